What follows belongs to an exercise in optimizing a design on an open flow for small area, a short achievable clock period and few clock cycles; a production flow would make more cautious choices. Where RTL was checked, it was by simulation tests only, not by an equivalence proof against the original. Order is by start time. A run may have started before the one above it ended, and the first run may already hold edits. Not every run is shown, and edits may drop behaviour that the tests do not exercise. Function not checked in run 3: the RTL went through the layout flow alone. Power figures rest on the tool's default switching activity, not on a simulated workload.

===== config.mk =====
export PLATFORM = sky130hd
export DESIGN_NAME = vrd
export DESIGN_NICKNAME = vrd
export VERILOG_FILES = /design/flow/design.v
export SDC_FILE = /design/flow/constraint.sdc
export NUM_CORES = 4
export LEC_CHECK = 0
export CAP_MARGIN = 20
export CORE_MARGIN = 2
export CORE_UTILIZATION = 40
export SLEW_MARGIN = 20
export SYNTH_MEMORY_MAX_BITS = 16384

===== constraint.sdc =====
create_clock -name core_clock -period 10.0 [get_ports {clk}]
set_input_delay 2.0000 -clock core_clock [delete_from_list [all_inputs] [get_ports {clk}]]
set_output_delay 2.0000 -clock core_clock [all_outputs]
set_load 0.01 [all_outputs]

===== design.v =====
module vrd_scan (
    input  wire [2:0] shape,    
    input  wire       regime,
    input  wire [5:0] cursor,   
    output reg  [5:0] pos
);
    always @(*) begin
        case ({shape, regime, cursor})
            {3'd0, 1'b0, 6'd0}: pos = 6'd0;
            {3'd0, 1'b0, 6'd1}: pos = 6'd1;
            {3'd0, 1'b0, 6'd2}: pos = 6'd8;
            {3'd0, 1'b0, 6'd3}: pos = 6'd16;
            {3'd0, 1'b0, 6'd4}: pos = 6'd9;
            {3'd0, 1'b0, 6'd5}: pos = 6'd2;
            {3'd0, 1'b0, 6'd6}: pos = 6'd3;
            {3'd0, 1'b0, 6'd7}: pos = 6'd10;
            {3'd0, 1'b0, 6'd8}: pos = 6'd17;
            {3'd0, 1'b0, 6'd9}: pos = 6'd24;
            {3'd0, 1'b0, 6'd10}: pos = 6'd32;
            {3'd0, 1'b0, 6'd11}: pos = 6'd25;
            {3'd0, 1'b0, 6'd12}: pos = 6'd18;
            {3'd0, 1'b0, 6'd13}: pos = 6'd11;
            {3'd0, 1'b0, 6'd14}: pos = 6'd4;
            {3'd0, 1'b0, 6'd15}: pos = 6'd5;
            {3'd0, 1'b0, 6'd16}: pos = 6'd12;
            {3'd0, 1'b0, 6'd17}: pos = 6'd19;
            {3'd0, 1'b0, 6'd18}: pos = 6'd26;
            {3'd0, 1'b0, 6'd19}: pos = 6'd33;
            {3'd0, 1'b0, 6'd20}: pos = 6'd40;
            {3'd0, 1'b0, 6'd21}: pos = 6'd48;
            {3'd0, 1'b0, 6'd22}: pos = 6'd41;
            {3'd0, 1'b0, 6'd23}: pos = 6'd34;
            {3'd0, 1'b0, 6'd24}: pos = 6'd27;
            {3'd0, 1'b0, 6'd25}: pos = 6'd20;
            {3'd0, 1'b0, 6'd26}: pos = 6'd13;
            {3'd0, 1'b0, 6'd27}: pos = 6'd6;
            {3'd0, 1'b0, 6'd28}: pos = 6'd7;
            {3'd0, 1'b0, 6'd29}: pos = 6'd14;
            {3'd0, 1'b0, 6'd30}: pos = 6'd21;
            {3'd0, 1'b0, 6'd31}: pos = 6'd28;
            {3'd0, 1'b0, 6'd32}: pos = 6'd35;
            {3'd0, 1'b0, 6'd33}: pos = 6'd42;
            {3'd0, 1'b0, 6'd34}: pos = 6'd49;
            {3'd0, 1'b0, 6'd35}: pos = 6'd56;
            {3'd0, 1'b0, 6'd36}: pos = 6'd57;
            {3'd0, 1'b0, 6'd37}: pos = 6'd50;
            {3'd0, 1'b0, 6'd38}: pos = 6'd43;
            {3'd0, 1'b0, 6'd39}: pos = 6'd36;
            {3'd0, 1'b0, 6'd40}: pos = 6'd29;
            {3'd0, 1'b0, 6'd41}: pos = 6'd22;
            {3'd0, 1'b0, 6'd42}: pos = 6'd15;
            {3'd0, 1'b0, 6'd43}: pos = 6'd23;
            {3'd0, 1'b0, 6'd44}: pos = 6'd30;
            {3'd0, 1'b0, 6'd45}: pos = 6'd37;
            {3'd0, 1'b0, 6'd46}: pos = 6'd44;
            {3'd0, 1'b0, 6'd47}: pos = 6'd51;
            {3'd0, 1'b0, 6'd48}: pos = 6'd58;
            {3'd0, 1'b0, 6'd49}: pos = 6'd59;
            {3'd0, 1'b0, 6'd50}: pos = 6'd52;
            {3'd0, 1'b0, 6'd51}: pos = 6'd45;
            {3'd0, 1'b0, 6'd52}: pos = 6'd38;
            {3'd0, 1'b0, 6'd53}: pos = 6'd31;
            {3'd0, 1'b0, 6'd54}: pos = 6'd39;
            {3'd0, 1'b0, 6'd55}: pos = 6'd46;
            {3'd0, 1'b0, 6'd56}: pos = 6'd53;
            {3'd0, 1'b0, 6'd57}: pos = 6'd60;
            {3'd0, 1'b0, 6'd58}: pos = 6'd61;
            {3'd0, 1'b0, 6'd59}: pos = 6'd54;
            {3'd0, 1'b0, 6'd60}: pos = 6'd47;
            {3'd0, 1'b0, 6'd61}: pos = 6'd55;
            {3'd0, 1'b0, 6'd62}: pos = 6'd62;
            {3'd0, 1'b0, 6'd63}: pos = 6'd63;
            {3'd0, 1'b1, 6'd0}: pos = 6'd0;
            {3'd0, 1'b1, 6'd1}: pos = 6'd8;
            {3'd0, 1'b1, 6'd2}: pos = 6'd1;
            {3'd0, 1'b1, 6'd3}: pos = 6'd2;
            {3'd0, 1'b1, 6'd4}: pos = 6'd9;
            {3'd0, 1'b1, 6'd5}: pos = 6'd16;
            {3'd0, 1'b1, 6'd6}: pos = 6'd24;
            {3'd0, 1'b1, 6'd7}: pos = 6'd17;
            {3'd0, 1'b1, 6'd8}: pos = 6'd10;
            {3'd0, 1'b1, 6'd9}: pos = 6'd3;
            {3'd0, 1'b1, 6'd10}: pos = 6'd4;
            {3'd0, 1'b1, 6'd11}: pos = 6'd11;
            {3'd0, 1'b1, 6'd12}: pos = 6'd18;
            {3'd0, 1'b1, 6'd13}: pos = 6'd25;
            {3'd0, 1'b1, 6'd14}: pos = 6'd32;
            {3'd0, 1'b1, 6'd15}: pos = 6'd40;
            {3'd0, 1'b1, 6'd16}: pos = 6'd33;
            {3'd0, 1'b1, 6'd17}: pos = 6'd26;
            {3'd0, 1'b1, 6'd18}: pos = 6'd19;
            {3'd0, 1'b1, 6'd19}: pos = 6'd12;
            {3'd0, 1'b1, 6'd20}: pos = 6'd5;
            {3'd0, 1'b1, 6'd21}: pos = 6'd6;
            {3'd0, 1'b1, 6'd22}: pos = 6'd13;
            {3'd0, 1'b1, 6'd23}: pos = 6'd20;
            {3'd0, 1'b1, 6'd24}: pos = 6'd27;
            {3'd0, 1'b1, 6'd25}: pos = 6'd34;
            {3'd0, 1'b1, 6'd26}: pos = 6'd41;
            {3'd0, 1'b1, 6'd27}: pos = 6'd48;
            {3'd0, 1'b1, 6'd28}: pos = 6'd56;
            {3'd0, 1'b1, 6'd29}: pos = 6'd49;
            {3'd0, 1'b1, 6'd30}: pos = 6'd42;
            {3'd0, 1'b1, 6'd31}: pos = 6'd35;
            {3'd0, 1'b1, 6'd32}: pos = 6'd28;
            {3'd0, 1'b1, 6'd33}: pos = 6'd21;
            {3'd0, 1'b1, 6'd34}: pos = 6'd14;
            {3'd0, 1'b1, 6'd35}: pos = 6'd7;
            {3'd0, 1'b1, 6'd36}: pos = 6'd15;
            {3'd0, 1'b1, 6'd37}: pos = 6'd22;
            {3'd0, 1'b1, 6'd38}: pos = 6'd29;
            {3'd0, 1'b1, 6'd39}: pos = 6'd36;
            {3'd0, 1'b1, 6'd40}: pos = 6'd43;
            {3'd0, 1'b1, 6'd41}: pos = 6'd50;
            {3'd0, 1'b1, 6'd42}: pos = 6'd57;
            {3'd0, 1'b1, 6'd43}: pos = 6'd58;
            {3'd0, 1'b1, 6'd44}: pos = 6'd51;
            {3'd0, 1'b1, 6'd45}: pos = 6'd44;
            {3'd0, 1'b1, 6'd46}: pos = 6'd37;
            {3'd0, 1'b1, 6'd47}: pos = 6'd30;
            {3'd0, 1'b1, 6'd48}: pos = 6'd23;
            {3'd0, 1'b1, 6'd49}: pos = 6'd31;
            {3'd0, 1'b1, 6'd50}: pos = 6'd38;
            {3'd0, 1'b1, 6'd51}: pos = 6'd45;
            {3'd0, 1'b1, 6'd52}: pos = 6'd52;
            {3'd0, 1'b1, 6'd53}: pos = 6'd59;
            {3'd0, 1'b1, 6'd54}: pos = 6'd60;
            {3'd0, 1'b1, 6'd55}: pos = 6'd53;
            {3'd0, 1'b1, 6'd56}: pos = 6'd46;
            {3'd0, 1'b1, 6'd57}: pos = 6'd39;
            {3'd0, 1'b1, 6'd58}: pos = 6'd47;
            {3'd0, 1'b1, 6'd59}: pos = 6'd54;
            {3'd0, 1'b1, 6'd60}: pos = 6'd61;
            {3'd0, 1'b1, 6'd61}: pos = 6'd62;
            {3'd0, 1'b1, 6'd62}: pos = 6'd55;
            {3'd0, 1'b1, 6'd63}: pos = 6'd63;
            {3'd3, 1'b0, 6'd0}: pos = 6'd0;
            {3'd3, 1'b0, 6'd1}: pos = 6'd1;
            {3'd3, 1'b0, 6'd2}: pos = 6'd8;
            {3'd3, 1'b0, 6'd3}: pos = 6'd16;
            {3'd3, 1'b0, 6'd4}: pos = 6'd9;
            {3'd3, 1'b0, 6'd5}: pos = 6'd2;
            {3'd3, 1'b0, 6'd6}: pos = 6'd3;
            {3'd3, 1'b0, 6'd7}: pos = 6'd10;
            {3'd3, 1'b0, 6'd8}: pos = 6'd17;
            {3'd3, 1'b0, 6'd9}: pos = 6'd24;
            {3'd3, 1'b0, 6'd10}: pos = 6'd25;
            {3'd3, 1'b0, 6'd11}: pos = 6'd18;
            {3'd3, 1'b0, 6'd12}: pos = 6'd11;
            {3'd3, 1'b0, 6'd13}: pos = 6'd4;
            {3'd3, 1'b0, 6'd14}: pos = 6'd5;
            {3'd3, 1'b0, 6'd15}: pos = 6'd12;
            {3'd3, 1'b0, 6'd16}: pos = 6'd19;
            {3'd3, 1'b0, 6'd17}: pos = 6'd26;
            {3'd3, 1'b0, 6'd18}: pos = 6'd27;
            {3'd3, 1'b0, 6'd19}: pos = 6'd20;
            {3'd3, 1'b0, 6'd20}: pos = 6'd13;
            {3'd3, 1'b0, 6'd21}: pos = 6'd6;
            {3'd3, 1'b0, 6'd22}: pos = 6'd7;
            {3'd3, 1'b0, 6'd23}: pos = 6'd14;
            {3'd3, 1'b0, 6'd24}: pos = 6'd21;
            {3'd3, 1'b0, 6'd25}: pos = 6'd28;
            {3'd3, 1'b0, 6'd26}: pos = 6'd29;
            {3'd3, 1'b0, 6'd27}: pos = 6'd22;
            {3'd3, 1'b0, 6'd28}: pos = 6'd15;
            {3'd3, 1'b0, 6'd29}: pos = 6'd23;
            {3'd3, 1'b0, 6'd30}: pos = 6'd30;
            {3'd3, 1'b0, 6'd31}: pos = 6'd31;
            {3'd3, 1'b1, 6'd0}: pos = 6'd0;
            {3'd3, 1'b1, 6'd1}: pos = 6'd8;
            {3'd3, 1'b1, 6'd2}: pos = 6'd1;
            {3'd3, 1'b1, 6'd3}: pos = 6'd2;
            {3'd3, 1'b1, 6'd4}: pos = 6'd9;
            {3'd3, 1'b1, 6'd5}: pos = 6'd16;
            {3'd3, 1'b1, 6'd6}: pos = 6'd24;
            {3'd3, 1'b1, 6'd7}: pos = 6'd17;
            {3'd3, 1'b1, 6'd8}: pos = 6'd10;
            {3'd3, 1'b1, 6'd9}: pos = 6'd3;
            {3'd3, 1'b1, 6'd10}: pos = 6'd4;
            {3'd3, 1'b1, 6'd11}: pos = 6'd11;
            {3'd3, 1'b1, 6'd12}: pos = 6'd18;
            {3'd3, 1'b1, 6'd13}: pos = 6'd25;
            {3'd3, 1'b1, 6'd14}: pos = 6'd26;
            {3'd3, 1'b1, 6'd15}: pos = 6'd19;
            {3'd3, 1'b1, 6'd16}: pos = 6'd12;
            {3'd3, 1'b1, 6'd17}: pos = 6'd5;
            {3'd3, 1'b1, 6'd18}: pos = 6'd6;
            {3'd3, 1'b1, 6'd19}: pos = 6'd13;
            {3'd3, 1'b1, 6'd20}: pos = 6'd20;
            {3'd3, 1'b1, 6'd21}: pos = 6'd27;
            {3'd3, 1'b1, 6'd22}: pos = 6'd28;
            {3'd3, 1'b1, 6'd23}: pos = 6'd21;
            {3'd3, 1'b1, 6'd24}: pos = 6'd14;
            {3'd3, 1'b1, 6'd25}: pos = 6'd7;
            {3'd3, 1'b1, 6'd26}: pos = 6'd15;
            {3'd3, 1'b1, 6'd27}: pos = 6'd22;
            {3'd3, 1'b1, 6'd28}: pos = 6'd29;
            {3'd3, 1'b1, 6'd29}: pos = 6'd30;
            {3'd3, 1'b1, 6'd30}: pos = 6'd23;
            {3'd3, 1'b1, 6'd31}: pos = 6'd31;
            {3'd6, 1'b0, 6'd0}: pos = 6'd0;
            {3'd6, 1'b0, 6'd1}: pos = 6'd1;
            {3'd6, 1'b0, 6'd2}: pos = 6'd4;
            {3'd6, 1'b0, 6'd3}: pos = 6'd8;
            {3'd6, 1'b0, 6'd4}: pos = 6'd5;
            {3'd6, 1'b0, 6'd5}: pos = 6'd2;
            {3'd6, 1'b0, 6'd6}: pos = 6'd3;
            {3'd6, 1'b0, 6'd7}: pos = 6'd6;
            {3'd6, 1'b0, 6'd8}: pos = 6'd9;
            {3'd6, 1'b0, 6'd9}: pos = 6'd12;
            {3'd6, 1'b0, 6'd10}: pos = 6'd16;
            {3'd6, 1'b0, 6'd11}: pos = 6'd13;
            {3'd6, 1'b0, 6'd12}: pos = 6'd10;
            {3'd6, 1'b0, 6'd13}: pos = 6'd7;
            {3'd6, 1'b0, 6'd14}: pos = 6'd11;
            {3'd6, 1'b0, 6'd15}: pos = 6'd14;
            {3'd6, 1'b0, 6'd16}: pos = 6'd17;
            {3'd6, 1'b0, 6'd17}: pos = 6'd20;
            {3'd6, 1'b0, 6'd18}: pos = 6'd24;
            {3'd6, 1'b0, 6'd19}: pos = 6'd21;
            {3'd6, 1'b0, 6'd20}: pos = 6'd18;
            {3'd6, 1'b0, 6'd21}: pos = 6'd15;
            {3'd6, 1'b0, 6'd22}: pos = 6'd19;
            {3'd6, 1'b0, 6'd23}: pos = 6'd22;
            {3'd6, 1'b0, 6'd24}: pos = 6'd25;
            {3'd6, 1'b0, 6'd25}: pos = 6'd28;
            {3'd6, 1'b0, 6'd26}: pos = 6'd29;
            {3'd6, 1'b0, 6'd27}: pos = 6'd26;
            {3'd6, 1'b0, 6'd28}: pos = 6'd23;
            {3'd6, 1'b0, 6'd29}: pos = 6'd27;
            {3'd6, 1'b0, 6'd30}: pos = 6'd30;
            {3'd6, 1'b0, 6'd31}: pos = 6'd31;
            {3'd6, 1'b1, 6'd0}: pos = 6'd0;
            {3'd6, 1'b1, 6'd1}: pos = 6'd4;
            {3'd6, 1'b1, 6'd2}: pos = 6'd1;
            {3'd6, 1'b1, 6'd3}: pos = 6'd2;
            {3'd6, 1'b1, 6'd4}: pos = 6'd5;
            {3'd6, 1'b1, 6'd5}: pos = 6'd8;
            {3'd6, 1'b1, 6'd6}: pos = 6'd12;
            {3'd6, 1'b1, 6'd7}: pos = 6'd9;
            {3'd6, 1'b1, 6'd8}: pos = 6'd6;
            {3'd6, 1'b1, 6'd9}: pos = 6'd3;
            {3'd6, 1'b1, 6'd10}: pos = 6'd7;
            {3'd6, 1'b1, 6'd11}: pos = 6'd10;
            {3'd6, 1'b1, 6'd12}: pos = 6'd13;
            {3'd6, 1'b1, 6'd13}: pos = 6'd16;
            {3'd6, 1'b1, 6'd14}: pos = 6'd20;
            {3'd6, 1'b1, 6'd15}: pos = 6'd17;
            {3'd6, 1'b1, 6'd16}: pos = 6'd14;
            {3'd6, 1'b1, 6'd17}: pos = 6'd11;
            {3'd6, 1'b1, 6'd18}: pos = 6'd15;
            {3'd6, 1'b1, 6'd19}: pos = 6'd18;
            {3'd6, 1'b1, 6'd20}: pos = 6'd21;
            {3'd6, 1'b1, 6'd21}: pos = 6'd24;
            {3'd6, 1'b1, 6'd22}: pos = 6'd28;
            {3'd6, 1'b1, 6'd23}: pos = 6'd25;
            {3'd6, 1'b1, 6'd24}: pos = 6'd22;
            {3'd6, 1'b1, 6'd25}: pos = 6'd19;
            {3'd6, 1'b1, 6'd26}: pos = 6'd23;
            {3'd6, 1'b1, 6'd27}: pos = 6'd26;
            {3'd6, 1'b1, 6'd28}: pos = 6'd29;
            {3'd6, 1'b1, 6'd29}: pos = 6'd30;
            {3'd6, 1'b1, 6'd30}: pos = 6'd27;
            {3'd6, 1'b1, 6'd31}: pos = 6'd31;
            {3'd7, 1'b0, 6'd0}: pos = 6'd0;
            {3'd7, 1'b0, 6'd1}: pos = 6'd1;
            {3'd7, 1'b0, 6'd2}: pos = 6'd4;
            {3'd7, 1'b0, 6'd3}: pos = 6'd8;
            {3'd7, 1'b0, 6'd4}: pos = 6'd5;
            {3'd7, 1'b0, 6'd5}: pos = 6'd2;
            {3'd7, 1'b0, 6'd6}: pos = 6'd3;
            {3'd7, 1'b0, 6'd7}: pos = 6'd6;
            {3'd7, 1'b0, 6'd8}: pos = 6'd9;
            {3'd7, 1'b0, 6'd9}: pos = 6'd12;
            {3'd7, 1'b0, 6'd10}: pos = 6'd13;
            {3'd7, 1'b0, 6'd11}: pos = 6'd10;
            {3'd7, 1'b0, 6'd12}: pos = 6'd7;
            {3'd7, 1'b0, 6'd13}: pos = 6'd11;
            {3'd7, 1'b0, 6'd14}: pos = 6'd14;
            {3'd7, 1'b0, 6'd15}: pos = 6'd15;
            {3'd7, 1'b1, 6'd0}: pos = 6'd0;
            {3'd7, 1'b1, 6'd1}: pos = 6'd4;
            {3'd7, 1'b1, 6'd2}: pos = 6'd1;
            {3'd7, 1'b1, 6'd3}: pos = 6'd2;
            {3'd7, 1'b1, 6'd4}: pos = 6'd5;
            {3'd7, 1'b1, 6'd5}: pos = 6'd8;
            {3'd7, 1'b1, 6'd6}: pos = 6'd12;
            {3'd7, 1'b1, 6'd7}: pos = 6'd9;
            {3'd7, 1'b1, 6'd8}: pos = 6'd6;
            {3'd7, 1'b1, 6'd9}: pos = 6'd3;
            {3'd7, 1'b1, 6'd10}: pos = 6'd7;
            {3'd7, 1'b1, 6'd11}: pos = 6'd10;
            {3'd7, 1'b1, 6'd12}: pos = 6'd13;
            {3'd7, 1'b1, 6'd13}: pos = 6'd14;
            {3'd7, 1'b1, 6'd14}: pos = 6'd11;
            {3'd7, 1'b1, 6'd15}: pos = 6'd15;
            default: pos = 6'd0;
        endcase
    end
endmodule
module vrd (
    input  wire        clk,
    input  wire        rst,           
    input  wire        cmd_valid,
    output wire        cmd_ready,
    input  wire [35:0] cmd_word,
    output wire        rsp_valid,
    input  wire        rsp_ready,
    output wire [35:0] rsp_word,
    output wire        irq,
    output wire        sym_req,
    output wire [1:0]  sym_class,
    output wire        sym_regime,
    input  wire        sym_ack,
    input  wire [3:0]  sym_data,
    output wire        coef_req,
    output wire [2:0]  coef_cs,
    input  wire        coef_ack,
    input  wire        coef_err,
    input  wire        coef_last,
    input  wire [31:0] coef_skip,
    input  wire [31:0] coef_value,
    output wire        itx_req,
    output wire        itx_op,        
    output wire [2:0]  itx_shape,
    output wire        itx_kind,      
    output wire [5:0]  itx_idx,
    output wire [15:0] itx_coef,
    input  wire        itx_ack,
    input  wire [15:0] itx_res,
    output wire        mem_req,
    output wire        mem_we,
    output wire [31:0] mem_addr,
    output wire [7:0]  mem_wdata,
    input  wire        mem_ack,
    input  wire [7:0]  mem_rdata
);
    localparam [3:0] OP_NOP = 4'd0, OP_SETQ = 4'd1, OP_SETCTX = 4'd2, OP_SETBASE = 4'd3,
                     OP_SETSTRIDE = 4'd4, OP_DECBLK = 4'd5, OP_CLRACC = 4'd6,
                     OP_RDREG = 4'd7, OP_RDBLK = 4'd8, OP_CLRERR = 4'd9;
    localparam [3:0] ST_OK = 4'd0, ST_ILLCMD = 4'd1, ST_UNCFG = 4'd2, ST_QZERO = 4'd3,
                     ST_STREAM = 4'd4, ST_REFUSED = 4'd5;
    localparam [2:0] SH_FULL = 3'd0, SH_PAIR8x4 = 3'd3, SH_PAIR4x8 = 3'd6, SH_QUAD = 3'd7;
    localparam [3:0] S_IDLE     = 4'd0,
                     S_EXEC     = 4'd1,
                     S_SEL_TT   = 4'd2,
                     S_SEL_PAT  = 4'd3,
                     S_SUB      = 4'd4,
                     S_PULL     = 4'd5,
                     S_PLACE    = 4'd6,
                     S_SUBDONE  = 4'd7,
                     S_ITX_SEND = 4'd8,
                     S_RES      = 4'd9,
                     S_MRD      = 4'd10,
                     S_MWR      = 4'd11,
                     S_FINISH   = 4'd12,
                     S_RSP      = 4'd13;
    reg [3:0]  state;
    reg [7:0]  q_mquant;
    reg        q_halfqp;
    reg        q_pquant;
    reg        c_regime;
    reg [2:0]  c_cs;
    reg        c_patf;
    reg        c_resred;
    reg [31:0] dstbase;
    reg [31:0] dststride;
    reg [3:0]  cfgv;
    reg [31:0] ttacc;
    reg        res_valid;
    reg [3:0]  res_subpat;
    reg [2:0]  res_shape;
    reg [7:0]  res_pat;
    reg [6:0]  placed [0:3];
    reg        err;
    reg [3:0]  errcode;
    reg [1:0]  errsub;
    reg [31:0] cmdcnt;
    reg [7:0]  quant;
    reg [8:0]  scale;
    reg [15:0] blk [0:63];
    reg [3:0]  cur_op;
    reg [31:0] cur_data;
    reg [2:0]  raw;
    reg [2:0]  wshape;
    reg [3:0]  wsubpat;
    reg [1:0]  k;
    reg [32:0] cursor;
    reg [6:0]  cnt;
    reg        c_err;
    reg        c_last;
    reg [31:0] c_skip;
    reg [31:0] c_value;
    reg [5:0]  pidx;           
    reg [15:0] res_sample;
    reg [7:0]  old_pix;
    reg [35:0] rsp_reg;
    wire [2:0] d_ttcode  = cur_data[2:0];
    wire       d_noshape = cur_data[3];
    wire       d_first   = cur_data[4];
    wire       d_skipblk = cur_data[5];
    wire       d_ttout   = cur_data[6];
    wire [2:0] d_n       = cur_data[10:8];
    wire [31:0] reg_qctx   = {22'd0, q_pquant, q_halfqp, q_mquant};
    wire [31:0] reg_ctx    = {26'd0, c_resred, c_patf, c_cs, c_regime};
    wire [31:0] reg_result = {16'd0, res_valid, res_subpat, res_shape, res_pat};
    wire [31:0] reg_placed = {1'b0, placed[3], 1'b0, placed[2], 1'b0, placed[1], 1'b0, placed[0]};
    wire [31:0] reg_status = {16'd0, cfgv, 2'd0, errsub, errcode, 3'd0, err};
    wire [31:0] reg_work   = {8'd0, quant, 7'd0, scale};
    reg [31:0] regval;
    always @(*) begin
        case (cur_data[3:0])
            4'd0:    regval = reg_qctx;
            4'd1:    regval = reg_ctx;
            4'd2:    regval = dstbase;
            4'd3:    regval = dststride;
            4'd4:    regval = ttacc;
            4'd5:    regval = reg_result;
            4'd6:    regval = reg_placed;
            4'd7:    regval = reg_status;
            4'd8:    regval = cmdcnt;
            4'd9:    regval = reg_work;
            default: regval = 32'd0;
        endcase
    end
    reg [31:0] rsvmask;
    always @(*) begin
        case (cur_op)
            OP_NOP, OP_CLRACC, OP_CLRERR: rsvmask = 32'hFFFFFFFF;
            OP_SETQ:                      rsvmask = 32'hFFFFFC00;
            OP_SETCTX:                    rsvmask = 32'hFFFFFFC0;
            OP_SETBASE, OP_SETSTRIDE:     rsvmask = 32'h00000000;
            OP_DECBLK:                    rsvmask = 32'hFFFFF880;
            OP_RDREG:                     rsvmask = 32'hFFFFFFF0;
            OP_RDBLK:                     rsvmask = 32'hFFFFFFC0;
            default:                      rsvmask = 32'hFFFFFFFF;
        endcase
    end
    wire admitted_while_err = (cur_op == OP_NOP) || (cur_op == OP_RDREG) ||
                              (cur_op == OP_RDBLK) || (cur_op == OP_CLRERR);
    wire refused = err && !admitted_while_err;
    wire illegal = (cur_op >= 4'd10) ||
                   ((cur_data & rsvmask) != 32'd0) ||
                   (cur_op == OP_RDREG && cur_data[3:0] >= 4'd10) ||
                   (cur_op == OP_DECBLK && d_noshape && d_ttcode != 3'd0);
    wire [31:0] status_after_illcmd = err ? reg_status
                                          : {16'd0, cfgv, 2'd0, 2'd0, ST_ILLCMD, 3'd0, 1'b1};
    wire [31:0] status_after_uncfg  = {16'd0, cfgv, 2'd0, 2'd0, ST_UNCFG, 3'd0, 1'b1};
    wire [31:0] status_after_qzero  = {16'd0, cfgv, 2'd0, 2'd0, ST_QZERO, 3'd0, 1'b1};
    wire [31:0] status_after_stream = {16'd0, cfgv, 2'd0, k, ST_STREAM, 3'd0, 1'b1};
    wire        mq_neg     = q_mquant[7];
    wire [7:0]  quant_next = mq_neg ? (~q_mquant + 8'd1) : q_mquant;    
    wire        mq_pos     = !mq_neg && (q_mquant != 8'd0);
    wire [8:0]  scale_next = {quant_next, 1'b0} + {8'd0, (mq_pos & q_halfqp)};
    reg [2:0] nsub;          
    reg [6:0] cap;           
    reg       wide;          
    reg [2:0] x0, y0;        
    reg       empty;         
    always @(*) begin
        case (wshape)
            SH_FULL: begin
                nsub = 3'd1; cap = 7'd64; wide = 1'b1;
                x0 = 3'd0; y0 = 3'd0;
                empty = 1'b0;
            end
            SH_PAIR8x4: begin
                nsub = 3'd2; cap = 7'd32; wide = 1'b1;
                x0 = 3'd0; y0 = {k[0], 2'b00};
                empty = wsubpat[1 - k[0]];
            end
            SH_PAIR4x8: begin
                nsub = 3'd2; cap = 7'd32; wide = 1'b0;
                x0 = {k[0], 2'b00}; y0 = 3'd0;
                empty = wsubpat[1 - k[0]];
            end
            default: begin  
                nsub = 3'd4; cap = 7'd16; wide = 1'b0;
                x0 = {k[0], 2'b00}; y0 = {k[1], 2'b00};
                empty = wsubpat[3 - k];
            end
        endcase
    end
    wire [32:0] cur_sum = cursor + {1'b0, c_skip};
    wire        overrun = (cur_sum >= {26'd0, cap});
    wire [5:0] scan_pos;
    vrd_scan u_scan (
        .shape  (wshape),
        .regime (c_regime),
        .cursor (cur_sum[5:0]),
        .pos    (scan_pos)
    );
    wire [2:0] place_row = wide ? scan_pos[5:3] : scan_pos[4:2];
    wire [2:0] place_col = wide ? scan_pos[2:0] : {1'b0, scan_pos[1:0]};
    wire [5:0] place_cell = {y0 + place_row, x0 + place_col};
    wire signed [40:0] deq_prod = $signed(c_value) * $signed({1'b0, scale});
    wire signed [15:0] deq_t    = deq_prod[15:0];
    wire signed [15:0] deq_bias = deq_t[15] ? -$signed({8'd0, quant}) : $signed({8'd0, quant});
    wire signed [15:0] deq_val  = q_pquant ? deq_t : (deq_t + deq_bias);
    wire [2:0] pix_row  = wide ? pidx[5:3] : pidx[4:2];
    wire [2:0] pix_col  = wide ? pidx[2:0] : {1'b0, pidx[1:0]};
    wire [2:0] blk_row  = y0 + pix_row;
    wire [2:0] blk_col  = x0 + pix_col;
    wire [5:0] pix_cell = {blk_row, blk_col};
    wire signed [31:0] row_offset = $signed(dststride) * $signed({29'd0, blk_row});
    wire [31:0]        pix_addr   = dstbase + row_offset + {29'd0, blk_col};
    wire signed [17:0] pix_sum = $signed({10'd0, old_pix}) + $signed({{2{res_sample[15]}}, res_sample});
    wire [7:0]         pix_new = pix_sum[17] ? 8'd0 :
                                 (pix_sum > 18'sd255) ? 8'd255 : pix_sum[7:0];
    wire last_idx = ({1'b0, pidx} == cap - 7'd1);
    reg [3:0] pat;
    always @(*) begin
        case (wshape)
            SH_FULL:    pat = 4'hF;
            SH_QUAD:    pat = ~wsubpat;
            SH_PAIR8x4: pat = ~{wsubpat[1], wsubpat[1], wsubpat[0], wsubpat[0]};
            default:    pat = ~{wsubpat[1], wsubpat[0], wsubpat[1], wsubpat[0]};
        endcase
    end
    wire raw_generic  = (raw == 3'd3) || (raw == 3'd6);
    wire read_pat2    = raw_generic || (d_noshape && (!d_first || c_patf ||
                                                      (c_resred && !d_first)));
    wire [3:0] orient_subpat = (raw == 3'd2 || raw == 3'd5) ? 4'b0010 : 4'b0001;
    reg  [2:0] raw_norm;
    always @(*) begin
        case (raw)
            3'd0:             raw_norm = SH_FULL;
            3'd1, 3'd2, 3'd3: raw_norm = SH_PAIR8x4;
            3'd4, 3'd5, 3'd6: raw_norm = SH_PAIR4x8;
            default:          raw_norm = SH_QUAD;
        endcase
    end
    assign cmd_ready  = (state == S_IDLE);
    assign rsp_valid  = (state == S_RSP);
    assign rsp_word   = rsp_reg;
    assign irq        = err;
    wire   pat_read   = (raw == 3'd7) || ((raw != 3'd0) && read_pat2);
    assign sym_req    = (state == S_SEL_TT) || ((state == S_SEL_PAT) && pat_read);
    assign sym_class  = (state == S_SEL_TT) ? 2'd0 : ((raw == 3'd7) ? 2'd1 : 2'd2);
    assign sym_regime = c_regime;
    assign coef_req   = (state == S_PULL);
    assign coef_cs    = c_cs;
    assign itx_req    = (state == S_ITX_SEND) || (state == S_RES);
    assign itx_op     = (state == S_RES);
    assign itx_shape  = wshape;
    assign itx_kind   = (cnt == 7'd1);
    assign itx_idx    = pidx;
    assign itx_coef   = blk[pix_cell];
    assign mem_req    = (state == S_MRD) || (state == S_MWR);
    assign mem_we     = (state == S_MWR);
    assign mem_addr   = pix_addr;
    assign mem_wdata  = pix_new;
    wire blk_clear = (state == S_EXEC) && !refused && !illegal && (cur_op == OP_DECBLK) &&
                     (cfgv == 4'b1111) && (q_mquant != 8'd0);
    wire [15:0] rd_cell = blk[cur_data[5:0]];
    wire blk_write = (state == S_PLACE) && !c_err && !overrun;
    integer i;
    always @(posedge clk) begin
        if (blk_clear) begin
            for (i = 0; i < 64; i = i + 1)
                blk[i] <= 16'd0;
        end else if (blk_write) begin
            blk[place_cell] <= deq_val;
        end
    end
    always @(posedge clk) begin
        if (rst) begin
            state      <= S_IDLE;
            q_mquant   <= 8'd0;
            q_halfqp   <= 1'b0;
            q_pquant   <= 1'b0;
            c_regime   <= 1'b0;
            c_cs       <= 3'd0;
            c_patf     <= 1'b0;
            c_resred   <= 1'b0;
            dstbase    <= 32'd0;
            dststride  <= 32'd0;
            cfgv       <= 4'd0;
            ttacc      <= 32'd0;
            res_valid  <= 1'b0;
            res_subpat <= 4'd0;
            res_shape  <= 3'd0;
            res_pat    <= 8'd0;
            placed[0]  <= 7'd0;
            placed[1]  <= 7'd0;
            placed[2]  <= 7'd0;
            placed[3]  <= 7'd0;
            err        <= 1'b0;
            errcode    <= 4'd0;
            errsub     <= 2'd0;
            cmdcnt     <= 32'd0;
            quant      <= 8'd0;
            scale      <= 9'd0;
            rsp_reg    <= 36'd0;
        end else begin
            case (state)
            S_IDLE: begin
                if (cmd_valid) begin
                    cur_op   <= cmd_word[35:32];
                    cur_data <= cmd_word[31:0];
                    state    <= S_EXEC;
                end
            end
            S_EXEC: begin
                state <= S_RSP;
                if (refused) begin
                    rsp_reg <= {ST_REFUSED, reg_status};
                end else if (illegal) begin
                    if (!err) begin
                        err     <= 1'b1;
                        errcode <= ST_ILLCMD;
                        errsub  <= 2'd0;
                    end
                    rsp_reg <= {ST_ILLCMD, status_after_illcmd};
                end else begin
                    case (cur_op)
                    OP_NOP: begin
                        rsp_reg <= {ST_OK, 32'd0};
                        cmdcnt  <= cmdcnt + 32'd1;
                    end
                    OP_SETQ: begin
                        q_mquant <= cur_data[7:0];
                        q_halfqp <= cur_data[8];
                        q_pquant <= cur_data[9];
                        cfgv[0]  <= 1'b1;
                        rsp_reg  <= {ST_OK, 32'd0};
                        cmdcnt   <= cmdcnt + 32'd1;
                    end
                    OP_SETCTX: begin
                        c_regime <= cur_data[0];
                        c_cs     <= cur_data[3:1];
                        c_patf   <= cur_data[4];
                        c_resred <= cur_data[5];
                        cfgv[1]  <= 1'b1;
                        rsp_reg  <= {ST_OK, 32'd0};
                        cmdcnt   <= cmdcnt + 32'd1;
                    end
                    OP_SETBASE: begin
                        dstbase <= cur_data;
                        cfgv[2] <= 1'b1;
                        rsp_reg <= {ST_OK, 32'd0};
                        cmdcnt  <= cmdcnt + 32'd1;
                    end
                    OP_SETSTRIDE: begin
                        dststride <= cur_data;
                        cfgv[3]   <= 1'b1;
                        rsp_reg   <= {ST_OK, 32'd0};
                        cmdcnt    <= cmdcnt + 32'd1;
                    end
                    OP_CLRACC: begin
                        ttacc   <= 32'd0;
                        rsp_reg <= {ST_OK, 32'd0};
                        cmdcnt  <= cmdcnt + 32'd1;
                    end
                    OP_RDREG: begin
                        rsp_reg <= {ST_OK, regval};
                        cmdcnt  <= cmdcnt + 32'd1;
                    end
                    OP_RDBLK: begin
                        rsp_reg <= {ST_OK, {{16{rd_cell[15]}}, rd_cell}};
                        cmdcnt  <= cmdcnt + 32'd1;
                    end
                    OP_CLRERR: begin
                        err     <= 1'b0;
                        errcode <= 4'd0;
                        errsub  <= 2'd0;
                        rsp_reg <= {ST_OK, 32'd0};
                        cmdcnt  <= cmdcnt + 32'd1;
                    end
                    default: begin  
                        if (cfgv != 4'b1111) begin
                            err     <= 1'b1;
                            errcode <= ST_UNCFG;
                            errsub  <= 2'd0;
                            rsp_reg <= {ST_UNCFG, status_after_uncfg};
                        end else if (q_mquant == 8'd0) begin
                            err     <= 1'b1;
                            errcode <= ST_QZERO;
                            errsub  <= 2'd0;
                            rsp_reg <= {ST_QZERO, status_after_qzero};
                        end else begin
                            placed[0]  <= 7'd0;
                            placed[1]  <= 7'd0;
                            placed[2]  <= 7'd0;
                            placed[3]  <= 7'd0;
                            res_valid  <= 1'b0;
                            res_subpat <= 4'd0;
                            res_shape  <= 3'd0;
                            res_pat    <= 8'd0;
                            quant      <= quant_next;
                            scale      <= scale_next;
                            raw        <= d_ttcode;
                            k          <= 2'd0;
                            state      <= d_noshape ? S_SEL_TT : S_SEL_PAT;
                        end
                    end
                    endcase
                end
            end
            S_SEL_TT: begin
                if (sym_ack) begin
                    raw   <= sym_data[2:0];
                    state <= S_SEL_PAT;
                end
            end
            S_SEL_PAT: begin
                wshape <= raw_norm;
                if (raw == 3'd0) begin
                    wsubpat <= 4'd0;
                    state   <= S_SUB;
                end else if (raw == 3'd7) begin
                    if (sym_ack) begin
                        wsubpat <= ~sym_data;
                        state   <= S_SUB;
                    end
                end else if (read_pat2) begin
                    if (sym_ack) begin
                        wsubpat <= (sym_data[1:0] == 2'd0) ? 4'd0 : {2'd0, sym_data[1:0] ^ 2'b11};
                        state   <= S_SUB;
                    end
                end else begin
                    wsubpat <= orient_subpat;
                    state   <= S_SUB;
                end
            end
            S_SUB: begin
                if ({1'b0, k} >= nsub) begin
                    state <= S_FINISH;
                end else if (empty) begin
                    k <= k + 2'd1;
                    if (k == 2'd3)
                        state <= S_FINISH;
                end else begin
                    cursor <= 33'd0;
                    cnt    <= 7'd0;
                    state  <= S_PULL;
                end
            end
            S_PULL: begin
                if (coef_ack) begin
                    c_err   <= coef_err;
                    c_last  <= coef_last;
                    c_skip  <= coef_skip;
                    c_value <= coef_value;
                    state   <= S_PLACE;
                end
            end
            S_PLACE: begin
                if (c_err) begin
                    placed[k] <= cnt;
                    if (!err) begin
                        err     <= 1'b1;
                        errcode <= ST_STREAM;
                        errsub  <= k;
                    end
                    rsp_reg <= {ST_STREAM, status_after_stream};
                    state   <= S_RSP;
                end else if (overrun) begin
                    state <= S_SUBDONE;
                end else begin
                    cursor <= cur_sum + 33'd1;
                    cnt    <= cnt + 7'd1;
                    state  <= c_last ? S_SUBDONE : S_PULL;
                end
            end
            S_SUBDONE: begin
                placed[k] <= cnt;
                pidx      <= 6'd0;
                if (d_skipblk) begin
                    k <= k + 2'd1;
                    state <= (k == 2'd3) ? S_FINISH : S_SUB;
                end else begin
                    state <= S_ITX_SEND;
                end
            end
            S_ITX_SEND: begin
                if (itx_ack) begin
                    if (last_idx) begin
                        pidx  <= 6'd0;
                        state <= S_RES;
                    end else begin
                        pidx <= pidx + 6'd1;
                    end
                end
            end
            S_RES: begin
                if (itx_ack) begin
                    res_sample <= itx_res;
                    state      <= S_MRD;
                end
            end
            S_MRD: begin
                if (mem_ack) begin
                    old_pix <= mem_rdata;
                    state   <= S_MWR;
                end
            end
            S_MWR: begin
                if (mem_ack) begin
                    if (last_idx) begin
                        k     <= k + 2'd1;
                        state <= (k == 2'd3) ? S_FINISH : S_SUB;
                    end else begin
                        pidx  <= pidx + 6'd1;
                        state <= S_RES;
                    end
                end
            end
            S_FINISH: begin
                if (d_ttout)
                    ttacc <= ttacc | ({29'd0, wshape} << {d_n, 2'b00});
                res_valid  <= 1'b1;
                res_subpat <= wsubpat;
                res_shape  <= wshape;
                res_pat    <= {4'd0, pat};
                rsp_reg    <= {ST_OK, 16'd0, 1'b1, wsubpat, wshape, 4'd0, pat};
                cmdcnt     <= cmdcnt + 32'd1;
                state      <= S_RSP;
            end
            S_RSP: begin
                if (rsp_ready)
                    state <= S_IDLE;
            end
            default: state <= S_IDLE;
            endcase
        end
    end
endmodule

===== run.sh =====
#!/bin/bash
# synth_recipe.tcl (not shown) runs the flow's synth.tcl, then flattens the netlist and writes it again
# the make line also repeats each setting of config.mk as NAME=value (left out here)
make -C /OpenROAD-flow-scripts/flow DESIGN_CONFIG=/design/flow/config.mk WORK_HOME=/design/flow/orfs CLKGATE_MAP_FILE= SYNTH_SCRIPT=/design/flow/synth_recipe.tcl finish

==> results.yml, run 1 <==
sta:
  worst_slew_pin_slew_ns: 1.28
  finalWorstSetupSlack_ns: 0.424
  post-route-period-util_pct: 95.8
  whs_ns: 0.452
  fin_crit_ns: 9.58
  setup_viol: 0
  grt_setup_unrepaired: "no"
  maxSlewHeadroom_pct: 14.1
  hold_viol_final: 0
  drv_slew: 0
  clock_skew_ns: 0.0548
  fin_tns_setup_ns: 0
  clock.fmax_ghz: 0.104
synth:
  synth.distinct_cells: 85
  yosysSeqAreaShare_pct: 50.1
  synth-main-ff-cell: "edfxtp_1"
  post_synth_fa_ha_maj_area_fraction_pct: 6.39
  synth_xor_area_share_pct: 1.96
  synth_compound_area_share_pct: 6.53
  syn_nets: 7103
  ys_async_sr_fraction_pct: 0
  syn_inst: 6627
  yosys_warnings: 2
  synth.area.mux_share_pct: 18.7
  netlist_area_mm2: 0.0819
  avgSynthCellArea_um2: 12.4
  synth-edff-count: 1220
  synth-simple-area-share_pct: 13.1
  synth_seq_cells: 1438
  synth_comb_area_leader: "multiplexers"
clocking:
  root_buffer: "clkbuf_16"
  hold_buffers: 0
  cts-htree-levels: 4
  cts_inserted_buffers: 157
  cts_tree: "built"
  clock_latency_ns: 0.84
  cts.sinks: 1438
  clkTransAtPathRegs_ns: 0.06
  cts_max_path_buffers: 3
worst_hold_path:
  hold_class: "reg -> reg"
drt:
  vias: 59000
  wl_per_cell_um: 29.1
  via_per_inst: 6.17
  drtPass1Iterations: 9
  postRouteAntennaNets: 0
  drcViolationCount: 0
  routed_wl_um: 278000
  dr.first_iter.drc_count: 7753
critical_path:
  r2r-end: "blk[21][14]"
  crit_arrival_ns: 7.58
  cp_max_fo: 27
  crit_end: "mem_addr[30]"
  critical_path_depth: 28
  worstSetupEndpointType: "output pin"
  cpLargestDelayFamily: "compound AO/OA/AOI/OAI gates"
  cp_slowest_stage_delay_ns: 0.55
  path_buf_inv: 5
  slowest_stage: "clkdlybuf4s50_1"
  critPathKind: "reg -> out"
  cp.required_ns: 8.00
  cp-start-kind: "flop"
  rrSetupSlack_ns: 0.66
  cp-startpoint: "wshape[1]"
  r2r_start: "quant[1]"
  r2r_cells: 36
run_status:
  status: "timing/DRC/antenna clean"
power:
  p_per_area_mw_per_mm2: 164
  p_total_mw: 15.3
  ir_worst_vdd_v: 0.000220
  p_leak_nw: 27.6
job:
  cap_violations: 0
grt:
  met1_usage_pct: 33.6
  grt_antenna_before_repair: 22
  grt_pass1_vias: 58000
  grtUsageTotal_pct: 26.4
  met2_usage_pct: 41.6
  grt_pass1_wl_um: 403000
  grt_max_degree: 101
  met3_usage_pct: 7.06
  gr-total-overflow: 0
  busiest_layer: "met2"
cells_and_area:
  drive_above_1_share_pct: 18.3
  fin_cells: 9558
  fin_area_mm2: 0.0934
  finalCoreUtilization_pct: 45.8
  area_growth_pct: 14.1
  nFillCells: 18200
  layout_common_cells: "nor2_1 (1278), edfxtp_1 (1220), mux4_2 (658)"
  final_net_count: 7205
  layout_commonest_cell: "nor2_1"
  largest_reg_flops: 1024
placed_design:
  dp_cells: 9251
  dp_slack_ns: 0.420
  place_congestion: 0.940
  dpl.hpwl_um: 183000
  io_buffers: 237
  place_area_mm2: 0.0878
floorplan:
  start_util_pct: 40.1
  die_area_mm2: 0.208
  die_y_um: 456
  fp.dieW_um: 456
  core_area_mm2: 0.204
  ios: 255
  rows: 166
[worst reg2reg max path: cells and delay by family, from the launching register on]
family,cells,cell delay (ns)
compound gates,11,2.13
xor+xnor,3,0.54
fa+ha+maj,9,3.93
buf+inv,6,1.06
flops,1,0.52
mux,1,0.18
simple gates,6,0.69
[timing repair]
| item | CTS | global route |
|---|---|---|
| setup buffers | 0 | 4 |
| setup endpoints to repair | 5 | 21 |
| gates resized for setup | 6 | 16 |
| gates cloned | 0 | 0 |
| pin swaps | 1 | 6 |
[synth_stat cells (27+ instances only)]
library cell | count | area [um^2]
buf_1 | 67 | 251
nor2b_1 | 66 | 413
dfxtp_1 | 218 | 4360
a31oi_1 | 61 | 382
nand3_1 | 60 | 300
a21o_1 | 44 | 330
a22oi_1 | 65 | 488
a222oi_1 | 27 | 270
ha_1 | 210 | 2630
or3_1 | 27 | 169
mux2i_1 | 46 | 460
and2_1 | 141 | 882
nand2_1 | 533 | 2000
edfxtp_1 | 1220 | 36600
xor2_1 | 56 | 490
a211oi_1 | 47 | 353
a21oi_1 | 277 | 1390
clkbuf_1 | 430 | 1610
xnor2_1 | 122 | 1070
o21ai_0 | 145 | 726
nor3_1 | 115 | 576
and3_1 | 49 | 307
mux4_2 | 658 | 14800
nand4_1 | 46 | 288
o21a_1 | 32 | 240
nor2_1 | 1282 | 4810
fa_1 | 128 | 2560
inv_1 | 162 | 608
nand2b_1 | 31 | 194
[area by class of cell]
cell class | instances | area (um^2) | share of cell area, %
Antenna cell | 8 | 20.0 | 0.0214
Clock buffer | 186 | 4110 | 4.40
Clock inverter | 106 | 1310 | 1.40
Inverter | 166 | 623 | 0.667
Multi-Input combinational cell | 4501 | 38700 | 41.4
Sequential cell | 1438 | 41000 | 43.9
Tap cell | 2688 | 3360 | 3.60
Timing Repair Buffer | 465 | 4270 | 4.57
[logic make-up after synthesis]
group,Yosys count
AO/OA/AOI/OAI,842
XOR/XNOR,180
adder cells (fa/ha/maj),342
buffers and inverters,688
flip-flops,1438
multiplexers,710
other,1
AND/OR/NAND/NOR,2426
[worst min-delay path by stage]
stage,from,to,cells after the start
floorplan,res_shape[2],res_shape[2],2
global placement,rsp_reg[31],rsp_reg[31],2
detailed placement,res_pat[3],res_pat[3],2
CTS,res_pat[3],res_pat[3],2
global route,res_pat[3],res_pat[3],2
finish,rsp_reg[18],rsp_reg[18],2
[routing by layer]
layer	share of wire, %	vias to the layer above	wire (um)
met1	36	29800	102000
met3	11	659	31800
met5	0.026	-	71
met4	5.5	10	15300
met2	47	3664	130000
li1	-	24900	-
[power breakdown]
group	internal, mW	switching, mW	total, mW	leakage (nW)
clock	3.57	2.59	6.16	2.63
sequential	6.55	0.229	6.78	10.6
combinational	0.890	1.46	2.35	14.4
Testbench counts, summed over its fixed seeds: cycles 138,179.
==> run 2, diff against run 1 <==
==> design.v (replaced) <==
module vrd_scan (
    input  wire [2:0] shape,    
    input  wire       regime,
    input  wire [5:0] cursor,   
    output reg  [5:0] pos
);
    always @(*) begin
        case ({shape, regime, cursor})
            {3'd0, 1'b0, 6'd0}: pos = 6'd0;
            {3'd0, 1'b0, 6'd1}: pos = 6'd1;
            {3'd0, 1'b0, 6'd2}: pos = 6'd8;
            {3'd0, 1'b0, 6'd3}: pos = 6'd16;
            {3'd0, 1'b0, 6'd4}: pos = 6'd9;
            {3'd0, 1'b0, 6'd5}: pos = 6'd2;
            {3'd0, 1'b0, 6'd6}: pos = 6'd3;
            {3'd0, 1'b0, 6'd7}: pos = 6'd10;
            {3'd0, 1'b0, 6'd8}: pos = 6'd17;
            {3'd0, 1'b0, 6'd9}: pos = 6'd24;
            {3'd0, 1'b0, 6'd10}: pos = 6'd32;
            {3'd0, 1'b0, 6'd11}: pos = 6'd25;
            {3'd0, 1'b0, 6'd12}: pos = 6'd18;
            {3'd0, 1'b0, 6'd13}: pos = 6'd11;
            {3'd0, 1'b0, 6'd14}: pos = 6'd4;
            {3'd0, 1'b0, 6'd15}: pos = 6'd5;
            {3'd0, 1'b0, 6'd16}: pos = 6'd12;
            {3'd0, 1'b0, 6'd17}: pos = 6'd19;
            {3'd0, 1'b0, 6'd18}: pos = 6'd26;
            {3'd0, 1'b0, 6'd19}: pos = 6'd33;
            {3'd0, 1'b0, 6'd20}: pos = 6'd40;
            {3'd0, 1'b0, 6'd21}: pos = 6'd48;
            {3'd0, 1'b0, 6'd22}: pos = 6'd41;
            {3'd0, 1'b0, 6'd23}: pos = 6'd34;
            {3'd0, 1'b0, 6'd24}: pos = 6'd27;
            {3'd0, 1'b0, 6'd25}: pos = 6'd20;
            {3'd0, 1'b0, 6'd26}: pos = 6'd13;
            {3'd0, 1'b0, 6'd27}: pos = 6'd6;
            {3'd0, 1'b0, 6'd28}: pos = 6'd7;
            {3'd0, 1'b0, 6'd29}: pos = 6'd14;
            {3'd0, 1'b0, 6'd30}: pos = 6'd21;
            {3'd0, 1'b0, 6'd31}: pos = 6'd28;
            {3'd0, 1'b0, 6'd32}: pos = 6'd35;
            {3'd0, 1'b0, 6'd33}: pos = 6'd42;
            {3'd0, 1'b0, 6'd34}: pos = 6'd49;
            {3'd0, 1'b0, 6'd35}: pos = 6'd56;
            {3'd0, 1'b0, 6'd36}: pos = 6'd57;
            {3'd0, 1'b0, 6'd37}: pos = 6'd50;
            {3'd0, 1'b0, 6'd38}: pos = 6'd43;
            {3'd0, 1'b0, 6'd39}: pos = 6'd36;
            {3'd0, 1'b0, 6'd40}: pos = 6'd29;
            {3'd0, 1'b0, 6'd41}: pos = 6'd22;
            {3'd0, 1'b0, 6'd42}: pos = 6'd15;
            {3'd0, 1'b0, 6'd43}: pos = 6'd23;
            {3'd0, 1'b0, 6'd44}: pos = 6'd30;
            {3'd0, 1'b0, 6'd45}: pos = 6'd37;
            {3'd0, 1'b0, 6'd46}: pos = 6'd44;
            {3'd0, 1'b0, 6'd47}: pos = 6'd51;
            {3'd0, 1'b0, 6'd48}: pos = 6'd58;
            {3'd0, 1'b0, 6'd49}: pos = 6'd59;
            {3'd0, 1'b0, 6'd50}: pos = 6'd52;
            {3'd0, 1'b0, 6'd51}: pos = 6'd45;
            {3'd0, 1'b0, 6'd52}: pos = 6'd38;
            {3'd0, 1'b0, 6'd53}: pos = 6'd31;
            {3'd0, 1'b0, 6'd54}: pos = 6'd39;
            {3'd0, 1'b0, 6'd55}: pos = 6'd46;
            {3'd0, 1'b0, 6'd56}: pos = 6'd53;
            {3'd0, 1'b0, 6'd57}: pos = 6'd60;
            {3'd0, 1'b0, 6'd58}: pos = 6'd61;
            {3'd0, 1'b0, 6'd59}: pos = 6'd54;
            {3'd0, 1'b0, 6'd60}: pos = 6'd47;
            {3'd0, 1'b0, 6'd61}: pos = 6'd55;
            {3'd0, 1'b0, 6'd62}: pos = 6'd62;
            {3'd0, 1'b0, 6'd63}: pos = 6'd63;
            {3'd0, 1'b1, 6'd0}: pos = 6'd0;
            {3'd0, 1'b1, 6'd1}: pos = 6'd8;
            {3'd0, 1'b1, 6'd2}: pos = 6'd1;
            {3'd0, 1'b1, 6'd3}: pos = 6'd2;
            {3'd0, 1'b1, 6'd4}: pos = 6'd9;
            {3'd0, 1'b1, 6'd5}: pos = 6'd16;
            {3'd0, 1'b1, 6'd6}: pos = 6'd24;
            {3'd0, 1'b1, 6'd7}: pos = 6'd17;
            {3'd0, 1'b1, 6'd8}: pos = 6'd10;
            {3'd0, 1'b1, 6'd9}: pos = 6'd3;
            {3'd0, 1'b1, 6'd10}: pos = 6'd4;
            {3'd0, 1'b1, 6'd11}: pos = 6'd11;
            {3'd0, 1'b1, 6'd12}: pos = 6'd18;
            {3'd0, 1'b1, 6'd13}: pos = 6'd25;
            {3'd0, 1'b1, 6'd14}: pos = 6'd32;
            {3'd0, 1'b1, 6'd15}: pos = 6'd40;
            {3'd0, 1'b1, 6'd16}: pos = 6'd33;
            {3'd0, 1'b1, 6'd17}: pos = 6'd26;
            {3'd0, 1'b1, 6'd18}: pos = 6'd19;
            {3'd0, 1'b1, 6'd19}: pos = 6'd12;
            {3'd0, 1'b1, 6'd20}: pos = 6'd5;
            {3'd0, 1'b1, 6'd21}: pos = 6'd6;
            {3'd0, 1'b1, 6'd22}: pos = 6'd13;
            {3'd0, 1'b1, 6'd23}: pos = 6'd20;
            {3'd0, 1'b1, 6'd24}: pos = 6'd27;
            {3'd0, 1'b1, 6'd25}: pos = 6'd34;
            {3'd0, 1'b1, 6'd26}: pos = 6'd41;
            {3'd0, 1'b1, 6'd27}: pos = 6'd48;
            {3'd0, 1'b1, 6'd28}: pos = 6'd56;
            {3'd0, 1'b1, 6'd29}: pos = 6'd49;
            {3'd0, 1'b1, 6'd30}: pos = 6'd42;
            {3'd0, 1'b1, 6'd31}: pos = 6'd35;
            {3'd0, 1'b1, 6'd32}: pos = 6'd28;
            {3'd0, 1'b1, 6'd33}: pos = 6'd21;
            {3'd0, 1'b1, 6'd34}: pos = 6'd14;
            {3'd0, 1'b1, 6'd35}: pos = 6'd7;
            {3'd0, 1'b1, 6'd36}: pos = 6'd15;
            {3'd0, 1'b1, 6'd37}: pos = 6'd22;
            {3'd0, 1'b1, 6'd38}: pos = 6'd29;
            {3'd0, 1'b1, 6'd39}: pos = 6'd36;
            {3'd0, 1'b1, 6'd40}: pos = 6'd43;
            {3'd0, 1'b1, 6'd41}: pos = 6'd50;
            {3'd0, 1'b1, 6'd42}: pos = 6'd57;
            {3'd0, 1'b1, 6'd43}: pos = 6'd58;
            {3'd0, 1'b1, 6'd44}: pos = 6'd51;
            {3'd0, 1'b1, 6'd45}: pos = 6'd44;
            {3'd0, 1'b1, 6'd46}: pos = 6'd37;
            {3'd0, 1'b1, 6'd47}: pos = 6'd30;
            {3'd0, 1'b1, 6'd48}: pos = 6'd23;
            {3'd0, 1'b1, 6'd49}: pos = 6'd31;
            {3'd0, 1'b1, 6'd50}: pos = 6'd38;
            {3'd0, 1'b1, 6'd51}: pos = 6'd45;
            {3'd0, 1'b1, 6'd52}: pos = 6'd52;
            {3'd0, 1'b1, 6'd53}: pos = 6'd59;
            {3'd0, 1'b1, 6'd54}: pos = 6'd60;
            {3'd0, 1'b1, 6'd55}: pos = 6'd53;
            {3'd0, 1'b1, 6'd56}: pos = 6'd46;
            {3'd0, 1'b1, 6'd57}: pos = 6'd39;
            {3'd0, 1'b1, 6'd58}: pos = 6'd47;
            {3'd0, 1'b1, 6'd59}: pos = 6'd54;
            {3'd0, 1'b1, 6'd60}: pos = 6'd61;
            {3'd0, 1'b1, 6'd61}: pos = 6'd62;
            {3'd0, 1'b1, 6'd62}: pos = 6'd55;
            {3'd0, 1'b1, 6'd63}: pos = 6'd63;
            {3'd3, 1'b0, 6'd0}: pos = 6'd0;
            {3'd3, 1'b0, 6'd1}: pos = 6'd1;
            {3'd3, 1'b0, 6'd2}: pos = 6'd8;
            {3'd3, 1'b0, 6'd3}: pos = 6'd16;
            {3'd3, 1'b0, 6'd4}: pos = 6'd9;
            {3'd3, 1'b0, 6'd5}: pos = 6'd2;
            {3'd3, 1'b0, 6'd6}: pos = 6'd3;
            {3'd3, 1'b0, 6'd7}: pos = 6'd10;
            {3'd3, 1'b0, 6'd8}: pos = 6'd17;
            {3'd3, 1'b0, 6'd9}: pos = 6'd24;
            {3'd3, 1'b0, 6'd10}: pos = 6'd25;
            {3'd3, 1'b0, 6'd11}: pos = 6'd18;
            {3'd3, 1'b0, 6'd12}: pos = 6'd11;
            {3'd3, 1'b0, 6'd13}: pos = 6'd4;
            {3'd3, 1'b0, 6'd14}: pos = 6'd5;
            {3'd3, 1'b0, 6'd15}: pos = 6'd12;
            {3'd3, 1'b0, 6'd16}: pos = 6'd19;
            {3'd3, 1'b0, 6'd17}: pos = 6'd26;
            {3'd3, 1'b0, 6'd18}: pos = 6'd27;
            {3'd3, 1'b0, 6'd19}: pos = 6'd20;
            {3'd3, 1'b0, 6'd20}: pos = 6'd13;
            {3'd3, 1'b0, 6'd21}: pos = 6'd6;
            {3'd3, 1'b0, 6'd22}: pos = 6'd7;
            {3'd3, 1'b0, 6'd23}: pos = 6'd14;
            {3'd3, 1'b0, 6'd24}: pos = 6'd21;
            {3'd3, 1'b0, 6'd25}: pos = 6'd28;
            {3'd3, 1'b0, 6'd26}: pos = 6'd29;
            {3'd3, 1'b0, 6'd27}: pos = 6'd22;
            {3'd3, 1'b0, 6'd28}: pos = 6'd15;
            {3'd3, 1'b0, 6'd29}: pos = 6'd23;
            {3'd3, 1'b0, 6'd30}: pos = 6'd30;
            {3'd3, 1'b0, 6'd31}: pos = 6'd31;
            {3'd3, 1'b1, 6'd0}: pos = 6'd0;
            {3'd3, 1'b1, 6'd1}: pos = 6'd8;
            {3'd3, 1'b1, 6'd2}: pos = 6'd1;
            {3'd3, 1'b1, 6'd3}: pos = 6'd2;
            {3'd3, 1'b1, 6'd4}: pos = 6'd9;
            {3'd3, 1'b1, 6'd5}: pos = 6'd16;
            {3'd3, 1'b1, 6'd6}: pos = 6'd24;
            {3'd3, 1'b1, 6'd7}: pos = 6'd17;
            {3'd3, 1'b1, 6'd8}: pos = 6'd10;
            {3'd3, 1'b1, 6'd9}: pos = 6'd3;
            {3'd3, 1'b1, 6'd10}: pos = 6'd4;
            {3'd3, 1'b1, 6'd11}: pos = 6'd11;
            {3'd3, 1'b1, 6'd12}: pos = 6'd18;
            {3'd3, 1'b1, 6'd13}: pos = 6'd25;
            {3'd3, 1'b1, 6'd14}: pos = 6'd26;
            {3'd3, 1'b1, 6'd15}: pos = 6'd19;
            {3'd3, 1'b1, 6'd16}: pos = 6'd12;
            {3'd3, 1'b1, 6'd17}: pos = 6'd5;
            {3'd3, 1'b1, 6'd18}: pos = 6'd6;
            {3'd3, 1'b1, 6'd19}: pos = 6'd13;
            {3'd3, 1'b1, 6'd20}: pos = 6'd20;
            {3'd3, 1'b1, 6'd21}: pos = 6'd27;
            {3'd3, 1'b1, 6'd22}: pos = 6'd28;
            {3'd3, 1'b1, 6'd23}: pos = 6'd21;
            {3'd3, 1'b1, 6'd24}: pos = 6'd14;
            {3'd3, 1'b1, 6'd25}: pos = 6'd7;
            {3'd3, 1'b1, 6'd26}: pos = 6'd15;
            {3'd3, 1'b1, 6'd27}: pos = 6'd22;
            {3'd3, 1'b1, 6'd28}: pos = 6'd29;
            {3'd3, 1'b1, 6'd29}: pos = 6'd30;
            {3'd3, 1'b1, 6'd30}: pos = 6'd23;
            {3'd3, 1'b1, 6'd31}: pos = 6'd31;
            {3'd6, 1'b0, 6'd0}: pos = 6'd0;
            {3'd6, 1'b0, 6'd1}: pos = 6'd1;
            {3'd6, 1'b0, 6'd2}: pos = 6'd4;
            {3'd6, 1'b0, 6'd3}: pos = 6'd8;
            {3'd6, 1'b0, 6'd4}: pos = 6'd5;
            {3'd6, 1'b0, 6'd5}: pos = 6'd2;
            {3'd6, 1'b0, 6'd6}: pos = 6'd3;
            {3'd6, 1'b0, 6'd7}: pos = 6'd6;
            {3'd6, 1'b0, 6'd8}: pos = 6'd9;
            {3'd6, 1'b0, 6'd9}: pos = 6'd12;
            {3'd6, 1'b0, 6'd10}: pos = 6'd16;
            {3'd6, 1'b0, 6'd11}: pos = 6'd13;
            {3'd6, 1'b0, 6'd12}: pos = 6'd10;
            {3'd6, 1'b0, 6'd13}: pos = 6'd7;
            {3'd6, 1'b0, 6'd14}: pos = 6'd11;
            {3'd6, 1'b0, 6'd15}: pos = 6'd14;
            {3'd6, 1'b0, 6'd16}: pos = 6'd17;
            {3'd6, 1'b0, 6'd17}: pos = 6'd20;
            {3'd6, 1'b0, 6'd18}: pos = 6'd24;
            {3'd6, 1'b0, 6'd19}: pos = 6'd21;
            {3'd6, 1'b0, 6'd20}: pos = 6'd18;
            {3'd6, 1'b0, 6'd21}: pos = 6'd15;
            {3'd6, 1'b0, 6'd22}: pos = 6'd19;
            {3'd6, 1'b0, 6'd23}: pos = 6'd22;
            {3'd6, 1'b0, 6'd24}: pos = 6'd25;
            {3'd6, 1'b0, 6'd25}: pos = 6'd28;
            {3'd6, 1'b0, 6'd26}: pos = 6'd29;
            {3'd6, 1'b0, 6'd27}: pos = 6'd26;
            {3'd6, 1'b0, 6'd28}: pos = 6'd23;
            {3'd6, 1'b0, 6'd29}: pos = 6'd27;
            {3'd6, 1'b0, 6'd30}: pos = 6'd30;
            {3'd6, 1'b0, 6'd31}: pos = 6'd31;
            {3'd6, 1'b1, 6'd0}: pos = 6'd0;
            {3'd6, 1'b1, 6'd1}: pos = 6'd4;
            {3'd6, 1'b1, 6'd2}: pos = 6'd1;
            {3'd6, 1'b1, 6'd3}: pos = 6'd2;
            {3'd6, 1'b1, 6'd4}: pos = 6'd5;
            {3'd6, 1'b1, 6'd5}: pos = 6'd8;
            {3'd6, 1'b1, 6'd6}: pos = 6'd12;
            {3'd6, 1'b1, 6'd7}: pos = 6'd9;
            {3'd6, 1'b1, 6'd8}: pos = 6'd6;
            {3'd6, 1'b1, 6'd9}: pos = 6'd3;
            {3'd6, 1'b1, 6'd10}: pos = 6'd7;
            {3'd6, 1'b1, 6'd11}: pos = 6'd10;
            {3'd6, 1'b1, 6'd12}: pos = 6'd13;
            {3'd6, 1'b1, 6'd13}: pos = 6'd16;
            {3'd6, 1'b1, 6'd14}: pos = 6'd20;
            {3'd6, 1'b1, 6'd15}: pos = 6'd17;
            {3'd6, 1'b1, 6'd16}: pos = 6'd14;
            {3'd6, 1'b1, 6'd17}: pos = 6'd11;
            {3'd6, 1'b1, 6'd18}: pos = 6'd15;
            {3'd6, 1'b1, 6'd19}: pos = 6'd18;
            {3'd6, 1'b1, 6'd20}: pos = 6'd21;
            {3'd6, 1'b1, 6'd21}: pos = 6'd24;
            {3'd6, 1'b1, 6'd22}: pos = 6'd28;
            {3'd6, 1'b1, 6'd23}: pos = 6'd25;
            {3'd6, 1'b1, 6'd24}: pos = 6'd22;
            {3'd6, 1'b1, 6'd25}: pos = 6'd19;
            {3'd6, 1'b1, 6'd26}: pos = 6'd23;
            {3'd6, 1'b1, 6'd27}: pos = 6'd26;
            {3'd6, 1'b1, 6'd28}: pos = 6'd29;
            {3'd6, 1'b1, 6'd29}: pos = 6'd30;
            {3'd6, 1'b1, 6'd30}: pos = 6'd27;
            {3'd6, 1'b1, 6'd31}: pos = 6'd31;
            {3'd7, 1'b0, 6'd0}: pos = 6'd0;
            {3'd7, 1'b0, 6'd1}: pos = 6'd1;
            {3'd7, 1'b0, 6'd2}: pos = 6'd4;
            {3'd7, 1'b0, 6'd3}: pos = 6'd8;
            {3'd7, 1'b0, 6'd4}: pos = 6'd5;
            {3'd7, 1'b0, 6'd5}: pos = 6'd2;
            {3'd7, 1'b0, 6'd6}: pos = 6'd3;
            {3'd7, 1'b0, 6'd7}: pos = 6'd6;
            {3'd7, 1'b0, 6'd8}: pos = 6'd9;
            {3'd7, 1'b0, 6'd9}: pos = 6'd12;
            {3'd7, 1'b0, 6'd10}: pos = 6'd13;
            {3'd7, 1'b0, 6'd11}: pos = 6'd10;
            {3'd7, 1'b0, 6'd12}: pos = 6'd7;
            {3'd7, 1'b0, 6'd13}: pos = 6'd11;
            {3'd7, 1'b0, 6'd14}: pos = 6'd14;
            {3'd7, 1'b0, 6'd15}: pos = 6'd15;
            {3'd7, 1'b1, 6'd0}: pos = 6'd0;
            {3'd7, 1'b1, 6'd1}: pos = 6'd4;
            {3'd7, 1'b1, 6'd2}: pos = 6'd1;
            {3'd7, 1'b1, 6'd3}: pos = 6'd2;
            {3'd7, 1'b1, 6'd4}: pos = 6'd5;
            {3'd7, 1'b1, 6'd5}: pos = 6'd8;
            {3'd7, 1'b1, 6'd6}: pos = 6'd12;
            {3'd7, 1'b1, 6'd7}: pos = 6'd9;
            {3'd7, 1'b1, 6'd8}: pos = 6'd6;
            {3'd7, 1'b1, 6'd9}: pos = 6'd3;
            {3'd7, 1'b1, 6'd10}: pos = 6'd7;
            {3'd7, 1'b1, 6'd11}: pos = 6'd10;
            {3'd7, 1'b1, 6'd12}: pos = 6'd13;
            {3'd7, 1'b1, 6'd13}: pos = 6'd14;
            {3'd7, 1'b1, 6'd14}: pos = 6'd11;
            {3'd7, 1'b1, 6'd15}: pos = 6'd15;
            default: pos = 6'd0;
        endcase
    end
endmodule
module vrd (
    input  wire        clk,
    input  wire        rst,           
    input  wire        cmd_valid,
    output wire        cmd_ready,
    input  wire [35:0] cmd_word,
    output wire        rsp_valid,
    input  wire        rsp_ready,
    output wire [35:0] rsp_word,
    output wire        irq,
    output wire        sym_req,
    output wire [1:0]  sym_class,
    output wire        sym_regime,
    input  wire        sym_ack,
    input  wire [3:0]  sym_data,
    output wire        coef_req,
    output wire [2:0]  coef_cs,
    input  wire        coef_ack,
    input  wire        coef_err,
    input  wire        coef_last,
    input  wire [31:0] coef_skip,
    input  wire [31:0] coef_value,
    output wire        itx_req,
    output wire        itx_op,        
    output wire [2:0]  itx_shape,
    output wire        itx_kind,      
    output wire [5:0]  itx_idx,
    output wire [15:0] itx_coef,
    input  wire        itx_ack,
    input  wire [15:0] itx_res,
    output wire        mem_req,
    output wire        mem_we,
    output wire [31:0] mem_addr,
    output wire [7:0]  mem_wdata,
    input  wire        mem_ack,
    input  wire [7:0]  mem_rdata
);
    localparam [3:0] OP_NOP = 4'd0, OP_SETQ = 4'd1, OP_SETCTX = 4'd2, OP_SETBASE = 4'd3,
                     OP_SETSTRIDE = 4'd4, OP_DECBLK = 4'd5, OP_CLRACC = 4'd6,
                     OP_RDREG = 4'd7, OP_RDBLK = 4'd8, OP_CLRERR = 4'd9;
    localparam [2:0] ST_OK = 3'd0, ST_ILLCMD = 3'd1, ST_UNCFG = 3'd2, ST_QZERO = 3'd3,
                     ST_STREAM = 3'd4, ST_REFUSED = 3'd5;
    localparam [2:0] SH_FULL = 3'd0, SH_PAIR8x4 = 3'd3, SH_PAIR4x8 = 3'd6, SH_QUAD = 3'd7;
    reg [7:0]  q_mquant;
    reg        q_halfqp;
    reg        q_pquant;
    reg        c_regime;
    reg [2:0]  c_cs;
    reg        c_patf;
    reg        c_resred;
    reg [31:0] dstbase;
    reg [31:0] dststride;
    reg [3:0]  cfgv;
    reg [23:0] ttacc3;         
    reg        res_valid;      
    reg [6:0]  placed0, placed1, placed2, placed3;
    reg        err;
    reg [2:0]  errcode;
    reg [1:0]  errsub;
    reg [31:0] cmdcnt;
    reg [7:0]  quant;
    reg        scale0;         
    reg [15:0] blk [0:63];
    reg [63:0] bval;           
    reg        crdy;           
    reg        st_exec;        
    reg [3:0]  op;
    reg [10:0] cd;             
    reg        cd_hi;          
    reg        st_sym, st_pull, st_bub1, st_bub2, st_fin, fin_err;
    reg        r_itx, r_itxop, r_mem, r_memwe;
    reg [1:0]  r_class;
    reg [2:0]  wshape;
    reg [3:0]  wsubpat;
    reg [1:0]  k;
    reg [6:0]  cur;
    reg [5:0]  pidx;
    reg        r_kind;
    reg [15:0] r_coef;
    reg [31:0] r_addr;
    reg [8:0]  r_res;          
    reg [7:0]  r_wdata;
    reg        r_rspv;
    reg [34:0] r_rsp;
    reg        we0;
    reg [5:0]  pos0;
    reg [15:0] v0;
    reg [1:0]  k0;
    reg        we1;
    reg [5:0]  cell1;
    reg [15:0] t1;
    wire st_beat = r_itx & ~r_itxop;
    wire st_res  = r_itx &  r_itxop;
    wire st_mrd  = r_mem & ~r_memwe;
    wire st_mwr  = r_mem &  r_memwe;
    wire d_noshape = cd[3];
    wire d_first   = cd[4];
    wire d_skipblk = cd[5];
    wire d_ttout   = cd[6];
    wire [2:0] d_n = cd[10:8];
    assign cmd_ready  = crdy;
    assign rsp_valid  = r_rspv;
    assign rsp_word   = {1'b0, r_rsp};
    assign irq        = err;
    assign sym_req    = st_sym;
    assign sym_class  = r_class;
    assign sym_regime = c_regime;
    assign coef_req   = st_pull;
    assign coef_cs    = c_cs;
    assign itx_req    = r_itx;
    assign itx_op     = r_itxop;
    assign itx_shape  = wshape;
    assign itx_kind   = r_kind;
    assign itx_idx    = pidx;
    assign itx_coef   = r_coef;
    assign mem_req    = r_mem;
    assign mem_we     = r_memwe;
    assign mem_addr   = r_addr;
    assign mem_wdata  = r_wdata;
    reg [3:0] pat;
    always @(*) begin
        case (wshape)
            SH_FULL:    pat = 4'hF;
            SH_QUAD:    pat = ~wsubpat;
            SH_PAIR8x4: pat = ~{wsubpat[1], wsubpat[1], wsubpat[0], wsubpat[0]};
            default:    pat = ~{wsubpat[1], wsubpat[0], wsubpat[1], wsubpat[0]};
        endcase
    end
    wire [31:0] reg_ttacc  = {1'b0, ttacc3[23:21], 1'b0, ttacc3[20:18], 1'b0, ttacc3[17:15],
                              1'b0, ttacc3[14:12], 1'b0, ttacc3[11:9],  1'b0, ttacc3[8:6],
                              1'b0, ttacc3[5:3],   1'b0, ttacc3[2:0]};
    wire [31:0] reg_result = res_valid ? {16'd0, 1'b1, wsubpat, wshape, 4'd0, pat} : 32'd0;
    wire [31:0] reg_status = {16'd0, cfgv, 2'd0, errsub, 1'b0, errcode, 3'd0, err};
    reg [31:0] regval;
    always @(*) begin
        case (cd[3:0])
            4'd0:    regval = {22'd0, q_pquant, q_halfqp, q_mquant};
            4'd1:    regval = {26'd0, c_resred, c_patf, c_cs, c_regime};
            4'd2:    regval = dstbase;
            4'd3:    regval = dststride;
            4'd4:    regval = reg_ttacc;
            4'd5:    regval = reg_result;
            4'd6:    regval = {1'b0, placed3, 1'b0, placed2, 1'b0, placed1, 1'b0, placed0};
            4'd7:    regval = reg_status;
            4'd8:    regval = cmdcnt;
            default: regval = {8'd0, quant, 7'd0, quant, scale0};
        endcase
    end
    reg rsv;
    always @(*) begin
        case (op)
            OP_SETQ:                  rsv = cd_hi | cd[10];
            OP_SETCTX, OP_RDBLK:      rsv = cd_hi | (|cd[10:6]);
            OP_SETBASE, OP_SETSTRIDE: rsv = 1'b0;
            OP_DECBLK:                rsv = cd_hi | cd[7];
            OP_RDREG:                 rsv = cd_hi | (|cd[10:4]);
            default:                  rsv = cd_hi | (|cd);
        endcase
    end
    wire admitted = (op == OP_NOP) | (op == OP_RDREG) | (op == OP_RDBLK) | (op == OP_CLRERR);
    wire refused  = err & ~admitted;
    wire illegal  = (op >= 4'd10) | rsv | ((op == OP_RDREG) & (cd[3:0] >= 4'd10)) |
                    ((op == OP_DECBLK) & d_noshape & (cd[2:0] != 3'd0));
    wire dec_go   = (op == OP_DECBLK) & (cfgv == 4'b1111) & (q_mquant != 8'd0);
    function [2:0] norm_shape(input [2:0] raw);
        case (raw)
            3'd0:             norm_shape = SH_FULL;
            3'd1, 3'd2, 3'd3: norm_shape = SH_PAIR8x4;
            3'd4, 3'd5, 3'd6: norm_shape = SH_PAIR4x8;
            default:          norm_shape = SH_QUAD;
        endcase
    endfunction
    wire wide = ~wshape[2];                
    reg       has_nxt;
    reg [1:0] nxt_k;
    always @(*) begin
        has_nxt = 1'b0;
        nxt_k   = 2'd0;
        case (wshape)
            SH_PAIR8x4, SH_PAIR4x8: begin
                has_nxt = (k == 2'd0) & ~wsubpat[0];
                nxt_k   = 2'd1;
            end
            SH_QUAD: begin
                if (k == 2'd0 && !wsubpat[2]) begin
                    has_nxt = 1'b1; nxt_k = 2'd1;
                end else if (k <= 2'd1 && !wsubpat[1]) begin
                    has_nxt = 1'b1; nxt_k = 2'd2;
                end else if (k <= 2'd2 && !wsubpat[0]) begin
                    has_nxt = 1'b1; nxt_k = 2'd3;
                end
            end
            default: ;
        endcase
    end
    function [5:0] cell_of(input [2:0] shp, input [1:0] kk, input [5:0] p);
        if (!shp[2])
            cell_of = {p[5] | (shp[0] & kk[0]), p[4:0]};
        else
            cell_of = {p[4] | (shp[0] & kk[1]), p[3:2], kk[0], p[1:0]};
    endfunction
    wire last_idx = wshape == SH_FULL ? (pidx == 6'd63) :
                    wshape == SH_QUAD ? (pidx[3:0] == 4'd15) : (pidx[4:0] == 5'd31);
    wire last_col = wide ? (pidx[2:0] == 3'd7) : (pidx[1:0] == 2'd3);
    wire [7:0] cur_sum = {1'b0, cur} + {1'b0, coef_skip[6:0]};
    wire       big     = (|coef_skip[31:7]) | cur_sum[7];
    wire       overrun = big | (wshape == SH_FULL ? cur_sum[6] :
                                wshape == SH_QUAD ? (|cur_sum[6:4]) : (|cur_sum[6:5]));
    wire       place   = ~coef_err & ~overrun;
    wire       sub_end = overrun | coef_last;
    reg [6:0] placed_k;
    always @(*) begin
        case (k)
            2'd0: placed_k = placed0;
            2'd1: placed_k = placed1;
            2'd2: placed_k = placed2;
            default: placed_k = placed3;
        endcase
    end
    wire [5:0] scan_pos;
    vrd_scan u_scan (
        .shape  (wshape),
        .regime (c_regime),
        .cursor (pos0),
        .pos    (scan_pos)
    );
    wire [15:0] t_next = v0 * {quant, scale0};
    wire [15:0] deq_val = q_pquant ? t1 : (t1[15] ? t1 - {8'd0, quant} : t1 + {8'd0, quant});
    wire [5:0] pidx_inc = pidx + 6'd1;
    wire [5:0] rsel = st_exec ? cd[5:0] : cell_of(wshape, k, st_beat ? pidx_inc : 6'd0);
    wire [15:0] rd_raw = bval[rsel] ? blk[rsel] : 16'd0;
    wire [15:0] rd_val = (we1 && cell1 == rsel) ? deq_val : rd_raw;
    wire        y0b = (wshape == SH_PAIR8x4 & k[0]) | (wshape == SH_QUAD & k[1]);
    wire        x0b = wshape[2] & k[0];
    wire [31:0] add_a = st_bub1 ? dstbase : r_addr;
    wire [31:0] add_b = st_bub1 ? (y0b ? {dststride[29:0], 2'b00} : 32'd0)
                                : (last_col ? dststride : 32'd0);
    wire [31:0] add_c = st_bub1 ? {29'd0, x0b, 2'b00}
                                : (last_col ? (wide ? 32'hFFFFFFF9 : 32'hFFFFFFFD) : 32'd1);
    wire [31:0] csa_s = add_a ^ add_b ^ add_c;
    wire [31:0] csa_c = (add_a & add_b) | (add_a & add_c) | (add_b & add_c);
    wire [31:0] addr_next = csa_s + {csa_c[30:0], 1'b0};
    wire        res_hi = ~itx_res[15] & ((|itx_res[14:8]) | (&itx_res[7:0]));
    wire        res_lo =  itx_res[15] & ~((&itx_res[14:8]) & (|itx_res[7:0]));
    wire [8:0]  res_sat = res_hi ? 9'd255 : res_lo ? 9'h101 : itx_res[8:0];
    wire [9:0]  pix_sum = {2'b00, mem_rdata} + {r_res[8], r_res};
    wire [7:0]  pix_new = pix_sum[9] ? 8'd0 : pix_sum[8] ? 8'd255 : pix_sum[7:0];
    always @(posedge clk) begin
        if (we1)
            blk[cell1] <= deq_val;
    end
    wire blk_clear = st_exec & ~r_rspv & ~refused & ~illegal & dec_go;
    always @(posedge clk) begin
        if (blk_clear)
            bval <= 64'd0;
        else if (we1)
            bval[cell1] <= 1'b1;
    end
    always @(posedge clk) begin
        v0    <= coef_value[15:0];
        pos0  <= cur_sum[5:0];
        k0    <= k;
        cell1 <= cell_of(wshape, k0, scan_pos);
        t1    <= t_next;
    end
    wire finish_ok = st_mwr & mem_ack & last_idx & ~has_nxt;
    always @(posedge clk) begin
        if (rst) begin
            q_mquant  <= 8'd0;
            q_halfqp  <= 1'b0;
            q_pquant  <= 1'b0;
            c_regime  <= 1'b0;
            c_cs      <= 3'd0;
            c_patf    <= 1'b0;
            c_resred  <= 1'b0;
            dstbase   <= 32'd0;
            dststride <= 32'd0;
            cfgv      <= 4'd0;
            ttacc3    <= 24'd0;
            res_valid <= 1'b0;
            wshape    <= 3'd0;
            wsubpat   <= 4'd0;
            placed0   <= 7'd0;
            placed1   <= 7'd0;
            placed2   <= 7'd0;
            placed3   <= 7'd0;
            err       <= 1'b0;
            errcode   <= 3'd0;
            errsub    <= 2'd0;
            cmdcnt    <= 32'd0;
            quant     <= 8'd0;
            scale0    <= 1'b0;
            crdy      <= 1'b1;
            st_exec   <= 1'b0;
            st_sym    <= 1'b0;
            st_pull   <= 1'b0;
            st_bub1   <= 1'b0;
            st_bub2   <= 1'b0;
            st_fin    <= 1'b0;
            r_itx     <= 1'b0;
            r_mem     <= 1'b0;
            r_rspv    <= 1'b0;
            we0       <= 1'b0;
            we1       <= 1'b0;
        end else begin
            we0 <= st_pull & coef_ack & place;
            we1 <= we0;
            if (r_rspv && rsp_ready)
                r_rspv <= 1'b0;
            if (crdy && cmd_valid) begin
                crdy    <= 1'b0;
                st_exec <= 1'b1;
                op      <= cmd_word[35:32];
                cd      <= cmd_word[10:0];
                cd_hi   <= |cmd_word[31:11];
                if (cmd_word[35:32] == OP_SETBASE && !err) begin
                    dstbase <= cmd_word[31:0];
                    cfgv[2] <= 1'b1;
                end
                if (cmd_word[35:32] == OP_SETSTRIDE && !err) begin
                    dststride <= cmd_word[31:0];
                    cfgv[3]   <= 1'b1;
                end
            end
            if (st_exec && !r_rspv) begin
                st_exec <= 1'b0;
                if (refused) begin
                    r_rspv <= 1'b1;
                    r_rsp  <= {ST_REFUSED, reg_status};
                    crdy   <= 1'b1;
                end else if (illegal) begin
                    r_rspv <= 1'b1;
                    crdy   <= 1'b1;
                    if (!err) begin
                        err     <= 1'b1;
                        errcode <= ST_ILLCMD;
                        errsub  <= 2'd0;
                        r_rsp   <= {ST_ILLCMD, 16'd0, cfgv, 2'd0, 2'd0, 1'b0, ST_ILLCMD, 3'd0, 1'b1};
                    end else begin
                        r_rsp   <= {ST_ILLCMD, reg_status};
                    end
                end else if (op == OP_DECBLK) begin
                    if (cfgv != 4'b1111) begin
                        r_rspv  <= 1'b1;
                        crdy    <= 1'b1;
                        err     <= 1'b1;
                        errcode <= ST_UNCFG;
                        errsub  <= 2'd0;
                        r_rsp   <= {ST_UNCFG, 16'd0, cfgv, 2'd0, 2'd0, 1'b0, ST_UNCFG, 3'd0, 1'b1};
                    end else if (q_mquant == 8'd0) begin
                        r_rspv  <= 1'b1;
                        crdy    <= 1'b1;
                        err     <= 1'b1;
                        errcode <= ST_QZERO;
                        errsub  <= 2'd0;
                        r_rsp   <= {ST_QZERO, 16'd0, cfgv, 2'd0, 2'd0, 1'b0, ST_QZERO, 3'd0, 1'b1};
                    end else begin
                        placed0   <= 7'd0;
                        placed1   <= 7'd0;
                        placed2   <= 7'd0;
                        placed3   <= 7'd0;
                        res_valid <= 1'b0;
                        quant     <= q_mquant[7] ? (~q_mquant + 8'd1) : q_mquant;
                        scale0    <= ~q_mquant[7] & q_halfqp;
                        cur       <= 7'd0;
                        fin_err   <= 1'b0;
                        wshape    <= norm_shape(cd[2:0]);
                        if (d_noshape) begin
                            st_sym  <= 1'b1;
                            r_class <= 2'd0;
                        end else begin
                            case (cd[2:0])
                                3'd0: begin
                                    wsubpat <= 4'd0;
                                    k       <= 2'd0;
                                    st_pull <= 1'b1;
                                end
                                3'd7: begin
                                    st_sym  <= 1'b1;
                                    r_class <= 2'd1;
                                end
                                3'd3, 3'd6: begin
                                    st_sym  <= 1'b1;
                                    r_class <= 2'd2;
                                end
                                3'd2, 3'd5: begin
                                    wsubpat <= 4'b0010;
                                    k       <= 2'd1;
                                    st_pull <= 1'b1;
                                end
                                default: begin
                                    wsubpat <= 4'b0001;
                                    k       <= 2'd0;
                                    st_pull <= 1'b1;
                                end
                            endcase
                        end
                    end
                end else begin
                    r_rspv <= 1'b1;
                    crdy   <= 1'b1;
                    cmdcnt <= cmdcnt + 32'd1;
                    r_rsp  <= {ST_OK, 32'd0};
                    case (op)
                        OP_SETQ: begin
                            q_mquant <= cd[7:0];
                            q_halfqp <= cd[8];
                            q_pquant <= cd[9];
                            cfgv[0]  <= 1'b1;
                        end
                        OP_SETCTX: begin
                            c_regime <= cd[0];
                            c_cs     <= cd[3:1];
                            c_patf   <= cd[4];
                            c_resred <= cd[5];
                            cfgv[1]  <= 1'b1;
                        end
                        OP_CLRACC: ttacc3 <= 24'd0;
                        OP_RDREG:  r_rsp <= {ST_OK, regval};
                        OP_RDBLK:  r_rsp <= {ST_OK, {16{rd_raw[15]}}, rd_raw};
                        OP_CLRERR: begin
                            err     <= 1'b0;
                            errcode <= 3'd0;
                            errsub  <= 2'd0;
                        end
                        default: ;
                    endcase
                end
            end
            if (st_sym && sym_ack) begin
                case (r_class)
                    2'd0: begin
                        wshape <= norm_shape(sym_data[2:0]);
                        if (sym_data[2:0] == 3'd0) begin
                            wsubpat <= 4'd0;
                            k       <= 2'd0;
                            st_sym  <= 1'b0;
                            st_pull <= 1'b1;
                        end else if (sym_data[2:0] == 3'd7) begin
                            r_class <= 2'd1;
                        end else if (sym_data[2:0] == 3'd3 || sym_data[2:0] == 3'd6 ||
                                     !d_first || c_patf) begin
                            r_class <= 2'd2;
                        end else begin
                            st_sym  <= 1'b0;
                            st_pull <= 1'b1;
                            if (sym_data[2:0] == 3'd2 || sym_data[2:0] == 3'd5) begin
                                wsubpat <= 4'b0010;
                                k       <= 2'd1;
                            end else begin
                                wsubpat <= 4'b0001;
                                k       <= 2'd0;
                            end
                        end
                    end
                    2'd1: begin
                        wsubpat <= ~sym_data;
                        st_sym  <= 1'b0;
                        st_pull <= |sym_data;
                        st_fin  <= ~(|sym_data);
                        k <= sym_data[3] ? 2'd0 : sym_data[2] ? 2'd1 : sym_data[1] ? 2'd2 : 2'd3;
                    end
                    default: begin
                        wsubpat <= (sym_data[1:0] == 2'd0) ? 4'd0 : {2'd0, sym_data[1:0] ^ 2'b11};
                        st_sym  <= 1'b0;
                        st_pull <= 1'b1;
                        k       <= (sym_data[1:0] == 2'd1) ? 2'd1 : 2'd0;
                    end
                endcase
            end
            if (st_pull && coef_ack) begin
                if (coef_err) begin
                    st_pull <= 1'b0;
                    st_fin  <= 1'b1;
                    fin_err <= 1'b1;
                end else begin
                    if (!overrun) begin
                        cur <= cur_sum[6:0] + 7'd1;
                        case (k)
                            2'd0: placed0 <= placed0 + 7'd1;
                            2'd1: placed1 <= placed1 + 7'd1;
                            2'd2: placed2 <= placed2 + 7'd1;
                            default: placed3 <= placed3 + 7'd1;
                        endcase
                    end
                    if (sub_end) begin
                        if (!d_skipblk) begin
                            st_pull <= 1'b0;
                            st_bub1 <= 1'b1;
                        end else if (has_nxt) begin
                            k   <= nxt_k;
                            cur <= 7'd0;
                        end else begin
                            st_pull <= 1'b0;
                            st_fin  <= 1'b1;
                        end
                    end
                end
            end
            if (st_bub1) begin
                st_bub1 <= 1'b0;
                st_bub2 <= 1'b1;
                r_kind  <= (placed_k == 7'd1);
                r_addr  <= addr_next;
            end
            if (st_bub2) begin
                st_bub2  <= 1'b0;
                r_itx    <= 1'b1;
                r_itxop  <= 1'b0;
                pidx     <= 6'd0;
                r_coef   <= rd_val;
            end
            if (st_beat && itx_ack) begin
                if (last_idx) begin
                    r_itxop <= 1'b1;
                    pidx    <= 6'd0;
                end else begin
                    pidx    <= pidx_inc;
                    r_coef  <= rd_val;
                end
            end
            if (st_res && itx_ack) begin
                r_itx   <= 1'b0;
                r_mem   <= 1'b1;
                r_memwe <= 1'b0;
                r_res   <= res_sat;
            end
            if (st_mrd && mem_ack) begin
                r_memwe <= 1'b1;
                r_wdata <= pix_new;
            end
            if (st_mwr && mem_ack) begin
                r_mem <= 1'b0;
                if (!last_idx) begin
                    pidx    <= pidx_inc;
                    r_itx   <= 1'b1;
                    r_addr  <= addr_next;
                end else if (has_nxt) begin
                    k       <= nxt_k;
                    cur     <= 7'd0;
                    st_pull <= 1'b1;
                end
            end
            if (finish_ok || (st_fin && !fin_err && !we0 && !we1)) begin
                st_fin    <= 1'b0;
                r_rspv    <= 1'b1;
                crdy      <= 1'b1;
                res_valid <= 1'b1;
                cmdcnt    <= cmdcnt + 32'd1;
                r_rsp     <= {ST_OK, 16'd0, 1'b1, wsubpat, wshape, 4'd0, pat};
                if (d_ttout)
                    ttacc3 <= ttacc3 | ({21'd0, wshape} << (d_n * 3));
            end
            if (st_fin && fin_err && !we0 && !we1) begin
                st_fin <= 1'b0;
                r_rspv <= 1'b1;
                crdy   <= 1'b1;
                if (!err) begin
                    err     <= 1'b1;
                    errcode <= ST_STREAM;
                    errsub  <= k;
                    r_rsp   <= {ST_STREAM, 16'd0, cfgv, 2'd0, k, 1'b0, ST_STREAM, 3'd0, 1'b1};
                end else begin
                    r_rsp   <= {ST_STREAM, reg_status};
                end
            end
        end
    end
endmodule
==> run 2 against run 1 <==
Effect of this change: via count shrank 9.0%; clock skew down 0.00067 ns; non-clock buffer count decreased by 48; sequential power fell by 1%; worst setup slack better by 2.8 ns; hold slack got worse by 0.00098 ns; core utilization is 0.22 points higher; total power fell by 9.8%; die area is 13% lower; critical endpoint is now r_addr[30]; final cell count shrank 4.5%; highest routed layer is now met4.
==> results.yml, run 2 <==
drt:
  postRouteAntennaNets: 0
  routed_wl_um: 232000
  dr.first_iter.drc_count: 5378
  via_per_inst: 5.88
  drcViolationCount: 0
  drtPass1Iterations: 8
  vias: 53700
  wl_per_cell_um: 25.4
cells_and_area:
  fin_area_mm2: 0.0811
  layout_commonest_cell: "nand2_1"
  multi_input_area_mm2: 0.0275
  seqCellArea_mm2: 0.0411
  nFillCells: 16000
  area_growth_pct: 14.3
  largest_reg_flops: 1024
  final_net_count: 7008
  layout_common_cells: "nand2_1 (1170), edfxtp_1 (1161), nor2_1 (389)"
  fin_cells: 9125
  drive_above_1_share_pct: 7.46
  finalCoreUtilization_pct: 46.0
  largest-register: "blk"
grt:
  grtUsageTotal_pct: 25.0
  grt_antenna_before_repair: 4
  grt_pass1_vias: 51000
  grt_max_degree: 134
  gr-total-overflow: 0
  grt_pass1_wl_um: 338000
sta:
  post-route-period-util_pct: 67.3
  setup_viol: 0
  fin_tns_setup_ns: 0
  fin_crit_ns: 6.73
  hold_viol_final: 0
  clock_skew_ns: 0.0542
  clock.fmax_ghz: 0.149
  whs_ns: 0.451
  grt_setup_unrepaired: "no"
  maxSlewHeadroom_pct: 22.6
  drv_slew: 0
  worst_slew_pin_slew_ns: 1.15
  finalWorstSetupSlack_ns: 3.27
worst_hold_path:
  hp-start: "c_resred"
  hold_depth: 2
  hold_end: "c_resred"
  hold_class: "reg -> reg"
power:
  combPwrFrac_pct: 9.3
  seqPwrFrac_pct: 48.6
  p_leak_nw: 28.6
  swShare_pct: 25.4
  p_clk_share_pct: 42.1
  p_total_mw: 13.8
  p_per_area_mw_per_mm2: 170
  ir_worst_vdd_v: 0.000207
  internal_power_mw: 10.3
  p_sw_mw: 3.50
clocking:
  cts_max_path_buffers: 3
  cts_resized: 0
  clock_latency_ns: 0.82
  postCtsSetupRepairBufs: 0
  clkTransAtPathRegs_ns: 0.06
  root_buffer: "clkbuf_16"
  cts-htree-levels: 4
  hold_buffers: 0
  cts_inserted_buffers: 160
  cts.sinks: 1474
  cts_tree: "built"
critical_path:
  crit_arrival_ns: 7.30
  worstSetupEndpointType: "flop"
  cp-start-kind: "flop"
  rrSetupSlack_ns: 3.27
  r2r_cells: 18
  critPathKind: "reg -> reg"
  r2r-end: "r_addr[30]"
  r2r_start: "pidx[0]"
  cp.required_ns: 10.57
  cp_max_fo: 34
placed_design:
  dp_slack_ns: 2.94
  dpl.hpwl_um: 150000
  place_area_mm2: 0.0760
  io_buffers: 237
  dp_cells: 8835
  place_congestion: 0.969
floorplan:
  die_area_mm2: 0.181
  core_area_mm2: 0.176
  ios: 255
  die_y_um: 425
  fp.dieW_um: 425
  rows: 154
  start_util_pct: 40.3
synth:
  synth_common_cells: "nand2_1 (1175), edfxtp_1 (1161), nor2_1 (393)"
  ys_async_sr_fraction_pct: 0
  syn_nets: 6889
  syn_inst: 6538
  netlist_area_mm2: 0.0710
  synth_top_area_share_pct: 49.1
  synth-main-ff-cell: "edfxtp_1"
  avgSynthCellArea_um2: 10.9
  post-synth-top-count-cell: "nand2_1"
  synth_seq_cells: 1474
  synth_area_leader_cell: "edfxtp_1"
  yosys_warnings: 2
  yosysSeqAreaShare_pct: 58.0
  synthTopCellsByArea: "edfxtp_1 (49%), dfxtp_1 (8.8%), nand2_1 (6.2%), fa_1 (2.8%), a211oi_1 (2.6%)"
  synth.distinct_cells: 95
  synth-edff-count: 1161
job:
  cap_violations: 0
run_status:
  status: "timing/DRC/antenna clean"
run 2: cell count changes after synthesis, sizes merged, moves of 76 or more:
cell and delta:
a21oi +76, dfxtp +95, ha -97, buf +99
clkbuf -161, a311oi +128, nor2 -890, nand2 +643
nand3 +111, mux4 -653, a211oi +198, and3 +214
run 2: final cells by class:
cell class | count | share of cell area [%]
sequential | 1474 | 50.7
multi-input combinational | 4408 | 33.9
clock buffer | 209 | 5.30
timing repair buffer | 417 | 4.67
tap | 2340 | 3.61
clock inverter | 78 | 0.959
inverter | 196 | 0.908
antenna | 3 | 0.00925
run 2: cell families (layout without fill, tap and decap cells):
family,Yosys count,in the layout,synth area share [%]
compound gates,1510,1510,14.4
flops,1474,1474,58.0
other cells,1,4,0.00528
fa+ha+maj,215,215,4.84
buf+inv,656,900,3.75
xor+xnor,106,106,1.31
simple gates,2443,2443,15.7
mux,133,133,1.99
run 2: how the worst max path moves through the flow:
stage	slack, ns	depth (start not counted)	end	from
CTS	2.91	18	r_addr[30]	pidx[0]
detailed placement	2.94	18	r_addr[30]	pidx[0]
global route	2.94	18	r_addr[30]	pidx[0]
floorplan	2.63	12	blk[0][11]	quant[0]
global placement	2.98	18	r_addr[30]	pidx[0]
finish	3.27	18	r_addr[30]	pidx[0]
run 2: metal layers:
| layer | track usage, % | vias to the layer above | wire [um] |
|---|---|---|---|
| li1 | - | 24400 | - |
| met1 | 31.7 | 26600 | 91300 |
| met5 | 0 | - | 0 |
| met3 | 4.02 | 525 | 16200 |
| met4 | 12.9 | 0 | 12900 |
| met2 | 41.2 | 2181 | 112000 |
run 2: critical path: stages, from the launching register on:
cell and delay, ns:
edfxtp_1 0.53, ha_1 0.32, ha_1 0.21, mux2i_1 0.52, or2_2 0.81, inv_2 0.50, a22o_1 0.37, fa_1 0.54
ha_1 0.34, a211oi_1 0.08, o211ai_1 0.24, a41oi_1 0.26, nor3_1 0.32, o32ai_1 0.14, buf_4 0.17, o31ai_1 0.51
a211oi_1 0.19, xnor2_1 0.16, mux2_2 0.26
run 2: power groups by stage:
stage	sequential [mW]	clock [mW]	combinational, mW
after floorplan	6.75	0	0.809
after global placement	6.83	0	1.24
after detailed placement	6.83	0	1.25
after CTS	6.70	5.87	1.26
after global routing	6.70	6.10	1.38
final	6.70	5.80	1.28
Testbench counts for the RTL of run 2, summed over its fixed seeds: cycles 129,187.
==> run 3, diff against run 2 <==
--- a/design.v
+++ b/design.v
@@ -4,297 +4,166 @@
     input  wire [5:0] cursor,   
-    output reg  [5:0] pos
+    output wire [2:0] row,
+    output wire [2:0] col
 );
+    reg  [1:0] sel;
     always @(*) begin
-        case ({shape, regime, cursor})
-            {3'd0, 1'b0, 6'd0}: pos = 6'd0;
-            {3'd0, 1'b0, 6'd1}: pos = 6'd1;
-            {3'd0, 1'b0, 6'd2}: pos = 6'd8;
-            {3'd0, 1'b0, 6'd3}: pos = 6'd16;
-            {3'd0, 1'b0, 6'd4}: pos = 6'd9;
-            {3'd0, 1'b0, 6'd5}: pos = 6'd2;
-            {3'd0, 1'b0, 6'd6}: pos = 6'd3;
-            {3'd0, 1'b0, 6'd7}: pos = 6'd10;
-            {3'd0, 1'b0, 6'd8}: pos = 6'd17;
-            {3'd0, 1'b0, 6'd9}: pos = 6'd24;
-            {3'd0, 1'b0, 6'd10}: pos = 6'd32;
-            {3'd0, 1'b0, 6'd11}: pos = 6'd25;
-            {3'd0, 1'b0, 6'd12}: pos = 6'd18;
-            {3'd0, 1'b0, 6'd13}: pos = 6'd11;
-            {3'd0, 1'b0, 6'd14}: pos = 6'd4;
-            {3'd0, 1'b0, 6'd15}: pos = 6'd5;
-            {3'd0, 1'b0, 6'd16}: pos = 6'd12;
-            {3'd0, 1'b0, 6'd17}: pos = 6'd19;
-            {3'd0, 1'b0, 6'd18}: pos = 6'd26;
-            {3'd0, 1'b0, 6'd19}: pos = 6'd33;
-            {3'd0, 1'b0, 6'd20}: pos = 6'd40;
-            {3'd0, 1'b0, 6'd21}: pos = 6'd48;
-            {3'd0, 1'b0, 6'd22}: pos = 6'd41;
-            {3'd0, 1'b0, 6'd23}: pos = 6'd34;
-            {3'd0, 1'b0, 6'd24}: pos = 6'd27;
-            {3'd0, 1'b0, 6'd25}: pos = 6'd20;
-            {3'd0, 1'b0, 6'd26}: pos = 6'd13;
-            {3'd0, 1'b0, 6'd27}: pos = 6'd6;
-            {3'd0, 1'b0, 6'd28}: pos = 6'd7;
-            {3'd0, 1'b0, 6'd29}: pos = 6'd14;
-            {3'd0, 1'b0, 6'd30}: pos = 6'd21;
-            {3'd0, 1'b0, 6'd31}: pos = 6'd28;
-            {3'd0, 1'b0, 6'd32}: pos = 6'd35;
-            {3'd0, 1'b0, 6'd33}: pos = 6'd42;
-            {3'd0, 1'b0, 6'd34}: pos = 6'd49;
-            {3'd0, 1'b0, 6'd35}: pos = 6'd56;
-            {3'd0, 1'b0, 6'd36}: pos = 6'd57;
-            {3'd0, 1'b0, 6'd37}: pos = 6'd50;
-            {3'd0, 1'b0, 6'd38}: pos = 6'd43;
-            {3'd0, 1'b0, 6'd39}: pos = 6'd36;
-            {3'd0, 1'b0, 6'd40}: pos = 6'd29;
-            {3'd0, 1'b0, 6'd41}: pos = 6'd22;
-            {3'd0, 1'b0, 6'd42}: pos = 6'd15;
-            {3'd0, 1'b0, 6'd43}: pos = 6'd23;
-            {3'd0, 1'b0, 6'd44}: pos = 6'd30;
-            {3'd0, 1'b0, 6'd45}: pos = 6'd37;
-            {3'd0, 1'b0, 6'd46}: pos = 6'd44;
-            {3'd0, 1'b0, 6'd47}: pos = 6'd51;
-            {3'd0, 1'b0, 6'd48}: pos = 6'd58;
-            {3'd0, 1'b0, 6'd49}: pos = 6'd59;
-            {3'd0, 1'b0, 6'd50}: pos = 6'd52;
-            {3'd0, 1'b0, 6'd51}: pos = 6'd45;
-            {3'd0, 1'b0, 6'd52}: pos = 6'd38;
-            {3'd0, 1'b0, 6'd53}: pos = 6'd31;
-            {3'd0, 1'b0, 6'd54}: pos = 6'd39;
-            {3'd0, 1'b0, 6'd55}: pos = 6'd46;
-            {3'd0, 1'b0, 6'd56}: pos = 6'd53;
-            {3'd0, 1'b0, 6'd57}: pos = 6'd60;
-            {3'd0, 1'b0, 6'd58}: pos = 6'd61;
-            {3'd0, 1'b0, 6'd59}: pos = 6'd54;
-            {3'd0, 1'b0, 6'd60}: pos = 6'd47;
-            {3'd0, 1'b0, 6'd61}: pos = 6'd55;
-            {3'd0, 1'b0, 6'd62}: pos = 6'd62;
-            {3'd0, 1'b0, 6'd63}: pos = 6'd63;
-            {3'd0, 1'b1, 6'd0}: pos = 6'd0;
-            {3'd0, 1'b1, 6'd1}: pos = 6'd8;
-            {3'd0, 1'b1, 6'd2}: pos = 6'd1;
-            {3'd0, 1'b1, 6'd3}: pos = 6'd2;
-            {3'd0, 1'b1, 6'd4}: pos = 6'd9;
-            {3'd0, 1'b1, 6'd5}: pos = 6'd16;
-            {3'd0, 1'b1, 6'd6}: pos = 6'd24;
-            {3'd0, 1'b1, 6'd7}: pos = 6'd17;
-            {3'd0, 1'b1, 6'd8}: pos = 6'd10;
-            {3'd0, 1'b1, 6'd9}: pos = 6'd3;
-            {3'd0, 1'b1, 6'd10}: pos = 6'd4;
-            {3'd0, 1'b1, 6'd11}: pos = 6'd11;
-            {3'd0, 1'b1, 6'd12}: pos = 6'd18;
-            {3'd0, 1'b1, 6'd13}: pos = 6'd25;
-            {3'd0, 1'b1, 6'd14}: pos = 6'd32;
-            {3'd0, 1'b1, 6'd15}: pos = 6'd40;
-            {3'd0, 1'b1, 6'd16}: pos = 6'd33;
-            {3'd0, 1'b1, 6'd17}: pos = 6'd26;
-            {3'd0, 1'b1, 6'd18}: pos = 6'd19;
-            {3'd0, 1'b1, 6'd19}: pos = 6'd12;
-            {3'd0, 1'b1, 6'd20}: pos = 6'd5;
-            {3'd0, 1'b1, 6'd21}: pos = 6'd6;
-            {3'd0, 1'b1, 6'd22}: pos = 6'd13;
-            {3'd0, 1'b1, 6'd23}: pos = 6'd20;
-            {3'd0, 1'b1, 6'd24}: pos = 6'd27;
-            {3'd0, 1'b1, 6'd25}: pos = 6'd34;
-            {3'd0, 1'b1, 6'd26}: pos = 6'd41;
-            {3'd0, 1'b1, 6'd27}: pos = 6'd48;
-            {3'd0, 1'b1, 6'd28}: pos = 6'd56;
-            {3'd0, 1'b1, 6'd29}: pos = 6'd49;
-            {3'd0, 1'b1, 6'd30}: pos = 6'd42;
-            {3'd0, 1'b1, 6'd31}: pos = 6'd35;
-            {3'd0, 1'b1, 6'd32}: pos = 6'd28;
-            {3'd0, 1'b1, 6'd33}: pos = 6'd21;
-            {3'd0, 1'b1, 6'd34}: pos = 6'd14;
-            {3'd0, 1'b1, 6'd35}: pos = 6'd7;
-            {3'd0, 1'b1, 6'd36}: pos = 6'd15;
-            {3'd0, 1'b1, 6'd37}: pos = 6'd22;
-            {3'd0, 1'b1, 6'd38}: pos = 6'd29;
-            {3'd0, 1'b1, 6'd39}: pos = 6'd36;
-            {3'd0, 1'b1, 6'd40}: pos = 6'd43;
-            {3'd0, 1'b1, 6'd41}: pos = 6'd50;
-            {3'd0, 1'b1, 6'd42}: pos = 6'd57;
-            {3'd0, 1'b1, 6'd43}: pos = 6'd58;
-            {3'd0, 1'b1, 6'd44}: pos = 6'd51;
-            {3'd0, 1'b1, 6'd45}: pos = 6'd44;
-            {3'd0, 1'b1, 6'd46}: pos = 6'd37;
-            {3'd0, 1'b1, 6'd47}: pos = 6'd30;
-            {3'd0, 1'b1, 6'd48}: pos = 6'd23;
-            {3'd0, 1'b1, 6'd49}: pos = 6'd31;
-            {3'd0, 1'b1, 6'd50}: pos = 6'd38;
-            {3'd0, 1'b1, 6'd51}: pos = 6'd45;
-            {3'd0, 1'b1, 6'd52}: pos = 6'd52;
-            {3'd0, 1'b1, 6'd53}: pos = 6'd59;
-            {3'd0, 1'b1, 6'd54}: pos = 6'd60;
-            {3'd0, 1'b1, 6'd55}: pos = 6'd53;
-            {3'd0, 1'b1, 6'd56}: pos = 6'd46;
-            {3'd0, 1'b1, 6'd57}: pos = 6'd39;
-            {3'd0, 1'b1, 6'd58}: pos = 6'd47;
-            {3'd0, 1'b1, 6'd59}: pos = 6'd54;
-            {3'd0, 1'b1, 6'd60}: pos = 6'd61;
-            {3'd0, 1'b1, 6'd61}: pos = 6'd62;
-            {3'd0, 1'b1, 6'd62}: pos = 6'd55;
-            {3'd0, 1'b1, 6'd63}: pos = 6'd63;
-            {3'd3, 1'b0, 6'd0}: pos = 6'd0;
-            {3'd3, 1'b0, 6'd1}: pos = 6'd1;
-            {3'd3, 1'b0, 6'd2}: pos = 6'd8;
-            {3'd3, 1'b0, 6'd3}: pos = 6'd16;
-            {3'd3, 1'b0, 6'd4}: pos = 6'd9;
-            {3'd3, 1'b0, 6'd5}: pos = 6'd2;
-            {3'd3, 1'b0, 6'd6}: pos = 6'd3;
-            {3'd3, 1'b0, 6'd7}: pos = 6'd10;
-            {3'd3, 1'b0, 6'd8}: pos = 6'd17;
-            {3'd3, 1'b0, 6'd9}: pos = 6'd24;
-            {3'd3, 1'b0, 6'd10}: pos = 6'd25;
-            {3'd3, 1'b0, 6'd11}: pos = 6'd18;
-            {3'd3, 1'b0, 6'd12}: pos = 6'd11;
-            {3'd3, 1'b0, 6'd13}: pos = 6'd4;
-            {3'd3, 1'b0, 6'd14}: pos = 6'd5;
-            {3'd3, 1'b0, 6'd15}: pos = 6'd12;
-            {3'd3, 1'b0, 6'd16}: pos = 6'd19;
-            {3'd3, 1'b0, 6'd17}: pos = 6'd26;
-            {3'd3, 1'b0, 6'd18}: pos = 6'd27;
-            {3'd3, 1'b0, 6'd19}: pos = 6'd20;
-            {3'd3, 1'b0, 6'd20}: pos = 6'd13;
-            {3'd3, 1'b0, 6'd21}: pos = 6'd6;
-            {3'd3, 1'b0, 6'd22}: pos = 6'd7;
-            {3'd3, 1'b0, 6'd23}: pos = 6'd14;
-            {3'd3, 1'b0, 6'd24}: pos = 6'd21;
-            {3'd3, 1'b0, 6'd25}: pos = 6'd28;
-            {3'd3, 1'b0, 6'd26}: pos = 6'd29;
-            {3'd3, 1'b0, 6'd27}: pos = 6'd22;
-            {3'd3, 1'b0, 6'd28}: pos = 6'd15;
-            {3'd3, 1'b0, 6'd29}: pos = 6'd23;
-            {3'd3, 1'b0, 6'd30}: pos = 6'd30;
-            {3'd3, 1'b0, 6'd31}: pos = 6'd31;
-            {3'd3, 1'b1, 6'd0}: pos = 6'd0;
-            {3'd3, 1'b1, 6'd1}: pos = 6'd8;
-            {3'd3, 1'b1, 6'd2}: pos = 6'd1;
-            {3'd3, 1'b1, 6'd3}: pos = 6'd2;
-            {3'd3, 1'b1, 6'd4}: pos = 6'd9;
-            {3'd3, 1'b1, 6'd5}: pos = 6'd16;
-            {3'd3, 1'b1, 6'd6}: pos = 6'd24;
-            {3'd3, 1'b1, 6'd7}: pos = 6'd17;
-            {3'd3, 1'b1, 6'd8}: pos = 6'd10;
-            {3'd3, 1'b1, 6'd9}: pos = 6'd3;
-            {3'd3, 1'b1, 6'd10}: pos = 6'd4;
-            {3'd3, 1'b1, 6'd11}: pos = 6'd11;
-            {3'd3, 1'b1, 6'd12}: pos = 6'd18;
-            {3'd3, 1'b1, 6'd13}: pos = 6'd25;
-            {3'd3, 1'b1, 6'd14}: pos = 6'd26;
-            {3'd3, 1'b1, 6'd15}: pos = 6'd19;
-            {3'd3, 1'b1, 6'd16}: pos = 6'd12;
-            {3'd3, 1'b1, 6'd17}: pos = 6'd5;
-            {3'd3, 1'b1, 6'd18}: pos = 6'd6;
-            {3'd3, 1'b1, 6'd19}: pos = 6'd13;
-            {3'd3, 1'b1, 6'd20}: pos = 6'd20;
-            {3'd3, 1'b1, 6'd21}: pos = 6'd27;
-            {3'd3, 1'b1, 6'd22}: pos = 6'd28;
-            {3'd3, 1'b1, 6'd23}: pos = 6'd21;
-            {3'd3, 1'b1, 6'd24}: pos = 6'd14;
-            {3'd3, 1'b1, 6'd25}: pos = 6'd7;
-            {3'd3, 1'b1, 6'd26}: pos = 6'd15;
-            {3'd3, 1'b1, 6'd27}: pos = 6'd22;
-            {3'd3, 1'b1, 6'd28}: pos = 6'd29;
-            {3'd3, 1'b1, 6'd29}: pos = 6'd30;
-            {3'd3, 1'b1, 6'd30}: pos = 6'd23;
-            {3'd3, 1'b1, 6'd31}: pos = 6'd31;
-            {3'd6, 1'b0, 6'd0}: pos = 6'd0;
-            {3'd6, 1'b0, 6'd1}: pos = 6'd1;
-            {3'd6, 1'b0, 6'd2}: pos = 6'd4;
-            {3'd6, 1'b0, 6'd3}: pos = 6'd8;
-            {3'd6, 1'b0, 6'd4}: pos = 6'd5;
-            {3'd6, 1'b0, 6'd5}: pos = 6'd2;
-            {3'd6, 1'b0, 6'd6}: pos = 6'd3;
-            {3'd6, 1'b0, 6'd7}: pos = 6'd6;
-            {3'd6, 1'b0, 6'd8}: pos = 6'd9;
-            {3'd6, 1'b0, 6'd9}: pos = 6'd12;
-            {3'd6, 1'b0, 6'd10}: pos = 6'd16;
-            {3'd6, 1'b0, 6'd11}: pos = 6'd13;
-            {3'd6, 1'b0, 6'd12}: pos = 6'd10;
-            {3'd6, 1'b0, 6'd13}: pos = 6'd7;
-            {3'd6, 1'b0, 6'd14}: pos = 6'd11;
-            {3'd6, 1'b0, 6'd15}: pos = 6'd14;
-            {3'd6, 1'b0, 6'd16}: pos = 6'd17;
-            {3'd6, 1'b0, 6'd17}: pos = 6'd20;
-            {3'd6, 1'b0, 6'd18}: pos = 6'd24;
-            {3'd6, 1'b0, 6'd19}: pos = 6'd21;
-            {3'd6, 1'b0, 6'd20}: pos = 6'd18;
-            {3'd6, 1'b0, 6'd21}: pos = 6'd15;
-            {3'd6, 1'b0, 6'd22}: pos = 6'd19;
-            {3'd6, 1'b0, 6'd23}: pos = 6'd22;
-            {3'd6, 1'b0, 6'd24}: pos = 6'd25;
-            {3'd6, 1'b0, 6'd25}: pos = 6'd28;
-            {3'd6, 1'b0, 6'd26}: pos = 6'd29;
-            {3'd6, 1'b0, 6'd27}: pos = 6'd26;
-            {3'd6, 1'b0, 6'd28}: pos = 6'd23;
-            {3'd6, 1'b0, 6'd29}: pos = 6'd27;
-            {3'd6, 1'b0, 6'd30}: pos = 6'd30;
-            {3'd6, 1'b0, 6'd31}: pos = 6'd31;
-            {3'd6, 1'b1, 6'd0}: pos = 6'd0;
-            {3'd6, 1'b1, 6'd1}: pos = 6'd4;
-            {3'd6, 1'b1, 6'd2}: pos = 6'd1;
-            {3'd6, 1'b1, 6'd3}: pos = 6'd2;
-            {3'd6, 1'b1, 6'd4}: pos = 6'd5;
-            {3'd6, 1'b1, 6'd5}: pos = 6'd8;
-            {3'd6, 1'b1, 6'd6}: pos = 6'd12;
-            {3'd6, 1'b1, 6'd7}: pos = 6'd9;
-            {3'd6, 1'b1, 6'd8}: pos = 6'd6;
-            {3'd6, 1'b1, 6'd9}: pos = 6'd3;
-            {3'd6, 1'b1, 6'd10}: pos = 6'd7;
-            {3'd6, 1'b1, 6'd11}: pos = 6'd10;
-            {3'd6, 1'b1, 6'd12}: pos = 6'd13;
-            {3'd6, 1'b1, 6'd13}: pos = 6'd16;
-            {3'd6, 1'b1, 6'd14}: pos = 6'd20;
-            {3'd6, 1'b1, 6'd15}: pos = 6'd17;
-            {3'd6, 1'b1, 6'd16}: pos = 6'd14;
-            {3'd6, 1'b1, 6'd17}: pos = 6'd11;
-            {3'd6, 1'b1, 6'd18}: pos = 6'd15;
-            {3'd6, 1'b1, 6'd19}: pos = 6'd18;
-            {3'd6, 1'b1, 6'd20}: pos = 6'd21;
-            {3'd6, 1'b1, 6'd21}: pos = 6'd24;
-            {3'd6, 1'b1, 6'd22}: pos = 6'd28;
-            {3'd6, 1'b1, 6'd23}: pos = 6'd25;
-            {3'd6, 1'b1, 6'd24}: pos = 6'd22;
-            {3'd6, 1'b1, 6'd25}: pos = 6'd19;
-            {3'd6, 1'b1, 6'd26}: pos = 6'd23;
-            {3'd6, 1'b1, 6'd27}: pos = 6'd26;
-            {3'd6, 1'b1, 6'd28}: pos = 6'd29;
-            {3'd6, 1'b1, 6'd29}: pos = 6'd30;
-            {3'd6, 1'b1, 6'd30}: pos = 6'd27;
-            {3'd6, 1'b1, 6'd31}: pos = 6'd31;
-            {3'd7, 1'b0, 6'd0}: pos = 6'd0;
-            {3'd7, 1'b0, 6'd1}: pos = 6'd1;
-            {3'd7, 1'b0, 6'd2}: pos = 6'd4;
-            {3'd7, 1'b0, 6'd3}: pos = 6'd8;
-            {3'd7, 1'b0, 6'd4}: pos = 6'd5;
-            {3'd7, 1'b0, 6'd5}: pos = 6'd2;
-            {3'd7, 1'b0, 6'd6}: pos = 6'd3;
-            {3'd7, 1'b0, 6'd7}: pos = 6'd6;
-            {3'd7, 1'b0, 6'd8}: pos = 6'd9;
-            {3'd7, 1'b0, 6'd9}: pos = 6'd12;
-            {3'd7, 1'b0, 6'd10}: pos = 6'd13;
-            {3'd7, 1'b0, 6'd11}: pos = 6'd10;
-            {3'd7, 1'b0, 6'd12}: pos = 6'd7;
-            {3'd7, 1'b0, 6'd13}: pos = 6'd11;
-            {3'd7, 1'b0, 6'd14}: pos = 6'd14;
-            {3'd7, 1'b0, 6'd15}: pos = 6'd15;
-            {3'd7, 1'b1, 6'd0}: pos = 6'd0;
-            {3'd7, 1'b1, 6'd1}: pos = 6'd4;
-            {3'd7, 1'b1, 6'd2}: pos = 6'd1;
-            {3'd7, 1'b1, 6'd3}: pos = 6'd2;
-            {3'd7, 1'b1, 6'd4}: pos = 6'd5;
-            {3'd7, 1'b1, 6'd5}: pos = 6'd8;
-            {3'd7, 1'b1, 6'd6}: pos = 6'd12;
-            {3'd7, 1'b1, 6'd7}: pos = 6'd9;
-            {3'd7, 1'b1, 6'd8}: pos = 6'd6;
-            {3'd7, 1'b1, 6'd9}: pos = 6'd3;
-            {3'd7, 1'b1, 6'd10}: pos = 6'd7;
-            {3'd7, 1'b1, 6'd11}: pos = 6'd10;
-            {3'd7, 1'b1, 6'd12}: pos = 6'd13;
-            {3'd7, 1'b1, 6'd13}: pos = 6'd14;
-            {3'd7, 1'b1, 6'd14}: pos = 6'd11;
-            {3'd7, 1'b1, 6'd15}: pos = 6'd15;
-            default: pos = 6'd0;
+        case (shape)
+            3'd0:    sel = regime ? 2'd0 : 2'd0;
+            3'd3:    sel = regime ? 2'd2 : 2'd1;
+            3'd6:    sel = regime ? 2'd1 : 2'd2;
+            default: sel = 2'd3;
         endcase
     end
+    reg [5:0] rc;
+    always @(*) begin
+        case ({sel, cursor})
+            {2'd0, 6'd0}: rc = {3'd0, 3'd0};
+            {2'd0, 6'd1}: rc = {3'd0, 3'd1};
+            {2'd0, 6'd2}: rc = {3'd1, 3'd0};
+            {2'd0, 6'd3}: rc = {3'd2, 3'd0};
+            {2'd0, 6'd4}: rc = {3'd1, 3'd1};
+            {2'd0, 6'd5}: rc = {3'd0, 3'd2};
+            {2'd0, 6'd6}: rc = {3'd0, 3'd3};
+            {2'd0, 6'd7}: rc = {3'd1, 3'd2};
+            {2'd0, 6'd8}: rc = {3'd2, 3'd1};
+            {2'd0, 6'd9}: rc = {3'd3, 3'd0};
+            {2'd0, 6'd10}: rc = {3'd4, 3'd0};
+            {2'd0, 6'd11}: rc = {3'd3, 3'd1};
+            {2'd0, 6'd12}: rc = {3'd2, 3'd2};
+            {2'd0, 6'd13}: rc = {3'd1, 3'd3};
+            {2'd0, 6'd14}: rc = {3'd0, 3'd4};
+            {2'd0, 6'd15}: rc = {3'd0, 3'd5};
+            {2'd0, 6'd16}: rc = {3'd1, 3'd4};
+            {2'd0, 6'd17}: rc = {3'd2, 3'd3};
+            {2'd0, 6'd18}: rc = {3'd3, 3'd2};
+            {2'd0, 6'd19}: rc = {3'd4, 3'd1};
+            {2'd0, 6'd20}: rc = {3'd5, 3'd0};
+            {2'd0, 6'd21}: rc = {3'd6, 3'd0};
+            {2'd0, 6'd22}: rc = {3'd5, 3'd1};
+            {2'd0, 6'd23}: rc = {3'd4, 3'd2};
+            {2'd0, 6'd24}: rc = {3'd3, 3'd3};
+            {2'd0, 6'd25}: rc = {3'd2, 3'd4};
+            {2'd0, 6'd26}: rc = {3'd1, 3'd5};
+            {2'd0, 6'd27}: rc = {3'd0, 3'd6};
+            {2'd0, 6'd28}: rc = {3'd0, 3'd7};
+            {2'd0, 6'd29}: rc = {3'd1, 3'd6};
+            {2'd0, 6'd30}: rc = {3'd2, 3'd5};
+            {2'd0, 6'd31}: rc = {3'd3, 3'd4};
+            {2'd0, 6'd32}: rc = {3'd4, 3'd3};
+            {2'd0, 6'd33}: rc = {3'd5, 3'd2};
+            {2'd0, 6'd34}: rc = {3'd6, 3'd1};
+            {2'd0, 6'd35}: rc = {3'd7, 3'd0};
+            {2'd0, 6'd36}: rc = {3'd7, 3'd1};
+            {2'd0, 6'd37}: rc = {3'd6, 3'd2};
+            {2'd0, 6'd38}: rc = {3'd5, 3'd3};
+            {2'd0, 6'd39}: rc = {3'd4, 3'd4};
+            {2'd0, 6'd40}: rc = {3'd3, 3'd5};
+            {2'd0, 6'd41}: rc = {3'd2, 3'd6};
+            {2'd0, 6'd42}: rc = {3'd1, 3'd7};
+            {2'd0, 6'd43}: rc = {3'd2, 3'd7};
+            {2'd0, 6'd44}: rc = {3'd3, 3'd6};
+            {2'd0, 6'd45}: rc = {3'd4, 3'd5};
+            {2'd0, 6'd46}: rc = {3'd5, 3'd4};
+            {2'd0, 6'd47}: rc = {3'd6, 3'd3};
+            {2'd0, 6'd48}: rc = {3'd7, 3'd2};
+            {2'd0, 6'd49}: rc = {3'd7, 3'd3};
+            {2'd0, 6'd50}: rc = {3'd6, 3'd4};
+            {2'd0, 6'd51}: rc = {3'd5, 3'd5};
+            {2'd0, 6'd52}: rc = {3'd4, 3'd6};
+            {2'd0, 6'd53}: rc = {3'd3, 3'd7};
+            {2'd0, 6'd54}: rc = {3'd4, 3'd7};
+            {2'd0, 6'd55}: rc = {3'd5, 3'd6};
+            {2'd0, 6'd56}: rc = {3'd6, 3'd5};
+            {2'd0, 6'd57}: rc = {3'd7, 3'd4};
+            {2'd0, 6'd58}: rc = {3'd7, 3'd5};
+            {2'd0, 6'd59}: rc = {3'd6, 3'd6};
+            {2'd0, 6'd60}: rc = {3'd5, 3'd7};
+            {2'd0, 6'd61}: rc = {3'd6, 3'd7};
+            {2'd0, 6'd62}: rc = {3'd7, 3'd6};
+            {2'd0, 6'd63}: rc = {3'd7, 3'd7};
+            {2'd1, 6'd0}: rc = {3'd0, 3'd0};
+            {2'd1, 6'd1}: rc = {3'd0, 3'd1};
+            {2'd1, 6'd2}: rc = {3'd1, 3'd0};
+            {2'd1, 6'd3}: rc = {3'd2, 3'd0};
+            {2'd1, 6'd4}: rc = {3'd1, 3'd1};
+            {2'd1, 6'd5}: rc = {3'd0, 3'd2};
+            {2'd1, 6'd6}: rc = {3'd0, 3'd3};
+            {2'd1, 6'd7}: rc = {3'd1, 3'd2};
+            {2'd1, 6'd8}: rc = {3'd2, 3'd1};
+            {2'd1, 6'd9}: rc = {3'd3, 3'd0};
+            {2'd1, 6'd10}: rc = {3'd3, 3'd1};
+            {2'd1, 6'd11}: rc = {3'd2, 3'd2};
+            {2'd1, 6'd12}: rc = {3'd1, 3'd3};
+            {2'd1, 6'd13}: rc = {3'd0, 3'd4};
+            {2'd1, 6'd14}: rc = {3'd0, 3'd5};
+            {2'd1, 6'd15}: rc = {3'd1, 3'd4};
+            {2'd1, 6'd16}: rc = {3'd2, 3'd3};
+            {2'd1, 6'd17}: rc = {3'd3, 3'd2};
+            {2'd1, 6'd18}: rc = {3'd3, 3'd3};
+            {2'd1, 6'd19}: rc = {3'd2, 3'd4};
+            {2'd1, 6'd20}: rc = {3'd1, 3'd5};
+            {2'd1, 6'd21}: rc = {3'd0, 3'd6};
+            {2'd1, 6'd22}: rc = {3'd0, 3'd7};
+            {2'd1, 6'd23}: rc = {3'd1, 3'd6};
+            {2'd1, 6'd24}: rc = {3'd2, 3'd5};
+            {2'd1, 6'd25}: rc = {3'd3, 3'd4};
+            {2'd1, 6'd26}: rc = {3'd3, 3'd5};
+            {2'd1, 6'd27}: rc = {3'd2, 3'd6};
+            {2'd1, 6'd28}: rc = {3'd1, 3'd7};
+            {2'd1, 6'd29}: rc = {3'd2, 3'd7};
+            {2'd1, 6'd30}: rc = {3'd3, 3'd6};
+            {2'd1, 6'd31}: rc = {3'd3, 3'd7};
+            {2'd2, 6'd0}: rc = {3'd0, 3'd0};
+            {2'd2, 6'd1}: rc = {3'd0, 3'd1};
+            {2'd2, 6'd2}: rc = {3'd1, 3'd0};
+            {2'd2, 6'd3}: rc = {3'd2, 3'd0};
+            {2'd2, 6'd4}: rc = {3'd1, 3'd1};
+            {2'd2, 6'd5}: rc = {3'd0, 3'd2};
+            {2'd2, 6'd6}: rc = {3'd0, 3'd3};
+            {2'd2, 6'd7}: rc = {3'd1, 3'd2};
+            {2'd2, 6'd8}: rc = {3'd2, 3'd1};
+            {2'd2, 6'd9}: rc = {3'd3, 3'd0};
+            {2'd2, 6'd10}: rc = {3'd4, 3'd0};
+            {2'd2, 6'd11}: rc = {3'd3, 3'd1};
+            {2'd2, 6'd12}: rc = {3'd2, 3'd2};
+            {2'd2, 6'd13}: rc = {3'd1, 3'd3};
+            {2'd2, 6'd14}: rc = {3'd2, 3'd3};
+            {2'd2, 6'd15}: rc = {3'd3, 3'd2};
+            {2'd2, 6'd16}: rc = {3'd4, 3'd1};
+            {2'd2, 6'd17}: rc = {3'd5, 3'd0};
+            {2'd2, 6'd18}: rc = {3'd6, 3'd0};
+            {2'd2, 6'd19}: rc = {3'd5, 3'd1};
+            {2'd2, 6'd20}: rc = {3'd4, 3'd2};
+            {2'd2, 6'd21}: rc = {3'd3, 3'd3};
+            {2'd2, 6'd22}: rc = {3'd4, 3'd3};
+            {2'd2, 6'd23}: rc = {3'd5, 3'd2};
+            {2'd2, 6'd24}: rc = {3'd6, 3'd1};
+            {2'd2, 6'd25}: rc = {3'd7, 3'd0};
+            {2'd2, 6'd26}: rc = {3'd7, 3'd1};
+            {2'd2, 6'd27}: rc = {3'd6, 3'd2};
+            {2'd2, 6'd28}: rc = {3'd5, 3'd3};
+            {2'd2, 6'd29}: rc = {3'd6, 3'd3};
+            {2'd2, 6'd30}: rc = {3'd7, 3'd2};
+            {2'd2, 6'd31}: rc = {3'd7, 3'd3};
+            {2'd3, 6'd0}: rc = {3'd0, 3'd0};
+            {2'd3, 6'd1}: rc = {3'd0, 3'd1};
+            {2'd3, 6'd2}: rc = {3'd1, 3'd0};
+            {2'd3, 6'd3}: rc = {3'd2, 3'd0};
+            {2'd3, 6'd4}: rc = {3'd1, 3'd1};
+            {2'd3, 6'd5}: rc = {3'd0, 3'd2};
+            {2'd3, 6'd6}: rc = {3'd0, 3'd3};
+            {2'd3, 6'd7}: rc = {3'd1, 3'd2};
+            {2'd3, 6'd8}: rc = {3'd2, 3'd1};
+            {2'd3, 6'd9}: rc = {3'd3, 3'd0};
+            {2'd3, 6'd10}: rc = {3'd3, 3'd1};
+            {2'd3, 6'd11}: rc = {3'd2, 3'd2};
+            {2'd3, 6'd12}: rc = {3'd1, 3'd3};
+            {2'd3, 6'd13}: rc = {3'd2, 3'd3};
+            {2'd3, 6'd14}: rc = {3'd3, 3'd2};
+            {2'd3, 6'd15}: rc = {3'd3, 3'd3};
+            default: rc = 6'd0;
+        endcase
+    end
+    assign row = regime ? rc[2:0] : rc[5:3];
+    assign col = regime ? rc[5:3] : rc[2:0];
 endmodule
@@ -377,2 +246,4 @@
     reg [5:0]  pidx;
+    reg [5:0]  pnx;            
+    reg        lcol;           
     reg        r_kind;
@@ -503,3 +374,4 @@
                     wshape == SH_QUAD ? (pidx[3:0] == 4'd15) : (pidx[4:0] == 5'd31);
-    wire last_col = wide ? (pidx[2:0] == 3'd7) : (pidx[1:0] == 2'd3);
+    wire last_col = lcol;
+    wire inc_last_col = wide ? (pidx_inc[2:0] == 3'd7) : (pidx_inc[1:0] == 2'd3);
     wire [7:0] cur_sum = {1'b0, cur} + {1'b0, coef_skip[6:0]};
@@ -519,3 +391,3 @@
     end
-    wire [5:0] scan_pos;
+    wire [2:0] scan_row, scan_col;
     vrd_scan u_scan (
@@ -524,9 +396,44 @@
         .cursor (pos0),
-        .pos    (scan_pos)
+        .row    (scan_row),
+        .col    (scan_col)
     );
-    wire [15:0] t_next = v0 * {quant, scale0};
+    wire       y0b_0 = (wshape == SH_PAIR8x4 & k0[0]) | (wshape == SH_QUAD & k0[1]);
+    wire       x0b_0 = wshape[2] & k0[0];
+    wire [5:0] place_cell = {scan_row[2] | y0b_0, scan_row[1:0], scan_col[2] | x0b_0, scan_col[1:0]};
+    wire [8:0]  scl = {quant, scale0};
+    wire [15:0] pp0 = v0 & {16{scl[0]}};
+    wire [15:0] pp1 = {v0[14:0], 1'b0} & {16{scl[1]}};
+    wire [15:0] pp2 = {v0[13:0], 2'b0} & {16{scl[2]}};
+    wire [15:0] pp3 = {v0[12:0], 3'b0} & {16{scl[3]}};
+    wire [15:0] pp4 = {v0[11:0], 4'b0} & {16{scl[4]}};
+    wire [15:0] pp5 = {v0[10:0], 5'b0} & {16{scl[5]}};
+    wire [15:0] pp6 = {v0[9:0],  6'b0} & {16{scl[6]}};
+    wire [15:0] pp7 = {v0[8:0],  7'b0} & {16{scl[7]}};
+    wire [15:0] pp8 = {v0[7:0],  8'b0} & {16{scl[8]}};
+    wire [15:0] l1s0 = pp0 ^ pp1 ^ pp2;
+    wire [15:0] l1c0 = {((pp0[14:0] & pp1[14:0]) | (pp0[14:0] & pp2[14:0]) | (pp1[14:0] & pp2[14:0])), 1'b0};
+    wire [15:0] l1s1 = pp3 ^ pp4 ^ pp5;
+    wire [15:0] l1c1 = {((pp3[14:0] & pp4[14:0]) | (pp3[14:0] & pp5[14:0]) | (pp4[14:0] & pp5[14:0])), 1'b0};
+    wire [15:0] l1s2 = pp6 ^ pp7 ^ pp8;
+    wire [15:0] l1c2 = {((pp6[14:0] & pp7[14:0]) | (pp6[14:0] & pp8[14:0]) | (pp7[14:0] & pp8[14:0])), 1'b0};
+    wire [15:0] l2s0 = l1s0 ^ l1c0 ^ l1s1;
+    wire [15:0] l2c0 = {((l1s0[14:0] & l1c0[14:0]) | (l1s0[14:0] & l1s1[14:0]) | (l1c0[14:0] & l1s1[14:0])), 1'b0};
+    wire [15:0] l2s1 = l1c1 ^ l1s2 ^ l1c2;
+    wire [15:0] l2c1 = {((l1c1[14:0] & l1s2[14:0]) | (l1c1[14:0] & l1c2[14:0]) | (l1s2[14:0] & l1c2[14:0])), 1'b0};
+    wire [15:0] l3s0 = l2s0 ^ l2c0 ^ l2s1;
+    wire [15:0] l3c0 = {((l2s0[14:0] & l2c0[14:0]) | (l2s0[14:0] & l2s1[14:0]) | (l2c0[14:0] & l2s1[14:0])), 1'b0};
+    wire [15:0] l4s0 = l3s0 ^ l3c0 ^ l2c1;
+    wire [15:0] l4c0 = {((l3s0[14:0] & l3c0[14:0]) | (l3s0[14:0] & l2c1[14:0]) | (l3c0[14:0] & l2c1[14:0])), 1'b0};
+    wire [15:0] t_next = l4s0 + l4c0;
     wire [15:0] deq_val = q_pquant ? t1 : (t1[15] ? t1 - {8'd0, quant} : t1 + {8'd0, quant});
     wire [5:0] pidx_inc = pidx + 6'd1;
-    wire [5:0] rsel = st_exec ? cd[5:0] : cell_of(wshape, k, st_beat ? pidx_inc : 6'd0);
-    wire [15:0] rd_raw = bval[rsel] ? blk[rsel] : 16'd0;
+    wire [5:0] rsel = st_exec ? cd[5:0] : cell_of(wshape, k, pnx);
+    wire [63:0] rd_hot = 64'd1 << rsel;
+    reg  [15:0] rd_raw;
+    integer i;
+    always @(*) begin
+        rd_raw = 16'd0;
+        for (i = 0; i < 64; i = i + 1)
+            rd_raw = rd_raw | (blk[i] & {16{rd_hot[i] & bval[i]}});
+    end
     wire [15:0] rd_val = (we1 && cell1 == rsel) ? deq_val : rd_raw;
@@ -562,3 +469,3 @@
         k0    <= k;
-        cell1 <= cell_of(wshape, k0, scan_pos);
+        cell1 <= place_cell;
         t1    <= t_next;
@@ -804,2 +711,3 @@
                 r_addr  <= addr_next;
+                pnx     <= 6'd0;
             end
@@ -811,2 +719,3 @@
                 r_coef   <= rd_val;
+                pnx      <= 6'd1;
             end
@@ -816,2 +725,3 @@
                     pidx    <= 6'd0;
+                    lcol    <= 1'b0;
                 end else begin
@@ -819,2 +729,3 @@
                     r_coef  <= rd_val;
+                    pnx     <= pnx + 6'd1;
                 end
@@ -835,2 +746,3 @@
                     pidx    <= pidx_inc;
+                    lcol    <= inc_last_col;
                     r_itx   <= 1'b1;
--- a/config.mk
+++ b/config.mk
@@ -9,3 +9,4 @@
 export CORE_MARGIN = 2
-export CORE_UTILIZATION = 40
+export CORE_UTILIZATION = 55
+export SETUP_SLACK_MARGIN = 5
 export SLEW_MARGIN = 20
==> run 3 against run 2 <==
Effect of this change: still clean; critical endpoint is now r_coef[0]; fmax is 32% higher; final area is 3.5% lower; total power is 2.2% lower; synthesized cell count is 14% lower; sequential power hardly changed.
==> results.yml, run 3 <==
clocking:
  cts.sinks: 1481
  cts_inserted_buffers: 154
  clkTransAtPathRegs_ns: 0.06
  cts_tree: "built"
  cts_max_path_buffers: 3
  cts-htree-levels: 4
  root_buffer: "clkbuf_16"
  clock_latency_ns: 0.83
critical_path:
  cpLargestDelayFamily: "simple AND/OR/NAND/NOR gates"
  crit_path_frequent_cell: "mux2_2"
  cp-start-kind: "flop"
  r2r_cells: 10
  rrSetupSlack_ns: 4.89
  crit_chain: "buf_4 -> mux2_2 -> mux2_2 -> o2111a_1 -> a22oi_1 -> o211ai_1 -> nor4_1 -> nand4b_1 -> mux2i_1 -> a21oi_1"
  cp.required_ns: 10.53
  crit_arrival_ns: 5.64
  critPathKind: "reg -> reg"
  cp_max_fo: 20
  slowest_stage: "nor4_1"
  path_buf_inv: 1
  cp_slowest_stage_delay_ns: 1.05
  r2r-end: "r_coef[0]"
  r2r_start: "wshape[2]"
  worstSetupEndpointType: "flop"
cells_and_area:
  largest_reg_flops: 1024
  final_net_count: 6232
  area_growth_pct: 15.8
  drive_above_1_share_pct: 10.8
  finalCoreUtilization_pct: 64.3
  layout_common_cells: "edfxtp_1 (1168), nand2_1 (416), nor2_1 (355)"
  layout_commonest_cell: "edfxtp_1"
  seqCellArea_mm2: 0.0414
  largest-register: "blk"
  multi_input_area_mm2: 0.0251
  nFillCells: 9357
synth:
  synth-main-ff-cell: "edfxtp_1"
  synth-edff-count: 1168
  netlist_area_mm2: 0.0676
  synth_top_area_share_pct: 51.9
  synthTopCellsByArea: "edfxtp_1 (52%), dfxtp_1 (9.3%), fa_1 (3.0%), a22oi_1 (2.9%), a21oi_1 (2.4%)"
  syn_nets: 5964
  synth_area_leader_cell: "edfxtp_1"
  post-synth-top-count-cell: "edfxtp_1"
  avgSynthCellArea_um2: 12.0
  post_synth_fa_ha_maj_area_fraction_pct: 5.05
  synth_seq_cells: 1481
  yosys_warnings: 2
  synth_compound_area_share_pct: 14.2
  synth-simple-area-share_pct: 13.2
  synth.area.mux_share_pct: 1.60
  synth.distinct_cells: 91
  yosysSeqAreaShare_pct: 61.1
  synth_comb_area_leader: "compound AO/OA/AOI/OAI gates"
  syn_inst: 5615
  synth_xor_area_share_pct: 1.70
  ys_async_sr_fraction_pct: 0
  synth_common_cells: "edfxtp_1 (1168), nand2_1 (417), nor2_1 (415)"
sta:
  drv_slew: 0
  setup_viol: 0
  fin_crit_ns: 5.11
  fin_tns_setup_ns: 0
  hold_viol_final: 0
  worst_slew_pin_slew_ns: 1.24
  clock.fmax_ghz: 0.196
  post-route-period-util_pct: 51.1
  grt_setup_unrepaired: "no"
  maxSlewHeadroom_pct: 17.4
  clock_skew_ns: 0.0475
run_status:
  status: "timing/DRC/antenna clean"
drt:
  drcViolationCount: 0
  wl_per_cell_um: 34.0
  drtPass1Iterations: 9
  dr.first_iter.drc_count: 8364
  postRouteAntennaNets: 0
  via_per_inst: 6.88
  routed_wl_um: 260000
  vias: 52600
floorplan:
  die_area_mm2: 0.126
  ios: 255
  core_area_mm2: 0.122
  fp.dieW_um: 355
  rows: 128
  die_y_um: 355
  start_util_pct: 55.5
worst_hold_path:
  hp-start: "bval[9]"
  hold_class: "reg -> reg"
  hold_depth: 2
  hold_end: "bval[9]"
placed_design:
  io_buffers: 237
  dpl.hpwl_um: 171000
  place_congestion: 0.967
grt:
  gr-total-overflow: 0
  grtUsageTotal_pct: 40.8
  grt_pass1_wl_um: 364000
  grt_pass1_vias: 49200
  grt_antenna_before_repair: 14
  grt_max_degree: 108
power:
  p_per_area_mw_per_mm2: 172
  ir_worst_vdd_v: 0.000193
  p_leak_nw: 27.2
job:
  cap_violations: 0
==> run 3: cell types whose count changed after synthesis, sizes merged, moves of 47 or more <==
cell	delta
nand2	-759
a211oi	-216
a22oi	+186
and3	-163
buf	-144
a311oi	-122
and2	+74
a31oi	-71
nand4	+65
a22o	+58
a222oi	+47
==> run 3: logic make-up (layout without fill, tap and decap cells) <==
family	count (synthesis)	count (layout)
mux	103	103
fa+ha+maj	213	213
xor+xnor	131	131
compound gates	1375	1375
flops	1481	1481
buf+inv	540	934
other cells	1	9
simple gates	1771	1771
==> run 3: what timing repair did <==
item | in CTS | in global routing
hold buffers | 0 | 0
endpoints found under the setup margin | 77 | 49
gates resized for setup | 40 | 35
setup buffers | 1 | 9
pin swaps | 3 | 10
cloned | 1 | 2
==> run 3: worst max-delay path by stage <==
stage / from / endpoint / slack, ns / cells after the start
2_1_floorplan: coef_skip[0] / placed3[5] / 5.04 / 11
3_3_place_gp: coef_skip[0] / placed3[5] / 3.54 / 12
3_5_place_dp: coef_skip[0] / placed3[5] / 3.41 / 12
4_1_cts: coef_skip[0] / placed3[5] / 5.01 / 12
5_1_grt: lcol / r_addr[30] / 5.00 / 16
6_report: wshape[2] / r_coef[0] / 4.89 / 10
==> run 3: layer usage <==
layer	GRT usage, %	wire (um)	vias up
met5	0	49	-
met2	63.3	117000	3776
met4	28.6	22300	8
li1	-	-	22000
met3	9.36	29500	915
met1	51.0	91100	25900
==> run 3: area by class of cell <==
cell class	count	share of cell area [%]
Timing Repair Buffer	448	5.20
Antenna cell	8	0.0256
Clock buffer	202	5.28
Tap cell	1625	2.60
Clock inverter	80	1.09
Multi-Input combinational cell	3594	32.0
Inverter	204	0.989
Sequential cell	1481	52.8
==> run 3: worst min-delay path: stages (launching register included) <==
cell	delay, ns
dfxtp_1	0.32
a31oi_1	0.04
nor2_1	0.07
==> run 3: per-stage QoR <==
stage | setup slack, ns | cell area [um^2] | hold slack (ns) | total power, mW | cells
final | 4.89 | 78300 | 0.460 | 13.5 | 7642
after global routing | 5.00 | 78300 | 0.477 | 13.8 | 7635
after CTS | 5.01 | 78000 | 0.460 | 13.4 | 7621
after detailed placement | 3.41 | 72800 | 0.446 | 7.83 | 7337
after global placement | 3.54 | 72800 | 0.439 | 7.82 | 7337
after floorplan | 5.04 | 67600 | 0.343 | 7.41 | 5615
==> run 3: where the power goes <==
part           switching, mW  total, mW  internal (mW)  leakage, nW
Clock                   2.52       5.73           3.21         2.41
Sequential             0.109       6.72           6.61         13.4
Combinational          0.678       1.03          0.350         11.4
==> run 4, diff against run 3 <==
--- a/design.v
+++ b/design.v
@@ -245,5 +245,6 @@
     reg [6:0]  cur;
-    reg [5:0]  pidx;
-    reg [5:0]  pnx;            
+    reg [5:0]  pidx;           
+    reg [5:0]  rsel;           
     reg        lcol;           
+    reg [1:0]  astep;          
     reg        r_kind;
@@ -251,2 +252,3 @@
     reg [31:0] r_addr;
+    reg [31:0] r_nrow;         
     reg [8:0]  r_res;          
@@ -261,3 +263,3 @@
     reg [5:0]  cell1;
-    reg [15:0] t1;
+    reg [15:0] s1, c1;         
     wire st_beat = r_itx & ~r_itxop;
@@ -374,3 +376,4 @@
                     wshape == SH_QUAD ? (pidx[3:0] == 4'd15) : (pidx[4:0] == 5'd31);
-    wire last_col = lcol;
+    wire [5:0] pidx_inc  = pidx + 6'd1;
+    wire [5:0] pidx_inc2 = pidx + 6'd2;
     wire inc_last_col = wide ? (pidx_inc[2:0] == 3'd7) : (pidx_inc[1:0] == 2'd3);
@@ -412,20 +415,19 @@
     wire [15:0] pp8 = {v0[7:0],  8'b0} & {16{scl[8]}};
-    wire [15:0] l1s0 = pp0 ^ pp1 ^ pp2;
-    wire [15:0] l1c0 = {((pp0[14:0] & pp1[14:0]) | (pp0[14:0] & pp2[14:0]) | (pp1[14:0] & pp2[14:0])), 1'b0};
-    wire [15:0] l1s1 = pp3 ^ pp4 ^ pp5;
-    wire [15:0] l1c1 = {((pp3[14:0] & pp4[14:0]) | (pp3[14:0] & pp5[14:0]) | (pp4[14:0] & pp5[14:0])), 1'b0};
-    wire [15:0] l1s2 = pp6 ^ pp7 ^ pp8;
-    wire [15:0] l1c2 = {((pp6[14:0] & pp7[14:0]) | (pp6[14:0] & pp8[14:0]) | (pp7[14:0] & pp8[14:0])), 1'b0};
-    wire [15:0] l2s0 = l1s0 ^ l1c0 ^ l1s1;
-    wire [15:0] l2c0 = {((l1s0[14:0] & l1c0[14:0]) | (l1s0[14:0] & l1s1[14:0]) | (l1c0[14:0] & l1s1[14:0])), 1'b0};
-    wire [15:0] l2s1 = l1c1 ^ l1s2 ^ l1c2;
-    wire [15:0] l2c1 = {((l1c1[14:0] & l1s2[14:0]) | (l1c1[14:0] & l1c2[14:0]) | (l1s2[14:0] & l1c2[14:0])), 1'b0};
-    wire [15:0] l3s0 = l2s0 ^ l2c0 ^ l2s1;
-    wire [15:0] l3c0 = {((l2s0[14:0] & l2c0[14:0]) | (l2s0[14:0] & l2s1[14:0]) | (l2c0[14:0] & l2s1[14:0])), 1'b0};
-    wire [15:0] l4s0 = l3s0 ^ l3c0 ^ l2c1;
-    wire [15:0] l4c0 = {((l3s0[14:0] & l3c0[14:0]) | (l3s0[14:0] & l2c1[14:0]) | (l3c0[14:0] & l2c1[14:0])), 1'b0};
-    wire [15:0] t_next = l4s0 + l4c0;
-    wire [15:0] deq_val = q_pquant ? t1 : (t1[15] ? t1 - {8'd0, quant} : t1 + {8'd0, quant});
-    wire [5:0] pidx_inc = pidx + 6'd1;
-    wire [5:0] rsel = st_exec ? cd[5:0] : cell_of(wshape, k, pnx);
+    function [31:0] csa(input [15:0] a, input [15:0] b, input [15:0] c);
+        csa = {a ^ b ^ c, ((a[14:0] & b[14:0]) | (a[14:0] & c[14:0]) | (b[14:0] & c[14:0])), 1'b0};
+    endfunction
+    wire [31:0] l1a = csa(pp0, pp1, pp2);
+    wire [31:0] l1b = csa(pp3, pp4, pp5);
+    wire [31:0] l1c = csa(pp6, pp7, pp8);
+    wire [31:0] l2a = csa(l1a[31:16], l1a[15:0], l1b[31:16]);
+    wire [31:0] l2b = csa(l1b[15:0], l1c[31:16], l1c[15:0]);
+    wire [31:0] l3a = csa(l2a[31:16], l2a[15:0], l2b[31:16]);
+    wire [31:0] l4a = csa(l3a[31:16], l3a[15:0], l2b[15:0]);
+    wire [15:0] q16  = {8'd0, quant};
+    wire [15:0] t_u  = s1 + c1;
+    wire [31:0] csp  = csa(s1, c1, q16);
+    wire [31:0] csm  = csa(s1, c1, ~q16);
+    wire [15:0] t_p  = csp[31:16] + csp[15:0];
+    wire [15:0] t_m  = csm[31:16] + {csm[15:1], 1'b1};
+    wire [15:0] deq_val = q_pquant ? t_u : (t_u[15] ? t_m : t_p);
     wire [63:0] rd_hot = 64'd1 << rsel;
@@ -441,10 +443,7 @@
     wire        x0b = wshape[2] & k[0];
-    wire [31:0] add_a = st_bub1 ? dstbase : r_addr;
-    wire [31:0] add_b = st_bub1 ? (y0b ? {dststride[29:0], 2'b00} : 32'd0)
-                                : (last_col ? dststride : 32'd0);
-    wire [31:0] add_c = st_bub1 ? {29'd0, x0b, 2'b00}
-                                : (last_col ? (wide ? 32'hFFFFFFF9 : 32'hFFFFFFFD) : 32'd1);
-    wire [31:0] csa_s = add_a ^ add_b ^ add_c;
-    wire [31:0] csa_c = (add_a & add_b) | (add_a & add_c) | (add_b & add_c);
-    wire [31:0] addr_next = csa_s + {csa_c[30:0], 1'b0};
+    wire [31:0] add_a = (astep == 2'd1) ? dstbase : r_nrow;
+    wire [31:0] add_b = (astep == 2'd1) ? {29'd0, x0b, 2'b00} :
+                        (astep == 2'd2) ? {dststride[29:0], 2'b00} : dststride;
+    wire [31:0] nrow_next = add_a + add_b;
+    wire [31:0] addr_inc  = r_addr + 32'd1;
     wire        res_hi = ~itx_res[15] & ((|itx_res[14:8]) | (&itx_res[7:0]));
@@ -470,3 +469,4 @@
         cell1 <= place_cell;
-        t1    <= t_next;
+        s1    <= l4a[31:16];
+        c1    <= l4a[15:0];
     end
@@ -506,2 +506,3 @@
             st_fin    <= 1'b0;
+            astep     <= 2'd0;
             r_itx     <= 1'b0;
@@ -514,2 +515,10 @@
             we1 <= we0;
+            if (we0) begin
+                case (k0)
+                    2'd0: placed0 <= placed0 + 7'd1;
+                    2'd1: placed1 <= placed1 + 7'd1;
+                    2'd2: placed2 <= placed2 + 7'd1;
+                    default: placed3 <= placed3 + 7'd1;
+                endcase
+            end
             if (r_rspv && rsp_ready)
@@ -522,2 +531,3 @@
                 cd_hi   <= |cmd_word[31:11];
+                rsel    <= cmd_word[5:0];
                 if (cmd_word[35:32] == OP_SETBASE && !err) begin
@@ -678,2 +688,3 @@
             if (st_pull && coef_ack) begin
+                cur <= cur_sum[6:0] + 7'd1;
                 if (coef_err) begin
@@ -682,23 +693,14 @@
                     fin_err <= 1'b1;
-                end else begin
-                    if (!overrun) begin
-                        cur <= cur_sum[6:0] + 7'd1;
-                        case (k)
-                            2'd0: placed0 <= placed0 + 7'd1;
-                            2'd1: placed1 <= placed1 + 7'd1;
-                            2'd2: placed2 <= placed2 + 7'd1;
-                            default: placed3 <= placed3 + 7'd1;
-                        endcase
-                    end
-                    if (sub_end) begin
-                        if (!d_skipblk) begin
-                            st_pull <= 1'b0;
-                            st_bub1 <= 1'b1;
-                        end else if (has_nxt) begin
-                            k   <= nxt_k;
-                            cur <= 7'd0;
-                        end else begin
-                            st_pull <= 1'b0;
-                            st_fin  <= 1'b1;
-                        end
+                end else if (sub_end) begin
+                    if (!d_skipblk) begin
+                        st_pull <= 1'b0;
+                        st_bub1 <= 1'b1;
+                        astep   <= 2'd1;
+                        rsel    <= cell_of(wshape, k, 6'd0);
+                    end else if (has_nxt) begin
+                        k   <= nxt_k;
+                        cur <= 7'd0;
+                    end else begin
+                        st_pull <= 1'b0;
+                        st_fin  <= 1'b1;
                     end
@@ -706,2 +708,17 @@
             end
+            if (astep == 2'd1) begin
+                r_nrow <= nrow_next;
+                astep  <= 2'd2;
+            end
+            if (astep == 2'd2) begin
+                if (y0b)
+                    r_nrow <= nrow_next;
+                astep <= 2'd3;
+            end
+            if (astep == 2'd3) begin
+                r_addr <= r_nrow;
+                r_nrow <= nrow_next;
+                lcol   <= 1'b0;
+                astep  <= 2'd0;
+            end
             if (st_bub1) begin
@@ -709,13 +726,11 @@
                 st_bub2 <= 1'b1;
-                r_kind  <= (placed_k == 7'd1);
-                r_addr  <= addr_next;
-                pnx     <= 6'd0;
             end
             if (st_bub2) begin
-                st_bub2  <= 1'b0;
-                r_itx    <= 1'b1;
-                r_itxop  <= 1'b0;
-                pidx     <= 6'd0;
-                r_coef   <= rd_val;
-                pnx      <= 6'd1;
+                st_bub2 <= 1'b0;
+                r_kind  <= (placed_k == 7'd1);
+                r_itx   <= 1'b1;
+                r_itxop <= 1'b0;
+                pidx    <= 6'd0;
+                r_coef  <= rd_val;
+                rsel    <= cell_of(wshape, k, 6'd1);
             end
@@ -725,3 +740,2 @@
                     pidx    <= 6'd0;
-                    lcol    <= 1'b0;
                 end else begin
@@ -729,3 +743,3 @@
                     r_coef  <= rd_val;
-                    pnx     <= pnx + 6'd1;
+                    rsel    <= cell_of(wshape, k, pidx_inc2);
                 end
@@ -745,6 +759,11 @@
                 if (!last_idx) begin
-                    pidx    <= pidx_inc;
-                    lcol    <= inc_last_col;
-                    r_itx   <= 1'b1;
-                    r_addr  <= addr_next;
+                    pidx  <= pidx_inc;
+                    lcol  <= inc_last_col;
+                    r_itx <= 1'b1;
+                    if (lcol) begin
+                        r_addr <= r_nrow;
+                        r_nrow <= nrow_next;
+                    end else begin
+                        r_addr <= addr_inc;
+                    end
                 end else if (has_nxt) begin
--- a/config.mk
+++ b/config.mk
@@ -9,3 +9,3 @@
 export CORE_MARGIN = 2
-export CORE_UTILIZATION = 55
+export CORE_UTILIZATION = 40
 export SETUP_SLACK_MARGIN = 5
==> run 4 against run 3 <==
Effect of this change: worst setup slack better by 0.096 ns; combinational power fell by 16%; core utilization fell by 18 points; critical path depth up 1; total power increased by 2.0%; critical path type unchanged; die area is 42% higher; clock skew grew 0.0021 ns; final cell count increased by 12%; register-to-register slack better by 0.096 ns; still clean on timing, DRC and antenna; critical endpoint is now r_rsp[8]; first-iteration DRC count shrank 8.2%.
==> results.yml, run 4 <==
synth:
  post-synth-top-count-cell: "edfxtp_1"
  synth_seq_cells: 1526
  synth_top_area_share_pct: 51.2
  yosysSeqAreaShare_pct: 60.5
  avgSynthCellArea_um2: 11.9
  synth-edff-count: 1200
  netlist_area_mm2: 0.0703
  syn_inst: 5892
  synth_area_leader_cell: "edfxtp_1"
  synth_common_cells: "edfxtp_1 (1200), nor2_1 (508), nand2_1 (415)"
  synthTopCellsByArea: "edfxtp_1 (51%), dfxtp_1 (9.3%), a22oi_1 (3.1%), a21oi_1 (2.7%), nor2_1 (2.7%)"
  synth.distinct_cells: 97
  syn_nets: 6258
  ys_async_sr_fraction_pct: 0
  yosys_warnings: 2
  synth-main-ff-cell: "edfxtp_1"
critical_path:
  cp_slowest_stage_delay_ns: 0.75
  slowest_stage: "nor4_2"
  worstSetupEndpointType: "flop"
  critPathKind: "reg -> reg"
  cpLargestDelayFamily: "simple AND/OR/NAND/NOR gates"
  crit_arrival_ns: 5.50
  crit_path_frequent_cell: "buf_4"
  cp.required_ns: 10.48
  crit_chain: "buf_4 -> and4b_1 -> buf_4 -> and2_1 -> a222oi_1 -> nor4bb_1 -> nand4_1 -> nor4_2 -> o22ai_1 -> a22oi_1 -> o221ai_1"
  cp_max_fo: 44
  cp-start-kind: "flop"
  path_buf_inv: 2
floorplan:
  fp.dieW_um: 423
  rows: 153
  start_util_pct: 40.4
  die_area_mm2: 0.179
  core_area_mm2: 0.174
  die_y_um: 423
  ios: 255
sta:
  grt_setup_unrepaired: "yes"
  drv_slew: 0
  setup_viol: 0
  clock_skew_ns: 0.0496
  worst_slew_pin_slew_ns: 1.23
  hold_viol_final: 0
  clock.fmax_ghz: 0.199
  maxSlewHeadroom_pct: 17.2
  fin_tns_setup_ns: 0
  post-route-period-util_pct: 50.1
  fin_crit_ns: 5.01
drt:
  wl_per_cell_um: 30.6
  vias: 53200
  dr.first_iter.drc_count: 7679
  via_per_inst: 6.20
  drtPass1Iterations: 7
  postRouteAntennaNets: 0
  routed_wl_um: 263000
  drcViolationCount: 0
clocking:
  postCtsSetupRepairBufs: 0
  clkTransAtPathRegs_ns: 0.06
  hold_buffers: 0
  cts_tree: "built"
  cts.sinks: 1526
  cts_inserted_buffers: 161
  cts-htree-levels: 4
  root_buffer: "clkbuf_16"
  cts_max_path_buffers: 3
  clock_latency_ns: 0.82
power:
  swShare_pct: 24.1
  internal_power_mw: 10.4
  seqPwrFrac_pct: 50.6
  p_sw_mw: 3.31
  p_per_area_mw_per_mm2: 169
  ir_worst_vdd_v: 0.000180
  p_leak_nw: 28.2
  combPwrFrac_pct: 6.3
  p_clk_share_pct: 43.1
grt:
  grt_pass1_vias: 49800
  grt_antenna_before_repair: 8
  grtUsageTotal_pct: 28.6
  grt_pass1_wl_um: 369000
  gr-total-overflow: 0
  grt_max_degree: 82
cells_and_area:
  fin_area_mm2: 0.0813
  largest-register: "blk"
  layout_commonest_cell: "edfxtp_1"
  layout_common_cells: "edfxtp_1 (1200), nor2_1 (444), nand2_1 (415)"
  area_growth_pct: 15.5
  drive_above_1_share_pct: 9.47
  largest_reg_flops: 1024
  final_net_count: 6486
  finalCoreUtilization_pct: 46.6
placed_design:
  place_area_mm2: 0.0761
  dpl.hpwl_um: 172000
  place_congestion: 0.952
  io_buffers: 237
job:
  cap_violations: 0
worst_hold_path:
  hold_class: "reg -> reg"
run_status:
  status: "timing/DRC/antenna clean"
-- run 4: changes by cell type after synthesis, moves of 20 or more --
cell,previous run,this run
and3b_1,3,29
edfxtp_1,1168,1200
o21ai_0,166,200
a22oi_1,259,293
ha_1,110,143
a32oi_1,34,14
xnor2_1,66,100
buf_2,11,41
nor2_1,415,508
a21oi_1,326,381
nand3_1,221,191
clkbuf_1,289,258
and2_1,144,164
-- run 4: metal layers --
| metal | wire length [um] | global-route usage [%] | up-vias |
|---|---|---|---|
| li1 | - | - | 22800 |
| met1 | 101000 | 37.9 | 26400 |
| met2 | 115000 | 43.2 | 3339 |
| met3 | 29500 | 6.38 | 705 |
| met4 | 17800 | 16.4 | 2 |
| met5 | 12 | 0 | - |
-- run 4: repair_timing --
action                     in CTS  in global routing
gates resized for setup         2                  8
setup endpoints to repair       2                 78
gates cloned                    0                  0
pin swaps                       0                  0
-- run 4: power by group through the flow --
stage | clock network (mW) | logic [mW] | registers [mW]
6_report | 5.92 | 0.870 | 6.95
5_1_grt | 6.19 | 0.932 | 6.96
4_1_cts | 5.95 | 0.855 | 6.95
3_5_place_dp | 0 | 0.849 | 7.08
3_3_place_gp | 0 | 0.842 | 7.08
2_1_floorplan | 0 | 0.535 | 7.01
-- run 4: per-stage QoR --
stage	std cells	total power, mW	hold slack [ns]	setup slack (ns)
3_5_place_dp	8282	7.93	0.405	4.22
4_1_cts	8574	13.8	0.413	5.01
2_1_floorplan	5892	7.55	0.388	5.04
6_report	8578	13.7	0.416	4.99
5_1_grt	8574	14.1	0.426	4.98
3_3_place_gp	8282	7.92	0.396	4.26
-- run 4: cell type report --
cell class              count  area (um^2)
clock buffers             192         4220
fillers                 15700        92900
clock inverters           100          913
flip-flops and latches   1526        42600
inverters                 201          757
multi-input cells        3833        26300
well taps                2325         2910
diodes                      4         10.0
repair buffers            397         3570
-- run 4: cell families (layout without fill, tap and decap cells) --
group / Yosys count / count (layout) / synth area share [%]
simple gates: 1874 / 1874 / 13.6
flops: 1526 / 1526 / 60.5
compound gates: 1452 / 1452 / 14.1
buf+inv: 533 / 890 / 3.07
fa+ha+maj: 230 / 230 / 4.99
xor+xnor: 154 / 154 / 1.92
mux: 122 / 122 / 1.84
other cells: 1 / 5 / 0.00533
-- run 4: final timing paths --
kind                start  endpoint  slack (ns)  cells after the start
hold / removal    st_bub1   st_bub1        0.42                      1
setup reg to reg  rsel[4]  r_rsp[8]        4.99                     11
setup / recovery  rsel[4]  r_rsp[8]        4.99                     11
hold reg to reg   st_bub1   st_bub1        0.42                      1
Testbench counts for the RTL of run 4, summed over its fixed seeds: cycles 129,187.
==> run 5, diff against run 4 <==
--- a/design.v
+++ b/design.v
@@ -231,4 +231,3 @@
     reg        scale0;         
-    reg [15:0] blk [0:63];
-    reg [63:0] bval;           
+    wire [1023:0] blkq;        
     reg        crdy;           
@@ -238,3 +237,3 @@
     reg        cd_hi;          
-    reg        st_sym, st_pull, st_bub1, st_bub2, st_fin, fin_err;
+    reg        st_sym, st_pull, st_nsub, st_bub1, st_bub2, st_fin, fin_err, st_rdblk;
     reg        r_itx, r_itxop, r_mem, r_memwe;
@@ -438,3 +437,3 @@
         for (i = 0; i < 64; i = i + 1)
-            rd_raw = rd_raw | (blk[i] & {16{rd_hot[i] & bval[i]}});
+            rd_raw = rd_raw | (blkq[16*i +: 16] & {16{rd_hot[i]}});
     end
@@ -453,13 +452,15 @@
     wire [7:0]  pix_new = pix_sum[9] ? 8'd0 : pix_sum[8] ? 8'd255 : pix_sum[7:0];
-    always @(posedge clk) begin
-        if (we1)
-            blk[cell1] <= deq_val;
-    end
-    wire blk_clear = st_exec & ~r_rspv & ~refused & ~illegal & dec_go;
-    always @(posedge clk) begin
-        if (blk_clear)
-            bval <= 64'd0;
-        else if (we1)
-            bval[cell1] <= 1'b1;
-    end
+    wire        blk_clear = st_exec & ~r_rspv & ~refused & ~illegal & dec_go;
+    wire [15:0] wbus      = deq_val & {16{~blk_clear}};
+    reg  [15:0] blk [0:63];
+    genvar gc;
+    generate
+        for (gc = 0; gc < 64; gc = gc + 1) begin : g_cell
+            wire we_c = blk_clear | (we1 & (cell1 == gc));
+            always @(posedge clk)
+                if (we_c)
+                    blk[gc] <= wbus;
+            assign blkq[16*gc +: 16] = blk[gc];
+        end
+    endgenerate
     always @(posedge clk) begin
@@ -503,2 +504,4 @@
             st_pull   <= 1'b0;
+            st_nsub   <= 1'b0;
+            st_rdblk  <= 1'b0;
             st_bub1   <= 1'b0;
@@ -615,2 +618,5 @@
                     end
+                end else if (op == OP_RDBLK) begin
+                    r_coef   <= rd_raw;
+                    st_rdblk <= 1'b1;
                 end else begin
@@ -636,3 +642,2 @@
                         OP_RDREG:  r_rsp <= {ST_OK, regval};
-                        OP_RDBLK:  r_rsp <= {ST_OK, {16{rd_raw[15]}}, rd_raw};
                         OP_CLRERR: begin
@@ -646,2 +651,9 @@
             end
+            if (st_rdblk) begin
+                st_rdblk <= 1'b0;
+                r_rspv   <= 1'b1;
+                crdy     <= 1'b1;
+                cmdcnt   <= cmdcnt + 32'd1;
+                r_rsp    <= {ST_OK, {16{r_coef[15]}}, r_coef};
+            end
             if (st_sym && sym_ack) begin
@@ -687,4 +699,8 @@
             end
+            if (st_pull) begin
+                rsel <= cell_of(wshape, k, 6'd0);
+            end
             if (st_pull && coef_ack) begin
-                cur <= cur_sum[6:0] + 7'd1;
+                cur   <= cur_sum[6:0] + 7'd1;
+                astep <= 2'd1;
                 if (coef_err) begin
@@ -694,14 +710,15 @@
                 end else if (sub_end) begin
-                    if (!d_skipblk) begin
-                        st_pull <= 1'b0;
-                        st_bub1 <= 1'b1;
-                        astep   <= 2'd1;
-                        rsel    <= cell_of(wshape, k, 6'd0);
-                    end else if (has_nxt) begin
-                        k   <= nxt_k;
-                        cur <= 7'd0;
-                    end else begin
-                        st_pull <= 1'b0;
-                        st_fin  <= 1'b1;
-                    end
+                    st_pull <= 1'b0;
+                    st_bub1 <= ~d_skipblk;
+                    st_nsub <= d_skipblk;
+                end
+            end
+            if (st_nsub) begin
+                st_nsub <= 1'b0;
+                if (has_nxt) begin
+                    k       <= nxt_k;
+                    cur     <= 7'd0;
+                    st_pull <= 1'b1;
+                end else begin
+                    st_fin  <= 1'b1;
                 end
@@ -725,3 +742,12 @@
                 st_bub1 <= 1'b0;
-                st_bub2 <= 1'b1;
+                if (we0 && pos0 == 6'd0) begin
+                    st_bub2 <= 1'b1;
+                end else begin
+                    r_kind  <= we0 ? (placed_k == 7'd0) : (placed_k == 7'd1);
+                    r_itx   <= 1'b1;
+                    r_itxop <= 1'b0;
+                    pidx    <= 6'd0;
+                    r_coef  <= rd_val;
+                    rsel    <= cell_of(wshape, k, 6'd1);
+                end
             end
==> flow/run.sh (new file) <==
#!/bin/bash
# Layout flow: the standard flow (standard.sh, unchanged synthesis and
# steps) with two changes to how the layout is optimised:
#  - the setup repair aims for 6.5 ns of slack instead of stopping at 0, and
#  - the port buffers are plain buffers (buf_4) instead of delay cells.
# Every tool's output is kept: make's in make_finish.log, and each ORFS step's
# in orfs/logs.
set -euo pipefail
bash standard.sh SETUP_SLACK_MARGIN=6.5 "BUFFER_PORTS_ARGS=-buffer_cell sky130_fd_sc_hd__buf_4" finish > make_finish.log 2>&1
==> standard.sh (new file) <==
#!/bin/bash
# synth_recipe.tcl (not shown) runs the flow's synth.tcl, then flattens the netlist and writes it again
# the make line also repeats each setting of config.mk as NAME=value (left out here)
make -C /OpenROAD-flow-scripts/flow DESIGN_CONFIG=/design/flow/config.mk WORK_HOME=/design/flow/orfs CLKGATE_MAP_FILE= SYNTH_SCRIPT=/design/flow/synth_recipe.tcl "${@:-finish}"
--- a/config.mk
+++ b/config.mk
@@ -10,3 +10,2 @@
 export CORE_UTILIZATION = 40
-export SETUP_SLACK_MARGIN = 5
 export SLEW_MARGIN = 20
removed: run.sh
==> run 5 against run 4 <==
Effect of this change: total power up 5.5%; final area grew 3.0%; via count hardly changed; non-clock buffer count grew 300; combinational power is 110% higher; synthesized cell count shrank 5.3%; clock-buffer cell count up 4; clock skew up 0.041 ns; still clean; critical path type unchanged; largest power group unchanged; sequential share of layout area down 2.9 points; first-iteration DRC count decreased by 0.61%.
==> results.yml, run 5 <==
run_status:
  status: "timing/DRC/antenna clean"
clocking:
  cts_tree: "built"
  cts_max_path_buffers: 3
  clock_latency_ns: 0.86
  root_buffer: "clkbuf_16"
  cts.sinks: 1464
  cts-htree-levels: 4
  clkTransAtPathRegs_ns: 0.06
  cts_inserted_buffers: 156
synth:
  yosys_warnings: 3
  avgSynthCellArea_um2: 12.1
  syn_inst: 5577
  post-synth-top-count-cell: "edfxtp_1"
  syn_nets: 5939
  synth_top_area_share_pct: 53.6
  synth_common_cells: "edfxtp_1 (1200), a22oi_1 (559), nand2_1 (501)"
  synth_seq_cells: 1464
  synth-main-ff-cell: "edfxtp_1"
  synth-edff-count: 1200
  synth_area_leader_cell: "edfxtp_1"
  synth.distinct_cells: 91
  synthTopCellsByArea: "edfxtp_1 (54%), dfxtp_1 (7.9%), a22oi_1 (6.2%), nand2_1 (2.8%), ha_1 (2.6%)"
  netlist_area_mm2: 0.0672
  ys_async_sr_fraction_pct: 0
  yosysSeqAreaShare_pct: 61.5
drt:
  drtPass1Iterations: 6
  via_per_inst: 6.28
  drcViolationCount: 0
  postRouteAntennaNets: 0
  routed_wl_um: 270000
  vias: 53200
  wl_per_cell_um: 31.9
  dr.first_iter.drc_count: 7632
critical_path:
  worstSetupEndpointType: "flop"
  cp_max_fo: 6
  cp_slowest_stage_delay_ns: 0.40
  path_buf_inv: 3
  crit_path_frequent_cell: "buf_4"
  cp-start-kind: "flop"
  crit_chain: "buf_4 -> ha_4 -> buf_6 -> mux2i_1 -> o21ai_1 -> ha_1 -> a21o_1 -> a21oi_2 -> o211ai_1 -> a41oi_2 -> buf_4 -> nor3_4 -> a211oi_2 -> or3_4 -> xor2_2 -> a21oi_1"
  critical_path_depth: 16
  cp.required_ns: 10.56
  r2r_cells: 16
  slowest_stage: "ha_1"
  crit_arrival_ns: 4.16
  critPathKind: "reg -> reg"
  cpLargestDelayFamily: "compound AO/OA/AOI/OAI gates"
sta:
  drv_slew: 0
  hold_viol_final: 0
  fin_tns_setup_ns: 0
  worst_slew_pin_slew_ns: 1.33
  maxSlewHeadroom_pct: 11.0
  whs_ns: 0.449
  setup_viol: 0
  finalWorstSetupSlack_ns: 6.41
  fin_crit_ns: 3.59
  post-route-period-util_pct: 35.9
  clock_skew_ns: 0.0902
  grt_setup_unrepaired: "yes"
  clock.fmax_ghz: 0.278
floorplan:
  ios: 255
  rows: 150
  die_y_um: 414
  core_area_mm2: 0.167
  die_area_mm2: 0.171
  start_util_pct: 40.2
  fp.dieW_um: 414
cells_and_area:
  area_growth_pct: 24.5
  fin_cells: 8482
  fin_area_mm2: 0.0837
  layout_common_cells: "edfxtp_1 (1200), a22oi_1 (559), buf_4 (512)"
  final_net_count: 6497
  largest_reg_flops: 1024
  finalCoreUtilization_pct: 50.1
  drive_above_1_share_pct: 21.6
  layout_commonest_cell: "edfxtp_1"
  largest-register: "blk"
placed_design:
  place_area_mm2: 0.0733
  place_congestion: 0.922
  dpl.hpwl_um: 165000
  io_buffers: 237
  dp_slack_ns: 4.95
  dp_cells: 7885
grt:
  grt_max_degree: 68
  grtUsageTotal_pct: 30.1
  grt_antenna_before_repair: 17
  gr-total-overflow: 0
  grt_pass1_vias: 49000
  grt_pass1_wl_um: 366000
power:
  p_per_area_mw_per_mm2: 173
  p_leak_nw: 29.9
  ir_worst_vdd_v: 0.000187
  p_total_mw: 14.5
worst_hold_path:
  hold_depth: 1
  hold_class: "reg -> reg"
job:
  cap_violations: 0
==> run 5: cell types whose count changed in the layout (fill, tap and decap cells not counted), sizes merged, moves of 62 or more <==
cell	delta
a22oi	+265
a21oi	-73
dfxtp	-62
nand3	-105
nor2	-83
buf	+517
nand2	+86
clkdlybuf4s50	-236
==> run 5: cell type report <==
class | count | area (um^2)
inverter | 198 | 751
antenna | 15 | 37.5
tap | 2204 | 2760
clock inverter | 90 | 1080
sequential | 1464 | 41400
multi-input combinational | 3618 | 26500
fill | 14300 | 83300
timing repair buffer | 697 | 7060
clock buffer | 196 | 4110
==> run 5: cell families after synthesis <==
logic type      Yosys count  share of synthesized area, %
simple gates           1613                          11.5
compound gates         1508                          15.1
flops                  1464                          61.5
buf+inv                 497                          2.82
fa+ha+maj               225                          5.13
mux                     139                          2.20
xor+xnor                130                          1.69
other cells               1                       0.00558
==> run 5: repair_timing <==
| action | in CTS | in global routing |
|---|---|---|
| pin swaps | 54 | 79 |
| endpoints found under the setup margin | 2329 | 1460 |
| gates cloned | 12 | 24 |
| gates resized for setup | 236 | 204 |
| hold buffers | 0 | 0 |
| setup buffers | 166 | 90 |
==> run 5: final timing paths <==
| check | startpoint | endpoint | slack, ns |
|---|---|---|---|
| setup / recovery | astep[1] | r_nrow[22] | 6.41 |
| hold / removal | st_bub1 | st_bub1 | 0.45 |
| setup reg to reg | astep[1] | r_nrow[22] | 6.41 |
| hold reg to reg | st_bub1 | st_bub1 | 0.45 |
==> run 5: metal layers <==
layer	up-vias	global-route usage [%]	share of wire [%]	routed length, um
met5	-	0	0.087	234
met4	18	15.2	6.4	17200
met3	842	9.14	13	36100
met2	3559	46.5	44	120000
met1	26400	38.3	36	97100
li1	22400	-	-	-
==> run 5: report_power, final <==
group          total, mW  internal, mW  switching (mW)
Sequential          6.84          6.68           0.167
Clock               5.87          3.30            2.58
Combinational       1.79         0.744            1.04
==> run 5: worst register-to-register path, stage by stage, from the launching register on <==
cell and delay, ns:
dfxtp_4 0.36, buf_4 0.13, ha_4 0.21, buf_6 0.12, mux2i_1 0.19, o21ai_1 0.14, ha_1 0.40, a21o_1 0.17
a21oi_2 0.07, o211ai_1 0.29, a41oi_2 0.15, buf_4 0.17, nor3_4 0.22, a211oi_2 0.14, or3_4 0.36, xor2_2 0.15
a21oi_1 0.08
Testbench counts for the RTL of run 5, summed over its fixed seeds: cycles 128,427.
==> run 6, diff against run 5 <==
==> flow/run.sh (replaced) <==
#!/bin/bash
# Layout flow: the standard flow (standard.sh, unchanged synthesis and
# steps) with two changes to how the layout is optimised:
#  - the setup repair aims for 6.5 ns of slack instead of stopping at 0, and
#  - the port buffers are plain buffers (buf_2) instead of delay cells.
# Clock-tree clustering comes from config.mk. Every tool's output is kept:
# make's in make_finish.log, and each ORFS step's in orfs/logs.
set -euo pipefail
bash standard.sh SETUP_SLACK_MARGIN=6.5 "BUFFER_PORTS_ARGS=-buffer_cell sky130_fd_sc_hd__buf_2" finish > make_finish.log 2>&1
--- a/config.mk
+++ b/config.mk
@@ -10,2 +10,4 @@
 export CORE_UTILIZATION = 40
+export CTS_CLUSTER_DIAMETER = 60
+export CTS_CLUSTER_SIZE = 30
 export SLEW_MARGIN = 20
==> run 6 against run 5 <==
Effect of this change: wire length decreased by 2.0%; largest cell class unchanged; core utilization decreased by 1.1 points; largest power group unchanged; register-to-register slack got worse by 0.08 ns; worst setup slack got worse by 0.081 ns.
==> results.yml, run 6 <==
sta:
  worst_slew_pin_slew_ns: 1.18
  whs_ns: 0.458
  grt_setup_unrepaired: "yes"
  fin_crit_ns: 3.68
  hold_viol_final: 0
  setup_viol: 0
  clock_skew_ns: 0.0595
  maxSlewHeadroom_pct: 21.2
  drv_slew: 0
  fin_tns_setup_ns: 0
  post-route-period-util_pct: 36.8
  clock.fmax_ghz: 0.272
cells_and_area:
  fin_area_mm2: 0.0819
  drive_above_1_share_pct: 21.1
  final_net_count: 6413
  area_growth_pct: 21.9
  seqCellArea_mm2: 0.0414
  layout_commonest_cell: "edfxtp_1"
  nFillCells: 14600
  largest-register: "blk"
  layout_common_cells: "edfxtp_1 (1200), a22oi_1 (558), nand2_1 (496)"
  largest_reg_flops: 1024
  multi_input_area_mm2: 0.0266
  fin_cells: 8363
clocking:
  cts.sinks: 1464
  root_buffer: "clkbuf_16"
  cts-htree-levels: 3
  cts_inserted_buffers: 109
  cts_tree: "built"
  cts_max_path_buffers: 3
  clock_latency_ns: 0.80
  clkTransAtPathRegs_ns: 0.08
drt:
  routed_wl_um: 265000
  met1Wirelength_um: 95800
  postRouteAntennaNets: 0
  top_layer: "met5"
  drcViolationCount: 0
  via_per_inst: 6.31
  wl_met3_um: 33900
  drtPass1Iterations: 6
  met2_length_um: 119000
  wl_per_cell_um: 31.7
  vias: 52700
  dr.first_iter.drc_count: 7589
power:
  internal_power_mw: 9.76
  combPwrFrac_pct: 12.7
  p_sw_mw: 3.87
  ir_worst_vdd_v: 0.000144
  p_clk_share_pct: 37.1
  p_per_area_mw_per_mm2: 166
  p_leak_nw: 29.1
  seqPwrFrac_pct: 50.2
  swShare_pct: 28.4
critical_path:
  cp.required_ns: 10.50
  r2r_cells: 11
  cp-start-kind: "flop"
  worstSetupEndpointType: "flop"
  critPathKind: "reg -> reg"
  crit_arrival_ns: 4.18
  cp_max_fo: 16
floorplan:
  fp.dieW_um: 414
  ios: 255
  die_y_um: 414
  rows: 150
  die_area_mm2: 0.171
  start_util_pct: 40.2
  core_area_mm2: 0.167
placed_design:
  io_buffers: 237
  place_area_mm2: 0.0727
  dp_cells: 7876
  dpl.hpwl_um: 166000
  place_congestion: 0.932
synth:
  yosysSeqAreaShare_pct: 61.5
  synth-main-ff-cell: "edfxtp_1"
  synth_top_area_share_pct: 53.6
  synth.distinct_cells: 91
  syn_inst: 5577
  avgSynthCellArea_um2: 12.1
  synth-edff-count: 1200
  yosys_warnings: 3
  synth_seq_cells: 1464
  netlist_area_mm2: 0.0672
  post-synth-top-count-cell: "edfxtp_1"
  ys_async_sr_fraction_pct: 0
  synth_common_cells: "edfxtp_1 (1200), a22oi_1 (559), nand2_1 (501)"
  synthTopCellsByArea: "edfxtp_1 (54%), dfxtp_1 (7.9%), a22oi_1 (6.2%), nand2_1 (2.8%), ha_1 (2.6%)"
  syn_nets: 5939
  synth_area_leader_cell: "edfxtp_1"
grt:
  grt_antenna_before_repair: 21
  grt_pass1_wl_um: 362000
  grt_pass1_vias: 48300
  grt_max_degree: 79
  grtUsageTotal_pct: 29.8
  gr-total-overflow: 0
job:
  cap_violations: 0
worst_hold_path:
  hold_depth: 1
  hold_class: "reg -> reg"
run_status:
  status: "timing/DRC/antenna clean"
run 6: path summary, 6_finish.rpt:
check                              from  slack (ns)    endpoint
worst max-delay path            rsel[0]        6.32  r_coef[11]
worst min-delay path            st_bub1        0.46     st_bub1
worst max register to register  rsel[0]        6.32  r_coef[11]
worst min register to register  st_bub1        0.46     st_bub1
run 6: worst max-delay path, stage by stage, from the launching register on:
cell and delay, ns:
edfxtp_1 0.33, buf_4 0.20, or2_2 0.32, nor2_1 0.07
buf_4 0.28, a22oi_1 0.42, nand2_1 0.16, nor4_4 0.66
nand4_1 0.48, o21ai_0 0.29, a21o_1 0.10, o21ai_0 0.07
run 6: what timing repair did:
action                     in CTS  in global routing
setup endpoints to repair    2314               1988
pin swaps                      52                 83
gates cloned                   15                 13
setup buffers                 179                 57
hold endpoints to repair        0                  0
resized for setup             239                154
hold buffers                    0                  0
run 6: logic make-up after synthesis:
group	Yosys count	synth area share [%]
other	1	0.00558
adders and majority gates	225	5.13
DFF	1464	61.5
AOI/OAI and AO/OA	1508	15.1
buffers and inverters	497	2.82
xor gates and xnor gates	130	1.69
muxes	139	2.20
and+or+nand+nor	1613	11.5
run 6: per-stage QoR:
step	util (%)	setup WS (ns)	power (mW)
after CTS	48.1	6.33	13.5
after floorplan	-	6.03	7.84
after global placement	43.4	4.49	8.33
after detailed placement	43.5	4.37	8.35
final	49.0	6.32	13.6
after global routing	49.0	6.27	14.0
run 6: power by group through the flow:
stage	clock, mW	sequential [mW]	combinational, mW
floorplan	0	6.90	0.943
global placement	0	7.00	1.33
detailed placement	0	7.00	1.35
CTS	5.08	6.84	1.62
global route	5.30	6.85	1.85
finish	5.05	6.84	1.74
run 6: layer usage:
metal,up-vias,global-route usage [%]
met5,-,0
met4,8,15.0
met3,754,8.79
met2,3416,46.3
met1,26300,37.8
li1,22200,-
run 6: area by class of cell:
| type | instances | area share (%) |
|---|---|---|
| diodes | 12 | 0.0367 |
| clock buffers | 112 | 3.36 |
| clock inverters | 95 | 1.68 |
| inverters | 198 | 0.919 |
| multi-input cells | 3618 | 32.4 |
| flip-flops and latches | 1464 | 50.5 |
| well taps | 2204 | 3.37 |
| repair buffers | 660 | 7.72 |
==> run 7, diff against run 6 <==
--- a/design.v
+++ b/design.v
@@ -237,3 +237,3 @@
     reg        cd_hi;          
-    reg        st_sym, st_pull, st_nsub, st_bub1, st_bub2, st_fin, fin_err, st_rdblk;
+    reg        st_sym, st_pull, st_nsub, st_bub1, st_fin, fin_err, st_rdblk;
     reg        r_itx, r_itxop, r_mem, r_memwe;
@@ -244,2 +244,4 @@
     reg [6:0]  cur;
+    reg        cnt0, cnt1;     
+    reg [6:0]  remc;           
     reg [5:0]  pidx;           
@@ -256,6 +258,2 @@
     reg [34:0] r_rsp;
-    reg        we0;
-    reg [5:0]  pos0;
-    reg [15:0] v0;
-    reg [1:0]  k0;
     reg        we1;
@@ -378,17 +376,9 @@
     wire inc_last_col = wide ? (pidx_inc[2:0] == 3'd7) : (pidx_inc[1:0] == 2'd3);
-    wire [7:0] cur_sum = {1'b0, cur} + {1'b0, coef_skip[6:0]};
-    wire       big     = (|coef_skip[31:7]) | cur_sum[7];
-    wire       overrun = big | (wshape == SH_FULL ? cur_sum[6] :
-                                wshape == SH_QUAD ? (|cur_sum[6:4]) : (|cur_sum[6:5]));
+    function [6:0] cap_of(input [2:0] shp);
+        cap_of = (shp == SH_FULL) ? 7'd64 : (shp == SH_QUAD) ? 7'd16 : 7'd32;
+    endfunction
+    wire [6:0] cur_sum = cur + coef_skip[6:0];
+    wire       overrun = (|coef_skip[31:7]) | (coef_skip[6:0] >= remc);
     wire       place   = ~coef_err & ~overrun;
     wire       sub_end = overrun | coef_last;
-    reg [6:0] placed_k;
-    always @(*) begin
-        case (k)
-            2'd0: placed_k = placed0;
-            2'd1: placed_k = placed1;
-            2'd2: placed_k = placed2;
-            default: placed_k = placed3;
-        endcase
-    end
     wire [2:0] scan_row, scan_col;
@@ -397,3 +387,3 @@
         .regime (c_regime),
-        .cursor (pos0),
+        .cursor (cur_sum[5:0]),
         .row    (scan_row),
@@ -401,6 +391,7 @@
     );
-    wire       y0b_0 = (wshape == SH_PAIR8x4 & k0[0]) | (wshape == SH_QUAD & k0[1]);
-    wire       x0b_0 = wshape[2] & k0[0];
+    wire       y0b_0 = (wshape == SH_PAIR8x4 & k[0]) | (wshape == SH_QUAD & k[1]);
+    wire       x0b_0 = wshape[2] & k[0];
     wire [5:0] place_cell = {scan_row[2] | y0b_0, scan_row[1:0], scan_col[2] | x0b_0, scan_col[1:0]};
     wire [8:0]  scl = {quant, scale0};
+    wire [15:0] v0  = coef_value[15:0];
     wire [15:0] pp0 = v0 & {16{scl[0]}};
@@ -466,5 +457,2 @@
     always @(posedge clk) begin
-        v0    <= coef_value[15:0];
-        pos0  <= cur_sum[5:0];
-        k0    <= k;
         cell1 <= place_cell;
@@ -474,2 +462,3 @@
     wire finish_ok = st_mwr & mem_ack & last_idx & ~has_nxt;
+    wire st_bub1_next0 = place & (cur == 7'd0) & (coef_skip[5:0] == 6'd0);
     always @(posedge clk) begin
@@ -507,3 +496,2 @@
             st_bub1   <= 1'b0;
-            st_bub2   <= 1'b0;
             st_fin    <= 1'b0;
@@ -513,9 +501,7 @@
             r_rspv    <= 1'b0;
-            we0       <= 1'b0;
             we1       <= 1'b0;
         end else begin
-            we0 <= st_pull & coef_ack & place;
-            we1 <= we0;
-            if (we0) begin
-                case (k0)
+            we1 <= st_pull & coef_ack & place;
+            if (we1) begin
+                case (k)
                     2'd0: placed0 <= placed0 + 7'd1;
@@ -585,2 +571,5 @@
                         cur       <= 7'd0;
+                        cnt0      <= 1'b1;
+                        cnt1      <= 1'b0;
+                        remc      <= cap_of(norm_shape(cd[2:0]));
                         fin_err   <= 1'b0;
@@ -595,2 +584,3 @@
                                     k       <= 2'd0;
+                                    rsel    <= 6'd0;
                                     st_pull <= 1'b1;
@@ -608,2 +598,3 @@
                                     k       <= 2'd1;
+                                    rsel    <= cd[2] ? 6'd4 : 6'd32;
                                     st_pull <= 1'b1;
@@ -613,2 +604,3 @@
                                     k       <= 2'd0;
+                                    rsel    <= 6'd0;
                                     st_pull <= 1'b1;
@@ -662,2 +654,3 @@
                         wshape <= norm_shape(sym_data[2:0]);
+                        remc   <= cap_of(norm_shape(sym_data[2:0]));
                         if (sym_data[2:0] == 3'd0) begin
@@ -665,2 +658,3 @@
                             k       <= 2'd0;
+                            rsel    <= 6'd0;
                             st_sym  <= 1'b0;
@@ -678,2 +672,3 @@
                                 k       <= 2'd1;
+                                rsel    <= sym_data[2] ? 6'd4 : 6'd32;
                             end else begin
@@ -681,2 +676,3 @@
                                 k       <= 2'd0;
+                                rsel    <= 6'd0;
                             end
@@ -685,2 +681,3 @@
                     2'd1: begin
+                        remc    <= 7'd16;
                         wsubpat <= ~sym_data;
@@ -690,2 +687,3 @@
                         k <= sym_data[3] ? 2'd0 : sym_data[2] ? 2'd1 : sym_data[1] ? 2'd2 : 2'd3;
+                        rsel <= sym_data[3] ? 6'd0 : sym_data[2] ? 6'd4 : sym_data[1] ? 6'd32 : 6'd36;
                     end
@@ -696,2 +694,3 @@
                         k       <= (sym_data[1:0] == 2'd1) ? 2'd1 : 2'd0;
+                        rsel    <= (sym_data[1:0] != 2'd1) ? 6'd0 : wshape[2] ? 6'd4 : 6'd32;
                     end
@@ -700,7 +699,17 @@
             if (st_pull) begin
-                rsel <= cell_of(wshape, k, 6'd0);
+                rsel <= (coef_ack && sub_end && !st_bub1_next0) ? cell_of(wshape, k, 6'd1)
+                                                               : cell_of(wshape, k, 6'd0);
             end
             if (st_pull && coef_ack) begin
-                cur   <= cur_sum[6:0] + 7'd1;
-                astep <= 2'd1;
+                cur     <= cur_sum + 7'd1;
+                remc    <= remc - coef_skip[6:0] - 7'd1;
+                astep   <= 2'd1;
+                r_kind  <= place ? cnt0 : cnt1;
+                r_itxop <= 1'b0;
+                pidx    <= 6'd0;
+                r_coef  <= rd_val;
+                if (place) begin
+                    cnt0 <= 1'b0;
+                    cnt1 <= cnt0;
+                end
                 if (coef_err) begin
@@ -711,4 +720,7 @@
                     st_pull <= 1'b0;
-                    st_bub1 <= ~d_skipblk;
                     st_nsub <= d_skipblk;
+                    if (!d_skipblk) begin
+                        st_bub1 <= st_bub1_next0;
+                        r_itx   <= ~st_bub1_next0;
+                    end
                 end
@@ -720,2 +732,6 @@
                     cur     <= 7'd0;
+                    cnt0    <= 1'b1;
+                    cnt1    <= 1'b0;
+                    remc    <= cap_of(wshape);
+                    rsel    <= cell_of(wshape, nxt_k, 6'd0);
                     st_pull <= 1'b1;
@@ -742,16 +758,3 @@
                 st_bub1 <= 1'b0;
-                if (we0 && pos0 == 6'd0) begin
-                    st_bub2 <= 1'b1;
-                end else begin
-                    r_kind  <= we0 ? (placed_k == 7'd0) : (placed_k == 7'd1);
-                    r_itx   <= 1'b1;
-                    r_itxop <= 1'b0;
-                    pidx    <= 6'd0;
-                    r_coef  <= rd_val;
-                    rsel    <= cell_of(wshape, k, 6'd1);
-                end
-            end
-            if (st_bub2) begin
-                st_bub2 <= 1'b0;
-                r_kind  <= (placed_k == 7'd1);
+                r_kind  <= cnt1;
                 r_itx   <= 1'b1;
@@ -797,2 +800,6 @@
                     cur     <= 7'd0;
+                    cnt0    <= 1'b1;
+                    cnt1    <= 1'b0;
+                    remc    <= cap_of(wshape);
+                    rsel    <= cell_of(wshape, nxt_k, 6'd0);
                     st_pull <= 1'b1;
@@ -800,3 +807,3 @@
             end
-            if (finish_ok || (st_fin && !fin_err && !we0 && !we1)) begin
+            if (finish_ok || (st_fin && !fin_err && !we1)) begin
                 st_fin    <= 1'b0;
@@ -810,3 +817,3 @@
             end
-            if (st_fin && fin_err && !we0 && !we1) begin
+            if (st_fin && fin_err && !we1) begin
                 st_fin <= 1'b0;
==> run 7 against run 6 <==
Effect of this change: wire length increased by 8.4%; die area increased by 0.30%; area after synthesis rose by 0.30%; final area is 4.2% higher; sequential share of layout area down 2.4 points; hold slack better by 0.018 ns; synthesized cell count rose by 1.1%; critical path type unchanged; critical endpoint is now blk[26][13]; largest power group unchanged.
==> results.yml, run 7 <==
cells_and_area:
  layout_common_cells: "edfxtp_1 (1209), a22oi_1 (541), nand2_1 (527)"
  drive_above_1_share_pct: 25.4
  layout_commonest_cell: "edfxtp_1"
  largest_reg_flops: 1024
  largest-register: "blk"
  final_net_count: 6669
  area_growth_pct: 26.7
floorplan:
  core_area_mm2: 0.167
  rows: 150
  fp.dieW_um: 415
  die_y_um: 415
  ios: 255
  start_util_pct: 40.3
  die_area_mm2: 0.172
clocking:
  clock_latency_ns: 0.82
  cts_max_path_buffers: 3
  cts_inserted_buffers: 109
  cts-htree-levels: 3
  clkTransAtPathRegs_ns: 0.09
  cts.sinks: 1447
  cts_tree: "built"
  root_buffer: "clkbuf_16"
placed_design:
  place_congestion: 0.969
  io_buffers: 237
  dpl.hpwl_um: 169000
  dp_slack_ns: 4.65
sta:
  fin_tns_setup_ns: 0
  fin_crit_ns: 3.99
  grt_setup_unrepaired: "yes"
  worst_slew_pin_slew_ns: 1.28
  clock_skew_ns: 0.0802
  maxSlewHeadroom_pct: 14.6
  clock.fmax_ghz: 0.251
  post-route-period-util_pct: 39.9
  setup_viol: 0
  drv_slew: 0
  hold_viol_final: 0
  finalWorstSetupSlack_ns: 6.01
synth:
  ys_async_sr_fraction_pct: 0
  syn_inst: 5637
  synth.distinct_cells: 86
  synth_top_area_share_pct: 53.9
  synth_common_cells: "edfxtp_1 (1209), nand2_1 (543), a22oi_1 (542)"
  syn_nets: 6012
  yosysSeqAreaShare_pct: 60.9
  avgSynthCellArea_um2: 12.0
  synth-main-ff-cell: "edfxtp_1"
  synth_seq_cells: 1447
  yosys_warnings: 3
  netlist_area_mm2: 0.0674
  post-synth-top-count-cell: "edfxtp_1"
  synth-edff-count: 1209
  synthTopCellsByArea: "edfxtp_1 (54%), dfxtp_1 (7.1%), a22oi_1 (6.0%), nand2_1 (3.0%), ha_1 (2.8%)"
  synth_area_leader_cell: "edfxtp_1"
grt:
  busiest_layer: "met2"
  grt_pass1_vias: 50400
  met3_usage_pct: 10.5
  gr-total-overflow: 0
  met1_usage_pct: 41.1
  grt_max_degree: 123
  grt_pass1_wl_um: 388000
  met2_usage_pct: 47.0
  grt_antenna_before_repair: 26
  grtUsageTotal_pct: 31.7
power:
  p_clk_share_pct: 36.0
  seqPwrFrac_pct: 49.4
  p_per_area_mw_per_mm2: 161
  swShare_pct: 29.2
  p_sw_mw: 4.01
  internal_power_mw: 9.72
  combPwrFrac_pct: 14.6
  p_leak_nw: 30.8
  ir_worst_vdd_v: 0.000151
drt:
  via_per_inst: 6.47
  drcViolationCount: 0
  postRouteAntennaNets: 0
  wl_per_cell_um: 33.3
  vias: 55700
  drtPass1Iterations: 7
  routed_wl_um: 287000
  dr.first_iter.drc_count: 8721
critical_path:
  critPathKind: "reg -> reg"
  cp.required_ns: 10.64
  worstSetupEndpointType: "flop"
  crit_arrival_ns: 4.63
  rrSetupSlack_ns: 6.01
  cp-start-kind: "flop"
  cp_max_fo: 8
run_status:
  status: "timing/DRC/antenna clean"
worst_hold_path:
  hold_class: "reg -> reg"
job:
  cap_violations: 0
==> run 7: cell count changes in the layout (fill, tap and decap cells not counted), sizes merged, moves of 18 or more <==
| cell | change |
|---|---|
| buf | +159 |
| nand2 | +42 |
| nand3 | +22 |
| o21ai | -18 |
| xnor2 | +28 |
| dfxtp | -26 |
==> run 7: final timing paths <==
check | start | endpoint | cells after the start
max reg2reg | quant[7] | blk[26][13] | 17
max | quant[7] | blk[26][13] | 17
min reg2reg | ttacc3[16] | ttacc3[16] | 2
min | ttacc3[16] | ttacc3[16] | 2
==> run 7: routing by layer <==
metal,vias up,wire length (um)
li1,22800,-
met3,988,41400
met2,4317,123000
met5,-,322
met1,27600,103000
met4,20,19400
==> run 7: kinds of logic after synthesis <==
| kind of cell | count (synthesis) | synth area share [%] |
|---|---|---|
| muxes | 134 | 2.09 |
| adders and majority gates | 237 | 5.36 |
| AOI/OAI and AO/OA | 1478 | 14.8 |
| and+or+nand+nor | 1677 | 12.0 |
| xor gates and xnor gates | 160 | 2.08 |
| buffers and inverters | 503 | 2.84 |
| DFF | 1447 | 60.9 |
| other | 1 | 0.00556 |
==> run 7: area by class of cell <==
cell class                      count  area [um^2]
Tap cell                         2204         2760
Multi-Input combinational cell   3697        27900
Timing Repair Buffer              824         8690
Inverter                          215          840
Antenna cell                       16         40.0
Sequential cell                  1447        41100
Clock buffer                      114         2830
Clock inverter                     94         1250
Fill cell                       14100        81800
==> run 7: worst max-delay path: stages, from the launching register on <==
cell and delay [ns]:
dfxtp_4 0.40, inv_2 0.04, fa_1 0.55, inv_1 0.06, ha_2 0.18, or3_4 0.39
o21bai_4 0.19, a221o_1 0.38, buf_4 0.16, buf_6 0.12, a211oi_4 0.21, buf_4 0.14
nand4_1 0.08, o211ai_1 0.23, a41oi_4 0.08, nor2_4 0.23, buf_12 0.22, clkbuf_16 0.20
==> run 7: repair_timing <==
item / CTS / global route
setup buffers: 258 / 105
hold buffers: 0 / 0
gates resized for setup: 435 / 245
setup endpoints to repair: 2395 / 1801
pin swaps: 129 / 134
gates cloned: 50 / 21
==> run 7: power by group through the flow <==
stage	clock (mW)	sequential, mW	combinational (mW)
floorplan	0	6.83	0.989
global placement	0	6.94	1.40
detailed placement	0	6.94	1.41
CTS	4.95	6.78	1.78
global route	5.17	6.79	2.10
finish	4.94	6.79	2.00
==> run 7: metrics by stage <==
step | util [%] | std cells | power, mW | instance area [um^2] | hold slack, ns
2_1_floorplan | - | 5637 | 7.81 | 68400 | 0.431
3_3_place_gp | 43.7 | 7944 | 8.33 | 73100 | 0.448
3_5_place_dp | 43.8 | 7949 | 8.36 | 73200 | 0.456
4_1_cts | 49.5 | 8465 | 13.5 | 82800 | 0.475
5_1_grt | 51.1 | 8602 | 14.1 | 85400 | 0.498
6_report | 51.1 | 8611 | 13.7 | 85400 | 0.477
Testbench counts for the RTL of run 7, summed over its fixed seeds: cycles 127,505.
==> run 8, diff against run 7 <==
==> design.v: back to that of run 5 <==
--- a/config.mk
+++ b/config.mk
@@ -9,5 +9,6 @@
 export CORE_MARGIN = 2
-export CORE_UTILIZATION = 40
+export CORE_UTILIZATION = 55
 export CTS_CLUSTER_DIAMETER = 60
 export CTS_CLUSTER_SIZE = 30
+export GPL_TIMING_DRIVEN = 1
 export SLEW_MARGIN = 20
==> run 8 against run 7 <==
Effect of this change: clock skew is 0.015 ns lower; sequential share of layout area grew 2.4 points; die area is 27% lower; still clean on timing, DRC and antenna; critical endpoint is now r_coef[12]; fmax rose by 4.8%; combinational power down 14%; area after synthesis down 0.30%.
==> results.yml, run 8 <==
drt:
  postRouteAntennaNets: 0
  wl_per_cell_um: 34.6
  drtPass1Iterations: 8
  vias: 53900
  via_per_inst: 6.84
  routed_wl_um: 272000
  drcViolationCount: 0
  dr.first_iter.drc_count: 8279
synth:
  synth-edff-count: 1200
  synth_xor_area_share_pct: 1.69
  synth_compound_area_share_pct: 15.1
  avgSynthCellArea_um2: 12.1
  post-synth-top-count-cell: "edfxtp_1"
  synth.distinct_cells: 91
  synthTopCellsByArea: "edfxtp_1 (54%), dfxtp_1 (7.9%), a22oi_1 (6.2%), nand2_1 (2.8%), ha_1 (2.6%)"
  synth_top_area_share_pct: 53.6
  netlist_area_mm2: 0.0672
  yosysSeqAreaShare_pct: 61.5
  synth_common_cells: "edfxtp_1 (1200), a22oi_1 (559), nand2_1 (501)"
  yosys_warnings: 3
  post_synth_fa_ha_maj_area_fraction_pct: 5.13
  synth-main-ff-cell: "edfxtp_1"
  synth-simple-area-share_pct: 11.5
  syn_inst: 5577
  synth_area_leader_cell: "edfxtp_1"
  synth_seq_cells: 1464
  syn_nets: 5939
  synth_comb_area_leader: "compound AO/OA/AOI/OAI gates"
  synth.area.mux_share_pct: 2.20
  ys_async_sr_fraction_pct: 0
worst_hold_path:
  hold_depth: 1
  hold_class: "reg -> reg"
  hp-start: "st_bub1"
  hold_end: "st_bub1"
sta:
  clock_skew_ns: 0.0651
  hold_viol_final: 0
  worst_slew_pin_slew_ns: 1.26
  post-route-period-util_pct: 38.1
  fin_crit_ns: 3.81
  drv_slew: 0
  grt_setup_unrepaired: "yes"
  clock.fmax_ghz: 0.263
  fin_tns_setup_ns: 0
  setup_viol: 0
  maxSlewHeadroom_pct: 16.0
grt:
  grt_antenna_before_repair: 24
  grt_pass1_wl_um: 369000
  grt_max_degree: 65
  grt_pass1_vias: 49600
  gr-total-overflow: 0
  grtUsageTotal_pct: 41.7
cells_and_area:
  layout_commonest_cell: "edfxtp_1"
  multi_input_area_mm2: 0.0266
  area_growth_pct: 21.8
  layout_common_cells: "edfxtp_1 (1200), a22oi_1 (559), nand2_1 (496)"
  largest_reg_flops: 1024
  nFillCells: 8954
  largest-register: "blk"
  final_net_count: 6493
  seqCellArea_mm2: 0.0414
  drive_above_1_share_pct: 22.5
  fin_cells: 7874
  finalCoreUtilization_pct: 67.4
power:
  ir_worst_vdd_v: 0.000205
  swShare_pct: 27.4
  internal_power_mw: 9.92
  p_per_area_mw_per_mm2: 167
  p_leak_nw: 29.6
  p_clk_share_pct: 37.1
  seqPwrFrac_pct: 50.2
  p_sw_mw: 3.75
  combPwrFrac_pct: 12.7
clocking:
  cts_inserted_buffers: 115
  cts.sinks: 1464
  clock_latency_ns: 0.81
  cts-htree-levels: 3
  root_buffer: "clkbuf_16"
  cts_tree: "built"
  clkTransAtPathRegs_ns: 0.07
  cts_max_path_buffers: 3
floorplan:
  ios: 255
  fp.dieW_um: 354
  core_area_mm2: 0.122
  start_util_pct: 55.3
  die_y_um: 354
  rows: 128
  die_area_mm2: 0.125
critical_path:
  cp_max_fo: 12
  slowest_stage: "nor2_1"
  r2r-end: "r_coef[12]"
  crit_path_frequent_cell: "buf_4"
  cp.required_ns: 10.63
  worstSetupEndpointType: "flop"
  cp_slowest_stage_delay_ns: 0.77
  r2r_start: "rsel[3]"
  cp-start-kind: "flop"
  path_buf_inv: 3
  r2r_cells: 12
  crit_arrival_ns: 4.44
  cpLargestDelayFamily: "simple AND/OR/NAND/NOR gates"
  critPathKind: "reg -> reg"
  crit_chain: "buf_4 -> nand4b_1 -> nor2_1 -> buf_4 -> a22oi_1 -> nand2_1 -> nor4_4 -> nand4_1 -> buf_4 -> mux2_2 -> o22ai_1 -> a21oi_1"
  rrSetupSlack_ns: 6.19
placed_design:
  place_congestion: 0.954
  io_buffers: 237
  dp_cells: 7311
  dpl.hpwl_um: 167000
run_status:
  status: "timing/DRC/antenna clean"
job:
  cap_violations: 0
-- run 8: changes by cell type after synthesis, moves of 11 or more --
cell,before,now
a22oi_1,542,559
ha_1,151,139
and3_1,39,28
nand2b_1,28,39
inv_1,214,197
or4_1,6,18
o211ai_1,31,16
nand3_1,108,86
xnor2_1,113,87
o21ai_0,226,242
nand2_1,543,501
dfxtp_1,238,264
and2_1,123,112
-- run 8: cell type report --
| type | instances | share of cell area (%) |
|---|---|---|
| Sequential cell | 1464 | 50.5 |
| Multi-Input combinational cell | 3617 | 32.5 |
| Timing Repair Buffer | 735 | 8.42 |
| Clock buffer | 122 | 3.58 |
| Tap cell | 1625 | 2.48 |
| Clock inverter | 98 | 1.51 |
| Inverter | 198 | 0.926 |
| Antenna cell | 15 | 0.0458 |
-- run 8: what timing repair did --
action,in CTS,in global routing
hold buffers,0,0
setup endpoints to repair,2360,1797
gates cloned,18,20
resized for setup,246,181
pin swaps,53,96
setup buffers,155,134
-- run 8: logic make-up after synthesis --
| logic type | count (synthesis) |
|---|---|
| other | 1 |
| DFF | 1464 |
| AOI/OAI and AO/OA | 1508 |
| and+or+nand+nor | 1613 |
| muxes | 139 |
| xor gates and xnor gates | 130 |
| adders and majority gates | 225 |
| buffers and inverters | 497 |
-- run 8: power by group through the flow --
stage	registers, mW	clock network [mW]	logic (mW)
2_1_floorplan	6.90	0	0.943
3_3_place_gp	7.00	0	1.34
3_5_place_dp	7.00	0	1.36
4_1_cts	6.85	5.07	1.57
5_1_grt	6.87	5.28	1.84
6_report	6.86	5.07	1.73
-- run 8: metrics by stage --
stage	worst slack (ns)	area (um^2)	hold WS (ns)	power, mW
after global placement	5.45	71900	0.422	8.34
after detailed placement	5.38	72100	0.437	8.36
after floorplan	6.03	68000	0.411	7.84
after global routing	6.23	81900	0.486	14.0
after CTS	6.35	79200	0.467	13.5
final	6.19	81900	0.466	13.7
-- run 8: how the worst max path moves through the flow --
stage	start	to	slack [ns]	cells past startpoint
5_1_grt	rsel[3]	r_coef[12]	6.23	12
6_report	rsel[3]	r_coef[12]	6.19	12
2_1_floorplan	coef_skip[0]	st_pull	6.03	11
3_5_place_dp	coef_skip[1]	st_pull	5.38	11
3_3_place_gp	quant[6]	blk[42][11]	5.45	11
4_1_cts	coef_skip[0]	st_pull	6.35	12
-- run 8: routing by layer --
| metal | vias to the layer above | track usage, % | share of wire, % |
|---|---|---|---|
| met4 | 14 | 27.9 | 8.7 |
| li1 | 22400 | - | - |
| met5 | - | 0 | 0.069 |
| met2 | 3798 | 65.1 | 44 |
| met3 | 1051 | 10.4 | 13 |
| met1 | 26600 | 51.7 | 34 |
Testbench counts for the RTL of run 8, summed over its fixed seeds: cycles 128,427.
==> run 9, diff against run 8 <==
--- a/design.v
+++ b/design.v
@@ -238,2 +238,5 @@
     reg        st_sym, st_pull, st_nsub, st_bub1, st_bub2, st_fin, fin_err, st_rdblk;
+    reg        clr_pend;       
+    reg        fin_ttout;      
+    reg [2:0]  fin_n;          
     reg        r_itx, r_itxop, r_mem, r_memwe;
@@ -244,2 +247,3 @@
     reg [6:0]  cur;
+    reg [6:0]  remc;           
     reg [5:0]  pidx;           
@@ -270,4 +274,2 @@
     wire d_skipblk = cd[5];
-    wire d_ttout   = cd[6];
-    wire [2:0] d_n = cd[10:8];
     assign cmd_ready  = crdy;
@@ -378,6 +380,7 @@
     wire inc_last_col = wide ? (pidx_inc[2:0] == 3'd7) : (pidx_inc[1:0] == 2'd3);
-    wire [7:0] cur_sum = {1'b0, cur} + {1'b0, coef_skip[6:0]};
-    wire       big     = (|coef_skip[31:7]) | cur_sum[7];
-    wire       overrun = big | (wshape == SH_FULL ? cur_sum[6] :
-                                wshape == SH_QUAD ? (|cur_sum[6:4]) : (|cur_sum[6:5]));
+    function [6:0] cap_of(input [2:0] shp);
+        cap_of = (shp == SH_FULL) ? 7'd64 : (shp == SH_QUAD) ? 7'd16 : 7'd32;
+    endfunction
+    wire [6:0] cur_sum = cur + coef_skip[6:0];
+    wire       overrun = (|coef_skip[31:7]) | (coef_skip[6:0] >= remc);
     wire       place   = ~coef_err & ~overrun;
@@ -442,6 +445,5 @@
     wire        x0b = wshape[2] & k[0];
-    wire [31:0] add_a = (astep == 2'd1) ? dstbase : r_nrow;
-    wire [31:0] add_b = (astep == 2'd1) ? {29'd0, x0b, 2'b00} :
-                        (astep == 2'd2) ? {dststride[29:0], 2'b00} : dststride;
-    wire [31:0] nrow_next = add_a + add_b;
+    wire [31:0] add_b = (astep == 2'd2) ? {dststride[29:0], 2'b00} : dststride;
+    wire [31:0] nrow_next = r_nrow + add_b;
+    wire [31:0] base_x0   = x0b ? {dstbase[31:2] + 30'd1, dstbase[1:0]} : dstbase;
     wire [31:0] addr_inc  = r_addr + 32'd1;
@@ -452,3 +454,3 @@
     wire [7:0]  pix_new = pix_sum[9] ? 8'd0 : pix_sum[8] ? 8'd255 : pix_sum[7:0];
-    wire        blk_clear = st_exec & ~r_rspv & ~refused & ~illegal & dec_go;
+    wire        blk_clear = clr_pend;
     wire [15:0] wbus      = deq_val & {16{~blk_clear}};
@@ -473,3 +475,7 @@
     end
-    wire finish_ok = st_mwr & mem_ack & last_idx & ~has_nxt;
+    wire slot_free  = ~r_rspv | rsp_ready;
+    wire dec_active = st_sym | st_pull | st_nsub | st_bub1 | st_bub2 | st_fin | r_itx | r_mem;
+    wire exec_go    = st_exec & ~dec_active & slot_free;
+    wire last_wr    = st_mwr & mem_ack & last_idx & ~has_nxt;
+    wire finish_ok  = last_wr & slot_free;
     always @(posedge clk) begin
@@ -506,2 +512,3 @@
             st_rdblk  <= 1'b0;
+            clr_pend  <= 1'b0;
             st_bub1   <= 1'b0;
@@ -544,3 +551,4 @@
             end
-            if (st_exec && !r_rspv) begin
+            clr_pend <= exec_go & ~refused & ~illegal & dec_go;
+            if (exec_go) begin
                 st_exec <= 1'b0;
@@ -585,2 +593,5 @@
                         cur       <= 7'd0;
+                        fin_ttout <= cd[6];
+                        fin_n     <= cd[10:8];
+                        remc      <= cap_of(norm_shape(cd[2:0]));
                         fin_err   <= 1'b0;
@@ -662,2 +673,3 @@
                         wshape <= norm_shape(sym_data[2:0]);
+                        remc   <= cap_of(norm_shape(sym_data[2:0]));
                         if (sym_data[2:0] == 3'd0) begin
@@ -685,2 +697,3 @@
                     2'd1: begin
+                        remc    <= 7'd16;
                         wsubpat <= ~sym_data;
@@ -703,3 +716,4 @@
             if (st_pull && coef_ack) begin
-                cur   <= cur_sum[6:0] + 7'd1;
+                cur   <= cur_sum + 7'd1;
+                remc  <= remc - coef_skip[6:0] - 7'd1;
                 astep <= 2'd1;
@@ -720,2 +734,3 @@
                     cur     <= 7'd0;
+                    remc    <= cap_of(wshape);
                     st_pull <= 1'b1;
@@ -726,3 +741,3 @@
             if (astep == 2'd1) begin
-                r_nrow <= nrow_next;
+                r_nrow <= base_x0;
                 astep  <= 2'd2;
@@ -781,2 +796,4 @@
                 r_wdata <= pix_new;
+                if (last_idx && !has_nxt)
+                    crdy <= 1'b1;
             end
@@ -797,2 +814,3 @@
                     cur     <= 7'd0;
+                    remc    <= cap_of(wshape);
                     st_pull <= 1'b1;
@@ -800,6 +818,8 @@
             end
-            if (finish_ok || (st_fin && !fin_err && !we0 && !we1)) begin
+            if (last_wr && !slot_free)
+                st_fin <= 1'b1;
+            if (finish_ok || (st_fin && !fin_err && !we0 && !we1 && slot_free)) begin
                 st_fin    <= 1'b0;
                 r_rspv    <= 1'b1;
-                crdy      <= 1'b1;
+                crdy      <= ~(st_exec | (crdy & cmd_valid));
                 res_valid <= 1'b1;
@@ -807,9 +827,9 @@
                 r_rsp     <= {ST_OK, 16'd0, 1'b1, wsubpat, wshape, 4'd0, pat};
-                if (d_ttout)
-                    ttacc3 <= ttacc3 | ({21'd0, wshape} << (d_n * 3));
+                if (fin_ttout)
+                    ttacc3 <= ttacc3 | ({21'd0, wshape} << (fin_n * 3));
             end
-            if (st_fin && fin_err && !we0 && !we1) begin
+            if (st_fin && fin_err && !we0 && !we1 && slot_free) begin
                 st_fin <= 1'b0;
                 r_rspv <= 1'b1;
-                crdy   <= 1'b1;
+                crdy   <= ~(st_exec | (crdy & cmd_valid));
                 if (!err) begin
--- a/config.mk
+++ b/config.mk
@@ -9,6 +9,5 @@
 export CORE_MARGIN = 2
-export CORE_UTILIZATION = 55
+export CORE_UTILIZATION = 40
 export CTS_CLUSTER_DIAMETER = 60
 export CTS_CLUSTER_SIZE = 30
-export GPL_TIMING_DRIVEN = 1
 export SLEW_MARGIN = 20
==> run 9 against run 8 <==
Effect of this change: global-route usage is 11 points lower; sequential cell count grew 11; final area about the same; clock-buffer cell count decreased by 9; register-to-register slack better by 0.13 ns; critical endpoint is now blk[39][15]; largest cell class unchanged; highest routed layer unchanged.
==> results.yml, run 9 <==
sta:
  maxSlewHeadroom_pct: 14.1
  fin_tns_setup_ns: 0
  drv_slew: 0
  setup_viol: 0
  worst_slew_pin_slew_ns: 1.28
  grt_setup_unrepaired: "yes"
  post-route-period-util_pct: 36.8
  clock.fmax_ghz: 0.272
  whs_ns: 0.478
  clock_skew_ns: 0.0973
  fin_crit_ns: 3.68
  hold_viol_final: 0
  finalWorstSetupSlack_ns: 6.32
worst_hold_path:
  hold_end: "ttacc3[10]"
  hold_class: "reg -> reg"
  hp-start: "ttacc3[10]"
  hold_depth: 2
placed_design:
  io_buffers: 237
  dpl.hpwl_um: 171000
  dp_slack_ns: 5.13
  place_congestion: 0.946
synth:
  netlist_area_mm2: 0.0686
  post-synth-top-count-cell: "edfxtp_1"
  syn_nets: 6096
  yosysSeqAreaShare_pct: 60.7
  synth_area_leader_cell: "edfxtp_1"
  synth_top_area_share_pct: 53.0
  yosys_warnings: 3
  avgSynthCellArea_um2: 12.0
  synth_seq_cells: 1475
  syn_inst: 5722
  synthTopCellsByArea: "edfxtp_1 (53%), dfxtp_1 (7.7%), a22oi_1 (5.9%), nand2_1 (2.8%), ha_1 (2.7%)"
  synth.distinct_cells: 91
  ys_async_sr_fraction_pct: 0
  synth-edff-count: 1210
  synth-main-ff-cell: "edfxtp_1"
  synth_common_cells: "edfxtp_1 (1210), a22oi_1 (542), nand2_1 (510)"
clocking:
  hold_buffers: 0
  cts_max_path_buffers: 3
  clock_latency_ns: 0.82
  cts_inserted_buffers: 110
  cts-htree-levels: 3
  cts.sinks: 1475
  clkTransAtPathRegs_ns: 0.08
  cts_tree: "built"
  root_buffer: "clkbuf_16"
critical_path:
  worstSetupEndpointType: "flop"
  cp.required_ns: 10.48
  cp-start-kind: "flop"
  critPathKind: "reg -> reg"
  cp_max_fo: 8
  path_buf_inv: 5
  r2r_start: "c1[5]"
  crit_chain: "inv_2 -> fa_2 -> inv_2 -> ha_4 -> buf_4 -> o21a_1 -> o31ai_4 -> a21oi_2 -> a31oi_2 -> a21oi_2 -> a31oi_1 -> xnor2_1 -> o22ai_2 -> nor2b_4 -> buf_12 -> buf_16"
  r2r_cells: 16
  slowest_stage: "fa_2"
  cpLargestDelayFamily: "compound AO/OA/AOI/OAI gates"
  crit_arrival_ns: 4.16
  rrSetupSlack_ns: 6.32
  cp_slowest_stage_delay_ns: 0.62
  r2r-end: "blk[39][15]"
grt:
  grt_antenna_before_repair: 15
  gr-total-overflow: 0
  grt_max_degree: 121
  grtUsageTotal_pct: 30.4
  grt_pass1_vias: 48900
  grt_pass1_wl_um: 376000
drt:
  postRouteAntennaNets: 0
  drcViolationCount: 0
  drtPass1Iterations: 8
  dr.first_iter.drc_count: 8598
  routed_wl_um: 276000
  via_per_inst: 6.37
  vias: 54000
  wl_per_cell_um: 32.5
cells_and_area:
  layout_commonest_cell: "edfxtp_1"
  largest-register: "blk"
  layout_common_cells: "edfxtp_1 (1210), a22oi_1 (542), nand2_1 (502)"
  area_growth_pct: 19.3
  largest_reg_flops: 1024
  finalCoreUtilization_pct: 48.2
  drive_above_1_share_pct: 19.7
  final_net_count: 6530
power:
  p_leak_nw: 29.5
  ir_worst_vdd_v: 0.000169
  p_per_area_mw_per_mm2: 155
floorplan:
  rows: 151
  ios: 255
  die_y_um: 418
  die_area_mm2: 0.175
  start_util_pct: 40.4
  core_area_mm2: 0.170
  fp.dieW_um: 418
run_status:
  status: "timing/DRC/antenna clean"
job:
  cap_violations: 0
## run 9: worst min-delay path: stages, from the launching register on
cell	delay [ns]
dfxtp_1	0.34
a31oi_1	0.04
nor2_1	0.07
## run 9: final cells by class
cell class	count	area [um^2]
antenna	10	25.0
fill	14900	88000
clock buffer	113	2810
multi-input combinational	3737	27100
inverter	218	845
tap	2218	2780
sequential	1475	41700
clock inverter	97	1250
timing repair buffer	614	5320
## run 9: logic make-up (layout without fill, tap and decap cells)
| family | count (synthesis) | in the layout | synth area share [%] |
|---|---|---|---|
| mux | 121 | 121 | 1.94 |
| buf+inv | 513 | 1042 | 2.82 |
| fa+ha+maj | 237 | 237 | 5.26 |
| xor+xnor | 176 | 176 | 2.25 |
| flops | 1475 | 1475 | 60.7 |
| other cells | 1 | 11 | 0.00547 |
| compound gates | 1510 | 1510 | 15.1 |
| simple gates | 1689 | 1692 | 12.0 |
## run 9: worst max-delay path by stage
stage	start	end	slack, ns	cells past startpoint
2_1_floorplan	mem_rdata[0]	r_wdata[0]	6.20	12
3_3_place_gp	quant[2]	blk[52][12]	5.13	14
3_5_place_dp	quant[2]	blk[37][12]	5.13	14
4_1_cts	s1[5]	blk[9][14]	6.39	15
5_1_grt	c1[5]	blk[45][13]	6.26	18
6_report	c1[5]	blk[39][15]	6.32	16
## run 9: timing repair
| item | CTS | global route |
|---|---|---|
| resized for setup | 226 | 141 |
| setup buffers | 118 | 59 |
| cloned | 14 | 19 |
| pin swaps | 58 | 74 |
| setup endpoints to repair | 1217 | 1121 |
## run 9: routing by layer
metal / GRT usage, % / vias to the layer above / wire [um]
li1: - / 22600 / -
met1: 40.0 / 27000 / 103000
met2: 45.0 / 3696 / 118000
met3: 9.21 / 717 / 37400
met4: 16.0 / 8 / 17800
met5: 0 / - / 44
## run 9: power breakdown
part | internal [mW] | switching [mW]
clock | 2.36 | 2.63
sequential | 6.61 | 0.0931
combinational | 0.326 | 0.625
total | 9.30 | 3.35
## run 9: through the flow
step,std cells,area (um^2),power (mW)
4_1_cts,8393,80300,12.6
3_3_place_gp,8049,73800,7.66
5_1_grt,8474,81800,12.9
3_5_place_dp,8051,73800,7.68
6_report,8482,81800,12.7
2_1_floorplan,5722,69300,7.30
Testbench counts for the RTL of run 9, summed over its fixed seeds: cycles 127,797.
==> run 10, diff against run 9 <==
==> flow/run.sh (replaced) <==
#!/bin/bash
# Layout flow: the standard flow (standard.sh, unchanged synthesis and
# steps) with two changes to how the layout is optimised:
#  - the setup repair aims for 6.35 ns of slack instead of stopping at 0, and
#  - the port buffers are plain buffers (buf_2) instead of delay cells.
# Clock-tree clustering comes from config.mk. Every tool's output is kept:
# make's in make_finish.log, and each ORFS step's in orfs/logs.
set -euo pipefail
bash standard.sh SETUP_SLACK_MARGIN=6.35 "BUFFER_PORTS_ARGS=-buffer_cell sky130_fd_sc_hd__buf_2" finish > make_finish.log 2>&1
==> run 10 against run 9 <==
Effect of this change: clock power shrank 2%; via count shrank 1.4%; total power shrank 1.3%; area after synthesis did not move; fmax decreased by 2.4%; first-iteration DRC count decreased by 3.3%; sequential power hardly changed; sequential cell count did not move; critical endpoint is now r_coef[5]; highest routed layer unchanged.
==> results.yml, run 10 <==
synth:
  synth_seq_cells: 1475
  synth_area_leader_cell: "edfxtp_1"
  yosys_warnings: 3
  yosysSeqAreaShare_pct: 60.7
  synthTopCellsByArea: "edfxtp_1 (53%), dfxtp_1 (7.7%), a22oi_1 (5.9%), nand2_1 (2.8%), ha_1 (2.7%)"
  syn_inst: 5722
  synth-edff-count: 1210
  netlist_area_mm2: 0.0686
  synth-main-ff-cell: "edfxtp_1"
  ys_async_sr_fraction_pct: 0
  synth.distinct_cells: 91
  synth_common_cells: "edfxtp_1 (1210), a22oi_1 (542), nand2_1 (510)"
  post-synth-top-count-cell: "edfxtp_1"
  synth_top_area_share_pct: 53.0
  syn_nets: 6096
  avgSynthCellArea_um2: 12.0
clocking:
  cts_inserted_buffers: 111
  root_buffer: "clkbuf_16"
  cts.sinks: 1475
  hold_buffers: 0
  clkTransAtPathRegs_ns: 0.07
  cts_tree: "built"
  cts_max_path_buffers: 3
  clock_latency_ns: 0.85
  cts-htree-levels: 3
cells_and_area:
  seqCellArea_mm2: 0.0417
  finalCoreUtilization_pct: 47.0
  layout_commonest_cell: "edfxtp_1"
  nFillCells: 15100
  drive_above_1_share_pct: 17.1
  layout_common_cells: "edfxtp_1 (1210), a22oi_1 (542), nand2_1 (504)"
  fin_cells: 8376
  area_growth_pct: 16.5
  multi_input_area_mm2: 0.0267
  largest-register: "blk"
  largest_reg_flops: 1024
  final_net_count: 6425
floorplan:
  start_util_pct: 40.4
  rows: 151
  die_y_um: 418
  die_area_mm2: 0.175
  fp.dieW_um: 418
  ios: 255
  core_area_mm2: 0.170
sta:
  setup_viol: 0
  finalWorstSetupSlack_ns: 6.23
  clock_skew_ns: 0.112
  drv_slew: 0
  fin_crit_ns: 3.77
  maxSlewHeadroom_pct: 15.2
  grt_setup_unrepaired: "yes"
  clock.fmax_ghz: 0.265
  worst_slew_pin_slew_ns: 1.27
  fin_tns_setup_ns: 0
  hold_viol_final: 0
  post-route-period-util_pct: 37.7
grt:
  grtUsageTotal_pct: 30.1
  gr-total-overflow: 0
  grt_pass1_vias: 49100
  grt_antenna_before_repair: 15
  grt_max_degree: 85
  grt_pass1_wl_um: 373000
drt:
  wl_per_cell_um: 32.3
  via_per_inst: 6.35
  dr.first_iter.drc_count: 8317
  postRouteAntennaNets: 0
  vias: 53200
  drcViolationCount: 0
  routed_wl_um: 270000
  drtPass1Iterations: 8
placed_design:
  io_buffers: 237
  dp_slack_ns: 4.95
  dp_cells: 8052
  dpl.hpwl_um: 170000
  place_congestion: 0.953
worst_hold_path:
  hold_class: "reg -> reg"
run_status:
  status: "timing/DRC/antenna clean"
critical_path:
  critPathKind: "reg -> reg"
  cp.required_ns: 10.51
  worstSetupEndpointType: "flop"
  cp-start-kind: "flop"
  crit_arrival_ns: 4.28
  cp_max_fo: 15
power:
  ir_worst_vdd_v: 0.000174
  p_leak_nw: 28.6
  p_total_mw: 12.5
  p_per_area_mw_per_mm2: 156
job:
  cap_violations: 0
## run 10: where the power goes
part | total (mW) | switching, mW | internal, mW
clock | 4.89 | 2.60 | 2.29
combinational | 0.876 | 0.586 | 0.290
sequential | 6.73 | 0.112 | 6.62
## run 10: worst paths after layout
check | endpoint | cells after the start | startpoint | slack [ns]
max | r_coef[5] | 10 | rsel[4] | 6.23
min | st_bub1 | 1 | st_bub1 | 0.47
max reg2reg | r_coef[5] | 10 | rsel[4] | 6.23
min reg2reg | st_bub1 | 1 | st_bub1 | 0.47
## run 10: stage by stage
stage,hold WS (ns),cell area [um^2]
floorplan,0.361,69100
global placement,0.448,73500
detailed placement,0.455,73600
CTS,0.466,79100
global route,0.489,79900
finish,0.472,79900
## run 10: area by class of cell
| class | instances | area share (%) |
|---|---|---|
| inverters | 218 | 1.04 |
| multi-input cells | 3739 | 33.4 |
| clock buffers | 122 | 3.54 |
| repair buffers | 506 | 4.91 |
| clock inverters | 86 | 1.41 |
| well taps | 2218 | 3.47 |
| diodes | 12 | 0.0376 |
| flip-flops and latches | 1475 | 52.2 |
## run 10: repair_timing
item,4_1_cts,5_1_grt
hold endpoints to repair,0,0
pin swaps,30,34
endpoints found under the setup margin,1204,1014
setup buffers,61,23
gates resized for setup,153,102
gates cloned,17,0
## run 10: layer usage
metal | part of all wire [%] | vias up | track usage [%]
met5 | 0.010 | - | 0
met4 | 6.6 | 4 | 16.6
met3 | 14 | 687 | 8.07
met2 | 43 | 3676 | 44.3
met1 | 37 | 26500 | 40.3
li1 | - | 22400 | -
## run 10: cells by family (layout without fill, tap and decap cells)
kind of cell / Yosys count / in the layout / share of synthesized area, %
AND/OR/NAND/NOR: 1689 / 1693 / 12.0
AO/OA/AOI/OAI: 1510 / 1510 / 15.1
flip-flops: 1475 / 1475 / 60.7
buffers and inverters: 513 / 932 / 2.82
adder cells (fa/ha/maj): 237 / 237 / 5.26
XOR/XNOR: 176 / 177 / 2.25
multiplexers: 121 / 121 / 1.94
other: 1 / 13 / 0.00547
## run 10: critical path, cell delays in order (launching register included)
cell,delay (ns)
edfxtp_1,0.53
buf_4,0.23
nand2b_4,0.24
nor2_1,0.14
buf_4,0.30
a22oi_1,0.33
nand4_1,0.14
nor2_1,0.57
nand4_1,0.53
a211oi_1,0.38
a21oi_1,0.07
==> run 11, diff against run 10 <==
==> flow/run.sh (replaced) <==
#!/bin/bash
# Layout flow: the standard flow (standard.sh, unchanged synthesis and
# steps) with two changes to how the layout is optimised:
#  - the setup repair aims for 6.5 ns of slack instead of stopping at 0, and
#  - the port buffers are plain buffers (buf_2) instead of delay cells.
# Clock-tree clustering comes from config.mk. Every tool's output is kept:
# make's in make_finish.log, and each ORFS step's in orfs/logs.
set -euo pipefail
bash standard.sh SETUP_SLACK_MARGIN=6.5 "BUFFER_PORTS_ARGS=-buffer_cell sky130_fd_sc_hd__buf_2" finish > make_finish.log 2>&1
--- a/config.mk
+++ b/config.mk
@@ -9,3 +9,3 @@
 export CORE_MARGIN = 2
-export CORE_UTILIZATION = 40
+export CORE_UTILIZATION = 50
 export CTS_CLUSTER_DIAMETER = 60
==> run 11 against run 10 <==
Effect of this change: still clean; global-route usage up 7.3 points; core utilization is 14 points higher; clock power increased by 4.7%; worst setup slack gained 0.044 ns; critical path depth grew 5; sequential cell count stayed put; sequential share of layout area decreased by 1.7 points; hold slack lost 0.0012 ns; critical path type unchanged; critical endpoint is now r_nrow[24]; largest power group unchanged.
==> results.yml, run 11 <==
power:
  internal_power_mw: 9.41
  p_per_area_mw_per_mm2: 155
  p_clk_share_pct: 40.1
  swShare_pct: 26.3
  p_leak_nw: 30.0
  p_total_mw: 12.8
  ir_worst_vdd_v: 0.000212
  seqPwrFrac_pct: 52.6
  p_sw_mw: 3.36
  combPwrFrac_pct: 7.3
sta:
  drv_slew: 0
  post-route-period-util_pct: 37.3
  whs_ns: 0.470
  fin_crit_ns: 3.73
  fin_tns_setup_ns: 0
  grt_setup_unrepaired: "yes"
  setup_viol: 0
  clock.fmax_ghz: 0.268
  finalWorstSetupSlack_ns: 6.27
  clock_skew_ns: 0.106
  hold_viol_final: 0
  worst_slew_pin_slew_ns: 1.24
  maxSlewHeadroom_pct: 17.5
clocking:
  root_buffer: "clkbuf_16"
  cts_inserted_buffers: 116
  hold_buffers: 0
  cts-htree-levels: 3
  clock_latency_ns: 0.83
  clkTransAtPathRegs_ns: 0.08
  cts.sinks: 1475
  cts_max_path_buffers: 3
  cts_tree: "built"
floorplan:
  fp.dieW_um: 374
  die_y_um: 374
  die_area_mm2: 0.140
  ios: 255
  start_util_pct: 50.5
  rows: 135
  core_area_mm2: 0.136
synth:
  syn_nets: 6096
  synth.distinct_cells: 91
  synth-main-ff-cell: "edfxtp_1"
  avgSynthCellArea_um2: 12.0
  synth_top_area_share_pct: 53.0
  synth-edff-count: 1210
  yosysSeqAreaShare_pct: 60.7
  synth_seq_cells: 1475
  post-synth-top-count-cell: "edfxtp_1"
  ys_async_sr_fraction_pct: 0
  yosys_warnings: 3
  synth_area_leader_cell: "edfxtp_1"
  synth_common_cells: "edfxtp_1 (1210), a22oi_1 (542), nand2_1 (510)"
  synthTopCellsByArea: "edfxtp_1 (53%), dfxtp_1 (7.7%), a22oi_1 (5.9%), nand2_1 (2.8%), ha_1 (2.7%)"
  syn_inst: 5722
  netlist_area_mm2: 0.0686
drt:
  postRouteAntennaNets: 0
  routed_wl_um: 275000
  vias: 54300
  dr.first_iter.drc_count: 8472
  drcViolationCount: 0
  via_per_inst: 6.69
  drtPass1Iterations: 6
  wl_per_cell_um: 33.9
placed_design:
  dp_slack_ns: 4.99
  place_congestion: 0.964
  dp_cells: 7613
  dpl.hpwl_um: 169000
  io_buffers: 237
  place_area_mm2: 0.0733
grt:
  grt_pass1_wl_um: 371000
  grtUsageTotal_pct: 37.4
  grt_pass1_vias: 48900
  grt_antenna_before_repair: 19
  grt_max_degree: 121
  gr-total-overflow: 0
worst_hold_path:
  hold_class: "reg -> reg"
critical_path:
  cp_slowest_stage_delay_ns: 0.46
  cp-start-kind: "flop"
  slowest_stage: "o41a_1"
  cp_max_fo: 7
  critPathKind: "reg -> reg"
  worstSetupEndpointType: "flop"
  crit_arrival_ns: 4.32
  path_buf_inv: 3
  cp.required_ns: 10.59
  crit_chain: "inv_2 -> ha_4 -> buf_12 -> mux2_4 -> ha_4 -> nor2b_4 -> o31a_1 -> o41a_1 -> o211ai_1 -> a21o_1 -> buf_6 -> a21oi_1 -> o21a_1 -> o21a_1 -> o31ai_2"
  cpLargestDelayFamily: "compound AO/OA/AOI/OAI gates"
cells_and_area:
  largest-register: "blk"
  drive_above_1_share_pct: 21.1
  finalCoreUtilization_pct: 60.8
  layout_commonest_cell: "edfxtp_1"
  layout_common_cells: "edfxtp_1 (1210), a22oi_1 (541), nand2_1 (500)"
  area_growth_pct: 20.3
  final_net_count: 6587
  fin_area_mm2: 0.0825
  largest_reg_flops: 1024
  fin_cells: 8108
run_status:
  status: "timing/DRC/antenna clean"
job:
  cap_violations: 0
## run 11: final cells by class
type,instances,area (um^2)
fill,10700,53300
clock buffer,128,3030
antenna,12,30.0
clock inverter,92,1230
inverter,218,843
multi-input combinational,3740,27400
timing repair buffer,662,6050
sequential,1475,41700
tap,1781,2230
## run 11: worst reg2reg max path: stages, from the launching register on
cell	delay (ns)
dfxtp_4	0.35
inv_2	0.06
ha_4	0.15
buf_12	0.14
mux2_4	0.34
ha_4	0.24
nor2b_4	0.12
o31a_1	0.26
o41a_1	0.46
o211ai_1	0.35
a21o_1	0.25
buf_6	0.12
a21oi_1	0.05
o21a_1	0.22
o21a_1	0.18
o31ai_2	0.22
## run 11: timing repair
item                                     CTS  global route
endpoints found under the setup margin  1246          1003
cloned                                    15            46
pin swaps                                 53            98
setup buffers                            116            84
gates resized for setup                  230           195
## run 11: metal layers
layer / GRT usage [%] / share of wire (%) / vias to the layer above
li1: - / - / 22700
met1: 48.5 / 35 / 26600
met2: 56.7 / 44 / 3953
met3: 9.87 / 14 / 905
met4: 22.2 / 7.6 / 8
met5: 0 / 0.018 / -
## run 11: logic make-up after synthesis
| group | after synthesis | synth area share (%) |
|---|---|---|
| AOI/OAI and AO/OA | 1510 | 15.1 |
| xor gates and xnor gates | 176 | 2.25 |
| adders and majority gates | 237 | 5.26 |
| buffers and inverters | 513 | 2.82 |
| DFF | 1475 | 60.7 |
| muxes | 121 | 1.94 |
| other | 1 | 0.00547 |
| and+or+nand+nor | 1689 | 12.0 |
## run 11: final timing paths
check            start         end  slack (ns)  depth (start not counted)
min          ttacc3[9]   ttacc3[9]        0.47                          2
max reg2reg   astep[0]  r_nrow[24]        6.27                         15
min reg2reg  ttacc3[9]   ttacc3[9]        0.47                          2
max           astep[0]  r_nrow[24]        6.27                         15
## run 11: power by group through the flow
stage	combinational [mW]	sequential (mW)	clock, mW
after detailed placement	0.797	6.86	0
after floorplan	0.499	6.80	0
final	0.928	6.72	5.12
after global routing	0.973	6.72	5.35
after global placement	0.788	6.86	0
after CTS	0.863	6.71	5.13
==> run 12, diff against run 11 <==
--- a/config.mk
+++ b/config.mk
@@ -9,5 +9,6 @@
 export CORE_MARGIN = 2
-export CORE_UTILIZATION = 50
+export CORE_UTILIZATION = 40
 export CTS_CLUSTER_DIAMETER = 60
 export CTS_CLUSTER_SIZE = 30
+export GPL_TIMING_DRIVEN = 1
 export SLEW_MARGIN = 20
==> run 12 against run 11 <==
Effect of this change: sequential power hardly changed; critical path type unchanged; critical path depth is 1 higher; clock power is 2% lower; final cell count is 4.6% higher; synthesized cell count stayed put; first-iteration DRC count is 1.5% higher; register-to-register slack better by 0.05 ns; still clean on timing, DRC and antenna; clock-buffer cell count is 15 lower; global-route usage is 7.1 points lower; largest power group unchanged.
==> results.yml, run 12 <==
synth:
  post-synth-top-count-cell: "edfxtp_1"
  yosys_warnings: 3
  netlist_area_mm2: 0.0686
  synth.distinct_cells: 91
  synth-edff-count: 1210
  yosysSeqAreaShare_pct: 60.7
  synthTopCellsByArea: "edfxtp_1 (53%), dfxtp_1 (7.7%), a22oi_1 (5.9%), nand2_1 (2.8%), ha_1 (2.7%)"
  synth_area_leader_cell: "edfxtp_1"
  synth-main-ff-cell: "edfxtp_1"
  avgSynthCellArea_um2: 12.0
  ys_async_sr_fraction_pct: 0
  synth_common_cells: "edfxtp_1 (1210), a22oi_1 (542), nand2_1 (510)"
  syn_nets: 6096
  synth_seq_cells: 1475
  synth_top_area_share_pct: 53.0
  syn_inst: 5722
power:
  p_leak_nw: 29.5
  p_sw_mw: 3.35
  seqPwrFrac_pct: 53.0
  p_clk_share_pct: 39.5
  swShare_pct: 26.5
  ir_worst_vdd_v: 0.000169
  internal_power_mw: 9.30
  p_per_area_mw_per_mm2: 155
  combPwrFrac_pct: 7.5
critical_path:
  cp-start-kind: "flop"
  cp_max_fo: 8
  r2r_start: "c1[5]"
  cp_slowest_stage_delay_ns: 0.62
  critPathKind: "reg -> reg"
  crit_arrival_ns: 4.16
  path_buf_inv: 5
  cpLargestDelayFamily: "compound AO/OA/AOI/OAI gates"
  r2r-end: "blk[39][15]"
  slowest_stage: "fa_2"
  cp.required_ns: 10.48
  crit_chain: "inv_2 -> fa_2 -> inv_2 -> ha_4 -> buf_4 -> o21a_1 -> o31ai_4 -> a21oi_2 -> a31oi_2 -> a21oi_2 -> a31oi_1 -> xnor2_1 -> o22ai_2 -> nor2b_4 -> buf_12 -> buf_16"
  rrSetupSlack_ns: 6.32
  r2r_cells: 16
  worstSetupEndpointType: "flop"
sta:
  grt_setup_unrepaired: "yes"
  finalWorstSetupSlack_ns: 6.32
  worst_slew_pin_slew_ns: 1.28
  clock_skew_ns: 0.0973
  fin_tns_setup_ns: 0
  setup_viol: 0
  maxSlewHeadroom_pct: 14.1
  clock.fmax_ghz: 0.272
  post-route-period-util_pct: 36.8
  fin_crit_ns: 3.68
  whs_ns: 0.478
  hold_viol_final: 0
  drv_slew: 0
cells_and_area:
  nFillCells: 14900
  largest_reg_flops: 1024
  final_net_count: 6530
  seqCellArea_mm2: 0.0417
  finalCoreUtilization_pct: 48.2
  layout_commonest_cell: "edfxtp_1"
  largest-register: "blk"
  multi_input_area_mm2: 0.0271
  layout_common_cells: "edfxtp_1 (1210), a22oi_1 (542), nand2_1 (502)"
  drive_above_1_share_pct: 19.7
  area_growth_pct: 19.3
run_status:
  status: "timing/DRC/antenna clean"
drt:
  postRouteAntennaNets: 0
  routed_wl_um: 276000
  vias: 54000
  dr.first_iter.drc_count: 8598
  via_per_inst: 6.37
  drtPass1Iterations: 8
  drcViolationCount: 0
  wl_per_cell_um: 32.5
floorplan:
  core_area_mm2: 0.170
  die_y_um: 418
  rows: 151
  die_area_mm2: 0.175
  fp.dieW_um: 418
  ios: 255
  start_util_pct: 40.4
clocking:
  cts_inserted_buffers: 110
  root_buffer: "clkbuf_16"
  cts_tree: "built"
  cts-htree-levels: 3
  clock_latency_ns: 0.82
  hold_buffers: 0
  clkTransAtPathRegs_ns: 0.08
  cts.sinks: 1475
  cts_max_path_buffers: 3
placed_design:
  io_buffers: 237
  dpl.hpwl_um: 171000
  place_congestion: 0.946
  dp_slack_ns: 5.13
grt:
  grt_pass1_wl_um: 376000
  grt_pass1_vias: 48900
  gr-total-overflow: 0
  grt_max_degree: 121
  grtUsageTotal_pct: 30.4
  grt_antenna_before_repair: 15
worst_hold_path:
  hold_end: "ttacc3[10]"
  hold_class: "reg -> reg"
  hold_depth: 2
  hp-start: "ttacc3[10]"
job:
  cap_violations: 0
==> run 12: changes by cell type in the layout (fill, tap and decap cells not counted), moves of 7 or more <==
cell / previous run / this run
inv_8: 15 / 22
inv_6: 9 / 25
buf_12: 57 / 47
nor2_1: 357 / 368
buf_6: 39 / 30
clkbuf_16: 147 / 124
nor2_4: 45 / 35
buf_4: 287 / 273
clkinv_2: 12 / 5
==> run 12: worst reg2reg max path: cells and delay by family, from the launching register on <==
kind	cells	cell delay, ns
DFF	1	0.37
buffers and inverters	5	0.64
AOI/OAI and AO/OA	7	1.09
xor gates and xnor gates	1	0.27
adders and majority gates	2	0.89
and+or+nand+nor	1	0.16
==> run 12: power by group through the flow <==
| stage | registers [mW] | logic, mW | clock network [mW] |
|---|---|---|---|
| finish | 6.71 | 0.951 | 5.00 |
| CTS | 6.71 | 0.883 | 5.02 |
| global route | 6.72 | 0.998 | 5.23 |
| floorplan | 6.80 | 0.499 | 0 |
| global placement | 6.86 | 0.800 | 0 |
| detailed placement | 6.86 | 0.813 | 0 |
==> run 12: per-layer routing <==
metal / vias to the layer above / track usage [%] / wire length (um)
met2: 3696 / 45.0 / 118000
met1: 27000 / 40.0 / 103000
met4: 8 / 16.0 / 17800
met3: 717 / 9.21 / 37400
li1: 22600 / - / -
met5: - / 0 / 44
==> run 12: through the flow <==
stage | std cells | power (mW) | instance area, um^2
floorplan | 5722 | 7.30 | 69300
global placement | 8049 | 7.66 | 73800
detailed placement | 8051 | 7.68 | 73800
CTS | 8393 | 12.6 | 80300
global route | 8474 | 12.9 | 81800
finish | 8482 | 12.7 | 81800
==> run 12: repair_timing <==
action | CTS | global route
setup endpoints to repair | 1217 | 1121
setup buffers | 118 | 59
pin swaps | 58 | 74
cloned | 14 | 19
gates resized for setup | 226 | 141
==> run 12: worst max-delay path by stage <==
stage / startpoint / to / slack, ns / cells past startpoint
after floorplan: mem_rdata[0] / r_wdata[0] / 6.20 / 12
after global placement: quant[2] / blk[52][12] / 5.13 / 14
after detailed placement: quant[2] / blk[37][12] / 5.13 / 14
after CTS: s1[5] / blk[9][14] / 6.39 / 15
after global routing: c1[5] / blk[45][13] / 6.26 / 18
final: c1[5] / blk[39][15] / 6.32 / 16
==> run 12: layout make-up <==
| type | instances | area share (%) |
|---|---|---|
| Sequential cell | 1475 | 51.0 |
| Tap cell | 2218 | 3.39 |
| Inverter | 218 | 1.03 |
| Multi-Input combinational cell | 3737 | 33.1 |
| Antenna cell | 10 | 0.0306 |
| Timing Repair Buffer | 614 | 6.50 |
| Clock buffer | 113 | 3.43 |
| Clock inverter | 97 | 1.53 |
==> run 12: kinds of logic (layout without fill, tap and decap cells) <==
family                   Yosys count  in the layout  share of synthesized area, %
AO/OA/AOI/OAI                   1510           1510                          15.1
XOR/XNOR                         176            176                          2.25
adder cells (fa/ha/maj)          237            237                          5.26
buffers and inverters            513           1042                          2.82
flip-flops                      1475           1475                          60.7
multiplexers                     121            121                          1.94
other                              1             11                       0.00547
AND/OR/NAND/NOR                 1689           1692                          12.0
==> run 13, diff against run 12 <==
--- a/design.v
+++ b/design.v
@@ -247,3 +247,2 @@
     reg [6:0]  cur;
-    reg [6:0]  remc;           
     reg [5:0]  pidx;           
@@ -380,7 +379,6 @@
     wire inc_last_col = wide ? (pidx_inc[2:0] == 3'd7) : (pidx_inc[1:0] == 2'd3);
-    function [6:0] cap_of(input [2:0] shp);
-        cap_of = (shp == SH_FULL) ? 7'd64 : (shp == SH_QUAD) ? 7'd16 : 7'd32;
-    endfunction
-    wire [6:0] cur_sum = cur + coef_skip[6:0];
-    wire       overrun = (|coef_skip[31:7]) | (coef_skip[6:0] >= remc);
+    wire [7:0] cur_sum = {1'b0, cur} + {1'b0, coef_skip[6:0]};
+    wire       big     = (|coef_skip[31:7]) | cur_sum[7];
+    wire       overrun = big | (wshape == SH_FULL ? cur_sum[6] :
+                                wshape == SH_QUAD ? (|cur_sum[6:4]) : (|cur_sum[6:5]));
     wire       place   = ~coef_err & ~overrun;
@@ -445,5 +443,6 @@
     wire        x0b = wshape[2] & k[0];
-    wire [31:0] add_b = (astep == 2'd2) ? {dststride[29:0], 2'b00} : dststride;
-    wire [31:0] nrow_next = r_nrow + add_b;
-    wire [31:0] base_x0   = x0b ? {dstbase[31:2] + 30'd1, dstbase[1:0]} : dstbase;
+    wire [31:0] add_a = (astep == 2'd1) ? dstbase : r_nrow;
+    wire [31:0] add_b = (astep == 2'd1) ? {29'd0, x0b, 2'b00} :
+                        (astep == 2'd2) ? {dststride[29:0], 2'b00} : dststride;
+    wire [31:0] nrow_next = add_a + add_b;
     wire [31:0] addr_inc  = r_addr + 32'd1;
@@ -595,3 +594,2 @@
                         fin_n     <= cd[10:8];
-                        remc      <= cap_of(norm_shape(cd[2:0]));
                         fin_err   <= 1'b0;
@@ -673,3 +671,2 @@
                         wshape <= norm_shape(sym_data[2:0]);
-                        remc   <= cap_of(norm_shape(sym_data[2:0]));
                         if (sym_data[2:0] == 3'd0) begin
@@ -697,3 +694,2 @@
                     2'd1: begin
-                        remc    <= 7'd16;
                         wsubpat <= ~sym_data;
@@ -716,4 +712,3 @@
             if (st_pull && coef_ack) begin
-                cur   <= cur_sum + 7'd1;
-                remc  <= remc - coef_skip[6:0] - 7'd1;
+                cur   <= cur_sum[6:0] + 7'd1;
                 astep <= 2'd1;
@@ -734,3 +729,2 @@
                     cur     <= 7'd0;
-                    remc    <= cap_of(wshape);
                     st_pull <= 1'b1;
@@ -741,3 +735,3 @@
             if (astep == 2'd1) begin
-                r_nrow <= base_x0;
+                r_nrow <= nrow_next;
                 astep  <= 2'd2;
@@ -814,3 +808,2 @@
                     cur     <= 7'd0;
-                    remc    <= cap_of(wshape);
                     st_pull <= 1'b1;
--- a/config.mk
+++ b/config.mk
@@ -12,3 +12,2 @@
 export CTS_CLUSTER_SIZE = 30
-export GPL_TIMING_DRIVEN = 1
 export SLEW_MARGIN = 20
==> run 13 against run 12 <==
Effect of this change: critical endpoint is now cmdcnt[11]; final cell count down 2.3%; hold slack worse by 0.0061 ns; final area down 1.8%; core utilization down 0.084 points; sequential share of layout area up 0.73 points; via count down 3.1%; global-route usage down 0.94 points; area after synthesis down 1.9%; synthesized cell count down 2.9%; still clean on timing, DRC and antenna.
==> results.yml, run 13 <==
run_status:
  status: "timing/DRC/antenna clean"
synth:
  syn_inst: 5555
  synth-main-ff-cell: "edfxtp_1"
  synth_area_leader_cell: "edfxtp_1"
  post-synth-top-count-cell: "edfxtp_1"
  syn_nets: 5917
  synth.distinct_cells: 92
  synth_common_cells: "edfxtp_1 (1204), a22oi_1 (552), nand2_1 (498)"
  netlist_area_mm2: 0.0673
  synth-edff-count: 1204
  synthTopCellsByArea: "edfxtp_1 (54%), dfxtp_1 (7.9%), a22oi_1 (6.2%), nand2_1 (2.8%), ha_1 (2.6%)"
  ys_async_sr_fraction_pct: 0
  avgSynthCellArea_um2: 12.1
  yosysSeqAreaShare_pct: 61.6
  synth_top_area_share_pct: 53.7
  synth_seq_cells: 1469
  yosys_warnings: 3
sta:
  post-route-period-util_pct: 36.5
  fin_tns_setup_ns: 0
  worst_slew_pin_slew_ns: 1.30
  clock.fmax_ghz: 0.274
  drv_slew: 0
  setup_viol: 0
  finalWorstSetupSlack_ns: 6.35
  hold_viol_final: 0
  fin_crit_ns: 3.65
  clock_skew_ns: 0.118
  maxSlewHeadroom_pct: 12.8
  grt_setup_unrepaired: "yes"
drt:
  drtPass1Iterations: 6
  dr.first_iter.drc_count: 8098
  vias: 52300
  via_per_inst: 6.31
  wl_per_cell_um: 31.9
  drcViolationCount: 0
  postRouteAntennaNets: 0
  routed_wl_um: 265000
critical_path:
  crit_end: "cmdcnt[11]"
  r2r_start: "wshape[0]"
  worstSetupEndpointType: "flop"
  r2r-end: "r_rsp[20]"
  cp.required_ns: 10.64
  cp-start-kind: "primary input"
  cp_max_fo: 8
  r2r_cells: 11
  crit_arrival_ns: 4.29
  rrSetupSlack_ns: 6.46
  cp-startpoint: "rsp_ready"
  critPathKind: "in -> reg"
grt:
  grt_pass1_wl_um: 362000
  grt_pass1_vias: 47600
  grt_antenna_before_repair: 4
  grt_max_degree: 147
  grtUsageTotal_pct: 29.4
  gr-total-overflow: 0
cells_and_area:
  fin_cells: 8285
  seqCellArea_mm2: 0.0415
  multi_input_area_mm2: 0.0260
  layout_common_cells: "edfxtp_1 (1204), a22oi_1 (552), nand2_1 (493)"
  fin_area_mm2: 0.0803
  area_growth_pct: 19.4
  nFillCells: 14800
  layout_commonest_cell: "edfxtp_1"
  drive_above_1_share_pct: 20.1
  largest_reg_flops: 1024
  largest-register: "blk"
  final_net_count: 6338
power:
  p_per_area_mw_per_mm2: 170
  ir_worst_vdd_v: 0.000174
  p_total_mw: 13.7
  p_leak_nw: 29.4
worst_hold_path:
  hold_class: "reg -> reg"
placed_design:
  place_area_mm2: 0.0722
  dpl.hpwl_um: 162000
  dp_cells: 7872
  io_buffers: 237
  place_congestion: 0.944
  dp_slack_ns: 5.01
floorplan:
  die_area_mm2: 0.171
  rows: 150
  core_area_mm2: 0.167
  start_util_pct: 40.3
  ios: 255
  die_y_um: 414
  fp.dieW_um: 414
clocking:
  cts_max_path_buffers: 3
  root_buffer: "clkbuf_16"
  cts.sinks: 1469
  hold_buffers: 0
  cts_tree: "built"
  cts_inserted_buffers: 113
  clock_latency_ns: 0.83
  cts-htree-levels: 3
  clkTransAtPathRegs_ns: 0.07
job:
  cap_violations: 0
-- run 13: cell count changes after synthesis, moves of 16 or more --
cell | previous run | this run
mux2i_1 | 71 | 88
nor2_1 | 414 | 451
nor3_1 | 119 | 95
xnor2_1 | 115 | 96
clkbuf_1 | 268 | 246
o211ai_1 | 39 | 14
nand3_1 | 111 | 95
and3_1 | 51 | 33
o21ai_0 | 203 | 154
-- run 13: what timing repair did --
item	4_1_cts	5_1_grt
gates resized for setup	202	184
setup buffers	103	65
endpoints found under the setup margin	1234	1131
cloned	10	15
pin swaps	47	76
-- run 13: layout make-up --
type,instances,area share (%)
well taps,2204,3.43
flip-flops and latches,1469,51.7
clock buffers,120,3.68
clock inverters,94,1.67
multi-input cells,3595,32.3
inverters,207,0.989
repair buffers,590,6.18
diodes,6,0.0187
-- run 13: cell families (layout without fill, tap and decap cells) --
kind of cell               after synthesis  count (layout)  synth area share (%)
adders and majority gates              225             225                  5.13
buffers and inverters                  492            1011                  2.80
DFF                                   1469            1469                  61.6
xor gates and xnor gates               150             150                  1.95
and+or+nand+nor                       1651            1652                  11.8
AOI/OAI and AO/OA                     1431            1431                  14.6
muxes                                  136             136                  2.13
other                                    1               7               0.00557
-- run 13: metal layers --
layer	GRT usage, %	up-vias	share of wire [%]
met5	0	-	0.0049
met4	16.3	2	7.0
met3	7.30	703	13
met2	44.1	3668	43
met1	39.2	26100	37
li1	-	21900	-
-- run 13: worst min path at each step --
stage | start | end | slack (ns) | depth (start not counted)
global placement | ttacc3[14] | ttacc3[14] | 0.45 | 2
floorplan | k[0] | k0[0] | 0.35 | 0
detailed placement | res_valid | res_valid | 0.46 | 2
global route | ttacc3[12] | ttacc3[12] | 0.50 | 2
CTS | res_valid | res_valid | 0.47 | 2
finish | res_valid | res_valid | 0.47 | 2
-- run 13: stage by stage --
| stage | utilization (%) | hold WS, ns |
|---|---|---|
| 3_5_place_dp | 43.2 | 0.457 |
| 4_1_cts | 47.1 | 0.471 |
| 2_1_floorplan | - | 0.346 |
| 6_report | 48.1 | 0.472 |
| 5_1_grt | 48.1 | 0.497 |
| 3_3_place_gp | 43.2 | 0.449 |
-- run 13: worst max-delay path, cell delays in order --
cell      delay [ns]
buf_8           0.08
nand2b_4        0.13
nand3_4         0.07
nor4_4          0.16
buf_6           0.17
and2_4          0.15
o2111a_2        0.31
a311oi_4        0.07
buf_12          0.19
or4_4           0.47
or3_1           0.36
a21oi_1         0.14
-- run 13: report_power, final --
part,leakage (nW),internal (mW),switching (mW)
registers,13.5,6.69,0.171
logic,13.8,0.656,0.975
clock network,2.07,2.49,2.69
total,29.4,9.83,3.84
Testbench counts for the RTL of run 13, summed over its fixed seeds: cycles 127,797.
==> run 14, diff against run 13 <==
==> flow/run.sh (replaced) <==
#!/bin/bash
# Layout flow: the standard flow (standard.sh, unchanged synthesis and
# steps) with two changes to how the layout is optimised:
#  - the setup repair aims for 6.35 ns of slack instead of stopping at 0, and
#  - the port buffers are plain buffers (buf_2) instead of delay cells.
# Clock-tree clustering comes from config.mk. Every tool's output is kept:
# make's in make_finish.log, and each ORFS step's in orfs/logs.
set -euo pipefail
bash standard.sh SETUP_SLACK_MARGIN=6.35 "BUFFER_PORTS_ARGS=-buffer_cell sky130_fd_sc_hd__buf_2" finish > make_finish.log 2>&1
==> run 14 against run 13 <==
Effect of this change: via count down 1.7%; total power down 3.2%; final area down 2.2%; core utilization down 1.0 points.
==> results.yml, run 14 <==
sta:
  fin_tns_setup_ns: 0
  maxSlewHeadroom_pct: 15.3
  grt_setup_unrepaired: "yes"
  drv_slew: 0
  post-route-period-util_pct: 37.8
  setup_viol: 0
  clock_skew_ns: 0.0928
  clock.fmax_ghz: 0.264
  worst_slew_pin_slew_ns: 1.27
  hold_viol_final: 0
  fin_crit_ns: 3.78
  finalWorstSetupSlack_ns: 6.22
synth:
  synth_xor_area_share_pct: 1.95
  synthTopCellsByArea: "edfxtp_1 (54%), dfxtp_1 (7.9%), a22oi_1 (6.2%), nand2_1 (2.8%), ha_1 (2.6%)"
  synth_common_cells: "edfxtp_1 (1204), a22oi_1 (552), nand2_1 (498)"
  yosys_warnings: 3
  synth-main-ff-cell: "edfxtp_1"
  synth.distinct_cells: 92
  synth_area_leader_cell: "edfxtp_1"
  synth_comb_area_leader: "compound AO/OA/AOI/OAI gates"
  netlist_area_mm2: 0.0673
  synth.area.mux_share_pct: 2.13
  avgSynthCellArea_um2: 12.1
  ys_async_sr_fraction_pct: 0
  synth-edff-count: 1204
  yosysSeqAreaShare_pct: 61.6
  syn_nets: 5917
  synth_compound_area_share_pct: 14.6
  synth_top_area_share_pct: 53.7
  syn_inst: 5555
  synth_seq_cells: 1469
  post_synth_fa_ha_maj_area_fraction_pct: 5.13
  post-synth-top-count-cell: "edfxtp_1"
  synth-simple-area-share_pct: 11.8
placed_design:
  io_buffers: 237
  dp_cells: 7883
  dp_slack_ns: 4.94
  place_congestion: 0.967
  dpl.hpwl_um: 164000
drt:
  dr.first_iter.drc_count: 8217
  via_per_inst: 6.25
  vias: 51400
  postRouteAntennaNets: 0
  drtPass1Iterations: 6
  drcViolationCount: 0
  routed_wl_um: 259000
  wl_per_cell_um: 31.5
grt:
  grt_max_degree: 115
  grt_pass1_vias: 47400
  grtUsageTotal_pct: 29.1
  grt_pass1_wl_um: 358000
  gr-total-overflow: 0
  grt_antenna_before_repair: 10
floorplan:
  core_area_mm2: 0.167
  ios: 255
  die_y_um: 414
  fp.dieW_um: 414
  rows: 150
  die_area_mm2: 0.171
  start_util_pct: 40.3
cells_and_area:
  largest_reg_flops: 1024
  largest-register: "blk"
  final_net_count: 6279
  layout_common_cells: "edfxtp_1 (1204), a22oi_1 (551), nand2_1 (496)"
  finalCoreUtilization_pct: 47.0
  nFillCells: 14900
  layout_commonest_cell: "edfxtp_1"
  fin_cells: 8224
  drive_above_1_share_pct: 18.1
  area_growth_pct: 16.8
critical_path:
  worstSetupEndpointType: "flop"
  cp_max_fo: 15
  cp.required_ns: 10.51
  cp-start-kind: "flop"
  cp_slowest_stage_delay_ns: 0.65
  path_buf_inv: 2
  cpLargestDelayFamily: "simple AND/OR/NAND/NOR gates"
  slowest_stage: "nor4_2"
  crit_chain: "buf_4 -> nand3_2 -> nor2_1 -> buf_4 -> a22oi_1 -> nand4_1 -> nor4_2 -> nand3_1 -> nor2_1 -> a21oi_1 -> o21a_1"
  critPathKind: "reg -> reg"
  crit_arrival_ns: 4.30
clocking:
  root_buffer: "clkbuf_16"
  clkTransAtPathRegs_ns: 0.07
  cts.sinks: 1469
  cts-htree-levels: 3
  cts_max_path_buffers: 3
  cts_tree: "built"
  clock_latency_ns: 0.84
  cts_inserted_buffers: 109
power:
  ir_worst_vdd_v: 0.000148
  p_per_area_mw_per_mm2: 168
  p_leak_nw: 28.6
job:
  cap_violations: 0
run_status:
  status: "timing/DRC/antenna clean"
worst_hold_path:
  hold_class: "reg -> reg"
==> run 14: cell count changes in the layout (fill, tap and decap cells not counted), moves of 8 or more <==
cell       delta
buf_4        -22
clkbuf_16    -17
buf_6        -15
buf_12       -14
ha_1         +12
ha_4          -9
a21o_1        +8
a21o_2        -8
buf_2         +8
nor2_1        +8
==> run 14: worst reg2reg max path: cells and delay by family (launching register included) <==
kind            cells  cell delay, ns
compound gates      3            0.58
buf+inv             2            0.53
flops               1            0.60
simple gates        6            1.82
==> run 14: kinds of logic after synthesis <==
logic type,count (synthesis)
AO/OA/AOI/OAI,1431
buffers and inverters,492
adder cells (fa/ha/maj),225
AND/OR/NAND/NOR,1651
multiplexers,136
flip-flops,1469
XOR/XNOR,150
other,1
==> run 14: final timing paths <==
path / from / slack, ns / cells past startpoint / endpoint
max reg2reg: rsel[3] / 6.22 / 11 / r_coef[2]
min reg2reg: res_valid / 0.47 / 2 / res_valid
min: res_valid / 0.47 / 2 / res_valid
max: rsel[3] / 6.22 / 11 / r_coef[2]
==> run 14: power by group <==
part           leakage [nW]  internal [mW]  switching, mW
Sequential             13.5           6.69          0.183
Combinational          13.2          0.586          0.911
Clock                  1.90           2.25           2.62
Total                  28.6           9.52           3.71
==> run 14: metal layers <==
metal | share of wire [%] | track usage (%)
met3 | 12 | 7.37
met4 | 6.6 | 15.8
met5 | 0.027 | 0
met1 | 37 | 38.6
met2 | 44 | 43.9
==> run 14: area by class of cell <==
type / instances / area, um^2 / area share (%)
diodes: 8 / 20.0 / 0.0255
clock buffers: 112 / 2740 / 3.49
clock inverters: 94 / 1200 / 1.53
inverters: 207 / 792 / 1.01
multi-input cells: 3595 / 25500 / 32.4
flip-flops and latches: 1469 / 41500 / 52.8
well taps: 2204 / 2760 / 3.51
repair buffers: 535 / 4080 / 5.20
==> run 14: through the flow <==
| stage | hold slack (ns) | area, um^2 | power, mW |
|---|---|---|---|
| final | 0.468 | 78600 | 13.2 |
| after global routing | 0.479 | 78600 | 13.6 |
| after CTS | 0.465 | 77500 | 13.2 |
| after detailed placement | 0.455 | 72200 | 8.31 |
| after global placement | 0.444 | 72100 | 8.30 |
| after floorplan | 0.346 | 67700 | 7.83 |
==> run 14: repair_timing <==
item,CTS,global route
cloned,8,5
pin swaps,24,39
setup endpoints to repair,1133,1046
endpoints found under the hold margin,0,0
setup buffers,70,43
resized for setup,144,139
hold buffers,0,0
==> run 15, diff against run 14 <==
==> flow/run.sh (replaced) <==
#!/bin/bash
# Layout flow: the standard flow (standard.sh, unchanged synthesis and
# steps) with two changes to how the layout is optimised:
#  - the setup repair aims for 6.5 ns of slack instead of stopping at 0, and
#  - the port buffers are plain buffers (buf_1) instead of delay cells.
# Clock-tree clustering comes from config.mk. Every tool's output is kept:
# make's in make_finish.log, and each ORFS step's in orfs/logs.
set -euo pipefail
bash standard.sh SETUP_SLACK_MARGIN=6.5 "BUFFER_PORTS_ARGS=-buffer_cell sky130_fd_sc_hd__buf_1" finish > make_finish.log 2>&1
==> run 15 against run 14 <==
Effect of this change: critical endpoint is now r_coef[5]; register-to-register slack better by 0.16 ns; largest power group unchanged; final area up 1.6%; still clean on timing, DRC and antenna; total power up 1.7%.
==> results.yml, run 15 <==
placed_design:
  place_congestion: 0.938
  place_area_mm2: 0.0720
  dpl.hpwl_um: 163000
  io_buffers: 237
synth:
  syn_nets: 5917
  syn_inst: 5555
  avgSynthCellArea_um2: 12.1
  synth_top_area_share_pct: 53.7
  ys_async_sr_fraction_pct: 0
  synth-simple-area-share_pct: 11.8
  synth_compound_area_share_pct: 14.6
  synthTopCellsByArea: "edfxtp_1 (54%), dfxtp_1 (7.9%), a22oi_1 (6.2%), nand2_1 (2.8%), ha_1 (2.6%)"
  synth_xor_area_share_pct: 1.95
  synth_common_cells: "edfxtp_1 (1204), a22oi_1 (552), nand2_1 (498)"
  synth.distinct_cells: 92
  synth-main-ff-cell: "edfxtp_1"
  yosysSeqAreaShare_pct: 61.6
  synth_area_leader_cell: "edfxtp_1"
  netlist_area_mm2: 0.0673
  yosys_warnings: 3
  post-synth-top-count-cell: "edfxtp_1"
  synth_seq_cells: 1469
  synth-edff-count: 1204
  post_synth_fa_ha_maj_area_fraction_pct: 5.13
  synth_comb_area_leader: "compound AO/OA/AOI/OAI gates"
  synth.area.mux_share_pct: 2.13
floorplan:
  start_util_pct: 40.3
  core_area_mm2: 0.167
  rows: 150
  die_area_mm2: 0.171
  fp.dieW_um: 414
  ios: 255
  die_y_um: 414
sta:
  fin_tns_setup_ns: 0
  maxSlewHeadroom_pct: 15.2
  hold_viol_final: 0
  whs_ns: 0.468
  post-route-period-util_pct: 36.3
  clock_skew_ns: 0.0730
  clock.fmax_ghz: 0.276
  drv_slew: 0
  fin_crit_ns: 3.63
  setup_viol: 0
  grt_setup_unrepaired: "yes"
  worst_slew_pin_slew_ns: 1.27
worst_hold_path:
  hold_class: "reg -> reg"
critical_path:
  crit_arrival_ns: 4.16
  critPathKind: "reg -> reg"
  crit_chain: "buf_12 -> nand4b_1 -> nor2_1 -> buf_4 -> a22oi_1 -> nand4_1 -> nor2_2 -> nand4_1 -> nor2b_1 -> a211oi_1 -> a21oi_1"
  cp.required_ns: 10.53
  crit_path_frequent_cell: "nand4_1"
  cp_max_fo: 19
  cp_slowest_stage_delay_ns: 0.51
  slowest_stage: "nand4_1"
  cp-start-kind: "flop"
  rrSetupSlack_ns: 6.37
  worstSetupEndpointType: "flop"
clocking:
  clkTransAtPathRegs_ns: 0.08
  clock_latency_ns: 0.84
  cts-htree-levels: 3
  cts_tree: "built"
  cts_inserted_buffers: 111
  hold_buffers: 0
  cts.sinks: 1469
  cts_max_path_buffers: 3
  root_buffer: "clkbuf_16"
cells_and_area:
  drive_above_1_share_pct: 16.5
  layout_commonest_cell: "edfxtp_1"
  area_growth_pct: 18.7
  finalCoreUtilization_pct: 47.8
  fin_area_mm2: 0.0799
  largest_reg_flops: 1024
  layout_common_cells: "edfxtp_1 (1204), a22oi_1 (548), nand2_1 (490)"
  largest-register: "blk"
  final_net_count: 6351
grt:
  grt_pass1_vias: 47100
  grt_antenna_before_repair: 10
  grtUsageTotal_pct: 29.6
  grt_pass1_wl_um: 362000
  grt_max_degree: 151
  gr-total-overflow: 0
drt:
  routed_wl_um: 266000
  wl_per_cell_um: 32.0
  dr.first_iter.drc_count: 8329
  vias: 52200
  postRouteAntennaNets: 0
  via_per_inst: 6.29
  drtPass1Iterations: 8
  drcViolationCount: 0
power:
  seqPwrFrac_pct: 51.0
  p_leak_nw: 28.5
  internal_power_mw: 9.69
  p_total_mw: 13.5
  p_clk_share_pct: 37.2
  ir_worst_vdd_v: 0.000204
  p_per_area_mw_per_mm2: 169
  swShare_pct: 28.0
  combPwrFrac_pct: 11.8
  p_sw_mw: 3.77
job:
  cap_violations: 0
run_status:
  status: "timing/DRC/antenna clean"
## run 15: changes by cell type in the layout (fill, tap and decap cells not counted), sizes merged, moves of 2 or more
cell	change
diode	-2
clkinv	+5
buf	+60
clkbuf	+15
inv	-7
bufinv	+3
## run 15: logic make-up (layout without fill, tap and decap cells)
group	count (synthesis)	count (layout)
AO/OA/AOI/OAI	1431	1431
XOR/XNOR	150	150
adder cells (fa/ha/maj)	225	225
buffers and inverters	492	1024
flip-flops	1469	1469
multiplexers	136	136
other	1	7
AND/OR/NAND/NOR	1651	1652
## run 15: area by class of cell
type,instances,area (um^2)
clock buffers,116,2820
inverters,207,795
multi-input cells,3595,25800
well taps,2204,2760
diodes,6,15.0
fillers,14900,87200
clock inverters,96,1280
flip-flops and latches,1469,41500
repair buffers,605,4850
## run 15: final timing paths
check | startpoint | end | cells past startpoint
worst max-delay path | rsel[5] | r_coef[5] | 11
worst min-delay path | res_valid | res_valid | 2
worst max register to register | rsel[5] | r_coef[5] | 11
worst min register to register | res_valid | res_valid | 2
## run 15: worst max-delay path, delay by kind of cell (launching register included)
kind	cells	cell delay, ns
AO/OA/AOI/OAI	3	0.49
buffers and inverters	2	0.51
AND/OR/NAND/NOR	6	1.91
flip-flops	1	0.43
## run 15: what timing repair did
action                                 in CTS  in global routing
resized for setup                         219                177
endpoints found under the hold margin       0                  0
setup buffers                             121                 51
pin swaps                                  35                 68
cloned                                     13                 14
setup endpoints to repair                1204               1155
## run 15: power groups by stage
| stage | registers [mW] | clock network, mW | logic, mW |
|---|---|---|---|
| finish | 6.87 | 5.00 | 1.59 |
| global route | 6.88 | 5.23 | 1.70 |
| CTS | 6.86 | 5.03 | 1.46 |
| detailed placement | 7.02 | 0 | 1.29 |
| global placement | 7.02 | 0 | 1.27 |
| floorplan | 6.91 | 0 | 0.917 |
## run 15: per-layer routing
layer	track usage, %	part of all wire (%)	vias up
met5	0	0.015	-
met4	14.9	6.4	6
met3	7.37	13	679
met2	44.2	43	3570
met1	40.1	37	26000
li1	-	-	21900
## run 15: per-stage QoR
step           worst slack [ns]  std cells
2_1_floorplan              5.99       5555
3_3_place_gp               5.06       7879
3_5_place_dp               4.93       7881
4_1_cts                    6.33       8227
5_1_grt                    6.37       8293
6_report                   6.37       8298
==> run 16, diff against run 15 <==
==> flow/run.sh (replaced) <==
#!/bin/bash
# Layout flow: the standard flow (standard.sh, unchanged synthesis and
# steps) with two changes to how the layout is optimised:
#  - the setup repair aims for 6.6 ns of slack instead of stopping at 0, and
#  - the port buffers are plain buffers (buf_1) instead of delay cells.
# Clock-tree clustering comes from config.mk. Every tool's output is kept:
# make's in make_finish.log, and each ORFS step's in orfs/logs.
set -euo pipefail
bash standard.sh SETUP_SLACK_MARGIN=6.6 "BUFFER_PORTS_ARGS=-buffer_cell sky130_fd_sc_hd__buf_1" finish > make_finish.log 2>&1
==> run 16 against run 15 <==
Effect of this change: synthesized cell count did not move; via count grew 0.62%; clock-buffer cell count is 1 lower; first-iteration DRC count down 4.1%; wire length rose by 0.14%.
==> results.yml, run 16 <==
run_status:
  status: "timing/DRC/antenna clean"
sta:
  post-route-period-util_pct: 35.9
  hold_viol_final: 0
  clock.fmax_ghz: 0.279
  worst_slew_pin_slew_ns: 1.23
  maxSlewHeadroom_pct: 18.0
  fin_crit_ns: 3.59
  setup_viol: 0
  clock_skew_ns: 0.0885
  grt_setup_unrepaired: "yes"
  fin_tns_setup_ns: 0
  drv_slew: 0
clocking:
  clkTransAtPathRegs_ns: 0.08
  cts_tree: "built"
  root_buffer: "clkbuf_16"
  cts.sinks: 1469
  cts-htree-levels: 3
  clock_latency_ns: 0.82
  cts_inserted_buffers: 108
  cts_max_path_buffers: 3
critical_path:
  crit_chain: "buf_1"
  crit_arrival_ns: 1.59
  slowest_stage: "edfxtp_1"
  cp-start-kind: "flop"
  worstSetupEndpointType: "output pin"
  path_buf_inv: 1
  cp_slowest_stage_delay_ns: 0.61
  critPathKind: "reg -> out"
  cp_max_fo: 1
  cp.required_ns: 8.00
  cpLargestDelayFamily: "flip-flops"
  cp-startpoint: "r_rsp[33]"
  r2r_start: "astep[1]"
cells_and_area:
  drive_above_1_share_pct: 18.9
  area_growth_pct: 20.4
  finalCoreUtilization_pct: 48.5
  nFillCells: 14600
  seqCellArea_mm2: 0.0416
  final_net_count: 6415
  layout_commonest_cell: "edfxtp_1"
  layout_common_cells: "edfxtp_1 (1204), a22oi_1 (550), nand2_1 (490)"
  largest-register: "blk"
  largest_reg_flops: 1024
  multi_input_area_mm2: 0.0264
synth:
  syn_nets: 5917
  synth_top_area_share_pct: 53.7
  yosysSeqAreaShare_pct: 61.6
  synth.distinct_cells: 92
  syn_inst: 5555
  ys_async_sr_fraction_pct: 0
  synth_area_leader_cell: "edfxtp_1"
  synth_seq_cells: 1469
  synth-edff-count: 1204
  post-synth-top-count-cell: "edfxtp_1"
  avgSynthCellArea_um2: 12.1
  yosys_warnings: 3
  synth_common_cells: "edfxtp_1 (1204), a22oi_1 (552), nand2_1 (498)"
  synth-main-ff-cell: "edfxtp_1"
  synthTopCellsByArea: "edfxtp_1 (54%), dfxtp_1 (7.9%), a22oi_1 (6.2%), nand2_1 (2.8%), ha_1 (2.6%)"
  netlist_area_mm2: 0.0673
floorplan:
  start_util_pct: 40.3
  die_y_um: 414
  rows: 150
  ios: 255
  die_area_mm2: 0.171
  core_area_mm2: 0.167
  fp.dieW_um: 414
grt:
  grt_pass1_vias: 47700
  grt_pass1_wl_um: 362000
  grt_max_degree: 115
  grtUsageTotal_pct: 29.5
  gr-total-overflow: 0
  grt_antenna_before_repair: 11
power:
  p_clk_share_pct: 36.5
  p_sw_mw: 3.75
  seqPwrFrac_pct: 50.9
  internal_power_mw: 9.69
  p_leak_nw: 29.3
  ir_worst_vdd_v: 0.000154
  combPwrFrac_pct: 12.5
  p_per_area_mw_per_mm2: 166
  swShare_pct: 27.9
placed_design:
  io_buffers: 237
  dpl.hpwl_um: 163000
  place_congestion: 0.944
drt:
  via_per_inst: 6.27
  dr.first_iter.drc_count: 7985
  drtPass1Iterations: 9
  wl_per_cell_um: 31.8
  postRouteAntennaNets: 0
  routed_wl_um: 266000
  vias: 52500
  drcViolationCount: 0
job:
  cap_violations: 0
worst_hold_path:
  hp-start: "ttacc3[14]"
  hold_class: "reg -> reg"
-- run 16: cell counts after synthesis --
Identical to the previous run, type by type.
-- run 16: power by group through the flow --
stage | Clock (mW) | Combinational [mW] | Sequential (mW)
finish | 4.91 | 1.69 | 6.85
global route | 5.14 | 1.80 | 6.86
CTS | 4.93 | 1.55 | 6.85
detailed placement | 0 | 1.29 | 7.02
global placement | 0 | 1.27 | 7.02
floorplan | 0 | 0.927 | 6.91
-- run 16: final timing paths --
kind             endpoint  slack (ns)  cells past startpoint
max          rsp_word[33]        6.41                      1
min            ttacc3[14]        0.48                      2
max reg2reg    r_nrow[28]        6.42                     15
min reg2reg    ttacc3[14]        0.48                      2
-- run 16: final cells by class --
cell class,count,area share [%]
sequential,1469,51.3
clock inverter,91,1.51
inverter,207,0.984
multi-input combinational,3594,32.5
timing repair buffer,673,6.76
clock buffer,115,3.46
tap,2204,3.40
antenna,15,0.0463
-- run 16: logic make-up (layout without fill, tap and decap cells) --
| family | count (synthesis) | after routing | synth area share, % |
|---|---|---|---|
| mux | 136 | 136 | 2.13 |
| flops | 1469 | 1469 | 61.6 |
| simple gates | 1651 | 1651 | 11.8 |
| compound gates | 1431 | 1431 | 14.6 |
| other cells | 1 | 16 | 0.00557 |
| fa+ha+maj | 225 | 225 | 5.13 |
| buf+inv | 492 | 1086 | 2.80 |
| xor+xnor | 150 | 150 | 1.95 |
-- run 16: what timing repair did --
item,4_1_cts,5_1_grt
setup buffers,164,68
resized for setup,366,205
setup endpoints to repair,1356,1280
hold buffers,0,0
pin swaps,85,115
cloned,10,17
-- run 16: through the flow --
stage / setup WS, ns / instances / instance area [um^2] / power (mW) / hold WS [ns]
3_3_place_gp: 4.92 / 7884 / 72100 / 8.29 / 0.448
5_1_grt: 6.35 / 8355 / 81000 / 13.8 / 0.493
6_report: 6.41 / 8368 / 81000 / 13.4 / 0.476
2_1_floorplan: 5.99 / 5555 / 68100 / 7.84 / 0.346
3_5_place_dp: 4.95 / 7886 / 72100 / 8.31 / 0.459
4_1_cts: 6.33 / 8266 / 79200 / 13.3 / 0.474
-- run 16: metal layers --
metal  up-vias  track usage, %  wire length, um
met2      3684            42.9           113000
met3       716            8.04            35200
li1      22000               -                -
met4         6            17.4            18900
met1     26100            39.5            98900
met5         -               0               38
==> run 17, diff against run 16 <==
==> flow/run.sh (replaced) <==
#!/bin/bash
# Layout flow: the standard flow (standard.sh, unchanged synthesis and
# steps) with two changes to how the layout is optimised:
#  - the setup repair aims for 6.5 ns of slack instead of stopping at 0, and
#  - the port buffers are plain buffers (buf_1) instead of delay cells.
# Clock-tree clustering comes from config.mk. Every tool's output is kept:
# make's in make_finish.log, and each ORFS step's in orfs/logs.
set -euo pipefail
bash standard.sh SETUP_SLACK_MARGIN=6.5 "BUFFER_PORTS_ARGS=-buffer_cell sky130_fd_sc_hd__buf_1" finish > make_finish.log 2>&1
--- a/config.mk
+++ b/config.mk
@@ -9,3 +9,3 @@
 export CORE_MARGIN = 2
-export CORE_UTILIZATION = 40
+export CORE_UTILIZATION = 45
 export CTS_CLUSTER_DIAMETER = 60
==> run 17 against run 16 <==
Effect of this change: wire length is 0.74% lower; critical path depth is 5 higher; worst setup slack worse by 0.0030 ns; non-clock buffer count is 73 lower; sequential share of layout area is 0.90 points higher; core utilization is 5.2 points higher; critical path type is now in -> reg.
==> results.yml, run 17 <==
run_status:
  status: "timing/DRC/antenna clean"
grt:
  grt_antenna_before_repair: 10
  met1_usage_pct: 46.8
  grt_pass1_wl_um: 357000
  met3_usage_pct: 8.71
  grt_max_degree: 115
  busiest_layer: "met2"
  grtUsageTotal_pct: 33.2
  grt_pass1_vias: 47400
  met2_usage_pct: 48.3
  gr-total-overflow: 0
floorplan:
  start_util_pct: 45.4
  fp.dieW_um: 391
  core_area_mm2: 0.148
  rows: 141
  ios: 255
  die_y_um: 391
  die_area_mm2: 0.153
cells_and_area:
  area_growth_pct: 18.3
  largest-register: "blk"
  drive_above_1_share_pct: 16.7
  layout_commonest_cell: "edfxtp_1"
  largest_reg_flops: 1024
  final_net_count: 6345
  multi_input_area_mm2: 0.0262
  seqCellArea_mm2: 0.0415
  layout_common_cells: "edfxtp_1 (1204), a22oi_1 (551), nand2_1 (491)"
  nFillCells: 12500
  finalCoreUtilization_pct: 53.7
  fin_cells: 8019
critical_path:
  r2r_start: "wshape[1]"
  crit_chain: "buf_1 -> and3_4 -> and2_4 -> a22oi_2 -> o21ai_4 -> nor3_1"
  r2r-end: "r_rsp[32]"
  cpLargestDelayFamily: "simple AND/OR/NAND/NOR gates"
  cp_max_fo: 13
  slowest_stage: "nor3_1"
  cp-startpoint: "mem_ack"
  crit_end: "r_rsp[32]"
  r2r_cells: 8
  crit_arrival_ns: 4.06
  path_buf_inv: 1
  cp.required_ns: 10.47
  worstSetupEndpointType: "flop"
  critical_path_depth: 6
  cp_slowest_stage_delay_ns: 0.76
  cp-start-kind: "primary input"
  critPathKind: "in -> reg"
  rrSetupSlack_ns: 6.43
sta:
  fin_tns_setup_ns: 0
  drv_slew: 0
  hold_viol_final: 0
  clock_skew_ns: 0.102
  setup_viol: 0
  grt_setup_unrepaired: "yes"
  fin_crit_ns: 3.59
  finalWorstSetupSlack_ns: 6.41
  worst_slew_pin_slew_ns: 1.30
  post-route-period-util_pct: 35.9
  clock.fmax_ghz: 0.279
  maxSlewHeadroom_pct: 12.9
clocking:
  cts_tree: "built"
  hold_buffers: 0
  clock_latency_ns: 0.83
  cts_inserted_buffers: 109
  root_buffer: "clkbuf_16"
  cts_max_path_buffers: 3
  clkTransAtPathRegs_ns: 0.08
  cts.sinks: 1469
  cts-htree-levels: 3
job:
  cap_violations: 0
drt:
  wl_per_cell_um: 33.0
  postRouteAntennaNets: 0
  via_per_inst: 6.55
  drtPass1Iterations: 9
  drcViolationCount: 0
  routed_wl_um: 264000
  dr.first_iter.drc_count: 8120
  vias: 52500
synth:
  syn_inst: 5555
  synth_top_area_share_pct: 53.7
  ys_async_sr_fraction_pct: 0
  avgSynthCellArea_um2: 12.1
  synth.distinct_cells: 92
  post-synth-top-count-cell: "edfxtp_1"
  synthTopCellsByArea: "edfxtp_1 (54%), dfxtp_1 (7.9%), a22oi_1 (6.2%), nand2_1 (2.8%), ha_1 (2.6%)"
  synth_area_leader_cell: "edfxtp_1"
  synth_seq_cells: 1469
  synth-edff-count: 1204
  synth-main-ff-cell: "edfxtp_1"
  yosysSeqAreaShare_pct: 61.6
  syn_nets: 5917
  netlist_area_mm2: 0.0673
  yosys_warnings: 3
  synth_common_cells: "edfxtp_1 (1204), a22oi_1 (552), nand2_1 (498)"
placed_design:
  dp_cells: 7604
  dpl.hpwl_um: 164000
  place_congestion: 0.966
  dp_slack_ns: 5.16
  io_buffers: 237
worst_hold_path:
  hold_class: "reg -> reg"
power:
  ir_worst_vdd_v: 0.000146
  p_per_area_mw_per_mm2: 169
  p_total_mw: 13.4
  p_leak_nw: 28.6
run 17: through the flow:
stage,hold slack [ns],cell area [um^2]
after floorplan,0.346,67800
after global placement,0.448,71700
after detailed placement,0.458,71700
after CTS,0.468,77700
after global routing,0.493,79500
final,0.470,79600
run 17: kinds of logic after synthesis:
kind of cell	share of synthesized area (%)
mux	2.13
xor+xnor	1.95
simple gates	11.8
other cells	0.00557
compound gates	14.6
fa+ha+maj	5.13
buf+inv	2.80
flops	61.6
run 17: routing by layer:
layer,up-vias,wire length (um)
met3,659,37900
met2,3761,112000
met1,26200,101000
met4,2,14200
met5,-,23
li1,21900,-
run 17: worst min path at each step:
| stage | start | endpoint | slack, ns | cells past startpoint |
|---|---|---|---|---|
| floorplan | k[0] | k0[0] | 0.35 | 0 |
| global placement | ttacc3[12] | ttacc3[12] | 0.45 | 2 |
| detailed placement | ttacc3[12] | ttacc3[12] | 0.46 | 2 |
| CTS | res_valid | res_valid | 0.47 | 2 |
| global route | cd[10] | fin_n[2] | 0.49 | 0 |
| finish | cd[10] | fin_n[2] | 0.47 | 0 |
run 17: final cells by class:
class | count | area share (%)
Antenna cell | 11 | 0.0346
Clock buffer | 116 | 3.50
Clock inverter | 90 | 1.52
Inverter | 207 | 1.00
Multi-Input combinational cell | 3596 | 32.9
Sequential cell | 1469 | 52.2
Tap cell | 1930 | 3.04
Timing Repair Buffer | 600 | 5.78
run 17: timing repair:
action / CTS / global route
setup buffers: 109 / 64
gates cloned: 10 / 15
endpoints found under the setup margin: 1176 / 1108
pin swaps: 35 / 89
gates resized for setup: 211 / 205
run 17: power breakdown:
part / internal (mW) / switching, mW / total [mW]
clock network: 2.29 / 2.62 / 4.92
logic: 0.659 / 0.971 / 1.63
registers: 6.69 / 0.182 / 6.87
total: 9.64 / 3.78 / 13.4
run 17: worst reg2reg max path: stages (launching register included):
cell and delay (ns):
dfxtp_1 0.33, buf_12 0.14, nor2_2 0.38, nand2_1 0.28
a32o_1 0.37, and2_4 0.19, a22oi_2 0.53, o21ai_4 0.29
nor3_1 0.76

[re-timing with driven ports]
Ports are ideal in the flow. The routed layouts listed here were re-timed in OpenROAD.
Step 1 assumes that a clkbuf_16 drives the clock port and a buf_2 every other input.
Step 2, shift: input delay + t, output delay - t, t = (earliest + latest rising clock arrival at the registers) / 2. This alone moves slack from input paths to output paths.
a / b / c = ideal / step 1 / step 2; a / b = the first two.
run | t (ns) | setup slack, ns | cell pins on the clock port's net
run 1 | 0.895 | 0.424 / 0.337 / 0.663 | 1
run 2 | 0.877 | 3.267 / 3.267 / 3.267 | 1
run 3 | 0.885 | 4.892 / 4.892 / 4.382 | 1
run 4 | 0.867 | 4.987 / 4.987 / 4.453 | 1
run 5 | 0.897 | 6.406 / 6.351 / 5.705 | 1
run 6 | 0.849 | 6.325 / 6.325 / 5.540 | 1
run 7 | 0.849 | 6.011 / 6.011 / 5.284 | 1
run 8 | 0.859 | 6.194 / 6.194 / 5.548 | 1
run 9 | 0.845 | 6.321 / 6.321 / 5.720 | 1
run 10 | 0.863 | 6.230 / 6.230 / 5.597 | 1
run 11 | 0.856 | 6.273 / 6.273 / 5.832 | 1
run 12 | 0.845 | 6.321 / 6.321 / 5.720 | 1
run 13 | 0.852 | 6.352 / 6.352 / 5.529 | 1
run 14 | 0.871 | 6.217 / 6.217 / 5.543 | 1
run 15 | 0.889 | 6.375 / 6.305 / 5.527 | 1
run 16 | 0.861 | 6.414 / 6.330 / 5.632 | 1
run 17 | 0.860 | 6.411 / 6.364 / 5.601 | 1
After both steps setup and hold are still met in every run listed. The setup slack of run 15, which loses most, moves by -0.070 ns with the drivers and by -0.848 ns with both steps.
